Source: an optimization exercise on an open RTL-to-GDS flow (aim: small area, a short achievable clock period and few clock cycles). Production flows keep margins and buffers that such runs may drop. Where RTL was checked, it was by simulation tests only, not by an equivalence proof against the original. The runs stand in the order in which they began. Some may have run side by side, so a run need not build on the results above it, and the first need not be the original design. Some runs may be left out. An edit can pass the tests and still lose a function that they never use. The RTL of runs 2 to 4, 6 to 10, 14 to 16, 24, 25, 27 and 28 was laid out without a check of its function.

### design.v
module pm25_codec (
    input  wire         clk,
    input  wire         rst,         
    input  wire         req_valid,
    input  wire [31:0]  req_word,
    input  wire [5:0]   req_nops,    
    input  wire [255:0] req_ops,     
    output wire         busy,
    input  wire         rx_valid,
    input  wire [1:0]   rx_kind,     
    input  wire [7:0]   rx_byte,
    output reg          rx_ready,
    output reg  [2:0]   st,
    output reg  [1:0]   rop,
    output reg  [7:0]   nrx,
    output reg          len_vld,
    output reg  [15:0]  lenf_r,
    output reg          lmatch,
    output reg          csc_vld,
    output reg  [15:0]  csc,
    output reg          csr_vld,
    output reg  [15:0]  csr,
    output reg  [5:0]   flen,
    output wire [255:0] fbuf,
    output reg          cbuf_vld,
    output wire [55:0]  cbuf
);
    localparam [2:0] ST_OK      = 3'd0,
                     ST_TIMEOUT = 3'd1,
                     ST_LENMIS  = 3'd2,
                     ST_CSUM    = 3'd3,
                     ST_TERR    = 3'd4,
                     ST_ILLEGAL = 3'd6,
                     ST_NONE    = 3'd7;
    localparam [3:0] S_IDLE   = 4'd0,
                     S_HUNT0  = 4'd1,
                     S_HUNT1  = 4'd2,
                     S_LEN_HI = 4'd3,
                     S_LEN_LO = 4'd4,
                     S_BODY   = 4'd5,
                     S_CHECK  = 4'd6,
                     S_VSUM   = 4'd7;
    localparam [7:0] SYNC0 = 8'h42,
                     SYNC1 = 8'h4D;
    reg  [3:0]  state;
    reg  [5:0]  e_len;       
    reg         pol;         
    reg  [6:0]  scan;        
    reg  [5:0]  idx;         
    reg  [5:0]  tgt;         
    reg  [15:0] acc;         
    reg  [5:0]  vn;          
    reg  [7:0]  vop [0:31];  
    reg  [7:0]  fb  [0:31];  
    reg  [7:0]  cb  [0:6];   
    assign busy = (state != S_IDLE);
    genvar g;
    generate
        for (g = 0; g < 32; g = g + 1) begin : g_fbuf
            assign fbuf[8*g+7:8*g] = fb[g];
        end
        for (g = 0; g < 7; g = g + 1) begin : g_cbuf
            assign cbuf[8*g+7:8*g] = cb[g];
        end
    endgenerate
    wire [3:0]  w_op    = req_word[3:0];
    wire        w_pol   = req_word[4];
    wire [7:0]  w_arg8  = req_word[15:8];
    wire [15:0] w_arg16 = req_word[31:16];
    wire sync_ok = (w_op == 4'h1) && (req_word[7:5] == 3'b000) &&
                   (w_arg16 == 16'h0000) && (w_arg8 >= 8'd6) && (w_arg8 <= 8'd32);
    wire enc_ok  = (w_op == 4'h2) && (req_word[7:4] == 4'h0);
    wire ver_ok  = (w_op == 4'h3) && (req_word[7:4] == 4'h0) &&
                   (w_arg16 == 16'h0000) && (w_arg8 >= 8'd2) && (w_arg8 <= 8'd32) &&
                   ({2'b00, req_nops} == w_arg8);
    wire [15:0] enc_sum = 16'h008F + {8'h00, w_arg8} + {8'h00, w_arg16[15:8]} +
                          {8'h00, w_arg16[7:0]};
    wire [6:0]  budget   = {e_len, 1'b0} + 7'd1;           
    wire        rx_fire  = rx_valid && rx_ready;
    wire        ev_byte  = (rx_kind == 2'd0);
    wire        ev_tmo   = (rx_kind == 2'd1);
    wire [15:0] lenf_new = {fb[2], rx_byte};
    wire [16:0] total    = {1'b0, lenf_new} + 17'd4;
    wire        len_eq   = (total == {11'd0, e_len});
    wire [5:0]  tol_tgt  = (total < {11'd0, e_len}) ? total[5:0] : e_len;
    wire [7:0]  ck_hi    = fb[tgt - 6'd2];
    wire [7:0]  ck_lo    = fb[tgt - 6'd1];
    wire [15:0] ck_calc  = acc - {8'h00, ck_hi} - {8'h00, ck_lo};
    wire [15:0] ck_recv  = {ck_hi, ck_lo};
    wire [5:0]  vi       = idx;
    wire [15:0] vcsr     = {vop[vn - 6'd2], vop[vn - 6'd1]};
    always @(*) begin
        case (state)
            S_HUNT0:  rx_ready = (scan != budget);
            S_HUNT1,
            S_LEN_HI,
            S_LEN_LO: rx_ready = 1'b1;
            S_BODY:   rx_ready = (idx != tgt);
            default:  rx_ready = 1'b0;
        endcase
    end
    integer i;
    always @(posedge clk) begin
        if (rst) begin
            state    <= S_IDLE;
            st       <= ST_NONE;
            rop      <= 2'd0;
            nrx      <= 8'd0;
            flen     <= 6'd0;
            len_vld  <= 1'b0;
            csc_vld  <= 1'b0;
            csr_vld  <= 1'b0;
            cbuf_vld <= 1'b0;
            scan     <= 7'd0;
            idx      <= 6'd0;
            tgt      <= 6'd0;
            acc      <= 16'd0;
        end else begin
            case (state)
            S_IDLE: begin
                if (req_valid) begin
                    len_vld <= 1'b0;
                    csc_vld <= 1'b0;
                    csr_vld <= 1'b0;
                    nrx     <= 8'd0;
                    if (sync_ok) begin
                        e_len <= w_arg8[5:0];
                        pol   <= w_pol;
                        scan  <= 7'd0;
                        idx   <= 6'd0;
                        tgt   <= 6'd0;
                        acc   <= 16'd0;
                        state <= S_HUNT0;
                    end else if (enc_ok) begin
                        cb[0]    <= SYNC0;
                        cb[1]    <= SYNC1;
                        cb[2]    <= w_arg8;
                        cb[3]    <= w_arg16[15:8];
                        cb[4]    <= w_arg16[7:0];
                        cb[5]    <= enc_sum[15:8];
                        cb[6]    <= enc_sum[7:0];
                        cbuf_vld <= 1'b1;
                        csc      <= enc_sum;
                        csc_vld  <= 1'b1;
                        st       <= ST_OK;
                        rop      <= 2'd2;
                    end else if (ver_ok) begin
                        for (i = 0; i < 32; i = i + 1)
                            vop[i] <= req_ops[8*i +: 8];
                        vn    <= w_arg8[5:0];
                        idx   <= 6'd0;
                        acc   <= 16'd0;
                        state <= S_VSUM;
                    end else begin
                        st  <= ST_ILLEGAL;
                        rop <= 2'd0;
                    end
                end
            end
            S_HUNT0: begin
                if (scan == budget) begin
                    st    <= ST_TIMEOUT;
                    rop   <= 2'd1;
                    flen  <= idx;
                    state <= S_IDLE;
                end else if (rx_fire) begin
                    nrx <= nrx + 8'd1;
                    if (!ev_byte) begin
                        st    <= ev_tmo ? ST_TIMEOUT : ST_TERR;
                        rop   <= 2'd1;
                        flen  <= idx;
                        state <= S_IDLE;
                    end else begin
                        scan <= scan + 7'd1;
                        if (rx_byte == SYNC0)
                            state <= S_HUNT1;
                    end
                end
            end
            S_HUNT1: begin
                if (rx_fire) begin
                    nrx <= nrx + 8'd1;
                    if (!ev_byte) begin
                        st    <= ev_tmo ? ST_TIMEOUT : ST_TERR;
                        rop   <= 2'd1;
                        flen  <= idx;
                        state <= S_IDLE;
                    end else if (rx_byte == SYNC1) begin
                        fb[0] <= SYNC0;
                        fb[1] <= SYNC1;
                        idx   <= 6'd2;
                        acc   <= {8'h00, SYNC0} + {8'h00, SYNC1};
                        state <= S_LEN_HI;
                    end else if (scan == budget) begin
                        st    <= ST_TIMEOUT;
                        rop   <= 2'd1;
                        flen  <= idx;
                        state <= S_IDLE;
                    end else begin
                        scan <= scan + 7'd1;
                        if (rx_byte != SYNC0)
                            state <= S_HUNT0;
                    end
                end
            end
            S_LEN_HI: begin
                if (rx_fire) begin
                    nrx <= nrx + 8'd1;
                    if (!ev_byte) begin
                        st    <= ev_tmo ? ST_TIMEOUT : ST_TERR;
                        rop   <= 2'd1;
                        flen  <= idx;
                        state <= S_IDLE;
                    end else begin
                        fb[2] <= rx_byte;
                        acc   <= acc + {8'h00, rx_byte};
                        idx   <= 6'd3;
                        state <= S_LEN_LO;
                    end
                end
            end
            S_LEN_LO: begin
                if (rx_fire) begin
                    nrx <= nrx + 8'd1;
                    if (!ev_byte) begin
                        st    <= ev_tmo ? ST_TIMEOUT : ST_TERR;
                        rop   <= 2'd1;
                        flen  <= idx;
                        state <= S_IDLE;
                    end else begin
                        fb[3]   <= rx_byte;
                        acc     <= acc + {8'h00, rx_byte};
                        idx     <= 6'd4;
                        lenf_r  <= lenf_new;
                        lmatch  <= len_eq;
                        len_vld <= 1'b1;
                        if (!pol && !len_eq) begin
                            st    <= ST_LENMIS;
                            rop   <= 2'd1;
                            flen  <= 6'd4;
                            state <= S_IDLE;
                        end else begin
                            tgt   <= pol ? tol_tgt : e_len;
                            state <= S_BODY;
                        end
                    end
                end
            end
            S_BODY: begin
                if (idx == tgt) begin
                    state <= S_CHECK;
                end else if (rx_fire) begin
                    nrx <= nrx + 8'd1;
                    if (!ev_byte) begin
                        st    <= ev_tmo ? ST_TIMEOUT : ST_TERR;
                        rop   <= 2'd1;
                        flen  <= idx;
                        state <= S_IDLE;
                    end else begin
                        fb[idx[4:0]] <= rx_byte;
                        acc          <= acc + {8'h00, rx_byte};
                        idx          <= idx + 6'd1;
                    end
                end
            end
            S_CHECK: begin
                csc     <= ck_calc;
                csr     <= ck_recv;
                csc_vld <= 1'b1;
                csr_vld <= 1'b1;
                st      <= (ck_calc == ck_recv) ? ST_OK : ST_CSUM;
                rop     <= 2'd1;
                flen    <= idx;
                state   <= S_IDLE;
            end
            S_VSUM: begin
                if (vi == vn - 6'd2) begin
                    csc     <= acc;
                    csr     <= vcsr;
                    csc_vld <= 1'b1;
                    csr_vld <= 1'b1;
                    st      <= (acc == vcsr) ? ST_OK : ST_CSUM;
                    rop     <= 2'd3;
                    state   <= S_IDLE;
                end else begin
                    acc <= acc + {8'h00, vop[vi[4:0]]};
                    idx <= idx + 6'd1;
                end
            end
            default: state <= S_IDLE;
            endcase
        end
    end
endmodule
### run.sh
#!/bin/bash
# synth_recipe.tcl (not shown) runs the flow's synth.tcl, then flattens the netlist and writes it again
# the make line also repeats each setting of config.mk as NAME=value (left out here)
make -C /OpenROAD-flow-scripts/flow DESIGN_CONFIG=/design/flow/config.mk WORK_HOME=/design/flow/orfs CLKGATE_MAP_FILE= SYNTH_SCRIPT=/design/flow/synth_recipe.tcl finish
### config.mk
export PLATFORM = sky130hd
export DESIGN_NAME = pm25_codec
export DESIGN_NICKNAME = pm25_codec
export VERILOG_FILES = /design/flow/design.v
export SDC_FILE = /design/flow/constraint.sdc
export NUM_CORES = 4
export LEC_CHECK = 0
export CAP_MARGIN = 35
export CORE_MARGIN = 2
export CORE_UTILIZATION = 30
export SLEW_MARGIN = 20
### constraint.sdc
create_clock -name core_clock -period 10.0 [get_ports {clk}]
set_input_delay 2.0000 -clock core_clock [delete_from_list [all_inputs] [get_ports {clk}]]
set_output_delay 2.0000 -clock core_clock [all_outputs]
set_load 0.01 [all_outputs]
==> qor.yml, run 1 <==
numCtsBuffers: 76
antenna_found_initial: 10
hold_buffers: 0
first_pass_iters: 7
min_from: "csc_vld"
synth_top_cells_by_area: "edfxtp_1 49%, mux4_2 8.4%, dfxtp_1 3.3%, mux2i_1 3.2%, nor2_1 2.3%"
hold_path_class: "flop to flop"
drc_errors: 0
cts_buffer_depth: 3
wl_um: 192000
rows: 129
cts_resized: 0
track_usage: 0.293
worstPathArrival_ns: 8.15
grt_max_degree: 153
grt_pass1_vias: 31800
nets: 4151
netlist-cell-type-count: 100
gp_congestion: 1.06
cp_slowest_cell: "o311ai_0"
critPathKind: "flop to flop"
grt_pass1_wl_um: 260000
worst_setup_path_end_kind: "flop"
regToRegSetupSlack_ns: 2.41
outcome: "complete, no violations"
die_w_um: 356
dp_hpwl_um: 145000
yosys_warnings: 3
start_util: 0.301
cts-htree-levels: 3
r2r_cells: 22
io_pins: 694
dieArea_um2: 127000
overflow: 0
clkLatencyLatePin_ns: 0.69
post_drt_wl_per_cell_um: 35.0
avgSynthCellArea_um2: 12.2
fin_worst_skew_ns: 0.0461
synth_most_common_cell: "edfxtp_1"
r2r_end: "st[1]"
async_flop_share: 0
cts-root-buf: "clkbuf_16"
synth_edf_count: 608
via_per_inst: 6.04
fin_crit_sh: 0.759
slowest_delay_ns: 0.71
post_cts_buffers: 0
die_h_um: 356
min_period_ns: 7.59
setup_viol: 0
r2r-start: "tgt[0]"
slew_violations: 0
holdPathEnd: "csc_vld"
vias: 33000
drv_cap: 0
max_clock_freq_mhz: 132
ys.flop_type: "edfxtp_1"
crit_fanout: 43
core_um2: 123000
numPortBuffers: 671
synth.largest_area_cell: "edfxtp_1"
cts_tree: "built"
rsz0062_at_grt: "false"
required_ns: 10.56
drive_above_1_share: 0.130
area_growth_pct: 31.9
tns_ns: 0
initialDrtViolationCount: 4806
tightest_slew_ns: 1.08
netlist_top_cells_count: "608 x edfxtp_1, 225 x nor2_1, 170 x nand2_1, 139 x mux4_2, 123 x a21oi_1"
ant_nets: 0
slew_headroom: 0.274
yosys_register_bits: 669
crit_chain: "buf_4, buf_4, mux4_2, mux4_2, mux2i_1, inv_1, fa_1, inv_1, ha_1, nor2_1, fa_1, nor2b_1, o31a_1, nor3_1, o311ai_0, nor2_1, o21a_1, o31ai_1, nand4_1, o21a_1, o21ai_0, nand2_1"
synth_cells: 3053
yosysSeqAreaShare: 0.524
startpoint_type: "flop"
cts.clk_slew.worst_paths_ns: 0.07
synth_area_um2: 37200
finalHoldViolCount: 0
synth_top_area_frac: 0.491
cts.sinks: 669
min_path_cells: 2
[worst max-delay path: cells and delay by family (launching register included)]
family	cells	cell delay (ns)
DFF	1	0.66
AOI/OAI and AO/OA	6	1.70
muxes	3	1.72
buffers and inverters	4	1.52
adders and majority gates	3	1.11
and+or+nand+nor	6	0.70
[state kept, by name, indices dropped and copies added, names as in the netlist, 6 cells and up]
signal,flops
scan,7
csc,16
csr,16
e_len,6
cb,34
tgt,6
vn,6
flen,6
vop,256
lenf_r,16
nrx,8
idx,6
fb,256
acc,16
[logic make-up (layout without fill, tap and decap cells)]
| logic type | count (synthesis) | count (layout) | synth area share |
|---|---|---|---|
| flops | 669 | 669 | 0.524 |
| fa+ha+maj | 78 | 78 | 0.0297 |
| other cells | 2 | 25 | 0.000202 |
| compound gates | 706 | 706 | 0.138 |
| simple gates | 890 | 890 | 0.120 |
| buf+inv | 321 | 1074 | 0.0402 |
| xor+xnor | 110 | 110 | 0.0261 |
| mux | 277 | 277 | 0.122 |
[through the flow]
| step | utilization | area, um2 | hold slack (ns) | setup slack, ns | cells |
|---|---|---|---|---|---|
| after global routing | 0.397 | 49000 | 0.487 | 1.76 | 5464 |
| final | 0.398 | 49000 | 0.459 | 2.41 | 5466 |
| after global placement | 0.374 | 46100 | 0.445 | 2.21 | 5304 |
| after detailed placement | 0.375 | 46300 | 0.456 | 2.19 | 5317 |
| after floorplan | - | 37200 | 0.444 | 0.0864 | 3073 |
| after CTS | 0.397 | 48900 | 0.465 | 2.14 | 5456 |
[worst max-delay path by stage]
stage | from | cells past startpoint | slack (ns) | to
4_1_cts | tgt[0] | 23 | 2.14 | st[1]
3_5_place_dp | tgt[0] | 23 | 2.19 | st[1]
5_1_grt | tgt[0] | 23 | 1.76 | st[0]
6_report | tgt[0] | 22 | 2.41 | st[1]
2_1_floorplan | req_word[5] | 4 | 0.09 | vn[0]
3_3_place_gp | tgt[0] | 23 | 2.21 | st[1]
[layout by cell type, fill, tap and decap left out, types with 15 or more instances in the layout]
| master | synthesis | final |
|---|---|---|
| or3_1 | 19 | 19 |
| nand2b_1 | 24 | 24 |
| a21oi_1 | 123 | 122 |
| xor2_1 | 44 | 40 |
| edfxtp_1 | 608 | 608 |
| clkdlybuf4s50_1 | 0 | 669 |
| a221oi_1 | 54 | 54 |
| mux2i_1 | 117 | 117 |
| inv_1 | 102 | 102 |
| ha_1 | 61 | 59 |
| o211ai_1 | 15 | 15 |
| a21o_1 | 19 | 19 |
| nor2_1 | 225 | 221 |
| nand3_1 | 111 | 111 |
| and2_1 | 18 | 18 |
| dfxtp_1 | 61 | 59 |
| nor3_1 | 104 | 96 |
| o22ai_1 | 26 | 26 |
| a31oi_1 | 34 | 34 |
| clkbuf_1 | 91 | 17 |
| a32oi_1 | 24 | 24 |
| mux2_2 | 21 | 21 |
| buf_4 | 37 | 145 |
| nor4_1 | 30 | 29 |
| conb_1 | 2 | 22 |
| fa_1 | 17 | 17 |
| mux4_2 | 139 | 139 |
| and3_1 | 28 | 28 |
| nor2b_1 | 24 | 22 |
| nand4_1 | 65 | 65 |
| xnor2_1 | 65 | 63 |
| a22oi_1 | 90 | 90 |
| clkbuf_16 | 0 | 76 |
| nand2_1 | 170 | 170 |
| o21ai_0 | 88 | 87 |
| a22o_1 | 58 | 58 |
[area by class of cell]
type	count	area [um2]
Fill cell	11800	74300
Sequential cell	669	19500
Multi-Input combinational cell	2083	16400
Timing Repair Buffer	829	7990
Tap cell	1637	2050
Clock buffer	95	1990
Clock inverter	44	662
Inverter	106	398
Antenna cell	3	7.51
[layer usage]
layer | wire length (um) | GRT usage | vias up
met4 | 11300 | 0.151 | 6
met2 | 90200 | 0.477 | 2608
li1 | - | - | 13500
met5 | 31 | 0 | -
met1 | 69200 | 0.358 | 16300
met3 | 20900 | 0.0771 | 599
Testbench counts, summed over its fixed seeds: cycles 34,192.
Power of run 1 is not shown: the default activity estimate is doubtful for this run.
==> run 2: changes to the inputs <==
==> design.v (replaced) <==
module pm25_codec (
    input  wire         clk,
    input  wire         rst,         
    input  wire         req_valid,
    input  wire [31:0]  req_word,
    input  wire [5:0]   req_nops,    
    input  wire [255:0] req_ops,     
    output wire         busy,
    input  wire         rx_valid,
    input  wire [1:0]   rx_kind,     
    input  wire [7:0]   rx_byte,
    output wire         rx_ready,
    output reg  [2:0]   st,
    output reg  [1:0]   rop,
    output wire [7:0]   nrx,
    output reg          len_vld,
    output wire [15:0]  lenf_r,
    output reg          lmatch,
    output reg          csc_vld,
    output wire [15:0]  csc,
    output reg          csr_vld,
    output reg  [15:0]  csr,
    output wire [5:0]   flen,
    output wire [255:0] fbuf,
    output reg          cbuf_vld,
    output wire [55:0]  cbuf
);
    localparam [2:0] ST_OK      = 3'd0,
                     ST_TIMEOUT = 3'd1,
                     ST_LENMIS  = 3'd2,
                     ST_CSUM    = 3'd3,
                     ST_TERR    = 3'd4,
                     ST_ILLEGAL = 3'd6,
                     ST_NONE    = 3'd7;
    reg         s_h0, s_h1, s_lh, s_ll, s_bd, s_vs;
    reg         busy_r;      
    reg         rxr;         
    reg         pol;         
    reg  [5:0]  tg;          
    reg  [5:0]  idx;         
    reg  [6:0]  cnt;         
    reg  [12:0] acc;         
    reg  [7:0]  fb  [2:31];  
    reg  [23:0] cbd;         
    reg  [9:0]  cck;         
    reg  [255:0] vsr;        
    assign busy     = busy_r;
    assign rx_ready = rxr;
    assign nrx      = {busy_r, cnt};         
    assign flen     = idx;
    assign csc      = {{3{~csc_vld}}, acc};  
    wire fsy = |idx[5:1];
    assign fbuf[7:0]  = {~fsy, fsy, ~fsy, ~fsy, ~fsy, ~fsy, fsy, ~fsy};   
    assign fbuf[15:8] = {~fsy, fsy, ~fsy, ~fsy, fsy, fsy, ~fsy, fsy};     
    genvar g;
    generate
        for (g = 2; g < 32; g = g + 1) begin : g_fbuf
            assign fbuf[8*g+7:8*g] = fb[g];
        end
    endgenerate
    assign lenf_r = {fb[2], fb[3]};
    wire cv = cbuf_vld;
    assign cbuf[7:0]   = {~cv, cv, ~cv, ~cv, ~cv, ~cv, cv, ~cv};           
    assign cbuf[15:8]  = {~cv, cv, ~cv, ~cv, cv, cv, ~cv, cv};             
    assign cbuf[39:16] = cbd;
    assign cbuf[47:40] = {{6{~cv}}, cck[9:8]};
    assign cbuf[55:48] = cck[7:0];
    wire [3:0]  w_op    = req_word[3:0];
    wire [7:0]  w_arg8  = req_word[15:8];
    wire [15:0] w_arg16 = req_word[31:16];
    wire sync_ok = (w_op == 4'h1) && (req_word[7:5] == 3'b000) &&
                   (w_arg16 == 16'h0000) && (w_arg8 >= 8'd6) && (w_arg8 <= 8'd32);
    wire enc_ok  = (w_op == 4'h2) && (req_word[7:4] == 4'h0);
    wire ver_ok  = (w_op == 4'h3) && (req_word[7:4] == 4'h0) &&
                   (w_arg16 == 16'h0000) && (w_arg8 >= 8'd2) && (w_arg8 <= 8'd32) &&
                   ({2'b00, req_nops} == w_arg8);
    wire [9:0]  enc_sum = 10'h08F + {2'b00, w_arg8} + {2'b00, w_arg16[15:8]} +
                          {2'b00, w_arg16[7:0]};
    wire take = req_valid && !busy_r;
    wire        fire  = rx_valid && rxr;
    wire        isb   = (rx_kind == 2'd0);
    wire        istmo = (rx_kind == 2'd1);
    wire        b42   = (rx_byte == 8'h42);
    wire        b4d   = (rx_byte == 8'h4D);
    wire        at2e  = (cnt == {tg, 1'b0});    
    wire        at2e1 = (cnt == {tg, 1'b1});    
    wire        stor  = s_lh || s_ll || s_bd;   
    wire [5:0]  em4   = tg - 6'd4;
    wire        hi0   = (fb[2] == 8'h00);
    wire        lm    = hi0 && (rx_byte == {2'b00, em4});
    wire        lless = hi0 && (rx_byte < {2'b00, em4});
    wire [5:0]  tnew  = lless ? (rx_byte[5:0] + 6'd4) : tg;
    wire [12:0] accn  = acc + {5'd0, csr[15:8]};
    wire        ckeqh = (csr[7:5] == 3'd0) && (accn[12:8] == csr[4:0]);
    wire        ckok  = ckeqh && (rx_byte == accn[7:0]);
    wire        last  = (s_bd && (idx + 6'd1 == tg)) ||
                        (s_ll && pol && hi0 && (rx_byte == 8'h00));
    wire [7:0]  v0 = (tg >= 6'd3) ? vsr[7:0]   : 8'd0;
    wire [7:0]  v1 = (tg >= 6'd4) ? vsr[15:8]  : 8'd0;
    wire [7:0]  v2 = (tg >= 6'd5) ? vsr[23:16] : 8'd0;
    wire [7:0]  v3 = (tg >= 6'd6) ? vsr[31:24] : 8'd0;
    wire [12:0] vacc = acc + {5'd0, v0} + {5'd0, v1} + {5'd0, v2} + {5'd0, v3};
    wire        vlast = (tg <= 6'd6);
    reg  [15:0] vcsr;
    always @(*) begin
        case (tg[2:0])
            3'd2:    vcsr = {vsr[7:0],   vsr[15:8]};
            3'd3:    vcsr = {vsr[15:8],  vsr[23:16]};
            3'd4:    vcsr = {vsr[23:16], vsr[31:24]};
            3'd5:    vcsr = {vsr[31:24], vsr[39:32]};
            default: vcsr = {vsr[39:32], vsr[47:40]};
        endcase
    end
    always @(posedge clk) begin
        if (rst) begin
            s_h0     <= 1'b0;
            s_h1     <= 1'b0;
            s_lh     <= 1'b0;
            s_ll     <= 1'b0;
            s_bd     <= 1'b0;
            s_vs     <= 1'b0;
            busy_r   <= 1'b0;
            rxr      <= 1'b0;
            st       <= ST_NONE;
            rop      <= 2'd0;
            cnt      <= 7'd0;
            idx      <= 6'd0;
            len_vld  <= 1'b0;
            csc_vld  <= 1'b0;
            csr_vld  <= 1'b0;
            cbuf_vld <= 1'b0;
        end else if (take) begin
            len_vld <= 1'b0;
            csc_vld <= 1'b0;
            csr_vld <= 1'b0;
            cnt     <= 7'd0;
            if (sync_ok) begin
                s_h0   <= 1'b1;
                busy_r <= 1'b1;
                rxr    <= 1'b1;
                idx    <= 6'd0;
            end else if (enc_ok) begin
                cbuf_vld <= 1'b1;
                csc_vld  <= 1'b1;
                st       <= ST_OK;
                rop      <= 2'd2;
            end else if (ver_ok) begin
                s_vs   <= 1'b1;
                busy_r <= 1'b1;
            end else begin
                st  <= ST_ILLEGAL;
                rop <= 2'd0;
            end
        end else if (s_vs) begin
            if (vlast) begin
                s_vs    <= 1'b0;
                busy_r  <= 1'b0;
                csc_vld <= 1'b1;
                csr_vld <= 1'b1;
                st      <= (vacc == vcsr[12:0] && vcsr[15:13] == 3'd0) ? ST_OK : ST_CSUM;
                rop     <= 2'd3;
            end
        end else if (fire) begin
            cnt <= cnt + 7'd1;
            if (!isb) begin
                {s_h0, s_h1, s_lh, s_ll, s_bd} <= 5'd0;
                busy_r <= 1'b0;
                rxr    <= 1'b0;
                st     <= istmo ? ST_TIMEOUT : ST_TERR;
                rop    <= 2'd1;
            end else begin
                if (stor)
                    idx <= idx + 6'd1;
                if (s_h0) begin
                    if (b42) begin
                        s_h0 <= 1'b0;
                        s_h1 <= 1'b1;
                    end else if (at2e) begin
                        s_h0   <= 1'b0;
                        busy_r <= 1'b0;
                        rxr    <= 1'b0;
                        st     <= ST_TIMEOUT;
                        rop    <= 2'd1;
                    end
                end
                if (s_h1) begin
                    if (b4d) begin
                        s_h1 <= 1'b0;
                        s_lh <= 1'b1;
                        idx  <= 6'd2;
                    end else if (at2e1 || (!b42 && at2e)) begin
                        s_h1   <= 1'b0;
                        busy_r <= 1'b0;
                        rxr    <= 1'b0;
                        st     <= ST_TIMEOUT;
                        rop    <= 2'd1;
                    end else if (!b42) begin
                        s_h1 <= 1'b0;
                        s_h0 <= 1'b1;
                    end
                end
                if (s_lh) begin
                    s_lh <= 1'b0;
                    s_ll <= 1'b1;
                end
                if (s_ll) begin
                    len_vld <= 1'b1;
                    s_ll    <= 1'b0;
                    if (!pol && !lm) begin
                        busy_r <= 1'b0;
                        rxr    <= 1'b0;
                        st     <= ST_LENMIS;
                        rop    <= 2'd1;
                    end else if (!last) begin
                        s_bd <= 1'b1;
                    end
                end
                if (last) begin
                    s_bd    <= 1'b0;
                    busy_r  <= 1'b0;
                    rxr     <= 1'b0;
                    csc_vld <= 1'b1;
                    csr_vld <= 1'b1;
                    st      <= ckok ? ST_OK : ST_CSUM;
                    rop     <= 2'd1;
                end
            end
        end
    end
    integer i;
    always @(posedge clk) begin
        if (take) begin
            tg  <= w_arg8[5:0];
            pol <= req_word[4];
            acc <= (w_op[1] && !w_op[0]) ? {3'd0, enc_sum} : 13'd0;
        end else if (s_vs) begin
            tg  <= tg - 6'd4;
            acc <= vacc;
            csr <= vcsr;
        end else if (fire) begin
            csr <= {csr[7:0], rx_byte};
            if (stor)
                acc <= accn;
            if (s_ll)
                tg <= pol ? tnew : tg;
        end
        if (s_ll && fire)
            lmatch <= lm;
    end
    always @(posedge clk) begin
        if (take && enc_ok) begin
            cbd   <= {w_arg16[7:0], w_arg16[15:8], w_arg8};
            cck   <= enc_sum;
        end
    end
    always @(posedge clk) begin
        for (i = 2; i < 32; i = i + 1)
            if (stor && idx[4:0] == i)
                fb[i] <= rx_byte;
    end
    always @(posedge clk) begin
        vsr[255:224] <= req_ops[255:224];
        if (s_vs)
            vsr[223:0] <= vsr[255:32];
        else
            vsr[223:0] <= req_ops[223:0];
    end
endmodule
==> run 2 against run 1 <==
Critical endpoint unchanged. Critical path depth fell by 4. Utilization rose by 3.0 points. Via count fell by 49%. Cell count fell by 34%. Highest routed layer unchanged. Critical path type unchanged. Register-to-register slack improved by 1.4 ns. Routed wire length fell by 58%. Count of clock-buffer cells in the layout fell by 18. Die area fell by 34%. Hold slack got worse by 0.016 ns.
==> qor.yml, run 2 <==
synth_most_common_cell: "edfxtp_1"
synth.largest_area_cell: "edfxtp_1"
cts.sinks: 597
first_pass_iters: 5
mostFrequentLayoutCells: "687 x clkdlybuf4s50_1, 311 x edfxtp_1, 285 x dfxtp_1"
critPathCapture: "st[1]"
r2r_end: "st[1]"
antenna_found_initial: 11
avgSynthCellArea_um2: 13.4
finalHoldViolCount: 0
post_cts_buffers: 0
ant_nets: 0
hold_buffers: 0
vias: 16900
netlist_top_cells_count: "311 x edfxtp_1, 286 x dfxtp_1, 224 x mux2_2, 112 x nor2_1, 77 x nand2_1"
crit_path_start: "tg[0]"
drv_cap: 0
cts-root-buf: "clkbuf_16"
fin_cells: 3588
min_period_ns: 6.17
fin_worst_skew_ns: 0.0208
cts_tree: "built"
finalWorstSetupSlack_ns: 3.83
setup_viol: 0
grt_pass1_wl_um: 115000
rsz0062_at_grt: "false"
r2r_cells: 18
r2r-start: "tg[0]"
io_pins: 694
wl_um: 81200
top_regs: "vsr (256), fb (240), cbd (24)"
track_usage: 0.189
ys.flop_type: "edfxtp_1"
via_per_inst: 4.70
die_w_um: 289
regToRegSetupSlack_ns: 3.83
drive_above_1_share: 0.156
regMostFlops: "vsr"
cts_buffer_depth: 3
worst_setup_path_end_kind: "flop"
dieArea_um2: 83300
fin_crit_sh: 0.617
cts_resized: 0
fillCellCount: 7290
hold_ws_ns: 0.443
dp_hpwl_um: 62100
required_ns: 10.47
overflow: 0
area_growth_pct: 41.6
critPathKind: "flop to flop"
post_drt_wl_per_cell_um: 22.6
slew_violations: 0
outcome: "complete, no violations"
gp_congestion: 0.879
placed_cells: 3459
initialDrtViolationCount: 983
netlist-cell-type-count: 81
nets: 2872
synth_top_area_frac: 0.384
drc_errors: 0
clkLatencyLatePin_ns: 0.61
tightest_slew_ns: 0.837
max_clock_freq_mhz: 162
grt_pass1_vias: 17100
tns_ns: 0
synth_cells: 1808
cts.clk_slew.worst_paths_ns: 0.06
cts-htree-levels: 3
largest_reg_flops: 256
synth_top_cells_by_area: "edfxtp_1 38%, dfxtp_1 24%, mux2_2 10%, ha_1 2.9%, fa_1 2.6%"
worstPathArrival_ns: 6.64
grt_max_degree: 69
start_util: 0.302
synth_area_um2: 24300
place_ws_ns: 3.87
final_common_cell: "clkdlybuf4s50_1"
slew_headroom: 0.440
yosys_warnings: 2
die_h_um: 289
yosysSeqAreaShare: 0.620
synth_edf_count: 311
async_flop_share: 0
startpoint_type: "flop"
rows: 104
core_um2: 80400
hold_path_class: "flop to flop"
numPortBuffers: 693
yosys_register_bits: 597
numCtsBuffers: 68
crit_fanout: 36
## run 2: cell count changes after synthesis, sizes merged, moves of 59 or more
cell and delta:
a21oi -62, a22oi -89, dfxtp +225, edfxtp -297, mux2 +207, mux2i -86
mux4 -139, nand2 -94, nand3 -89, nand4 -59, nor2 -114, nor3 -86
## run 2: layout make-up
| type | count | area (um2) | area share |
|---|---|---|---|
| Sequential cell | 597 | 15100 | 0.438 |
| Inverter | 73 | 274 | 0.00796 |
| Clock buffer | 77 | 1760 | 0.0510 |
| Antenna cell | 2 | 5.00 | 0.000145 |
| Clock inverter | 44 | 520 | 0.0151 |
| Tap cell | 1060 | 1330 | 0.0385 |
| Multi-Input combinational cell | 1014 | 8320 | 0.242 |
| Timing Repair Buffer | 721 | 7150 | 0.208 |
## run 2: worst min-delay path by stage
stage / from / to / slack (ns) / cells after the start
2_1_floorplan: vsr[255] / vsr[223] / 0.43 / 1
3_3_place_gp: vsr[187] / vsr[155] / 0.44 / 1
3_5_place_dp: vsr[130] / vsr[98] / 0.44 / 1
4_1_cts: vsr[108] / vsr[76] / 0.45 / 1
5_1_grt: vsr[100] / vsr[68] / 0.45 / 1
6_report: vsr[108] / vsr[76] / 0.44 / 1
## run 2: cell families after synthesis
| logic type | count (synthesis) | share of synthesized area |
|---|---|---|
| multiplexers | 259 | 0.119 |
| buffers and inverters | 197 | 0.0397 |
| adder cells (fa/ha/maj) | 89 | 0.0557 |
| XOR/XNOR | 73 | 0.0280 |
| AO/OA/AOI/OAI | 231 | 0.0630 |
| AND/OR/NAND/NOR | 362 | 0.0754 |
| flip-flops | 597 | 0.620 |
## run 2: critical path: stages (launching register included)
cell       delay, ns
edfxtp_1        0.32
buf_4           0.46
inv_1           0.21
o211ai_1        0.63
nand2_1         0.16
fa_1            0.52
fa_1            0.55
inv_1           0.06
fa_1            0.47
ha_1            0.25
fa_1            0.41
a21oi_1         0.21
nor2_1          0.09
o311ai_0        0.41
a21oi_1         0.16
nand3b_1        0.20
a2111oi_0       0.42
and4_1          0.38
o311ai_1        0.13
## run 2: stage by stage
stage	area, um2	util
finish	34400	0.428
global route	34400	0.428
global placement	32000	0.398
detailed placement	32100	0.399
floorplan	24300	-
CTS	34400	0.427
## run 2: per-layer routing
layer | vias up | track usage | part of all wire
met4 | 10 | 0.0608 | 0.028
li1 | 7806 | - | -
met3 | 121 | 0.0483 | 0.080
met5 | - | 0 | 0.00078
met2 | 748 | 0.341 | 0.51
met1 | 8178 | 0.217 | 0.38
Power of run 2 is not shown: the default activity estimate is doubtful for this run.
==> run 3: changes to the inputs <==
--- a/design.v
+++ b/design.v
@@ -34,4 +34,6 @@
                      ST_NONE    = 3'd7;
-    reg         s_h0, s_h1, s_lh, s_ll, s_bd, s_vs;
+    reg         s_h0, s_h1, s_lh, s_ll, s_bd, s_vs, s_vc;
     reg         busy_r;      
+    reg         busy_o;      
+    reg         busy_n;      
     reg         rxr;         
@@ -40,28 +42,25 @@
     reg  [5:0]  idx;         
+    reg         fsy;         
+    reg         fsyn;        
     reg  [6:0]  cnt;         
     reg  [12:0] acc;         
-    reg  [7:0]  fb  [2:31];  
+    reg         cscz;        
+    reg  [239:0] fb;         
     reg  [23:0] cbd;         
     reg  [9:0]  cck;         
+    reg         cv1, cv0;    
     reg  [255:0] vsr;        
-    assign busy     = busy_r;
+    assign busy     = busy_o;
     assign rx_ready = rxr;
-    assign nrx      = {busy_r, cnt};         
+    assign nrx      = {busy_n, cnt};
     assign flen     = idx;
-    assign csc      = {{3{~csc_vld}}, acc};  
-    wire fsy = |idx[5:1];
-    assign fbuf[7:0]  = {~fsy, fsy, ~fsy, ~fsy, ~fsy, ~fsy, fsy, ~fsy};   
-    assign fbuf[15:8] = {~fsy, fsy, ~fsy, ~fsy, fsy, fsy, ~fsy, fsy};     
-    genvar g;
-    generate
-        for (g = 2; g < 32; g = g + 1) begin : g_fbuf
-            assign fbuf[8*g+7:8*g] = fb[g];
-        end
-    endgenerate
-    assign lenf_r = {fb[2], fb[3]};
-    wire cv = cbuf_vld;
-    assign cbuf[7:0]   = {~cv, cv, ~cv, ~cv, ~cv, ~cv, cv, ~cv};           
-    assign cbuf[15:8]  = {~cv, cv, ~cv, ~cv, cv, cv, ~cv, cv};             
+    assign csc      = {cscz, cscz, cscz, acc};
+    assign fbuf[7:0]   = {fsyn, fsy, fsyn, fsyn, fsyn, fsyn, fsy, fsyn};   
+    assign fbuf[15:8]  = {fsyn, fsy, fsyn, fsyn, fsy, fsy, fsyn, fsy};     
+    assign fbuf[255:16] = fb;
+    assign lenf_r = {fb[7:0], fb[15:8]};
+    assign cbuf[7:0]   = {cv0, cv1, cv0, cv0, cv0, cv0, cv1, cv0};         
+    assign cbuf[15:8]  = {cv0, cv1, cv0, cv0, cv1, cv1, cv0, cv1};         
     assign cbuf[39:16] = cbd;
-    assign cbuf[47:40] = {{6{~cv}}, cck[9:8]};
+    assign cbuf[47:40] = {cv0, cv0, cv0, cv0, cv0, cv0, cck[9:8]};
     assign cbuf[55:48] = cck[7:0];
@@ -86,5 +85,6 @@
     wire        at2e1 = (cnt == {tg, 1'b1});    
+    wire        hunt  = s_h0 || s_h1;
     wire        stor  = s_lh || s_ll || s_bd;   
     wire [5:0]  em4   = tg - 6'd4;
-    wire        hi0   = (fb[2] == 8'h00);
+    wire        hi0   = (fb[7:0] == 8'h00);
     wire        lm    = hi0 && (rx_byte == {2'b00, em4});
@@ -92,7 +92,6 @@
     wire [5:0]  tnew  = lless ? (rx_byte[5:0] + 6'd4) : tg;
-    wire [12:0] accn  = acc + {5'd0, csr[15:8]};
-    wire        ckeqh = (csr[7:5] == 3'd0) && (accn[12:8] == csr[4:0]);
-    wire        ckok  = ckeqh && (rx_byte == accn[7:0]);
-    wire        last  = (s_bd && (idx + 6'd1 == tg)) ||
-                        (s_ll && pol && hi0 && (rx_byte == 8'h00));
+    wire        lastb = s_bd && (idx + 6'd1 == tg);
+    wire        lastl = s_ll && pol && hi0 && (rx_byte == 8'h00);
+    wire        ckhi  = (acc[12:8] == csr[4:0]) && (csr[7:5] == 3'd0);
+    wire        ckok  = ckhi && (rx_byte == acc[7:0]);
     wire [7:0]  v0 = (tg >= 6'd3) ? vsr[7:0]   : 8'd0;
@@ -115,10 +114,7 @@
         if (rst) begin
-            s_h0     <= 1'b0;
-            s_h1     <= 1'b0;
-            s_lh     <= 1'b0;
-            s_ll     <= 1'b0;
-            s_bd     <= 1'b0;
-            s_vs     <= 1'b0;
-            busy_r   <= 1'b0;
-            rxr      <= 1'b0;
+            {s_h0, s_h1, s_lh, s_ll, s_bd, s_vs, s_vc} <= 7'd0;
+            busy_r <= 1'b0;
+            busy_o <= 1'b0;
+            busy_n <= 1'b0;
+            rxr    <= 1'b0;
             st       <= ST_NONE;
@@ -127,6 +123,11 @@
             idx      <= 6'd0;
+            fsy      <= 1'b0;
+            fsyn     <= 1'b1;
             len_vld  <= 1'b0;
             csc_vld  <= 1'b0;
+            cscz     <= 1'b1;
             csr_vld  <= 1'b0;
             cbuf_vld <= 1'b0;
+            cv1      <= 1'b0;
+            cv0      <= 1'b1;
         end else if (take) begin
@@ -134,2 +135,3 @@
             csc_vld <= 1'b0;
+            cscz    <= 1'b1;
             csr_vld <= 1'b0;
@@ -139,7 +141,14 @@
                 busy_r <= 1'b1;
+                busy_o <= 1'b1;
+                busy_n <= 1'b1;
                 rxr    <= 1'b1;
                 idx    <= 6'd0;
+                fsy    <= 1'b0;
+                fsyn   <= 1'b1;
             end else if (enc_ok) begin
                 cbuf_vld <= 1'b1;
+                cv1      <= 1'b1;
+                cv0      <= 1'b0;
                 csc_vld  <= 1'b1;
+                cscz     <= 1'b0;
                 st       <= ST_OK;
@@ -149,2 +158,4 @@
                 busy_r <= 1'b1;
+                busy_o <= 1'b1;
+                busy_n <= 1'b1;
             end else begin
@@ -155,9 +166,16 @@
             if (vlast) begin
-                s_vs    <= 1'b0;
-                busy_r  <= 1'b0;
-                csc_vld <= 1'b1;
-                csr_vld <= 1'b1;
-                st      <= (vacc == vcsr[12:0] && vcsr[15:13] == 3'd0) ? ST_OK : ST_CSUM;
-                rop     <= 2'd3;
+                s_vs <= 1'b0;
+                s_vc <= 1'b1;
             end
+        end else if (s_vc) begin
+            {s_h0, s_h1, s_lh, s_ll, s_bd, s_vs, s_vc} <= 7'd0;
+            busy_r <= 1'b0;
+            busy_o <= 1'b0;
+            busy_n <= 1'b0;
+            rxr    <= 1'b0;
+            csc_vld <= 1'b1;
+            cscz    <= 1'b0;
+            csr_vld <= 1'b1;
+            st      <= ({3'd0, acc} == csr) ? ST_OK : ST_CSUM;
+            rop     <= 2'd3;
         end else if (fire) begin
@@ -165,7 +183,9 @@
             if (!isb) begin
-                {s_h0, s_h1, s_lh, s_ll, s_bd} <= 5'd0;
+                {s_h0, s_h1, s_lh, s_ll, s_bd, s_vs, s_vc} <= 7'd0;
                 busy_r <= 1'b0;
+                busy_o <= 1'b0;
+                busy_n <= 1'b0;
                 rxr    <= 1'b0;
-                st     <= istmo ? ST_TIMEOUT : ST_TERR;
-                rop    <= 2'd1;
+                st  <= istmo ? ST_TIMEOUT : ST_TERR;
+                rop <= 2'd1;
             end else begin
@@ -178,7 +198,9 @@
                     end else if (at2e) begin
-                        s_h0   <= 1'b0;
+                        {s_h0, s_h1, s_lh, s_ll, s_bd, s_vs, s_vc} <= 7'd0;
                         busy_r <= 1'b0;
+                        busy_o <= 1'b0;
+                        busy_n <= 1'b0;
                         rxr    <= 1'b0;
-                        st     <= ST_TIMEOUT;
-                        rop    <= 2'd1;
+                        st  <= ST_TIMEOUT;
+                        rop <= 2'd1;
                     end
@@ -190,8 +212,12 @@
                         idx  <= 6'd2;
+                        fsy  <= 1'b1;
+                        fsyn <= 1'b0;
                     end else if (at2e1 || (!b42 && at2e)) begin
-                        s_h1   <= 1'b0;
+                        {s_h0, s_h1, s_lh, s_ll, s_bd, s_vs, s_vc} <= 7'd0;
                         busy_r <= 1'b0;
+                        busy_o <= 1'b0;
+                        busy_n <= 1'b0;
                         rxr    <= 1'b0;
-                        st     <= ST_TIMEOUT;
-                        rop    <= 2'd1;
+                        st  <= ST_TIMEOUT;
+                        rop <= 2'd1;
                     end else if (!b42) begin
@@ -209,7 +235,10 @@
                     if (!pol && !lm) begin
+                        {s_h0, s_h1, s_lh, s_ll, s_bd, s_vs, s_vc} <= 7'd0;
                         busy_r <= 1'b0;
+                        busy_o <= 1'b0;
+                        busy_n <= 1'b0;
                         rxr    <= 1'b0;
-                        st     <= ST_LENMIS;
-                        rop    <= 2'd1;
-                    end else if (!last) begin
+                        st  <= ST_LENMIS;
+                        rop <= 2'd1;
+                    end else if (!lastl) begin
                         s_bd <= 1'b1;
@@ -217,7 +246,10 @@
                 end
-                if (last) begin
-                    s_bd    <= 1'b0;
-                    busy_r  <= 1'b0;
-                    rxr     <= 1'b0;
+                if (lastb || lastl) begin
+                    {s_h0, s_h1, s_lh, s_ll, s_bd, s_vs, s_vc} <= 7'd0;
+                    busy_r <= 1'b0;
+                    busy_o <= 1'b0;
+                    busy_n <= 1'b0;
+                    rxr    <= 1'b0;
                     csc_vld <= 1'b1;
+                    cscz    <= 1'b0;
                     csr_vld <= 1'b1;
@@ -229,3 +261,2 @@
     end
-    integer i;
     always @(posedge clk) begin
@@ -241,6 +272,8 @@
             csr <= {csr[7:0], rx_byte};
-            if (stor)
-                acc <= accn;
-            if (s_ll)
-                tg <= pol ? tnew : tg;
+            if (hunt)
+                acc <= 13'h042;
+            else if (stor && !lastb)
+                acc <= acc + {5'd0, csr[7:0]};
+            if (s_ll && pol)
+                tg <= tnew;
         end
@@ -251,11 +284,14 @@
         if (take && enc_ok) begin
-            cbd   <= {w_arg16[7:0], w_arg16[15:8], w_arg8};
-            cck   <= enc_sum;
+            cbd <= {w_arg16[7:0], w_arg16[15:8], w_arg8};
+            cck <= enc_sum;
         end
     end
-    always @(posedge clk) begin
-        for (i = 2; i < 32; i = i + 1)
-            if (stor && idx[4:0] == i)
-                fb[i] <= rx_byte;
-    end
+    genvar g;
+    generate
+        for (g = 2; g < 32; g = g + 1) begin : g_fb
+            always @(posedge clk)
+                if (stor && idx[4:0] == g)
+                    fb[8*g-9:8*g-16] <= rx_byte;
+        end
+    endgenerate
     always @(posedge clk) begin
==> run 3 against run 2 <==
Register-to-register slack better by 0.47 ns. Utilization up 0.48 points. Cell area decreased by 1.1%. Hold slack better by 0.0021 ns. Cell count shrank 1.9%. Critical path type unchanged.
==> qor.yml, run 3 <==
outcome: "complete, no violations"
post_cts_buffers: 0
regMostFlops: "vsr"
fin_worst_skew_ns: 0.0296
slew_headroom: 0.227
synth_edf_count: 311
dp_hpwl_um: 59700
fillCellCount: 7197
via_per_inst: 4.67
fin_util: 0.433
cpMostUsedCell: "fa_1"
crit_fanout: 34
setup_viol: 0
ys.flop_type: "edfxtp_1"
first_pass_iters: 5
drive_above_1_share: 0.165
vias: 16400
cts_resized: 0
die_h_um: 285
critPathKind: "flop to flop"
die_w_um: 285
rows: 103
antenna_found_initial: 19
dpl_cell_area_um2: 31500
cts.sinks: 604
yosysSeqAreaShare: 0.640
holdPathEnd: "vsr[116]"
numPortBuffers: 693
worst_setup_path_end_kind: "flop"
cts.clk_slew.worst_paths_ns: 0.06
cts_tree: "built"
cp_top_family: "adder cells"
cts-root-buf: "clkbuf_16"
synth_top_area_frac: 0.393
post_drt_wl_per_cell_um: 22.3
start_util: 0.302
synth_cells: 1733
tightest_slew_ns: 1.16
startpoint_type: "flop"
drc_errors: 0
crit_buf_inv: 3
numCtsBuffers: 70
netlist_top_cells_count: "311 x edfxtp_1, 293 x dfxtp_1, 224 x mux2_2, 104 x nor2_1, 87 x inv_1"
slowest_delay_ns: 0.71
track_usage: 0.187
mostFrequentLayoutCells: "686 x clkdlybuf4s50_1, 311 x edfxtp_1, 292 x dfxtp_1"
r2r_end: "acc[11]"
design_area_um2: 34000
async_flop_share: 0
max_clock_freq_mhz: 175
worstPathArrival_ns: 6.14
crit_path_start: "tg[0]"
rsz0062_at_grt: "false"
min_period_ns: 5.70
core_um2: 78600
clkLatencyLatePin_ns: 0.62
r2r-start: "tg[0]"
synth_most_common_cell: "edfxtp_1"
grt_pass1_wl_um: 112000
avgSynthCellArea_um2: 13.7
regToRegSetupSlack_ns: 4.30
dieArea_um2: 81400
cp_slowest_cell: "o211ai_1"
top_regs: "vsr (256), fb (240), cbd (24)"
io_pins: 694
r2r_cells: 17
grt_max_degree: 167
nets: 2805
yosys_register_bits: 604
synth_area_um2: 23700
final_common_cell: "clkdlybuf4s50_1"
wl_um: 78400
fin_crit_sh: 0.570
tns_ns: 0
slew_violations: 0
cts-htree-levels: 3
netlist-cell-type-count: 74
hold_buffers: 0
area_growth_pct: 43.3
path_depth: 17
largest_reg_flops: 256
min_path_cells: 1
initialDrtViolationCount: 1113
hold_path_class: "flop to flop"
grt_pass1_vias: 16500
cts_buffer_depth: 3
crit_chain: "buf_4, inv_1, o211ai_1, nand2_1, fa_1, fa_1, inv_1, fa_1, ha_1, fa_1, a21o_1, a21oi_1, a2bb2oi_1, a211oi_1, o21ai_0, a31o_2, a2bb2oi_1"
synth_top_cells_by_area: "edfxtp_1 39%, dfxtp_1 25%, mux2_2 11%, ha_1 3.0%, fa_1 2.7%"
gp_congestion: 0.878
drv_cap: 0
finalHoldViolCount: 0
overflow: 0
yosys_warnings: 1
required_ns: 10.44
synth.largest_area_cell: "edfxtp_1"
min_from: "vsr[148]"
ant_nets: 0
==> run 3: cell types whose count changed after synthesis, moves of 8 or more <==
cell | before | now
mux2i_1 | 31 | 3
nor3_1 | 19 | 36
inv_1 | 71 | 87
nor2b_1 | 21 | 6
o21ai_1 | 16 | 1
a211oi_1 | 18 | 4
a221oi_1 | 4 | 18
and3_1 | 16 | 4
a22oi_1 | 1 | 10
nand2_1 | 77 | 69
nor2_1 | 112 | 104
==> run 3: logic make-up after synthesis <==
logic type,count (synthesis),share of synthesized area
mux,227,0.108
compound gates,211,0.0609
buf+inv,213,0.0432
fa+ha+maj,89,0.0570
flops,604,0.640
simple gates,317,0.0641
xor+xnor,72,0.0269
==> run 3: metrics by stage <==
stage	hold WS, ns	worst slack, ns	std cells
floorplan	0.433	5.06	1733
global placement	0.437	4.18	3373
detailed placement	0.438	4.12	3380
CTS	0.445	4.40	3509
global route	0.460	4.02	3516
finish	0.445	4.30	3519
==> run 3: per-layer routing <==
| metal | part of all wire | track usage |
|---|---|---|
| met5 | 0.0027 | 0 |
| met4 | 0.037 | 0.0759 |
| met3 | 0.092 | 0.0644 |
| met2 | 0.50 | 0.327 |
| met1 | 0.37 | 0.207 |
==> run 3: worst max path at each step <==
stage,to,slack (ns)
2_1_floorplan,acc[11],5.06
3_3_place_gp,acc[9],4.18
3_5_place_dp,acc[9],4.12
4_1_cts,acc[11],4.40
5_1_grt,acc[11],4.02
6_report,acc[11],4.30
==> run 3: area by class of cell <==
| type | instances | area [um2] | area share |
|---|---|---|---|
| Multi-Input combinational cell | 916 | 7540 | 0.222 |
| Antenna cell | 4 | 10.0 | 0.000294 |
| Inverter | 89 | 334 | 0.00982 |
| Clock buffer | 87 | 1910 | 0.0561 |
| Tap cell | 1050 | 1310 | 0.0386 |
| Clock inverter | 42 | 552 | 0.0162 |
| Sequential cell | 604 | 15200 | 0.447 |
| Timing Repair Buffer | 727 | 7160 | 0.210 |
Power of run 3 is not shown: the default activity estimate is doubtful for this run.
==> run 4: changes to the inputs <==
==> flow/run.sh (new file) <==
#!/bin/bash
# Standard layout, with the smallest buffer on every input and output port.
set -euo pipefail
export BUFFER_PORTS_ARGS="-buffer_cell sky130_fd_sc_hd__buf_1"
bash standard.sh > standard.log 2>&1
==> standard.sh (new file) <==
#!/bin/bash
# synth_recipe.tcl (not shown) runs the flow's synth.tcl, then flattens the netlist and writes it again
# the make line also repeats each setting of config.mk as NAME=value (left out here)
make -C /OpenROAD-flow-scripts/flow DESIGN_CONFIG=/design/flow/config.mk WORK_HOME=/design/flow/orfs CLKGATE_MAP_FILE= SYNTH_SCRIPT=/design/flow/synth_recipe.tcl "${@:-finish}"
--- a/config.mk
+++ b/config.mk
@@ -7,2 +7,3 @@
 export LEC_CHECK = 0
+export ABC_CLOCK_PERIOD_IN_PS = 3000
 export CAP_MARGIN = 35
@@ -10,2 +11,3 @@
 export CORE_UTILIZATION = 30
+export SETUP_SLACK_MARGIN = 5
 export SLEW_MARGIN = 20
removed: run.sh
==> run 4 against run 3 <==
Utilization fell by 5.3 points. Cell area fell by 12%. Routed wire length fell by 5.1%. Flip-flop and latch count did not move. Critical path depth rose by 2. Cell count rose by 0.26%. Maximum frequency rose by 18%. Clock skew fell by 0.0035 ns.
==> qor.yml, run 4 <==
outcome: "complete, no violations"
gp_congestion: 0.874
synth_comb_area_leader: "multiplexers"
dp_hpwl_um: 56100
grt_pass1_vias: 15600
io_pins: 694
mostFrequentLayoutCells: "684 x buf_1, 311 x edfxtp_1, 292 x dfxtp_1"
max_clock_freq_mhz: 207
required_ns: 10.33
async_flop_share: 0
initialDrtViolationCount: 1016
yosys_warnings: 1
yosys_register_bits: 604
synth_cells: 1733
holdPathEnd: "vsr[129]"
synth.largest_area_cell: "edfxtp_1"
cts.clk_slew.worst_paths_ns: 0.06
grt_pass1_wl_um: 105000
rows: 103
via_per_inst: 4.61
numPortBuffers: 693
post_drt_wl_per_cell_um: 21.1
dpl_cell_area_um2: 27300
synth-compound-area-share: 0.0609
gr-usage-met1: 0.200
ant_nets: 0
drv_cap: 0
gr-usage-met2: 0.303
cts.sinks: 604
clkLatencyLatePin_ns: 0.61
ys.flop_type: "edfxtp_1"
critPathKind: "flop to flop"
r2r_end: "acc[10]"
overflow: 0
cts_tree: "built"
cts-root-buf: "clkbuf_16"
dieArea_um2: 81400
r2r_cells: 19
hold_buffers: 0
synthMuxAreaShare: 0.108
yosysSeqAreaShare: 0.640
netlist-cell-type-count: 74
drc_errors: 0
first_pass_iters: 5
synth_xor_area_frac: 0.0269
top_regs: "vsr (256), fb (240), cbd (24)"
crit_fanout: 5
largest_reg_flops: 256
core_um2: 78600
fin_worst_skew_ns: 0.0261
min_path_cells: 1
synth_top_cells_by_area: "edfxtp_1 39%, dfxtp_1 25%, mux2_2 11%, ha_1 3.0%, fa_1 2.7%"
design_area_um2: 29900
slew_violations: 0
min_period_ns: 4.84
cts-htree-levels: 3
startpoint_type: "flop"
cp_slowest_cell: "fa_1"
tightest_slew_ns: 0.937
finalHoldViolCount: 0
final_common_cell: "buf_1"
synth_top_area_frac: 0.393
antenna_found_initial: 19
area_growth_pct: 25.8
avgSynthCellArea_um2: 13.7
gr-usage-met3: 0.0638
synth_area_um2: 23700
vias: 16300
synth_fa_ha_area_frac: 0.0570
r2r-start: "tg[2]"
crit_buf_inv: 5
cp_top_family: "adder cells"
min_from: "vsr[161]"
setup_viol: 0
die_w_um: 285
regToRegSetupSlack_ns: 5.16
wl_um: 74400
slew_headroom: 0.373
grt_busiest_layer: "met2"
grt_max_degree: 68
synthSimpleGateAreaFrac: 0.0641
tns_ns: 0
nets: 2819
regMostFlops: "vsr"
hold_path_class: "flop to flop"
synth_edf_count: 311
crit_chain: "buf_4, nand2_2, o311ai_4, buf_6, nand2_1, fa_1, inv_1, fa_1, inv_1, fa_1, inv_1, ha_1, a21o_1, a211oi_2, o21ai_2, a31o_2, a21oi_2, xor2_1, o22ai_1"
cts_buffer_depth: 3
fin_crit_sh: 0.484
worstPathArrival_ns: 5.17
netlist_top_cells_count: "311 x edfxtp_1, 293 x dfxtp_1, 224 x mux2_2, 104 x nor2_1, 87 x inv_1"
track_usage: 0.176
worst_setup_path_end_kind: "flop"
synth_most_common_cell: "edfxtp_1"
start_util: 0.302
numCtsBuffers: 68
drive_above_1_share: 0.174
die_h_um: 285
slowest_delay_ns: 0.55
rsz0062_at_grt: "false"
run 4: cell counts after synthesis:
No cell type changed its count.
run 4: worst max-delay path by stage:
stage | start | endpoint | slack (ns) | depth (start not counted)
global placement | tg[0] | acc[11] | 4.19 | 16
detailed placement | req_word[9] | acc[9] | 4.46 | 14
CTS | tg[1] | acc[10] | 5.03 | 19
finish | tg[2] | acc[10] | 5.16 | 19
global route | tg[2] | acc[10] | 5.02 | 19
floorplan | tg[1] | acc[11] | 5.06 | 18
run 4: repair_timing:
item                                   in CTS  in global routing
gates resized for setup                     5                 15
pin swaps                                   1                  9
setup buffers                               8                  3
endpoints found under the hold margin       0                  0
setup endpoints to repair                   7                  7
run 4: metrics by stage:
stage          worst slack (ns)  hold WS [ns]  std cells   util
6_report                   5.16         0.445       3528  0.380
5_1_grt                    5.02         0.461       3525  0.380
4_1_cts                    5.03         0.440       3517  0.378
3_5_place_dp               4.46         0.438       3386  0.347
3_3_place_gp               4.19         0.436       3374  0.346
2_1_floorplan              5.06         0.433       1733      -
run 4: cell families (layout without fill, tap and decap cells):
group,count (synthesis),after routing
DFF,604,604
other,0,3
buffers and inverters,213,955
xor gates and xnor gates,72,72
and+or+nand+nor,317,317
AOI/OAI and AO/OA,211,211
muxes,227,227
adders and majority gates,89,89
run 4: cell type report:
cell class | count | area, um2
Tap cell | 1050 | 1310
Antenna cell | 3 | 7.51
Fill cell | 7609 | 48700
Clock buffer | 85 | 1840
Timing Repair Buffer | 743 | 3030
Sequential cell | 604 | 15200
Inverter | 89 | 334
Clock inverter | 38 | 505
Multi-Input combinational cell | 916 | 7630
run 4: per-layer routing:
| layer | wire, um | share of wire | up-vias |
|---|---|---|---|
| met5 | 178 | 0.0024 | - |
| met4 | 2470 | 0.033 | 30 |
| met3 | 7270 | 0.098 | 169 |
| met2 | 36800 | 0.50 | 822 |
| met1 | 27700 | 0.37 | 7674 |
| li1 | - | - | 7564 |
Power of run 4 is not shown: the default activity estimate is doubtful for this run.
==> run 5: changes to the inputs <==
--- a/design.v
+++ b/design.v
@@ -34,3 +34,3 @@
                      ST_NONE    = 3'd7;
-    reg         s_h0, s_h1, s_lh, s_ll, s_bd, s_vs, s_vc;
+    reg         s_h0, s_h1, s_lh, s_ll, s_bd, s_vs, s_vc, s_en;
     reg         busy_r;      
@@ -52,2 +52,5 @@
     reg  [255:0] vsr;        
+    reg  [3:0]  vm;          
+    reg         vl;          
+    reg  [9:0]  vs;          
     assign busy     = busy_o;
@@ -75,4 +78,4 @@
                    ({2'b00, req_nops} == w_arg8);
-    wire [9:0]  enc_sum = 10'h08F + {2'b00, w_arg8} + {2'b00, w_arg16[15:8]} +
-                          {2'b00, w_arg16[7:0]};
+    wire [9:0]  enc_sum = 10'h08F + {2'b00, cbd[7:0]} + {2'b00, cbd[15:8]} +
+                          {2'b00, cbd[23:16]};
     wire take = req_valid && !busy_r;
@@ -96,8 +99,8 @@
     wire        ckok  = ckhi && (rx_byte == acc[7:0]);
-    wire [7:0]  v0 = (tg >= 6'd3) ? vsr[7:0]   : 8'd0;
-    wire [7:0]  v1 = (tg >= 6'd4) ? vsr[15:8]  : 8'd0;
-    wire [7:0]  v2 = (tg >= 6'd5) ? vsr[23:16] : 8'd0;
-    wire [7:0]  v3 = (tg >= 6'd6) ? vsr[31:24] : 8'd0;
-    wire [12:0] vacc = acc + {5'd0, v0} + {5'd0, v1} + {5'd0, v2} + {5'd0, v3};
-    wire        vlast = (tg <= 6'd6);
+    wire [7:0]  v0 = vm[0] ? vsr[7:0]   : 8'd0;
+    wire [7:0]  v1 = vm[1] ? vsr[15:8]  : 8'd0;
+    wire [7:0]  v2 = vm[2] ? vsr[23:16] : 8'd0;
+    wire [7:0]  v3 = vm[3] ? vsr[31:24] : 8'd0;
+    wire [9:0]  vsum = ({1'b0, v0} + {1'b0, v1}) + ({1'b0, v2} + {1'b0, v3});
+    wire [12:0] vacc = acc + {3'd0, vs};
     reg  [15:0] vcsr;
@@ -114,3 +117,3 @@
         if (rst) begin
-            {s_h0, s_h1, s_lh, s_ll, s_bd, s_vs, s_vc} <= 7'd0;
+            {s_h0, s_h1, s_lh, s_ll, s_bd, s_vs, s_vc, s_en} <= 8'd0;
             busy_r <= 1'b0;
@@ -148,9 +151,6 @@
             end else if (enc_ok) begin
-                cbuf_vld <= 1'b1;
-                cv1      <= 1'b1;
-                cv0      <= 1'b0;
-                csc_vld  <= 1'b1;
-                cscz     <= 1'b0;
-                st       <= ST_OK;
-                rop      <= 2'd2;
+                s_en   <= 1'b1;
+                busy_r <= 1'b1;
+                busy_o <= 1'b1;
+                busy_n <= 1'b1;
             end else if (ver_ok) begin
@@ -164,4 +164,16 @@
             end
+        end else if (s_en) begin
+            {s_h0, s_h1, s_lh, s_ll, s_bd, s_vs, s_vc, s_en} <= 8'd0;
+            busy_r   <= 1'b0;
+            busy_o   <= 1'b0;
+            busy_n   <= 1'b0;
+            cbuf_vld <= 1'b1;
+            cv1      <= 1'b1;
+            cv0      <= 1'b0;
+            csc_vld  <= 1'b1;
+            cscz     <= 1'b0;
+            st       <= ST_OK;
+            rop      <= 2'd2;
         end else if (s_vs) begin
-            if (vlast) begin
+            if (vl) begin
                 s_vs <= 1'b0;
@@ -170,3 +182,3 @@
         end else if (s_vc) begin
-            {s_h0, s_h1, s_lh, s_ll, s_bd, s_vs, s_vc} <= 7'd0;
+            {s_h0, s_h1, s_lh, s_ll, s_bd, s_vs, s_vc, s_en} <= 8'd0;
             busy_r <= 1'b0;
@@ -178,3 +190,3 @@
             csr_vld <= 1'b1;
-            st      <= ({3'd0, acc} == csr) ? ST_OK : ST_CSUM;
+            st      <= ({3'd0, vacc} == csr) ? ST_OK : ST_CSUM;
             rop     <= 2'd3;
@@ -183,3 +195,3 @@
             if (!isb) begin
-                {s_h0, s_h1, s_lh, s_ll, s_bd, s_vs, s_vc} <= 7'd0;
+                {s_h0, s_h1, s_lh, s_ll, s_bd, s_vs, s_vc, s_en} <= 8'd0;
                 busy_r <= 1'b0;
@@ -198,3 +210,3 @@
                     end else if (at2e) begin
-                        {s_h0, s_h1, s_lh, s_ll, s_bd, s_vs, s_vc} <= 7'd0;
+                        {s_h0, s_h1, s_lh, s_ll, s_bd, s_vs, s_vc, s_en} <= 8'd0;
                         busy_r <= 1'b0;
@@ -215,3 +227,3 @@
                     end else if (at2e1 || (!b42 && at2e)) begin
-                        {s_h0, s_h1, s_lh, s_ll, s_bd, s_vs, s_vc} <= 7'd0;
+                        {s_h0, s_h1, s_lh, s_ll, s_bd, s_vs, s_vc, s_en} <= 8'd0;
                         busy_r <= 1'b0;
@@ -235,3 +247,3 @@
                     if (!pol && !lm) begin
-                        {s_h0, s_h1, s_lh, s_ll, s_bd, s_vs, s_vc} <= 7'd0;
+                        {s_h0, s_h1, s_lh, s_ll, s_bd, s_vs, s_vc, s_en} <= 8'd0;
                         busy_r <= 1'b0;
@@ -247,3 +259,3 @@
                 if (lastb || lastl) begin
-                    {s_h0, s_h1, s_lh, s_ll, s_bd, s_vs, s_vc} <= 7'd0;
+                    {s_h0, s_h1, s_lh, s_ll, s_bd, s_vs, s_vc, s_en} <= 8'd0;
                     busy_r <= 1'b0;
@@ -265,7 +277,17 @@
             pol <= req_word[4];
-            acc <= (w_op[1] && !w_op[0]) ? {3'd0, enc_sum} : 13'd0;
-        end else if (s_vs) begin
+            acc <= 13'd0;
+            vs  <= 10'd0;
+            vm  <= {w_arg8[5:0] >= 6'd6, w_arg8[5:0] >= 6'd5,
+                    w_arg8[5:0] >= 6'd4, w_arg8[5:0] >= 6'd3};
+            vl  <= (w_arg8[5:0] <= 6'd6);
+        end else if (s_en) begin
+            acc <= {3'd0, enc_sum};
+        end else if (s_vs || s_vc) begin
             tg  <= tg - 6'd4;
             acc <= vacc;
-            csr <= vcsr;
+            vs  <= vsum;
+            vm  <= {tg >= 6'd10, tg >= 6'd9, tg >= 6'd8, tg >= 6'd7};
+            vl  <= (tg <= 6'd10);
+            if (s_vs)
+                csr <= vcsr;
         end else if (fire) begin
@@ -283,6 +305,6 @@
     always @(posedge clk) begin
-        if (take && enc_ok) begin
+        if (take && enc_ok)
             cbd <= {w_arg16[7:0], w_arg16[15:8], w_arg8};
+        if (s_en)
             cck <= enc_sum;
-        end
     end
==> run 5 against run 4 <==
Synthesized cell count rose by 12%. First-iteration DRC count rose by 13%. Via count rose by 8.8%. Clock skew rose by 0.015 ns. Worst setup slack improved by 0.92 ns. Critical path type is now primary input to flop. Critical path depth fell by 9. Still clean. Critical endpoint is now tg[2]. Cell area rose by 3.9%. Routed wire length rose by 13%. Synthesized area rose by 6.1%. Utilization fell by 0.80 points.
==> qor.yml, run 5 <==
overflow: 0
die_w_um: 294
rsz0062_at_grt: "false"
dieArea_um2: 86300
top_regs: "vsr (256), fb (240), cbd (24)"
initialDrtViolationCount: 1151
crit_fanout: 34
synth_area_um2: 25200
numCtsBuffers: 67
clkLatencyLatePin_ns: 0.63
outcome: "complete, no violations"
place_ws_ns: 5.36
synth.largest_area_cell: "edfxtp_1"
avgSynthCellArea_um2: 13.0
fin_worst_skew_ns: 0.0412
first_pass_iters: 5
synth-compound-area-share: 0.0777
min_period_ns: 3.92
io_pins: 694
synth_edf_count: 303
wl_um: 84400
cts_resized: 0
nets: 2993
synth_fa_ha_area_frac: 0.0525
drv_cap: 0
netlist_top_cells_count: "317 x dfxtp_1, 303 x edfxtp_1, 225 x mux2_2, 112 x nor2_1, 111 x nand2_1"
synth_most_common_cell: "dfxtp_1"
area_growth_pct: 23.2
mostFrequentLayoutCells: "685 x buf_1, 316 x dfxtp_1, 303 x edfxtp_1"
setup_viol: 0
regMostFlops: "vsr"
tightest_slew_ns: 0.915
synth_top_area_frac: 0.361
ys.flop_type: "dfxtp_1"
die_h_um: 294
slew_headroom: 0.388
startpoint_type: "primary input"
finalHoldViolCount: 0
post_cts_buffers: 0
worstPathArrival_ns: 4.18
max_clock_freq_mhz: 255
gr-usage-met1: 0.206
drc_errors: 0
grt_pass1_wl_um: 119000
grt_max_degree: 70
gr-usage-met2: 0.351
ant_nets: 0
critPathKind: "primary input to flop"
largest_reg_flops: 256
fin_cells: 3728
final_common_cell: "buf_1"
synth_xor_area_frac: 0.0270
placed_cells: 3602
track_usage: 0.190
grt_busiest_layer: "met2"
synthMuxAreaShare: 0.109
cts-htree-levels: 3
vias: 17700
hold_path_class: "flop to flop"
cts-root-buf: "clkbuf_16"
antenna_found_initial: 12
synth_top_cells_by_area: "edfxtp_1 36%, dfxtp_1 25%, mux2_2 10%, ha_1 3.2%, fa_1 2.1%"
post_drt_wl_per_cell_um: 22.7
netlist-cell-type-count: 90
slew_violations: 0
drive_above_1_share: 0.158
dp_hpwl_um: 64900
via_per_inst: 4.74
async_flop_share: 0
synth_cells: 1938
yosysSeqAreaShare: 0.613
cts_buffer_depth: 3
hold_buffers: 0
fin_util: 0.372
fin_crit_sh: 0.392
rows: 106
gr-usage-met3: 0.0471
core_um2: 83400
cts_tree: "built"
grt_pass1_vias: 17300
yosys_warnings: 1
yosys_register_bits: 620
start_util: 0.302
numPortBuffers: 693
gp_congestion: 0.926
cts.sinks: 620
synthSimpleGateAreaFrac: 0.0786
tns_ns: 0
synth_comb_area_leader: "multiplexers"
required_ns: 10.26
worst_setup_path_end_kind: "flop"
cts.clk_slew.worst_paths_ns: 0.06
finalWorstSetupSlack_ns: 6.08
-- run 5: cell types whose count changed in the layout (fill, tap and decap cells not counted), moves of 14 or more --
cell	change
o21ai_0	+27
a21oi_1	+14
nand3_1	+15
nand2_1	+43
a211oi_1	+21
dfxtp_1	+24
mux2i_1	+18
-- run 5: metrics by stage --
stage | hold slack [ns] | area, um2
6_report | 0.438 | 31000
5_1_grt | 0.451 | 31000
4_1_cts | 0.440 | 31000
3_5_place_dp | 0.439 | 28700
3_3_place_gp | 0.437 | 28600
2_1_floorplan | 0.432 | 25200
-- run 5: cells by family (layout without fill, tap and decap cells) --
family	after synthesis	count (layout)
multiplexers	246	246
adder cells (fa/ha/maj)	90	90
AND/OR/NAND/NOR	402	402
buffers and inverters	217	925
flip-flops	620	620
other	0	2
XOR/XNOR	76	76
AO/OA/AOI/OAI	287	287
-- run 5: worst max-delay path, cell delays in order --
cell and delay (ns):
clkbuf_2 0.08, buf_4 0.41, ha_1 0.34, nor2b_1 0.13, o21ai_0 0.15, nand2b_1 0.07, a21oi_1 0.15, nor2_1 0.05
o31a_1 0.31, o21ai_0 0.46
-- run 5: final timing paths --
check / cells after the start / slack, ns / start / end
setup / recovery: 10 / 6.08 / rx_byte[1] / tg[2]
hold / removal: 1 / 0.44 / vsr[93] / vsr[61]
setup reg to reg: 14 / 6.20 / vm[0] / vs[7]
hold reg to reg: 1 / 0.44 / vsr[93] / vsr[61]
-- run 5: area by class of cell --
| cell class | count | area (um2) |
|---|---|---|
| Fill cell | 8219 | 52400 |
| Antenna cell | 2 | 5.00 |
| Clock buffer | 77 | 1790 |
| Sequential cell | 620 | 15400 |
| Clock inverter | 43 | 507 |
| Inverter | 75 | 282 |
| Multi-Input combinational cell | 1101 | 8720 |
| Timing Repair Buffer | 730 | 2930 |
| Tap cell | 1080 | 1350 |
-- run 5: layer usage --
metal  wire length [um]  part of all wire
met5                 51           0.00060
met4               3510             0.042
met3               6030             0.071
met1              31000              0.37
met2              43800              0.52
Testbench counts for the RTL of run 5, summed over its fixed seeds: cycles 28,075.
Power of run 5 is not shown: the default activity estimate is doubtful for this run.
==> run 6: changes to the inputs <==
--- a/design.v
+++ b/design.v
@@ -54,3 +54,5 @@
     reg         vl;          
-    reg  [9:0]  vs;          
+    reg  [8:0]  s01, s23;    
+    reg         tl;          
+    reg         lastr;       
     assign busy     = busy_o;
@@ -94,4 +96,4 @@
     wire        lless = hi0 && (rx_byte < {2'b00, em4});
-    wire [5:0]  tnew  = lless ? (rx_byte[5:0] + 6'd4) : tg;
-    wire        lastb = s_bd && (idx + 6'd1 == tg);
+    wire [5:0]  tbody = tl ? (fb[13:8] + 6'd4) : tg;
+    wire        lastb = s_bd && lastr;
     wire        lastl = s_ll && pol && hi0 && (rx_byte == 8'h00);
@@ -103,4 +105,9 @@
     wire [7:0]  v3 = vm[3] ? vsr[31:24] : 8'd0;
-    wire [9:0]  vsum = ({1'b0, v0} + {1'b0, v1}) + ({1'b0, v2} + {1'b0, v3});
-    wire [12:0] vacc = acc + {3'd0, vs};
+    wire [12:0] vacc = acc + {4'd0, s01} + {4'd0, s23};
+    wire [15:0] q1 = {3'd0, acc}, q2 = {7'd0, s01}, q3 = {7'd0, s23};
+    wire [15:0] qs = q1 ^ q2 ^ q3;
+    wire [15:0] qc = {(q1[14:0] & q2[14:0]) | (q1[14:0] & q3[14:0]) | (q2[14:0] & q3[14:0]), 1'b0};
+    wire [15:0] qneed = qs ^ qc ^ csr;
+    wire [15:0] qgen  = (qs & qc) | ((qs | qc) & ~csr);
+    wire        veq   = (qneed == {qgen[14:0], 1'b0});
     reg  [15:0] vcsr;
@@ -190,3 +197,3 @@
             csr_vld <= 1'b1;
-            st      <= ({3'd0, vacc} == csr) ? ST_OK : ST_CSUM;
+            st      <= veq ? ST_OK : ST_CSUM;
             rop     <= 2'd3;
@@ -278,3 +285,4 @@
             acc <= 13'd0;
-            vs  <= 10'd0;
+            s01 <= 9'd0;
+            s23 <= 9'd0;
             vm  <= {w_arg8[5:0] >= 6'd6, w_arg8[5:0] >= 6'd5,
@@ -287,3 +295,4 @@
             acc <= vacc;
-            vs  <= vsum;
+            s01 <= {1'b0, v0} + {1'b0, v1};
+            s23 <= {1'b0, v2} + {1'b0, v3};
             vm  <= {tg >= 6'd10, tg >= 6'd9, tg >= 6'd8, tg >= 6'd7};
@@ -298,5 +307,11 @@
                 acc <= acc + {5'd0, csr[7:0]};
-            if (s_ll && pol)
-                tg <= tnew;
         end
+        if (s_bd)
+            tg <= tbody;
+        if (fire && s_ll) begin
+            tl    <= pol && lless;
+            lastr <= pol && hi0 && (rx_byte == 8'h01);
+        end
+        if (fire && s_bd)
+            lastr <= (idx + 6'd2 == tbody);
         if (s_ll && fire)
==> flow/run.sh (replaced) <==
#!/bin/bash
set -euo pipefail
export BUFFER_PORTS_ARGS="-buffer_cell sky130_fd_sc_hd__buf_1"
export SETUP_SLACK_MARGIN=6.6
bash standard.sh > standard.log 2>&1
--- a/config.mk
+++ b/config.mk
@@ -10,4 +10,3 @@
 export CORE_MARGIN = 2
-export CORE_UTILIZATION = 30
-export SETUP_SLACK_MARGIN = 5
+export CORE_UTILIZATION = 50
 export SLEW_MARGIN = 20
==> run 6 against run 5 <==
Hold slack improved by 0.010 ns. Clock skew shrank 0.020 ns. Maximum frequency rose by 12%. Synthesized cell count rose by 2.3%. Worst setup slack improved by 0.42 ns. Die area fell by 38%. Largest cell class unchanged. Critical path depth grew 1. Critical endpoint is now st[1]. Sequential share of layout area shrank 0.38 points. Register-to-register slack better by 0.40 ns. Critical path type unchanged. First-iteration DRC count grew 12%. Synthesized area increased by 2.0%.
==> qor.yml, run 6 <==
outcome: "complete, no violations"
tightest_slew_ns: 0.850
setup_viol: 0
hold_path_class: "flop to flop"
grt_pass1_vias: 17400
cts-htree-levels: 3
synth_top_cells_by_area: "edfxtp_1 36%, dfxtp_1 25%, mux2_2 9.9%, ha_1 3.6%, fa_1 2.3%"
track_usage: 0.284
final_common_cell: "buf_1"
r2r_end: "st[1]"
largest_reg_flops: 256
core_um2: 51100
synth_top_area_frac: 0.356
cts_buffer_depth: 3
wl_um: 78600
r2r_cells: 13
avgSynthCellArea_um2: 13.0
synth_area_um2: 25700
required_ns: 10.46
yosysSeqAreaShare: 0.610
synth_edf_count: 305
start_util: 0.503
ys.flop_type: "dfxtp_1"
yosys_register_bits: 630
regToRegSetupSlack_ns: 6.60
yosys_warnings: 1
drive_above_1_share: 0.180
numPortBuffers: 693
synth_cells: 1982
min_path_cells: 1
synth_most_common_cell: "dfxtp_1"
drv_cap: 0
die_h_um: 231
post_drt_wl_per_cell_um: 23.0
worstPathArrival_ns: 3.96
dpl_cell_area_um2: 28700
finalHoldViolCount: 0
grt_pass1_wl_um: 111000
async_flop_share: 0
slew_headroom: 0.433
fin_crit_sh: 0.349
tns_ns: 0
cts.clk_slew.worst_paths_ns: 0.06
rsz0062_at_grt: "true"
seq_area_um2: 15700
max_clock_freq_mhz: 286
overflow: 0
io_pins: 694
grt_max_degree: 71
antenna_found_initial: 10
drc_errors: 0
design_area_um2: 31700
top_regs: "vsr (256), fb (240), cbd (24)"
rows: 83
crit_fanout: 4
fin_util: 0.621
startpoint_type: "primary input"
cts_tree: "built"
multi_input_area_um2: 9330
netlist-cell-type-count: 81
fin_worst_skew_ns: 0.0217
fillCellCount: 4242
via_per_inst: 5.29
dieArea_um2: 53200
worst_setup_path_end_kind: "flop"
synth.largest_area_cell: "edfxtp_1"
initialDrtViolationCount: 1294
r2r-start: "tg[2]"
numCtsBuffers: 67
critPathKind: "primary input to flop"
first_pass_iters: 5
vias: 18100
die_w_um: 231
hold_buffers: 0
crit_path_start: "rx_byte[5]"
hold_ws_ns: 0.448
dp_hpwl_um: 58500
ant_nets: 0
cts-root-buf: "clkbuf_16"
mostFrequentLayoutCells: "679 x buf_1, 311 x dfxtp_1, 305 x edfxtp_1"
min_period_ns: 3.49
critPathCapture: "st[1]"
clkLatencyLatePin_ns: 0.60
area_growth_pct: 23.5
nets: 3091
slew_violations: 0
regMostFlops: "vsr"
gp_congestion: 0.928
cts.sinks: 630
netlist_top_cells_count: "325 x dfxtp_1, 305 x edfxtp_1, 226 x mux2_2, 113 x nor2_1, 101 x nand2_1"
## run 6: changes by cell type in the layout (fill, tap and decap cells not counted), sizes merged, moves of 11 or more
cell	change
buf	+28
nand2	-11
mux2i	+13
and2	+15
clkbuf	+13
a221oi	-18
o21ai	+17
xor2	+14
## run 6: layer usage
metal | global-route usage | routed length, um
met5 | 0 | 80
met4 | 0.111 | 2790
met3 | 0.0644 | 5620
met2 | 0.519 | 41000
met1 | 0.321 | 29100
## run 6: metrics by stage
step	setup slack (ns)	instances
2_1_floorplan	6.00	1982
3_3_place_gp	5.44	3239
3_5_place_dp	5.34	3247
4_1_cts	6.56	3387
5_1_grt	6.43	3415
6_report	6.51	3416
## run 6: how the worst min path moves through the flow
stage / startpoint / slack [ns] / end
after CTS: vsr[119] / 0.45 / vsr[87]
after global routing: vsr[231] / 0.46 / vsr[199]
after detailed placement: vsr[128] / 0.44 / vsr[96]
after global placement: vsr[131] / 0.44 / vsr[99]
final: vsr[80] / 0.45 / vsr[48]
after floorplan: vsr[248] / 0.43 / vsr[216]
## run 6: kinds of logic after synthesis
group	share of synthesized area
DFF	0.610
and+or+nand+nor	0.0781
AOI/OAI and AO/OA	0.0703
muxes	0.112
buffers and inverters	0.0411
adders and majority gates	0.0589
xor gates and xnor gates	0.0297
## run 6: repair_timing
action	4_1_cts	5_1_grt
setup buffers	16	20
endpoints found under the setup margin	81	54
resized for setup	48	57
gates cloned	3	2
pin swaps	9	28
## run 6: cell type report
class	instances	share of cell area
well taps	680	0.0268
repair buffers	762	0.107
multi-input cells	1136	0.294
diodes	4	0.000315
clock inverters	33	0.00911
clock buffers	88	0.0592
flip-flops and latches	630	0.494
inverters	83	0.00982
## run 6: critical path: stages
cell and delay (ns):
buf_8 0.10, buf_12 0.13, ha_4 0.27, nand4bb_4 0.14
nor4_4 0.31, nor3b_2 0.10, nor2_2 0.21, buf_4 0.17
o21ai_2 0.06, a311oi_1 0.32, o31ai_1 0.14
Power of run 6 is not shown: the default activity estimate is doubtful for this run.
==> run 7: changes to the inputs <==
==> flow/run.sh (replaced) <==
#!/bin/bash
set -euo pipefail
export BUFFER_PORTS_ARGS="-buffer_cell sky130_fd_sc_hd__buf_1"
export SETUP_SLACK_MARGIN=6.9
export CTS_ARGS="-sink_clustering_enable -repair_clock_nets -dont_use_dummy_load"
bash standard.sh > standard.log 2>&1
==> run 7 against run 6 <==
Still clean. Routed wire length rose by 5.0%. Critical path depth fell by 3. Cell area rose by 5.5%. Flip-flop and latch count did not move. Count of clock-buffer cells in the layout fell by 22. Critical endpoint is now rop[0].
==> qor.yml, run 7 <==
rsz0062_at_grt: "true"
fin_crit_sh: 0.342
crit_fanout: 8
netlist-cell-type-count: 81
synth.largest_area_cell: "edfxtp_1"
yosys_warnings: 1
drive_above_1_share: 0.338
yosysSeqAreaShare: 0.610
min_path_cells: 1
cts.sinks: 630
hold_path_class: "flop to flop"
grt_pass1_wl_um: 117000
area_growth_pct: 30.3
r2r_end: "s_h1"
place_ws_ns: 5.38
initialDrtViolationCount: 1116
max_clock_freq_mhz: 293
r2r_cells: 11
slowest_delay_ns: 0.52
async_flop_share: 0
gp_congestion: 0.910
min_period_ns: 3.42
rows: 83
numCtsBuffers: 66
cts-htree-levels: 3
worstPathArrival_ns: 3.88
finalHoldViolCount: 0
cts_buffer_depth: 3
startpoint_type: "primary input"
via_per_inst: 5.39
tightest_slew_ns: 0.888
crit_buf_inv: 1
core_um2: 51100
cts.clk_slew.worst_paths_ns: 0.06
clkLatencyLatePin_ns: 0.61
grt_max_degree: 78
post_drt_wl_per_cell_um: 23.8
start_util: 0.503
top_regs: "vsr (256), fb (240), cbd (24)"
cts-root-buf: "clkbuf_16"
ys.flop_type: "dfxtp_1"
cts_tree: "built"
holdPathEnd: "vsr[194]"
io_pins: 694
final_common_cell: "buf_1"
ant_nets: 0
overflow: 0
setup_viol: 0
avgSynthCellArea_um2: 13.0
outcome: "complete, no violations"
design_area_um2: 33500
worst_setup_path_end_kind: "flop"
fin_worst_skew_ns: 0.0450
synth_cells: 1982
synth_edf_count: 305
cp_top_family: "simple AND/OR/NAND/NOR gates"
synth_most_common_cell: "dfxtp_1"
r2r-start: "tg[2]"
drc_errors: 0
track_usage: 0.300
required_ns: 10.47
numPortBuffers: 693
critPathKind: "primary input to flop"
slew_headroom: 0.403
regMostFlops: "vsr"
finalWorstSetupSlack_ns: 6.58
min_from: "vsr[226]"
die_w_um: 231
regToRegSetupSlack_ns: 6.77
dp_hpwl_um: 59100
vias: 18600
grt_pass1_vias: 18300
netlist_top_cells_count: "325 x dfxtp_1, 305 x edfxtp_1, 226 x mux2_2, 113 x nor2_1, 101 x nand2_1"
cp_slowest_cell: "or4_4"
first_pass_iters: 6
slew_violations: 0
dieArea_um2: 53200
drv_cap: 0
die_h_um: 231
wl_um: 82500
yosys_register_bits: 630
largest_reg_flops: 256
nets: 3184
dpl_cell_area_um2: 28800
hold_buffers: 0
mostFrequentLayoutCells: "366 x buf_1, 305 x edfxtp_1, 288 x dfxtp_1"
synth_top_cells_by_area: "edfxtp_1 36%, dfxtp_1 25%, mux2_2 9.9%, ha_1 3.6%, fa_1 2.3%"
synth_top_area_frac: 0.356
tns_ns: 0
antenna_found_initial: 13
synth_area_um2: 25700
crit_chain: "buf_1, or3_4, or3b_4, or4_4, nand2_2, a22o_4, o21ba_4, nor3_2"
-- run 7: logic make-up after synthesis --
| logic type | after synthesis | share of synthesized area |
|---|---|---|
| adder cells (fa/ha/maj) | 103 | 0.0589 |
| flip-flops | 630 | 0.610 |
| AO/OA/AOI/OAI | 282 | 0.0703 |
| AND/OR/NAND/NOR | 403 | 0.0781 |
| multiplexers | 260 | 0.112 |
| XOR/XNOR | 87 | 0.0297 |
| buffers and inverters | 217 | 0.0411 |
-- run 7: worst max path at each step --
stage	slack [ns]	depth (start not counted)	start	to
floorplan	6.00	4	req_word[5]	cbd[0]
global placement	5.45	8	rx_byte[6]	st[0]
detailed placement	5.38	10	rx_byte[0]	st[0]
CTS	6.57	6	req_word[7]	cbd[18]
global route	6.54	8	req_word[7]	rop[0]
finish	6.58	8	req_word[7]	rop[0]
-- run 7: area by class of cell --
cell class	count	area, um2
timing repair buffer	854	5200
inverter	83	324
tap	680	851
sequential	630	15800
multi-input combinational	1138	9640
clock buffer	66	1650
antenna	9	22.5
fill	4019	17600
-- run 7: what timing repair did --
item,CTS,global route
cloned,8,1
setup buffers,98,28
resized for setup,408,256
endpoints found under the setup margin,422,386
pin swaps,35,37
-- run 7: layer usage --
metal / GRT usage / share of wire / up-vias
met1: 0.331 / 0.36 / 8967
met5: 0 / 0.00084 / -
met4: 0.143 / 0.049 / 10
met3: 0.0635 / 0.068 / 201
met2: 0.549 / 0.53 / 835
li1: - / - / 8623
-- run 7: through the flow --
stage	hold slack, ns	util	std cells
after detailed placement	0.438	0.563	3245
after global placement	0.437	0.562	3238
after CTS	0.447	0.637	3417
after floorplan	0.433	-	1982
after global routing	0.458	0.655	3457
final	0.445	0.655	3460
-- run 7: worst register-to-register path: stages (launching register included) --
cell	delay, ns
edfxtp_1	0.52
buf_4	0.43
inv_1	0.12
ha_1	0.41
ha_4	0.31
nand4_1	0.14
nor4_4	0.27
nor3b_2	0.10
nor2_2	0.22
nand2_2	0.10
or4_4	0.42
a21oi_2	0.14
Power of run 7 is not shown: the default activity estimate is doubtful for this run.
==> run 8: changes to the inputs <==
--- a/design.v
+++ b/design.v
@@ -40,3 +40,4 @@
     reg         pol;         
-    reg  [5:0]  tg;          
+    reg  [7:0]  tg;          
+    reg  [5:0]  em4;         
     reg  [5:0]  idx;         
@@ -80,4 +81,4 @@
                    ({2'b00, req_nops} == w_arg8);
-    wire [9:0]  enc_sum = 10'h08F + {2'b00, cbd[7:0]} + {2'b00, cbd[15:8]} +
-                          {2'b00, cbd[23:16]};
+    wire [9:0]  enc_sum = 10'h08F + {2'b00, tg} + {2'b00, csr[15:8]} +
+                          {2'b00, csr[7:0]};
     wire take = req_valid && !busy_r;
@@ -88,7 +89,6 @@
     wire        b4d   = (rx_byte == 8'h4D);
-    wire        at2e  = (cnt == {tg, 1'b0});    
-    wire        at2e1 = (cnt == {tg, 1'b1});    
+    wire        at2e  = (cnt == {tg[5:0], 1'b0});    
+    wire        at2e1 = (cnt == {tg[5:0], 1'b1});    
     wire        hunt  = s_h0 || s_h1;
     wire        stor  = s_lh || s_ll || s_bd;   
-    wire [5:0]  em4   = tg - 6'd4;
     wire        hi0   = (fb[7:0] == 8'h00);
@@ -96,3 +96,3 @@
     wire        lless = hi0 && (rx_byte < {2'b00, em4});
-    wire [5:0]  tbody = tl ? (fb[13:8] + 6'd4) : tg;
+    wire [5:0]  tbody = tl ? (fb[13:8] + 6'd4) : tg[5:0];
     wire        lastb = s_bd && lastr;
@@ -142,59 +142,2 @@
             cv0      <= 1'b1;
-        end else if (take) begin
-            len_vld <= 1'b0;
-            csc_vld <= 1'b0;
-            cscz    <= 1'b1;
-            csr_vld <= 1'b0;
-            cnt     <= 7'd0;
-            if (sync_ok) begin
-                s_h0   <= 1'b1;
-                busy_r <= 1'b1;
-                busy_o <= 1'b1;
-                busy_n <= 1'b1;
-                rxr    <= 1'b1;
-                idx    <= 6'd0;
-                fsy    <= 1'b0;
-                fsyn   <= 1'b1;
-            end else if (enc_ok) begin
-                s_en   <= 1'b1;
-                busy_r <= 1'b1;
-                busy_o <= 1'b1;
-                busy_n <= 1'b1;
-            end else if (ver_ok) begin
-                s_vs   <= 1'b1;
-                busy_r <= 1'b1;
-                busy_o <= 1'b1;
-                busy_n <= 1'b1;
-            end else begin
-                st  <= ST_ILLEGAL;
-                rop <= 2'd0;
-            end
-        end else if (s_en) begin
-            {s_h0, s_h1, s_lh, s_ll, s_bd, s_vs, s_vc, s_en} <= 8'd0;
-            busy_r   <= 1'b0;
-            busy_o   <= 1'b0;
-            busy_n   <= 1'b0;
-            cbuf_vld <= 1'b1;
-            cv1      <= 1'b1;
-            cv0      <= 1'b0;
-            csc_vld  <= 1'b1;
-            cscz     <= 1'b0;
-            st       <= ST_OK;
-            rop      <= 2'd2;
-        end else if (s_vs) begin
-            if (vl) begin
-                s_vs <= 1'b0;
-                s_vc <= 1'b1;
-            end
-        end else if (s_vc) begin
-            {s_h0, s_h1, s_lh, s_ll, s_bd, s_vs, s_vc, s_en} <= 8'd0;
-            busy_r <= 1'b0;
-            busy_o <= 1'b0;
-            busy_n <= 1'b0;
-            rxr    <= 1'b0;
-            csc_vld <= 1'b1;
-            cscz    <= 1'b0;
-            csr_vld <= 1'b1;
-            st      <= veq ? ST_OK : ST_CSUM;
-            rop     <= 2'd3;
         end else if (fire) begin
@@ -278,2 +221,59 @@
             end
+        end else if (take) begin
+            len_vld <= 1'b0;
+            csc_vld <= 1'b0;
+            cscz    <= 1'b1;
+            csr_vld <= 1'b0;
+            cnt     <= 7'd0;
+            if (sync_ok) begin
+                s_h0   <= 1'b1;
+                busy_r <= 1'b1;
+                busy_o <= 1'b1;
+                busy_n <= 1'b1;
+                rxr    <= 1'b1;
+                idx    <= 6'd0;
+                fsy    <= 1'b0;
+                fsyn   <= 1'b1;
+            end else if (enc_ok) begin
+                s_en   <= 1'b1;
+                busy_r <= 1'b1;
+                busy_o <= 1'b1;
+                busy_n <= 1'b1;
+            end else if (ver_ok) begin
+                s_vs   <= 1'b1;
+                busy_r <= 1'b1;
+                busy_o <= 1'b1;
+                busy_n <= 1'b1;
+            end else begin
+                st  <= ST_ILLEGAL;
+                rop <= 2'd0;
+            end
+        end else if (s_en) begin
+            {s_h0, s_h1, s_lh, s_ll, s_bd, s_vs, s_vc, s_en} <= 8'd0;
+            busy_r   <= 1'b0;
+            busy_o   <= 1'b0;
+            busy_n   <= 1'b0;
+            cbuf_vld <= 1'b1;
+            cv1      <= 1'b1;
+            cv0      <= 1'b0;
+            csc_vld  <= 1'b1;
+            cscz     <= 1'b0;
+            st       <= ST_OK;
+            rop      <= 2'd2;
+        end else if (s_vs) begin
+            if (vl) begin
+                s_vs <= 1'b0;
+                s_vc <= 1'b1;
+            end
+        end else if (s_vc) begin
+            {s_h0, s_h1, s_lh, s_ll, s_bd, s_vs, s_vc, s_en} <= 8'd0;
+            busy_r <= 1'b0;
+            busy_o <= 1'b0;
+            busy_n <= 1'b0;
+            rxr    <= 1'b0;
+            csc_vld <= 1'b1;
+            cscz    <= 1'b0;
+            csr_vld <= 1'b1;
+            st      <= veq ? ST_OK : ST_CSUM;
+            rop     <= 2'd3;
         end
@@ -281,4 +281,12 @@
     always @(posedge clk) begin
-        if (take) begin
-            tg  <= w_arg8[5:0];
+        if (fire) begin
+            csr <= {csr[7:0], rx_byte};
+            if (hunt)
+                acc <= 13'h042;
+            else if (stor && !lastb)
+                acc <= acc + {5'd0, csr[7:0]};
+        end else if (take) begin
+            tg  <= w_arg8;
+            em4 <= w_arg8[5:0] - 6'd4;
+            csr <= w_arg16;
             pol <= req_word[4];
@@ -293,3 +301,3 @@
         end else if (s_vs || s_vc) begin
-            tg  <= tg - 6'd4;
+            tg[5:0] <= tg[5:0] - 6'd4;
             acc <= vacc;
@@ -297,15 +305,9 @@
             s23 <= {1'b0, v2} + {1'b0, v3};
-            vm  <= {tg >= 6'd10, tg >= 6'd9, tg >= 6'd8, tg >= 6'd7};
-            vl  <= (tg <= 6'd10);
+            vm  <= {tg[5:0] >= 6'd10, tg[5:0] >= 6'd9, tg[5:0] >= 6'd8, tg[5:0] >= 6'd7};
+            vl  <= (tg[5:0] <= 6'd10);
             if (s_vs)
                 csr <= vcsr;
-        end else if (fire) begin
-            csr <= {csr[7:0], rx_byte};
-            if (hunt)
-                acc <= 13'h042;
-            else if (stor && !lastb)
-                acc <= acc + {5'd0, csr[7:0]};
         end
         if (s_bd)
-            tg <= tbody;
+            tg[5:0] <= tbody;
         if (fire && s_ll) begin
@@ -320,6 +322,6 @@
     always @(posedge clk) begin
-        if (take && enc_ok)
-            cbd <= {w_arg16[7:0], w_arg16[15:8], w_arg8};
-        if (s_en)
+        if (s_en) begin
+            cbd <= {csr[7:0], csr[15:8], tg};
             cck <= enc_sum;
+        end
     end
==> flow/run.sh (replaced) <==
#!/bin/bash
set -euo pipefail
export BUFFER_PORTS_ARGS="-buffer_cell sky130_fd_sc_hd__buf_1"
export SETUP_SLACK_MARGIN=6.6
bash standard.sh > standard.log 2>&1
==> run 8 against run 7 <==
Worst setup slack worse by 0.095 ns. Flip-flop and latch count is 8 higher. Still clean. First-iteration DRC count is 32% higher. Critical path type unchanged. Global-route usage is 0.82 points higher. Die area is 1.8% higher. Synthesized cell count is 1.2% lower. Non-clock buffer count is 52 lower. Routed wire length is 4.3% higher.
==> qor.yml, run 8 <==
holdPathEnd: "vsr[90]"
initialDrtViolationCount: 1476
numCtsBuffers: 67
grt_pass1_wl_um: 120000
max_clock_freq_mhz: 285
min_from: "vsr[122]"
r2r_end: "st[1]"
track_usage: 0.308
rsz0062_at_grt: "true"
critPathKind: "primary input to flop"
r2r_cells: 8
first_pass_iters: 6
die_w_um: 233
slew_headroom: 0.391
place_ws_ns: 5.44
synth_most_common_cell: "edfxtp_1"
largest_reg_flops: 256
die_h_um: 233
gp_congestion: 0.943
cts.clk_slew.worst_paths_ns: 0.06
cts.sinks: 638
mostFrequentLayoutCells: "675 x buf_1, 344 x edfxtp_1, 285 x dfxtp_1"
startpoint_type: "primary input"
synth_area_um2: 26200
tightest_slew_ns: 0.913
wl_um: 86000
worst_setup_path_end_kind: "flop"
hold_buffers: 0
drv_cap: 0
cts-htree-levels: 3
grt_max_degree: 75
overflow: 0
io_pins: 694
start_util: 0.508
cts-root-buf: "clkbuf_16"
area_growth_pct: 25.4
regMostFlops: "vsr"
required_ns: 10.49
finalHoldViolCount: 0
regToRegSetupSlack_ns: 6.56
outcome: "complete, no violations"
fin_crit_sh: 0.351
tns_ns: 0
hold_path_class: "flop to flop"
drc_errors: 0
fin_util: 0.637
clkLatencyLatePin_ns: 0.61
cts_buffer_depth: 3
crit_fanout: 6
dp_hpwl_um: 62900
ant_nets: 0
drive_above_1_share: 0.194
yosys_register_bits: 638
post_drt_wl_per_cell_um: 25.0
numPortBuffers: 693
netlist_top_cells_count: "344 x edfxtp_1, 294 x dfxtp_1, 228 x mux2_2, 119 x nor2_1, 87 x nand2_1"
min_path_cells: 1
ys.flop_type: "edfxtp_1"
netlist-cell-type-count: 73
slew_violations: 0
via_per_inst: 5.45
dieArea_um2: 54200
nets: 3118
finalWorstSetupSlack_ns: 6.49
synth_edf_count: 344
min_period_ns: 3.51
grt_pass1_vias: 18100
core_um2: 51500
fin_worst_skew_ns: 0.0188
antenna_found_initial: 13
rows: 83
synth_top_cells_by_area: "edfxtp_1 39%, dfxtp_1 22%, mux2_2 9.8%, ha_1 3.7%, fa_1 2.3%"
worstPathArrival_ns: 4.00
vias: 18800
synth_cells: 1959
avgSynthCellArea_um2: 13.4
yosysSeqAreaShare: 0.620
r2r-start: "acc[2]"
synth.largest_area_cell: "edfxtp_1"
async_flop_share: 0
yosys_warnings: 1
setup_viol: 0
synth_top_area_frac: 0.395
cts_tree: "built"
final_common_cell: "buf_1"
top_regs: "vsr (256), fb (240), cbd (24)"
-- run 8: changes by cell type after synthesis, moves of 7 or more --
cell,delta
edfxtp_1,+39
xor2_1,-13
nor2b_1,+9
o21ai_0,-11
mux2i_1,+20
a211oi_1,-22
nand2_1,-14
o22ai_1,+19
a21oi_1,-13
inv_1,-7
dfxtp_1,-31
-- run 8: layout make-up --
cell class              count  area, um2
clock inverters            35        423
diodes                      7       17.5
well taps                 680        851
repair buffers            802       3830
inverters                  77        317
fillers                  4110      18700
clock buffers              85       1820
flip-flops and latches    638      16200
multi-input cells        1117       9320
-- run 8: through the flow --
stage / hold WS [ns] / instances / instance area [um2]
after global placement: 0.437 / 3225 / 29200
after detailed placement: 0.438 / 3228 / 29300
after floorplan: 0.426 / 1959 / 26300
after global routing: 0.450 / 3437 / 32800
after CTS: 0.452 / 3399 / 32200
final: 0.448 / 3441 / 32800
-- run 8: per-layer routing --
metal,part of all wire,global-route usage,vias to the layer above
met2,0.50,0.524,936
met4,0.029,0.0936,10
li1,-,-,8553
met3,0.088,0.0810,149
met5,0.00077,0,-
met1,0.38,0.385,9102
-- run 8: timing repair --
| action | 4_1_cts | 5_1_grt |
|---|---|---|
| gates resized for setup | 44 | 61 |
| pin swaps | 9 | 18 |
| setup buffers | 46 | 28 |
| endpoints found under the setup margin | 84 | 47 |
| cloned | 5 | 3 |
-- run 8: worst max-delay path by stage --
stage,start,end,slack (ns),cells after the start
2_1_floorplan,req_word[11],st[1],6.20,9
4_1_cts,req_word[11],st[1],6.47,9
5_1_grt,req_word[10],st[1],6.43,9
3_3_place_gp,req_word[11],st[1],5.49,9
3_5_place_dp,req_word[11],st[1],5.44,9
6_report,req_word[10],st[1],6.49,9
-- run 8: worst max-delay path: stages --
cell and delay (ns):
clkbuf_4 0.17, inv_6 0.08, ha_4 0.13, or3b_4 0.38, a221oi_4 0.24, o41ai_1 0.11, a21o_2 0.25, or4_1 0.48
o32a_1 0.16
-- run 8: kinds of logic (layout without fill, tap and decap cells) --
group | Yosys count | count (layout) | synth area share
buf+inv | 204 | 999 | 0.0378
xor+xnor | 71 | 71 | 0.0238
other cells | 0 | 7 | 0
mux | 282 | 282 | 0.119
compound gates | 251 | 251 | 0.0628
flops | 638 | 638 | 0.620
simple gates | 406 | 406 | 0.0774
fa+ha+maj | 107 | 107 | 0.0598
Power of run 8 is not shown: the default activity estimate is doubtful for this run.
==> run 9: changes to the inputs <==
--- a/config.mk
+++ b/config.mk
@@ -7,3 +7,3 @@
 export LEC_CHECK = 0
-export ABC_CLOCK_PERIOD_IN_PS = 3000
+export ABC_CLOCK_PERIOD_IN_PS = 1500
 export CAP_MARGIN = 35
==> run 9 against run 8 <==
Critical path type unchanged. Non-clock buffer count is the same. Cell count did not move. Clock skew is the same. Die area unchanged. Still clean on timing, DRC and antenna. Worst setup slack did not move. Synthesized cell count is the same. Hold slack did not move.
==> qor.yml, run 9 <==
start_util: 0.508
synth_most_common_cell: "edfxtp_1"
cts.clk_slew.worst_paths_ns: 0.06
setup_viol: 0
synth_cells: 1959
numCtsBuffers: 67
synth_fa_ha_area_frac: 0.0598
worstPathArrival_ns: 4.00
grt_max_degree: 75
ant_nets: 0
slew_headroom: 0.391
yosys_register_bits: 638
cts_tree: "built"
design_area_um2: 32800
tightest_slew_ns: 0.913
synth_xor_area_frac: 0.0238
max_clock_freq_mhz: 285
outcome: "complete, no violations"
die_h_um: 233
gp_congestion: 0.943
die_w_um: 233
yosysSeqAreaShare: 0.620
cts.sinks: 638
dieArea_um2: 54200
hold_path_class: "flop to flop"
critPathKind: "primary input to flop"
worst_setup_path_end_kind: "flop"
area_growth_pct: 25.4
grt_pass1_vias: 18100
synth_top_cells_by_area: "edfxtp_1 39%, dfxtp_1 22%, mux2_2 9.8%, ha_1 3.7%, fa_1 2.3%"
vias: 18800
tns_ns: 0
avgSynthCellArea_um2: 13.4
dp_hpwl_um: 62900
rsz0062_at_grt: "true"
mostFrequentLayoutCells: "675 x buf_1, 344 x edfxtp_1, 285 x dfxtp_1"
async_flop_share: 0
synth_comb_area_leader: "multiplexers"
top_regs: "vsr (256), fb (240), cbd (24)"
antenna_found_initial: 13
grt_pass1_wl_um: 120000
drc_errors: 0
synthSimpleGateAreaFrac: 0.0774
post_drt_wl_per_cell_um: 25.0
cts-htree-levels: 3
required_ns: 10.49
synthMuxAreaShare: 0.119
yosys_warnings: 1
fin_worst_skew_ns: 0.0188
overflow: 0
synth_top_area_frac: 0.395
drive_above_1_share: 0.194
synth.largest_area_cell: "edfxtp_1"
clkLatencyLatePin_ns: 0.61
track_usage: 0.308
finalHoldViolCount: 0
rows: 83
initialDrtViolationCount: 1476
synth-compound-area-share: 0.0628
dpl_cell_area_um2: 29300
min_period_ns: 3.51
via_per_inst: 5.45
wl_um: 86000
first_pass_iters: 6
synth_edf_count: 344
regMostFlops: "vsr"
crit_fanout: 6
synth_area_um2: 26200
final_common_cell: "buf_1"
slew_violations: 0
nets: 3118
numPortBuffers: 693
io_pins: 694
ys.flop_type: "edfxtp_1"
netlist_top_cells_count: "344 x edfxtp_1, 294 x dfxtp_1, 228 x mux2_2, 119 x nor2_1, 87 x nand2_1"
core_um2: 51500
fin_crit_sh: 0.351
hold_buffers: 0
cts_buffer_depth: 3
cts-root-buf: "clkbuf_16"
netlist-cell-type-count: 73
startpoint_type: "primary input"
drv_cap: 0
largest_reg_flops: 256
==> run 9: cell counts in the layout (fill, tap and decap cells not counted) <==
Identical to the previous run, type by type.
==> run 9: area by class of cell <==
| class | count | area [um2] |
|---|---|---|
| Sequential cell | 638 | 16200 |
| Antenna cell | 7 | 17.5 |
| Fill cell | 4110 | 18700 |
| Clock inverter | 35 | 423 |
| Clock buffer | 85 | 1820 |
| Timing Repair Buffer | 802 | 3830 |
| Multi-Input combinational cell | 1117 | 9320 |
| Inverter | 77 | 317 |
| Tap cell | 680 | 851 |
==> run 9: stage by stage <==
step / setup slack, ns / std cells / hold slack [ns] / utilization
2_1_floorplan: 6.20 / 1959 / 0.426 / -
3_3_place_gp: 5.49 / 3225 / 0.437 / 0.567
3_5_place_dp: 5.44 / 3228 / 0.438 / 0.568
4_1_cts: 6.47 / 3399 / 0.452 / 0.626
5_1_grt: 6.43 / 3437 / 0.450 / 0.637
6_report: 6.49 / 3441 / 0.448 / 0.637
==> run 9: logic make-up after synthesis <==
group | count (synthesis)
AO/OA/AOI/OAI | 251
multiplexers | 282
XOR/XNOR | 71
flip-flops | 638
AND/OR/NAND/NOR | 406
buffers and inverters | 204
adder cells (fa/ha/maj) | 107
==> run 9: final timing paths <==
check          startpoint       to  slack, ns  cells after the start
max          req_word[10]    st[1]       6.49                      9
min              vsr[122]  vsr[90]       0.45                      1
max reg2reg        acc[2]    st[1]       6.56                      8
min reg2reg      vsr[122]  vsr[90]       0.45                      1
==> run 9: per-layer routing <==
metal / part of all wire / vias to the layer above / track usage / routed length (um)
met1: 0.38 / 9102 / 0.385 / 33000
met4: 0.029 / 10 / 0.0936 / 2510
met3: 0.088 / 149 / 0.0810 / 7600
li1: - / 8553 / - / -
met2: 0.50 / 936 / 0.524 / 42900
met5: 0.00077 / - / 0 / 66
==> run 9: worst max-delay path, cell delays in order <==
cell,delay [ns]
clkbuf_4,0.17
inv_6,0.08
ha_4,0.13
or3b_4,0.38
a221oi_4,0.24
o41ai_1,0.11
a21o_2,0.25
or4_1,0.48
o32a_1,0.16
==> run 9: what timing repair did <==
item	4_1_cts	5_1_grt
pin swaps	9	18
endpoints found under the setup margin	84	47
gates resized for setup	44	61
gates cloned	5	3
setup buffers	46	28
Power of run 9 is not shown: the default activity estimate is doubtful for this run.
==> run 10: changes to the inputs <==
--- a/design.v
+++ b/design.v
@@ -40,3 +40,3 @@
     reg         pol;         
-    reg  [7:0]  tg;          
+    reg  [5:0]  tg;          
     reg  [5:0]  em4;         
@@ -75,10 +75,13 @@
     wire [15:0] w_arg16 = req_word[31:16];
+    wire a_le32  = (w_arg8[7:6] == 2'b00) && (!w_arg8[5] || (w_arg8[4:0] == 5'd0));
+    wire a_ge6   = (w_arg8[7:3] != 5'd0) || (w_arg8[2:1] == 2'b11);
+    wire a_ge2   = (w_arg8[7:1] != 7'd0);
     wire sync_ok = (w_op == 4'h1) && (req_word[7:5] == 3'b000) &&
-                   (w_arg16 == 16'h0000) && (w_arg8 >= 8'd6) && (w_arg8 <= 8'd32);
+                   (w_arg16 == 16'h0000) && a_ge6 && a_le32;
     wire enc_ok  = (w_op == 4'h2) && (req_word[7:4] == 4'h0);
     wire ver_ok  = (w_op == 4'h3) && (req_word[7:4] == 4'h0) &&
-                   (w_arg16 == 16'h0000) && (w_arg8 >= 8'd2) && (w_arg8 <= 8'd32) &&
+                   (w_arg16 == 16'h0000) && a_ge2 && a_le32 &&
                    ({2'b00, req_nops} == w_arg8);
-    wire [9:0]  enc_sum = 10'h08F + {2'b00, tg} + {2'b00, csr[15:8]} +
-                          {2'b00, csr[7:0]};
+    wire [9:0]  enc_sum = 10'h08F + {2'b00, cbd[7:0]} + {2'b00, cbd[15:8]} +
+                          {2'b00, cbd[23:16]};
     wire take = req_valid && !busy_r;
@@ -89,4 +92,4 @@
     wire        b4d   = (rx_byte == 8'h4D);
-    wire        at2e  = (cnt == {tg[5:0], 1'b0});    
-    wire        at2e1 = (cnt == {tg[5:0], 1'b1});    
+    wire        at2e  = (cnt == {tg, 1'b0});    
+    wire        at2e1 = (cnt == {tg, 1'b1});    
     wire        hunt  = s_h0 || s_h1;
@@ -95,4 +98,11 @@
     wire        lm    = hi0 && (rx_byte == {2'b00, em4});
-    wire        lless = hi0 && (rx_byte < {2'b00, em4});
-    wire [5:0]  tbody = tl ? (fb[13:8] + 6'd4) : tg[5:0];
+    reg         blt;
+    integer     k;
+    always @(*) begin
+        blt = 1'b0;
+        for (k = 0; k < 6; k = k + 1)
+            blt = (!rx_byte[k] && em4[k]) || (!(rx_byte[k] ^ em4[k]) && blt);
+    end
+    wire        lless = hi0 && (rx_byte[7:6] == 2'b00) && blt;
+    wire [5:0]  tbody = tl ? (fb[13:8] + 6'd4) : tg;
     wire        lastb = s_bd && lastr;
@@ -142,3 +152,35 @@
             cv0      <= 1'b1;
-        end else if (fire) begin
+        end else if (!busy_r) begin
+          if (req_valid) begin
+            len_vld <= 1'b0;
+            csc_vld <= 1'b0;
+            cscz    <= 1'b1;
+            csr_vld <= 1'b0;
+            cnt     <= 7'd0;
+            if (sync_ok) begin
+                s_h0   <= 1'b1;
+                busy_r <= 1'b1;
+                busy_o <= 1'b1;
+                busy_n <= 1'b1;
+                rxr    <= 1'b1;
+                idx    <= 6'd0;
+                fsy    <= 1'b0;
+                fsyn   <= 1'b1;
+            end else if (enc_ok) begin
+                s_en   <= 1'b1;
+                busy_r <= 1'b1;
+                busy_o <= 1'b1;
+                busy_n <= 1'b1;
+            end else if (ver_ok) begin
+                s_vs   <= 1'b1;
+                busy_r <= 1'b1;
+                busy_o <= 1'b1;
+                busy_n <= 1'b1;
+            end else begin
+                st  <= ST_ILLEGAL;
+                rop <= 2'd0;
+            end
+          end
+        end else if (rxr) begin
+          if (rx_valid) begin
             cnt <= cnt + 7'd1;
@@ -221,31 +263,3 @@
             end
-        end else if (take) begin
-            len_vld <= 1'b0;
-            csc_vld <= 1'b0;
-            cscz    <= 1'b1;
-            csr_vld <= 1'b0;
-            cnt     <= 7'd0;
-            if (sync_ok) begin
-                s_h0   <= 1'b1;
-                busy_r <= 1'b1;
-                busy_o <= 1'b1;
-                busy_n <= 1'b1;
-                rxr    <= 1'b1;
-                idx    <= 6'd0;
-                fsy    <= 1'b0;
-                fsyn   <= 1'b1;
-            end else if (enc_ok) begin
-                s_en   <= 1'b1;
-                busy_r <= 1'b1;
-                busy_o <= 1'b1;
-                busy_n <= 1'b1;
-            end else if (ver_ok) begin
-                s_vs   <= 1'b1;
-                busy_r <= 1'b1;
-                busy_o <= 1'b1;
-                busy_n <= 1'b1;
-            end else begin
-                st  <= ST_ILLEGAL;
-                rop <= 2'd0;
-            end
+          end
         end else if (s_en) begin
@@ -281,12 +295,5 @@
     always @(posedge clk) begin
-        if (fire) begin
-            csr <= {csr[7:0], rx_byte};
-            if (hunt)
-                acc <= 13'h042;
-            else if (stor && !lastb)
-                acc <= acc + {5'd0, csr[7:0]};
-        end else if (take) begin
-            tg  <= w_arg8;
+        if (take) begin
+            tg  <= w_arg8[5:0];
             em4 <= w_arg8[5:0] - 6'd4;
-            csr <= w_arg16;
             pol <= req_word[4];
@@ -301,3 +308,3 @@
         end else if (s_vs || s_vc) begin
-            tg[5:0] <= tg[5:0] - 6'd4;
+            tg  <= tg - 6'd4;
             acc <= vacc;
@@ -305,9 +312,15 @@
             s23 <= {1'b0, v2} + {1'b0, v3};
-            vm  <= {tg[5:0] >= 6'd10, tg[5:0] >= 6'd9, tg[5:0] >= 6'd8, tg[5:0] >= 6'd7};
-            vl  <= (tg[5:0] <= 6'd10);
+            vm  <= {tg >= 6'd10, tg >= 6'd9, tg >= 6'd8, tg >= 6'd7};
+            vl  <= (tg <= 6'd10);
             if (s_vs)
                 csr <= vcsr;
+        end else if (fire) begin
+            csr <= {csr[7:0], rx_byte};
+            if (hunt)
+                acc <= 13'h042;
+            else if (stor && !lastb)
+                acc <= acc + {5'd0, csr[7:0]};
         end
         if (s_bd)
-            tg[5:0] <= tbody;
+            tg <= tbody;
         if (fire && s_ll) begin
@@ -322,6 +335,6 @@
     always @(posedge clk) begin
-        if (s_en) begin
-            cbd <= {csr[7:0], csr[15:8], tg};
+        if (take && enc_ok)
+            cbd <= {w_arg16[7:0], w_arg16[15:8], w_arg8};
+        if (s_en)
             cck <= enc_sum;
-        end
     end
--- a/config.mk
+++ b/config.mk
@@ -7,3 +7,3 @@
 export LEC_CHECK = 0
-export ABC_CLOCK_PERIOD_IN_PS = 1500
+export ABC_CLOCK_PERIOD_IN_PS = 3000
 export CAP_MARGIN = 35
==> run 10 against run 9 <==
Hold slack got worse by 0.015 ns. Register-to-register slack improved by 0.21 ns. Worst setup slack gained 0.0099 ns. Critical path depth increased by 3. Critical endpoint is now s_h0. Synthesized cell count increased by 1.7%. Highest routed layer unchanged.
==> qor.yml, run 10 <==
outcome: "complete, no violations"
grt_busiest_layer: "met2"
area_growth_pct: 24.2
synth-compound-area-share: 0.0740
critPathKind: "primary input to flop"
first_pass_iters: 7
max_clock_freq_mhz: 285
hold_ws_ns: 0.434
slew_headroom: 0.317
synth_edf_count: 311
cts-htree-levels: 3
slew_violations: 0
regMostFlops: "vsr"
synth_comb_area_leader: "multiplexers"
fillCellCount: 4183
via_per_inst: 5.47
cts.clk_slew.worst_paths_ns: 0.07
ys.flop_type: "dfxtp_1"
die_w_um: 231
synth_top_area_frac: 0.362
avgSynthCellArea_um2: 12.9
nets: 3116
crit_fanout: 3
largest_reg_flops: 256
dp_hpwl_um: 63100
min_from: "vsr[244]"
hold_path_class: "flop to flop"
yosys_warnings: 1
fin_crit_sh: 0.350
cts.sinks: 636
min_period_ns: 3.50
yosys_register_bits: 636
fin_worst_skew_ns: 0.0251
drc_errors: 0
numPortBuffers: 693
worstPathArrival_ns: 4.04
grt_max_degree: 187
post_drt_wl_per_cell_um: 25.4
tightest_slew_ns: 1.02
synth_xor_area_frac: 0.0258
ant_nets: 0
gp_congestion: 0.939
tns_ns: 0
die_h_um: 231
yosysSeqAreaShare: 0.615
startpoint_type: "primary input"
async_flop_share: 0
antenna_found_initial: 10
cts-root-buf: "clkbuf_16"
cts_buffer_depth: 3
grt_pass1_vias: 18400
synthMuxAreaShare: 0.101
netlist_top_cells_count: "325 x dfxtp_1, 311 x edfxtp_1, 226 x mux2_2, 141 x nor2_1, 103 x nand2_1"
setup_viol: 0
synth_fa_ha_area_frac: 0.0602
vias: 18800
hold_buffers: 0
r2r-start: "cbd[1]"
synth_cells: 1993
grt_pass1_wl_um: 122000
worst_setup_path_end_kind: "flop"
final_common_cell: "buf_1"
wl_um: 87200
overflow: 0
gr-usage-met3: 0.0684
synth_area_um2: 25800
clkLatencyLatePin_ns: 0.61
gr-usage-met2: 0.574
synth.largest_area_cell: "edfxtp_1"
dieArea_um2: 53400
netlist-cell-type-count: 83
synth_most_common_cell: "dfxtp_1"
min_path_cells: 1
r2r_cells: 14
rsz0062_at_grt: "true"
crit_path_start: "rx_byte[5]"
finalHoldViolCount: 0
track_usage: 0.319
rows: 83
core_um2: 51100
numCtsBuffers: 67
synth_top_cells_by_area: "edfxtp_1 36%, dfxtp_1 25%, mux2_2 9.9%, ha_1 3.7%, fa_1 2.3%"
drive_above_1_share: 0.187
start_util: 0.504
top_regs: "vsr (256), fb (240), cbd (24)"
synthSimpleGateAreaFrac: 0.0823
gr-usage-met1: 0.375
initialDrtViolationCount: 1209
io_pins: 694
required_ns: 10.53
mostFrequentLayoutCells: "670 x buf_1, 314 x dfxtp_1, 311 x edfxtp_1"
drv_cap: 0
cts_tree: "built"
==> run 10: changes by cell type after synthesis, moves of 6 or more <==
cell / before / now
a211oi_1: 9 / 17
a21oi_1: 62 / 74
a221oi_1: 3 / 18
a22oi_1: 4 / 15
dfxtp_1: 294 / 325
edfxtp_1: 344 / 311
inv_1: 75 / 89
mux2i_1: 54 / 4
nand2_1: 87 / 103
nor2_1: 119 / 141
o22ai_1: 21 / 1
or4_1: 6 / 0
==> run 10: kinds of logic (layout without fill, tap and decap cells) <==
group / count (synthesis) / after routing
XOR/XNOR: 76 / 76
other: 0 / 4
multiplexers: 231 / 231
adder cells (fa/ha/maj): 106 / 106
buffers and inverters: 219 / 976
AND/OR/NAND/NOR: 437 / 437
AO/OA/AOI/OAI: 288 / 288
flip-flops: 636 / 636
==> run 10: repair_timing <==
item	4_1_cts	5_1_grt
endpoints found under the setup margin	63	83
resized for setup	82	67
cloned	6	0
pin swaps	22	28
setup buffers	30	10
==> run 10: path summary, 6_finish.rpt <==
kind	end	slack (ns)
max	s_h0	6.50
max reg2reg	acc[9]	6.77
min	vsr[212]	0.43
min reg2reg	vsr[212]	0.43
==> run 10: layout make-up <==
| cell class | instances | area, um2 | area share |
|---|---|---|---|
| diodes | 4 | 10.0 | 0.000313 |
| repair buffers | 768 | 3580 | 0.112 |
| flip-flops and latches | 636 | 15900 | 0.496 |
| clock inverters | 35 | 364 | 0.0114 |
| clock buffers | 82 | 1760 | 0.0551 |
| well taps | 680 | 851 | 0.0266 |
| inverters | 91 | 384 | 0.0120 |
| multi-input cells | 1138 | 9190 | 0.287 |
==> run 10: layer usage <==
metal,up-vias,wire length [um]
met4,12,2990
met1,9194,32400
met3,151,6720
met5,-,69
met2,906,45000
li1,8519,-
==> run 10: worst max-delay path, cell delays in order <==
cell and delay (ns):
clkbuf_16 0.11, buf_12 0.12, inv_6 0.04, ha_4 0.25, and4_1 0.22, nand4_1 0.14
a32oi_2 0.42, buf_4 0.19, and2_4 0.14, and3_4 0.20, a21oi_1 0.07, nor3_1 0.13
==> run 10: stage by stage <==
step | setup WS [ns] | util | instance area [um2] | instances
6_report | 6.50 | 0.627 | 32000 | 3434
4_1_cts | 6.50 | 0.620 | 31700 | 3420
5_1_grt | 6.45 | 0.627 | 32000 | 3433
3_5_place_dp | 5.27 | 0.564 | 28800 | 3267
2_1_floorplan | 6.17 | - | 25900 | 1993
3_3_place_gp | 5.34 | 0.564 | 28800 | 3261
Power of run 10 is not shown: the default activity estimate is doubtful for this run.
==> run 11: changes to the inputs <==
==> design.v: back to that of run 5 <==
==> run 11 against run 10 <==
Critical endpoint is now vs[7]. Still clean on timing, DRC and antenna. Critical path type is now flop to flop. Sequential share of layout area fell by 0.99 points. Register-to-register slack got worse by 0.23 ns. Synthesized area down 2.3%. Clock skew down 0.0012 ns. Worst setup slack better by 0.049 ns.
==> qor.yml, run 11 <==
grt_pass1_vias: 18300
regMostFlops: "vsr"
grt_max_degree: 64
cts-htree-levels: 2
crit_fanout: 6
max_clock_freq_mhz: 289
nets: 3065
synth_top_area_frac: 0.361
die_h_um: 228
startpoint_type: "flop"
drc_errors: 0
synth_edf_count: 303
rows: 82
maxUsedRoutingLayer: "met5"
antenna_found_initial: 22
fin_crit_sh: 0.346
post_drt_wl_per_cell_um: 27.5
overflow: 0
async_flop_share: 0
area_growth_pct: 26.5
synth_cells: 1938
fin_worst_skew_ns: 0.0239
tns_ns: 0
worstPathArrival_ns: 4.03
synth_top_cells_by_area: "edfxtp_1 36%, dfxtp_1 25%, mux2_2 10%, ha_1 3.2%, fa_1 2.1%"
cts_buffer_depth: 3
worst_setup_path_end_kind: "flop"
ant_nets: 0
numCtsBuffers: 61
cts_tree: "built"
finalHoldViolCount: 0
wl_met2_um: 46100
numPortBuffers: 693
dieArea_um2: 52200
wl_met1_um: 34600
die_w_um: 228
drv_cap: 0
hold_path_class: "flop to flop"
min_period_ns: 3.46
hold_buffers: 0
netlist_top_cells_count: "317 x dfxtp_1, 303 x edfxtp_1, 225 x mux2_2, 112 x nor2_1, 111 x nand2_1"
synth_area_um2: 25200
synth.largest_area_cell: "edfxtp_1"
initialDrtViolationCount: 1760
met3_length_um: 8590
slew_violations: 0
top_regs: "vsr (256), fb (240), cbd (24)"
mostFrequentLayoutCells: "668 x buf_1, 303 x edfxtp_1, 301 x dfxtp_1"
core_um2: 50000
io_pins: 694
avgSynthCellArea_um2: 13.0
netlist-cell-type-count: 90
ys.flop_type: "dfxtp_1"
yosys_warnings: 1
final_common_cell: "buf_1"
tightest_slew_ns: 0.895
gp_congestion: 0.926
required_ns: 10.58
largest_reg_flops: 256
first_pass_iters: 5
dp_hpwl_um: 68500
wl_um: 93500
setup_viol: 0
yosysSeqAreaShare: 0.613
outcome: "complete, no violations"
yosys_register_bits: 620
synth_most_common_cell: "dfxtp_1"
cts.clk_slew.worst_paths_ns: 0.06
critPathKind: "flop to flop"
drive_above_1_share: 0.208
clkLatencyLatePin_ns: 0.64
start_util: 0.504
track_usage: 0.346
grt_pass1_wl_um: 130000
rsz0062_at_grt: "true"
cts.sinks: 620
cts-root-buf: "clkbuf_16"
via_per_inst: 5.58
slew_headroom: 0.400
vias: 19000
run 11: changes by cell type after synthesis, sizes merged, moves of 8 or more:
| cell | previous run | this run |
|---|---|---|
| nor2 | 143 | 112 |
| and2 | 38 | 16 |
| mux2i | 4 | 21 |
| inv | 89 | 75 |
| buf | 72 | 85 |
| ha | 76 | 64 |
| a22oi | 15 | 6 |
| dfxtp | 325 | 317 |
| edfxtp | 311 | 303 |
| nand2 | 104 | 112 |
| o21ai | 68 | 60 |
| o22ai | 1 | 9 |
run 11: path summary, 6_finish.rpt:
path / from / end / slack (ns) / depth (start not counted)
setup / recovery: vm[0] / vs[7] / 6.54 / 15
hold / removal: csc_vld / csc_vld / 0.45 / 2
hold reg to reg: csc_vld / csc_vld / 0.45 / 2
setup reg to reg: vm[0] / vs[7] / 6.54 / 15
run 11: final cells by class:
type / count / area [um2]
antenna: 6 / 15.0
timing repair buffer: 808 / 4090
inverter: 75 / 285
tap: 672 / 841
multi-input combinational: 1101 / 9210
sequential: 620 / 15500
clock inverter: 36 / 307
fill: 4084 / 18100
clock buffer: 77 / 1640
run 11: repair_timing:
item | in CTS | in global routing
pin swaps | 24 | 33
setup endpoints to repair | 132 | 67
setup buffers | 60 | 13
resized for setup | 94 | 83
gates cloned | 6 | 2
run 11: per-stage QoR:
step	hold slack (ns)	setup WS [ns]	utilization	instances	cell area [um2]
2_1_floorplan	0.433	6.29	-	1938	25400
5_1_grt	0.464	6.42	0.637	3391	31800
6_report	0.447	6.54	0.638	3395	31900
3_5_place_dp	0.438	5.40	0.566	3190	28300
3_3_place_gp	0.434	5.36	0.564	3180	28200
4_1_cts	0.447	6.55	0.627	3369	31300
run 11: logic make-up after synthesis:
group / count (synthesis) / share of synthesized area
DFF: 620 / 0.613
buffers and inverters: 217 / 0.0422
AOI/OAI and AO/OA: 287 / 0.0777
adders and majority gates: 90 / 0.0525
xor gates and xnor gates: 76 / 0.0270
muxes: 246 / 0.109
and+or+nand+nor: 402 / 0.0786
run 11: worst max-delay path, cell delays in order (launching register included):
cell and delay [ns]:
edfxtp_1 0.35, buf_6 0.13, nand2_2 0.06, fa_1 0.54
inv_1 0.06, fa_1 0.51, ha_2 0.17, inv_1 0.05
fa_2 0.37, nor2b_1 0.14, o21ai_1 0.11, a21boi_2 0.17
o21ai_1 0.10, nor3b_1 0.14, or3_1 0.36, a21oi_2 0.13
run 11: metal layers:
layer,vias up,track usage
met3,184,0.0928
met1,9289,0.421
met5,-,0
met4,18,0.124
met2,1022,0.593
li1,8437,-
Testbench counts for the RTL of run 11, summed over its fixed seeds: cycles 28,075.
Power of run 11 is not shown: the default activity estimate is doubtful for this run.
==> run 12: changes to the inputs <==
==> design.v (replaced) <==
module pm25_codec (
    input  wire         clk,
    input  wire         rst,         
    input  wire         req_valid,
    input  wire [31:0]  req_word,
    input  wire [5:0]   req_nops,    
    input  wire [255:0] req_ops,     
    output wire         busy,
    input  wire         rx_valid,
    input  wire [1:0]   rx_kind,     
    input  wire [7:0]   rx_byte,
    output wire         rx_ready,
    output reg  [2:0]   st,
    output reg  [1:0]   rop,
    output wire [7:0]   nrx,
    output reg          len_vld,
    output wire [15:0]  lenf_r,
    output reg          lmatch,
    output reg          csc_vld,
    output wire [15:0]  csc,
    output reg          csr_vld,
    output reg  [15:0]  csr,
    output wire [5:0]   flen,
    output wire [255:0] fbuf,
    output reg          cbuf_vld,
    output wire [55:0]  cbuf
);
    localparam [2:0] ST_OK      = 3'd0,
                     ST_TIMEOUT = 3'd1,
                     ST_LENMIS  = 3'd2,
                     ST_CSUM    = 3'd3,
                     ST_TERR    = 3'd4,
                     ST_ILLEGAL = 3'd6,
                     ST_NONE    = 3'd7;
    reg         s_h0, s_h1, s_lh, s_ll, s_bd;    
    reg         s_en;                            
    reg         s_vs, s_vc;                      
    reg         busy_r;      
    reg         busy_o;      
    reg         busy_n;      
    reg         rxr;         
    reg         pol;         
    reg  [5:0]  tg;          
    reg  [5:0]  em4;         
    reg         tl;          
    reg         lastr;       
    reg  [5:0]  idx;         
    reg         fsy;         
    reg         fsyn;        
    reg  [6:0]  cnt;         
    reg  [12:0] acc;         
    reg         cscz;        
    reg  [239:0] fb;         
    reg  [23:0] cbd;         
    reg  [9:0]  cck;         
    reg         cv1, cv0;    
    reg  [255:0] vsr;        
    reg  [3:0]  vm;          
    reg         vl;          
    reg  [8:0]  s01, s23;    
    assign busy     = busy_o;
    assign rx_ready = rxr;
    assign nrx      = {busy_n, cnt};
    assign flen     = idx;
    assign csc      = {cscz, cscz, cscz, acc};
    assign fbuf[7:0]    = {fsyn, fsy, fsyn, fsyn, fsyn, fsyn, fsy, fsyn};   
    assign fbuf[15:8]   = {fsyn, fsy, fsyn, fsyn, fsy, fsy, fsyn, fsy};     
    assign fbuf[255:16] = fb;
    assign lenf_r = {fb[7:0], fb[15:8]};
    assign cbuf[7:0]   = {cv0, cv1, cv0, cv0, cv0, cv0, cv1, cv0};         
    assign cbuf[15:8]  = {cv0, cv1, cv0, cv0, cv1, cv1, cv0, cv1};         
    assign cbuf[39:16] = cbd;
    assign cbuf[47:40] = {cv0, cv0, cv0, cv0, cv0, cv0, cck[9:8]};
    assign cbuf[55:48] = cck[7:0];
    wire [3:0]  w_op    = req_word[3:0];
    wire [7:0]  w_arg8  = req_word[15:8];
    wire [15:0] w_arg16 = req_word[31:16];
    wire a_le32  = (w_arg8[7:6] == 2'b00) && (!w_arg8[5] || (w_arg8[4:0] == 5'd0));
    wire a_ge6   = (w_arg8[7:3] != 5'd0) || (w_arg8[2:1] == 2'b11);
    wire a_ge2   = (w_arg8[7:1] != 7'd0);
    wire sync_ok = (w_op == 4'h1) && (req_word[7:5] == 3'b000) &&
                   (w_arg16 == 16'h0000) && a_ge6 && a_le32;
    wire enc_ok  = (w_op == 4'h2) && (req_word[7:4] == 4'h0);
    wire ver_ok  = (w_op == 4'h3) && (req_word[7:4] == 4'h0) &&
                   (w_arg16 == 16'h0000) && a_ge2 && a_le32 &&
                   ({2'b00, req_nops} == w_arg8);
    wire [9:0]  enc_sum = 10'h08F + {2'b00, cbd[7:0]} + {2'b00, cbd[15:8]} +
                          {2'b00, cbd[23:16]};
    wire take = req_valid && !busy_r;
    wire        rv    = rx_valid;
    wire        fire  = rx_valid && rxr;
    wire        isb   = (rx_kind == 2'd0);
    wire        istmo = (rx_kind == 2'd1);
    wire        b42   = (rx_byte == 8'h42);
    wire        b4d   = (rx_byte == 8'h4D);
    wire        bz    = (rx_byte == 8'h00);
    wire        at2e  = (cnt == {tg, 1'b0});    
    wire        at2e1 = (cnt == {tg, 1'b1});    
    wire        hunt  = s_h0 || s_h1;
    wire        stor  = s_lh || s_ll || s_bd;   
    wire        hi0   = (fb[7:0] == 8'h00);
    wire        lm    = hi0 && (rx_byte == {2'b00, em4});
    reg         blt;
    integer     k;
    always @(*) begin
        blt = 1'b0;
        for (k = 0; k < 6; k = k + 1)
            blt = (!rx_byte[k] && em4[k]) || (!(rx_byte[k] ^ em4[k]) && blt);
    end
    wire        lless = hi0 && (rx_byte[7:6] == 2'b00) && blt;
    wire [5:0]  tbody = tl ? (fb[13:8] + 6'd4) : tg;
    wire        ckhi  = (acc[12:8] == csr[4:0]) && (csr[7:5] == 3'd0);
    wire        ckok  = ckhi && (rx_byte == acc[7:0]);
    wire        h0end = !b42 && at2e;                        
    wire        h1end = !b4d && (at2e1 || (!b42 && at2e));   
    wire        llgo  = pol ? !(hi0 && bz) : lm;             
    wire        lastl = pol && hi0 && bz;                    
    wire        tmo   = (s_h0 && h0end) || (s_h1 && h1end);
    wire        lmis  = s_ll && !pol && !lm;
    wire        ckend = (s_ll && lastl) || (s_bd && lastr);
    wire        bend  = tmo || (s_ll && !llgo) || (s_bd && lastr);
    wire        sdone = !isb || bend;                        
    wire [2:0]  sst   = !isb  ? (istmo ? ST_TIMEOUT : ST_TERR) :
                        tmo   ? ST_TIMEOUT :
                        lmis  ? ST_LENMIS :
                        ckok  ? ST_OK : ST_CSUM;
    wire [7:0]  v0 = vm[0] ? vsr[7:0]   : 8'd0;
    wire [7:0]  v1 = vm[1] ? vsr[15:8]  : 8'd0;
    wire [7:0]  v2 = vm[2] ? vsr[23:16] : 8'd0;
    wire [7:0]  v3 = vm[3] ? vsr[31:24] : 8'd0;
    wire [12:0] vacc = acc + {4'd0, s01} + {4'd0, s23};
    wire [15:0] q1 = {3'd0, acc}, q2 = {7'd0, s01}, q3 = {7'd0, s23};
    wire [15:0] qs = q1 ^ q2 ^ q3;
    wire [15:0] qc = {(q1[14:0] & q2[14:0]) | (q1[14:0] & q3[14:0]) | (q2[14:0] & q3[14:0]), 1'b0};
    wire [15:0] qneed = qs ^ qc ^ csr;
    wire [15:0] qgen  = (qs & qc) | ((qs | qc) & ~csr);
    wire        veq   = (qneed == {qgen[14:0], 1'b0});
    reg  [15:0] vcsr;
    always @(*) begin
        case (tg[2:0])
            3'd2:    vcsr = {vsr[7:0],   vsr[15:8]};
            3'd3:    vcsr = {vsr[15:8],  vsr[23:16]};
            3'd4:    vcsr = {vsr[23:16], vsr[31:24]};
            3'd5:    vcsr = {vsr[31:24], vsr[39:32]};
            default: vcsr = {vsr[39:32], vsr[47:40]};
        endcase
    end
    always @(posedge clk) begin
        if (rst) begin
            {s_h0, s_h1, s_lh, s_ll, s_bd, s_en, s_vs, s_vc} <= 8'd0;
            busy_r   <= 1'b0;
            busy_o   <= 1'b0;
            busy_n   <= 1'b0;
            rxr      <= 1'b0;
            st       <= ST_NONE;
            rop      <= 2'd0;
            cnt      <= 7'd0;
            idx      <= 6'd0;
            fsy      <= 1'b0;
            fsyn     <= 1'b1;
            len_vld  <= 1'b0;
            csc_vld  <= 1'b0;
            cscz     <= 1'b1;
            csr_vld  <= 1'b0;
            cbuf_vld <= 1'b0;
            cv1      <= 1'b0;
            cv0      <= 1'b1;
        end else if (!busy_r) begin
            if (req_valid) begin
                len_vld <= 1'b0;
                csc_vld <= 1'b0;
                cscz    <= 1'b1;
                csr_vld <= 1'b0;
                cnt     <= 7'd0;
                s_h0    <= sync_ok;
                s_en    <= enc_ok;
                s_vs    <= ver_ok;
                rxr     <= sync_ok;
                busy_r  <= sync_ok || enc_ok || ver_ok;
                busy_o  <= sync_ok || enc_ok || ver_ok;
                busy_n  <= sync_ok || enc_ok || ver_ok;
                if (sync_ok) begin
                    idx  <= 6'd0;
                    fsy  <= 1'b0;
                    fsyn <= 1'b1;
                end
                if (!(sync_ok || enc_ok || ver_ok)) begin
                    st  <= ST_ILLEGAL;
                    rop <= 2'd0;
                end
            end
        end else if (rxr) begin
            if (rv) begin
                cnt  <= cnt + 7'd1;
                s_h0 <= isb && (s_h0 ? (!b42 && !at2e) :
                                s_h1 && !b4d && !b42 && !at2e1 && !at2e);
                s_h1 <= isb && (s_h0 ? b42 : s_h1 && b42 && !at2e1);
                s_lh <= isb && s_h1 && b4d;
                s_ll <= isb && s_lh;
                s_bd <= isb && (s_ll ? llgo : s_bd && !lastr);
                if (sdone) begin
                    busy_r <= 1'b0;
                    busy_o <= 1'b0;
                    busy_n <= 1'b0;
                    rxr    <= 1'b0;
                    st     <= sst;
                    rop    <= 2'd1;
                end
                if (isb && s_ll)
                    len_vld <= 1'b1;
                if (isb && ckend) begin
                    csc_vld <= 1'b1;
                    cscz    <= 1'b0;
                    csr_vld <= 1'b1;
                end
                if (isb && stor)
                    idx <= idx + 6'd1;
                if (isb && s_h1 && b4d) begin
                    idx  <= 6'd2;
                    fsy  <= 1'b1;
                    fsyn <= 1'b0;
                end
            end
        end else if (s_en) begin
            s_en     <= 1'b0;
            busy_r   <= 1'b0;
            busy_o   <= 1'b0;
            busy_n   <= 1'b0;
            cbuf_vld <= 1'b1;
            cv1      <= 1'b1;
            cv0      <= 1'b0;
            csc_vld  <= 1'b1;
            cscz     <= 1'b0;
            st       <= ST_OK;
            rop      <= 2'd2;
        end else if (s_vs) begin
            if (vl) begin
                s_vs <= 1'b0;
                s_vc <= 1'b1;
            end
        end else begin
            s_vc    <= 1'b0;
            busy_r  <= 1'b0;
            busy_o  <= 1'b0;
            busy_n  <= 1'b0;
            csc_vld <= 1'b1;
            cscz    <= 1'b0;
            csr_vld <= 1'b1;
            st      <= veq ? ST_OK : ST_CSUM;
            rop     <= 2'd3;
        end
    end
    always @(posedge clk) begin
        if (!busy_r) begin
            if (req_valid) begin
                tg  <= w_arg8[5:0];
                em4 <= w_arg8[5:0] - 6'd4;
                pol <= req_word[4];
                acc <= 13'd0;
                s01 <= 9'd0;
                s23 <= 9'd0;
                vm  <= {w_arg8[5:0] >= 6'd6, w_arg8[5:0] >= 6'd5,
                        w_arg8[5:0] >= 6'd4, w_arg8[5:0] >= 6'd3};
                vl  <= (w_arg8[5:0] <= 6'd6);
            end
        end else if (rxr) begin
            if (rv) begin
                csr <= {csr[7:0], rx_byte};
                if (hunt)
                    acc <= 13'h042;
                else if (stor && !(s_bd && lastr))
                    acc <= acc + {5'd0, csr[7:0]};
                if (s_ll) begin
                    tl     <= pol && lless;
                    lastr  <= pol && hi0 && (rx_byte == 8'h01);
                    lmatch <= lm;
                end
                if (s_bd)
                    lastr <= (idx + 6'd2 == tbody);
            end
            if (s_bd)
                tg <= tbody;
        end else if (s_en) begin
            acc <= {3'd0, enc_sum};
        end else begin
            tg  <= tg - 6'd4;
            acc <= vacc;
            s01 <= {1'b0, v0} + {1'b0, v1};
            s23 <= {1'b0, v2} + {1'b0, v3};
            vm  <= {tg >= 6'd10, tg >= 6'd9, tg >= 6'd8, tg >= 6'd7};
            vl  <= (tg <= 6'd10);
            if (s_vs)
                csr <= vcsr;
        end
    end
    always @(posedge clk) begin
        if (take && enc_ok)
            cbd <= {w_arg16[7:0], w_arg16[15:8], w_arg8};
        if (s_en)
            cck <= enc_sum;
    end
    genvar g;
    generate
        for (g = 2; g < 32; g = g + 1) begin : g_fb
            always @(posedge clk)
                if (stor && idx[4:0] == g)
                    fb[8*g-9:8*g-16] <= rx_byte;
        end
    endgenerate
    always @(posedge clk) begin
        vsr[255:224] <= req_ops[255:224];
        if (s_vs)
            vsr[223:0] <= vsr[255:32];
        else
            vsr[223:0] <= req_ops[223:0];
    end
endmodule
==> run 12 against run 11 <==
Critical path type is now primary input to flop. Still clean on timing, DRC and antenna. Die area rose by 1.5%. Maximum frequency fell by 1.6%. Register-to-register slack improved by 0.18 ns. Non-clock buffer count fell by 29. Highest routed layer unchanged. Critical endpoint is now st[1].
==> qor.yml, run 12 <==
cts-htree-levels: 3
min_path_cells: 1
fin_worst_skew_ns: 0.0250
fin_cells: 3352
clkLatencyLatePin_ns: 0.62
worstPathArrival_ns: 4.01
avgSynthCellArea_um2: 13.5
setup_viol: 0
cts_tree: "built"
rsz0062_at_grt: "true"
cts.clk_slew.worst_paths_ns: 0.06
min_period_ns: 3.51
synth_area_um2: 25600
via_per_inst: 5.50
critPathKind: "primary input to flop"
min_from: "vsr[127]"
synth_top_area_frac: 0.401
synth_cells: 1890
slowest_delay_ns: 0.36
slew_violations: 0
outcome: "complete, no violations"
ys.flop_type: "edfxtp_1"
top_regs: "vsr (256), fb (240), cbd (24)"
yosys_warnings: 1
antenna_found_initial: 30
fin_crit_sh: 0.351
vias: 18400
hold_buffers: 0
crit_chain: "clkbuf_16, buf_12, inv_2, ha_4, and4_1, nand4_1, a311oi_2, o211ai_2, o211ai_4, nand2_2, o32a_1"
tns_ns: 0
gp_congestion: 0.932
required_ns: 10.50
finalHoldViolCount: 0
crit_fanout: 6
met3_length_um: 9670
placed_cells: 3156
regMostFlops: "vsr"
synth_most_common_cell: "edfxtp_1"
largest_reg_flops: 256
post_drt_wl_per_cell_um: 26.7
rows: 82
cts_buffer_depth: 3
wl_met1_um: 33700
yosys_register_bits: 634
ant_nets: 0
overflow: 0
fillCellCount: 4074
startpoint_type: "primary input"
synth_top_cells_by_area: "edfxtp_1 40%, dfxtp_1 23%, mux2_2 9.9%, ha_1 3.7%, fa_1 2.3%"
die_w_um: 230
fin_util: 0.633
hold_path_class: "flop to flop"
r2r-start: "acc[2]"
worst_setup_path_end_kind: "flop"
numCtsBuffers: 67
area_growth_pct: 24.6
r2r_cells: 8
first_pass_iters: 5
io_pins: 694
dieArea_um2: 53000
synth.largest_area_cell: "edfxtp_1"
cts.sinks: 634
yosysSeqAreaShare: 0.630
netlist-cell-type-count: 73
synth_edf_count: 342
slew_headroom: 0.370
track_usage: 0.332
initialDrtViolationCount: 1634
nets: 3028
maxUsedRoutingLayer: "met5"
grt_max_degree: 77
cp_slowest_cell: "a311oi_2"
mostFrequentLayoutCells: "669 x buf_1, 342 x edfxtp_1, 281 x dfxtp_1"
max_clock_freq_mhz: 285
tightest_slew_ns: 0.941
final_common_cell: "buf_1"
drc_errors: 0
drive_above_1_share: 0.186
crit_path_start: "rx_byte[5]"
wl_met2_um: 43300
drv_cap: 0
start_util: 0.508
grt_pass1_vias: 17900
wl_um: 89600
netlist_top_cells_count: "342 x edfxtp_1, 292 x dfxtp_1, 224 x mux2_2, 115 x nor2_1, 89 x inv_1"
core_um2: 50400
dp_hpwl_um: 65700
grt_pass1_wl_um: 126000
die_h_um: 230
cts-root-buf: "clkbuf_16"
numPortBuffers: 693
async_flop_share: 0
-- run 12: cell type report --
cell class                      instances  area, um2  share of cell area
Antenna cell                           16       40.0             0.00126
Clock buffer                           92       1810              0.0569
Clock inverter                         27        304             0.00954
Inverter                               90        360              0.0113
Multi-Input combinational cell       1042       8670               0.272
Sequential cell                       634      16100               0.506
Tap cell                              672        841              0.0264
Timing Repair Buffer                  779       3710               0.116
-- run 12: path summary, 6_finish.rpt --
kind	slack (ns)	to
worst max register to register	6.72	st[1]
worst min register to register	0.45	vsr[95]
worst min-delay path	0.45	vsr[95]
worst max-delay path	6.49	st[1]
-- run 12: kinds of logic (layout without fill, tap and decap cells) --
logic type / count (synthesis) / count (layout) / synth area share
simple gates: 371 / 371 / 0.0746
fa+ha+maj: 106 / 106 / 0.0606
buf+inv: 214 / 988 / 0.0408
other cells: 0 / 16 / 0
flops: 634 / 634 / 0.630
mux: 228 / 228 / 0.100
compound gates: 260 / 260 / 0.0675
xor+xnor: 77 / 77 / 0.0264
-- run 12: critical path: cells and delay by family --
family,cells,cell delay [ns]
buf+inv,3,0.30
simple gates,3,0.50
fa+ha+maj,1,0.26
compound gates,4,0.93
-- run 12: per-layer routing --
layer,GRT usage,vias up
met2,0.550,993
met1,0.414,8976
met3,0.106,172
met4,0.101,28
met5,0,-
li1,-,8276
-- run 12: timing repair --
action / 4_1_cts / 5_1_grt
gates cloned: 8 / 0
pin swaps: 9 / 21
resized for setup: 70 / 46
endpoints found under the setup margin: 61 / 33
setup buffers: 34 / 15
-- run 12: stage by stage --
step / hold WS [ns] / cell area (um2) / setup WS, ns
4_1_cts: 0.454 / 31500 / 6.51
6_report: 0.452 / 31900 / 6.49
5_1_grt: 0.460 / 31800 / 6.44
2_1_floorplan: 0.433 / 25700 / 6.36
3_5_place_dp: 0.439 / 28600 / 5.44
3_3_place_gp: 0.436 / 28600 / 5.48
Testbench counts for the RTL of run 12, summed over its fixed seeds: cycles 28,075.
Power of run 12 is not shown: the default activity estimate is doubtful for this run.
==> run 13: changes to the inputs <==
--- a/config.mk
+++ b/config.mk
@@ -7,3 +7,2 @@
 export LEC_CHECK = 0
-export ABC_CLOCK_PERIOD_IN_PS = 3000
 export CAP_MARGIN = 35
@@ -11,2 +10,4 @@
 export CORE_UTILIZATION = 50
+export CTS_BUF_LIST = sky130_fd_sc_hd__clkbuf_4 sky130_fd_sc_hd__clkbuf_8
+export CTS_CLUSTER_SIZE = 20
 export SLEW_MARGIN = 20
==> run 13 against run 12 <==
Sequential share of layout area hardly changed. Cell area increased by 0.16%. Largest cell class unchanged. Global-route usage is 0.19 points lower. Routed wire length increased by 0.20%. Register-to-register slack got worse by 0.04 ns. Cell count is 1.9% higher. Synthesized area unchanged. Count of clock-buffer cells in the layout grew 68. Die area unchanged.
==> qor.yml, run 13 <==
min_path_cells: 1
die_w_um: 230
hold_ws_ns: 0.447
gr-usage-met3: 0.106
synth_cells: 1890
cts.sinks: 634
nets: 3064
required_ns: 8.00
vias: 18700
die_h_um: 230
fin_crit_sh: 0.341
synth_top_cells_by_area: "edfxtp_1 40%, dfxtp_1 23%, mux2_2 9.9%, ha_1 3.7%, fa_1 2.3%"
post_drt_wl_per_cell_um: 26.3
slew_violations: 0
worst_setup_path_end_kind: "output port"
hold_path_class: "flop to flop"
gr-usage-met2: 0.542
dp_hpwl_um: 65700
synth-compound-area-share: 0.0675
area_growth_pct: 24.8
synth_top_area_frac: 0.401
max_clock_freq_mhz: 293
yosys_register_bits: 634
grt_pass1_vias: 18100
gr-usage-met1: 0.411
critPathKind: "flop to output port"
dieArea_um2: 53000
r2r_end: "st[1]"
wl_um: 89800
cts_buffer_depth: 3
gp_congestion: 0.932
io_pins: 694
cts_tree: "built"
outcome: "complete, no violations"
rsz0062_at_grt: "true"
crit_fanout: 2
synth_edf_count: 342
synth_area_um2: 25600
regMostFlops: "vsr"
start_util: 0.508
avgSynthCellArea_um2: 13.5
min_from: "vsr[123]"
synth.largest_area_cell: "edfxtp_1"
synth_xor_area_frac: 0.0264
synth_comb_area_leader: "multiplexers"
drc_errors: 0
netlist-cell-type-count: 73
cts-root-buf: "clkbuf_8"
synthMuxAreaShare: 0.100
core_um2: 50400
antenna_found_initial: 26
r2r-start: "acc[2]"
synth_fa_ha_area_frac: 0.0606
synthSimpleGateAreaFrac: 0.0746
holdPathEnd: "vsr[91]"
largest_reg_flops: 256
numPortBuffers: 693
yosys_warnings: 1
top_regs: "vsr (256), fb (240), cbd (24)"
tns_ns: 0
drv_cap: 0
grt_busiest_layer: "met2"
startpoint_type: "flop"
grt_pass1_wl_um: 125000
yosysSeqAreaShare: 0.630
drive_above_1_share: 0.216
final_common_cell: "buf_1"
fillCellCount: 4085
async_flop_share: 0
r2r_cells: 8
worstPathArrival_ns: 1.41
cts.clk_slew.worst_paths_ns: 0.06
mostFrequentLayoutCells: "658 x buf_1, 342 x edfxtp_1, 274 x dfxtp_1"
overflow: 0
clkLatencyLatePin_ns: 0.70
min_period_ns: 3.41
numCtsBuffers: 101
tightest_slew_ns: 0.935
track_usage: 0.330
fin_worst_skew_ns: 0.0254
via_per_inst: 5.46
rows: 82
synth_most_common_cell: "edfxtp_1"
finalHoldViolCount: 0
first_pass_iters: 5
setup_viol: 0
grt_max_degree: 77
cts-htree-levels: 3
slew_headroom: 0.374
ant_nets: 0
ys.flop_type: "edfxtp_1"
regToRegSetupSlack_ns: 6.68
netlist_top_cells_count: "342 x edfxtp_1, 292 x dfxtp_1, 224 x mux2_2, 115 x nor2_1, 89 x inv_1"
initialDrtViolationCount: 1390
-- run 13: cell counts after synthesis --
Identical to the previous run, type by type.
-- run 13: worst max path at each step --
stage,cells after the start,slack [ns],start,end
6_report,2,6.59,cbd[12],cbuf[28]
2_1_floorplan,9,6.36,rx_byte[4],st[1]
3_5_place_dp,11,5.44,rx_byte[0],st[1]
4_1_cts,11,6.54,rx_byte[2],st[1]
5_1_grt,2,6.55,cbd[12],cbuf[28]
3_3_place_gp,11,5.48,rx_byte[0],st[1]
-- run 13: metal layers --
metal	part of all wire	vias to the layer above	wire length, um
met2	0.48	1007	42900
met5	0.0023	-	207
met1	0.38	9051	34100
met4	0.036	32	3230
li1	-	8360	-
met3	0.10	208	9330
-- run 13: final cells by class --
type / count / area (um2) / area share
tap: 672 / 841 / 0.0263
inverter: 90 / 353 / 0.0111
clock inverter: 28 / 243 / 0.00760
multi-input combinational: 1042 / 8620 / 0.270
clock buffer: 160 / 1970 / 0.0617
sequential: 634 / 16200 / 0.506
antenna: 9 / 22.5 / 0.000706
timing repair buffer: 781 / 3720 / 0.116
-- run 13: per-stage QoR --
step / instance area (um2) / setup WS, ns / cells / utilization
after CTS: 31500 / 6.54 / 3390 / 0.626
after floorplan: 25700 / 6.36 / 1890 / -
after global routing: 31900 / 6.55 / 3409 / 0.633
final: 31900 / 6.59 / 3416 / 0.634
after detailed placement: 28600 / 5.44 / 3156 / 0.568
after global placement: 28600 / 5.48 / 3151 / 0.567
-- run 13: cell families after synthesis --
family / Yosys count
compound gates: 260
simple gates: 371
fa+ha+maj: 106
mux: 228
flops: 634
xor+xnor: 77
buf+inv: 214
-- run 13: critical path, cell delays in order, from the launching register on --
cell and delay, ns:
edfxtp_1 0.41, buf_12 0.16, buf_8 0.12
-- run 13: what timing repair did --
item / 4_1_cts / 5_1_grt
setup endpoints to repair: 97 / 46
gates cloned: 7 / 1
pin swaps: 3 / 13
resized for setup: 76 / 66
hold buffers: 0 / 0
setup buffers: 39 / 12
Power of run 13 is not shown: the default activity estimate is doubtful for this run.
==> run 14: changes to the inputs <==
--- a/design.v
+++ b/design.v
@@ -56,3 +56,3 @@
     reg         cv1, cv0;    
-    reg  [255:0] vsr;        
+    reg  [223:0] vsr;        
     reg  [3:0]  vm;          
@@ -80,2 +80,3 @@
     wire a_ge2   = (w_arg8[7:1] != 7'd0);
+    wire a_le6   = (w_arg8[7:3] == 5'd0) && (w_arg8[2:0] <= 3'd6);
     wire sync_ok = (w_op == 4'h1) && (req_word[7:5] == 3'b000) &&
@@ -126,2 +127,17 @@
                         ckok  ? ST_OK : ST_CSUM;
+    wire [5:0]  n   = w_arg8[5:0];
+    wire [7:0]  u0  = (n >= 6'd3) ? req_ops[7:0]   : 8'd0;
+    wire [7:0]  u1  = (n >= 6'd4) ? req_ops[15:8]  : 8'd0;
+    wire [7:0]  u2  = (n >= 6'd5) ? req_ops[23:16] : 8'd0;
+    wire [7:0]  u3  = (n >= 6'd6) ? req_ops[31:24] : 8'd0;
+    reg  [15:0] ucsr;
+    always @(*) begin
+        case (n[2:0])
+            3'd2:    ucsr = {req_ops[7:0],   req_ops[15:8]};
+            3'd3:    ucsr = {req_ops[15:8],  req_ops[23:16]};
+            3'd4:    ucsr = {req_ops[23:16], req_ops[31:24]};
+            3'd5:    ucsr = {req_ops[31:24], req_ops[39:32]};
+            default: ucsr = {req_ops[39:32], req_ops[47:40]};
+        endcase
+    end
     wire [7:0]  v0 = vm[0] ? vsr[7:0]   : 8'd0;
@@ -139,3 +155,3 @@
     always @(*) begin
-        case (tg[2:0])
+        case (em4[2:0])
             3'd2:    vcsr = {vsr[7:0],   vsr[15:8]};
@@ -176,3 +192,7 @@
                 s_en    <= enc_ok;
-                s_vs    <= ver_ok;
+                s_vs    <= ver_ok && !a_le6;
+                s_vc    <= ver_ok && a_le6;
+                rop     <= sync_ok ? 2'd1 : enc_ok ? 2'd2 : ver_ok ? 2'd3 : 2'd0;
+                if (enc_ok)
+                    st  <= ST_OK;
                 rxr     <= sync_ok;
@@ -186,6 +206,4 @@
                 end
-                if (!(sync_ok || enc_ok || ver_ok)) begin
+                if (!(sync_ok || enc_ok || ver_ok))
                     st  <= ST_ILLEGAL;
-                    rop <= 2'd0;
-                end
             end
@@ -206,3 +224,2 @@
                     st     <= sst;
-                    rop    <= 2'd1;
                 end
@@ -233,4 +250,2 @@
             cscz     <= 1'b0;
-            st       <= ST_OK;
-            rop      <= 2'd2;
         end else if (s_vs) begin
@@ -249,3 +264,2 @@
             st      <= veq ? ST_OK : ST_CSUM;
-            rop     <= 2'd3;
         end
@@ -259,7 +273,7 @@
                 acc <= 13'd0;
-                s01 <= 9'd0;
-                s23 <= 9'd0;
-                vm  <= {w_arg8[5:0] >= 6'd6, w_arg8[5:0] >= 6'd5,
-                        w_arg8[5:0] >= 6'd4, w_arg8[5:0] >= 6'd3};
-                vl  <= (w_arg8[5:0] <= 6'd6);
+                s01 <= {1'b0, u0} + {1'b0, u1};
+                s23 <= {1'b0, u2} + {1'b0, u3};
+                csr <= ucsr;
+                vm  <= {n >= 6'd10, n >= 6'd9, n >= 6'd8, n >= 6'd7};
+                vl  <= (n <= 6'd10);
             end
@@ -285,3 +299,3 @@
         end else begin
-            tg  <= tg - 6'd4;
+            em4 <= em4 - 6'd4;
             acc <= vacc;
@@ -289,4 +303,4 @@
             s23 <= {1'b0, v2} + {1'b0, v3};
-            vm  <= {tg >= 6'd10, tg >= 6'd9, tg >= 6'd8, tg >= 6'd7};
-            vl  <= (tg <= 6'd10);
+            vm  <= {em4 >= 6'd10, em4 >= 6'd9, em4 >= 6'd8, em4 >= 6'd7};
+            vl  <= (em4 <= 6'd10);
             if (s_vs)
@@ -310,7 +324,7 @@
     always @(posedge clk) begin
-        vsr[255:224] <= req_ops[255:224];
+        vsr[223:192] <= req_ops[255:224];
         if (s_vs)
-            vsr[223:0] <= vsr[255:32];
+            vsr[191:0] <= vsr[223:32];
         else
-            vsr[223:0] <= req_ops[223:0];
+            vsr[191:0] <= req_ops[223:32];
     end
==> run 14 against run 13 <==
Still clean. Global-route usage is 2.1 points lower. Routed wire length hardly changed. Clock skew is 0.015 ns higher. Critical path type is now primary input to flop. Critical endpoint is now s01[7]. Largest cell class unchanged.
==> qor.yml, run 14 <==
mostFrequentLayoutCells: "658 x buf_1, 342 x edfxtp_1, 243 x dfxtp_1"
drive_above_1_share: 0.218
hold_path_class: "flop to flop"
synth_area_um2: 26700
cts-htree-levels: 3
area_growth_pct: 26.0
io_pins: 694
die_h_um: 235
synth_top_area_frac: 0.384
min_path_cells: 1
avgSynthCellArea_um2: 12.7
track_usage: 0.309
finalHoldViolCount: 0
via_per_inst: 5.49
clkLatencyLatePin_ns: 0.71
numPortBuffers: 693
post_drt_wl_per_cell_um: 24.5
ys.flop_type: "edfxtp_1"
setup_viol: 0
overflow: 0
rsz0062_at_grt: "true"
grt_max_degree: 79
first_pass_iters: 5
max_clock_freq_mhz: 259
cts_buffer_depth: 3
required_ns: 10.43
fin_crit_sh: 0.386
drc_errors: 0
slew_violations: 0
startpoint_type: "primary input"
synth_most_common_cell: "edfxtp_1"
core_um2: 52700
tightest_slew_ns: 0.903
cts.clk_slew.worst_paths_ns: 0.07
dp_hpwl_um: 63100
async_flop_share: 0
tns_ns: 0
start_util: 0.508
yosysSeqAreaShare: 0.579
synth_edf_count: 342
cpMostUsedCell: "ha_4"
gp_congestion: 0.914
synth.largest_area_cell: "edfxtp_1"
dieArea_um2: 55300
hold_buffers: 0
critPathKind: "primary input to flop"
rows: 84
die_w_um: 235
synth_top_cells_by_area: "edfxtp_1 38%, dfxtp_1 19%, mux2_2 8.2%, ha_1 4.4%, mux2i_1 3.4%"
cp_top_family: "compound AO/OA/AOI/OAI gates"
crit_buf_inv: 4
yosys_register_bits: 602
nets: 3328
drv_cap: 0
grt_pass1_vias: 19700
path_depth: 15
slew_headroom: 0.398
crit_chain: "clkbuf_16, buf_12, clkinv_8, ha_4, nand2_4, a21o_4, buf_4, and2_1, ha_4, a21oi_2, o21bai_4, a2111oi_2, nor3_1, xnor2_1, mux2i_1"
numCtsBuffers: 99
worstPathArrival_ns: 4.30
cts.sinks: 602
grt_pass1_wl_um: 127000
outcome: "complete, no violations"
crit_fanout: 4
synth_cells: 2108
slowest_delay_ns: 0.33
regMostFlops: "fb"
top_regs: "fb (240), vsr (224), cbd (24)"
largest_reg_flops: 240
ant_nets: 0
netlist-cell-type-count: 80
yosys_warnings: 1
regToRegSetupSlack_ns: 6.69
cts-root-buf: "clkbuf_8"
vias: 20100
fin_worst_skew_ns: 0.0406
min_period_ns: 3.86
cts_tree: "built"
fillCellCount: 4282
worst_setup_path_end_kind: "flop"
cp_slowest_cell: "a2111oi_2"
netlist_top_cells_count: "342 x edfxtp_1, 260 x dfxtp_1, 195 x mux2_2, 145 x nor2_1, 100 x a21oi_1"
wl_um: 89800
antenna_found_initial: 4
initialDrtViolationCount: 1271
final_common_cell: "buf_1"
r2r_cells: 10
[run 14: cells by family after synthesis]
family,Yosys count,share of synthesized area
compound gates,321,0.0768
xor+xnor,90,0.0295
fa+ha+maj,126,0.0680
buf+inv,227,0.0419
flops,602,0.579
mux,285,0.116
simple gates,457,0.0890
[run 14: routing by layer]
metal	track usage	share of wire	wire (um)	vias up
met1	0.379	0.39	35200	9821
met5	0	0.00045	40	-
met4	0.126	0.042	3730	6
met2	0.528	0.49	44200	939
li1	-	-	-	9183
met3	0.0689	0.073	6530	196
[run 14: what timing repair did]
item                       CTS  global route
gates cloned                 7             6
setup endpoints to repair  134            64
pin swaps                   32            22
gates resized for setup     97            53
setup buffers               55            32
[run 14: path summary, 6_finish.rpt]
| path | startpoint | endpoint |
|---|---|---|
| worst max-delay path | req_word[10] | s01[7] |
| worst min-delay path | vsr[68] | vsr[36] |
| worst max register to register | acc[3] | st[0] |
| worst min register to register | vsr[68] | vsr[36] |
[run 14: area by class of cell]
cell class / count / area [um2] / share of cell area
sequential: 602 / 15500 / 0.461
multi-input combinational: 1279 / 10600 / 0.314
timing repair buffer: 825 / 4160 / 0.123
clock buffer: 147 / 1840 / 0.0547
tap: 688 / 861 / 0.0256
clock inverter: 38 / 368 / 0.0109
inverter: 87 / 348 / 0.0103
antenna: 2 / 5.00 / 0.000149
[run 14: stage by stage]
step / hold slack, ns / std cells / instance area, um2 / utilization / worst slack (ns)
after floorplan: 0.433 / 2108 / 27100 / - / 5.60
after global placement: 0.436 / 3370 / 29800 / 0.566 / 4.92
after detailed placement: 0.438 / 3372 / 29800 / 0.567 / 4.84
after CTS: 0.444 / 3619 / 33000 / 0.627 / 6.19
after global routing: 0.458 / 3666 / 33700 / 0.639 / 6.05
final: 0.431 / 3668 / 33700 / 0.640 / 6.14
[run 14: worst register-to-register path: stages, from the launching register on]
cell	delay, ns
edfxtp_1	0.44
buf_4	0.19
fa_1	0.57
inv_1	0.06
fa_1	0.40
xor2_1	0.18
nor4_1	0.33
nand3_1	0.14
o31ai_1	0.44
inv_1	0.11
a221o_1	0.32
Power of run 14 is not shown: the default activity estimate is doubtful for this run.
==> run 15: changes to the inputs <==
--- a/design.v
+++ b/design.v
@@ -56,3 +56,3 @@
     reg         cv1, cv0;    
-    reg  [223:0] vsr;        
+    reg  [255:0] vsr;        
     reg  [3:0]  vm;          
@@ -80,3 +80,2 @@
     wire a_ge2   = (w_arg8[7:1] != 7'd0);
-    wire a_le6   = (w_arg8[7:3] == 5'd0) && (w_arg8[2:0] <= 3'd6);
     wire sync_ok = (w_op == 4'h1) && (req_word[7:5] == 3'b000) &&
@@ -127,17 +126,2 @@
                         ckok  ? ST_OK : ST_CSUM;
-    wire [5:0]  n   = w_arg8[5:0];
-    wire [7:0]  u0  = (n >= 6'd3) ? req_ops[7:0]   : 8'd0;
-    wire [7:0]  u1  = (n >= 6'd4) ? req_ops[15:8]  : 8'd0;
-    wire [7:0]  u2  = (n >= 6'd5) ? req_ops[23:16] : 8'd0;
-    wire [7:0]  u3  = (n >= 6'd6) ? req_ops[31:24] : 8'd0;
-    reg  [15:0] ucsr;
-    always @(*) begin
-        case (n[2:0])
-            3'd2:    ucsr = {req_ops[7:0],   req_ops[15:8]};
-            3'd3:    ucsr = {req_ops[15:8],  req_ops[23:16]};
-            3'd4:    ucsr = {req_ops[23:16], req_ops[31:24]};
-            3'd5:    ucsr = {req_ops[31:24], req_ops[39:32]};
-            default: ucsr = {req_ops[39:32], req_ops[47:40]};
-        endcase
-    end
     wire [7:0]  v0 = vm[0] ? vsr[7:0]   : 8'd0;
@@ -155,3 +139,3 @@
     always @(*) begin
-        case (em4[2:0])
+        case (tg[2:0])
             3'd2:    vcsr = {vsr[7:0],   vsr[15:8]};
@@ -192,4 +176,3 @@
                 s_en    <= enc_ok;
-                s_vs    <= ver_ok && !a_le6;
-                s_vc    <= ver_ok && a_le6;
+                s_vs    <= ver_ok;
                 rop     <= sync_ok ? 2'd1 : enc_ok ? 2'd2 : ver_ok ? 2'd3 : 2'd0;
@@ -273,7 +256,7 @@
                 acc <= 13'd0;
-                s01 <= {1'b0, u0} + {1'b0, u1};
-                s23 <= {1'b0, u2} + {1'b0, u3};
-                csr <= ucsr;
-                vm  <= {n >= 6'd10, n >= 6'd9, n >= 6'd8, n >= 6'd7};
-                vl  <= (n <= 6'd10);
+                s01 <= 9'd0;
+                s23 <= 9'd0;
+                vm  <= {w_arg8[5:0] >= 6'd6, w_arg8[5:0] >= 6'd5,
+                        w_arg8[5:0] >= 6'd4, w_arg8[5:0] >= 6'd3};
+                vl  <= (w_arg8[5:0] <= 6'd6);
             end
@@ -299,3 +282,3 @@
         end else begin
-            em4 <= em4 - 6'd4;
+            tg  <= tg - 6'd4;
             acc <= vacc;
@@ -303,4 +286,4 @@
             s23 <= {1'b0, v2} + {1'b0, v3};
-            vm  <= {em4 >= 6'd10, em4 >= 6'd9, em4 >= 6'd8, em4 >= 6'd7};
-            vl  <= (em4 <= 6'd10);
+            vm  <= {tg >= 6'd10, tg >= 6'd9, tg >= 6'd8, tg >= 6'd7};
+            vl  <= (tg <= 6'd10);
             if (s_vs)
@@ -324,7 +307,7 @@
     always @(posedge clk) begin
-        vsr[223:192] <= req_ops[255:224];
+        vsr[255:224] <= req_ops[255:224];
         if (s_vs)
-            vsr[191:0] <= vsr[223:32];
+            vsr[223:0] <= vsr[255:32];
         else
-            vsr[191:0] <= req_ops[223:32];
+            vsr[223:0] <= req_ops[223:0];
     end
==> run 15 against run 14 <==
Via count fell by 9.2%. Die area fell by 3.4%. Sequential share of layout area grew 4.3 points. Cell area down 4.8%. Critical path depth is 6 lower. Hold slack better by 0.022 ns.
==> qor.yml, run 15 <==
outcome: "complete, no violations"
yosysSeqAreaShare: 0.625
crit_chain: "clkbuf_16, buf_12, or4b_4, or4_4, a2bb2oi_2, a21oi_4, o221a_1, nor3_1, a211o_1"
required_ns: 10.60
startpoint_type: "primary input"
worstPathArrival_ns: 4.10
drc_errors: 0
overflow: 0
grt_pass1_vias: 18200
synth_edf_count: 342
rsz0062_at_grt: "true"
r2r_end: "st[0]"
grt_max_degree: 72
regMostFlops: "vsr"
synth_top_cells_by_area: "edfxtp_1 40%, dfxtp_1 23%, mux2_2 10%, ha_1 3.7%, fa_1 2.3%"
vias: 18300
first_pass_iters: 6
synth.largest_area_cell: "edfxtp_1"
yosys_warnings: 1
wl_um: 85300
start_util: 0.504
met3_length_um: 6780
synth_top_area_frac: 0.398
drv_cap: 0
cts.sinks: 634
synth_area_um2: 25800
max_clock_freq_mhz: 286
worst_setup_path_end_kind: "flop"
drive_above_1_share: 0.220
area_growth_pct: 24.3
gp_congestion: 0.911
post_drt_wl_per_cell_um: 24.8
critPathKind: "primary input to flop"
fillCellCount: 4213
cts_buffer_depth: 3
initialDrtViolationCount: 1406
cp_slowest_cell: "or4_4"
synth_cells: 1920
holdPathEnd: "vsr[153]"
fin_worst_skew_ns: 0.0377
setup_viol: 0
avgSynthCellArea_um2: 13.4
slowest_delay_ns: 0.50
cts.clk_slew.worst_paths_ns: 0.07
numCtsBuffers: 101
final_common_cell: "buf_1"
rows: 83
min_from: "vsr[185]"
antenna_found_initial: 12
hold_path_class: "flop to flop"
wl_met1_um: 31700
finalWorstSetupSlack_ns: 6.50
r2r-start: "acc[6]"
io_pins: 694
yosys_register_bits: 634
hold_buffers: 0
netlist-cell-type-count: 74
cts_tree: "built"
die_h_um: 231
cts-htree-levels: 3
netlist_top_cells_count: "342 x edfxtp_1, 292 x dfxtp_1, 228 x mux2_2, 103 x nor2_1, 82 x nand2_1"
fin_crit_sh: 0.350
slew_headroom: 0.377
dp_hpwl_um: 62900
largest_reg_flops: 256
r2r_cells: 9
numPortBuffers: 693
nets: 3085
via_per_inst: 5.31
maxUsedRoutingLayer: "met5"
core_um2: 51200
grt_pass1_wl_um: 119000
track_usage: 0.311
min_path_cells: 1
ant_nets: 0
crit_fanout: 4
min_period_ns: 3.50
finalHoldViolCount: 0
regToRegSetupSlack_ns: 6.70
wl_met2_um: 44400
top_regs: "vsr (256), fb (240), cbd (24)"
cts-root-buf: "clkbuf_8"
clkLatencyLatePin_ns: 0.71
slew_violations: 0
tns_ns: 0
die_w_um: 231
mostFrequentLayoutCells: "641 x buf_1, 342 x edfxtp_1, 274 x dfxtp_1"
async_flop_share: 0
synth_most_common_cell: "edfxtp_1"
place_ws_ns: 5.28
tightest_slew_ns: 0.926
dieArea_um2: 53400
ys.flop_type: "edfxtp_1"
[run 15: what timing repair did]
item                       in CTS  in global routing
pin swaps                       8                 14
cloned                          5                  2
setup buffers                  38                 16
setup endpoints to repair     146                 69
resized for setup             105                 43
[run 15: per-stage QoR]
stage               hold slack, ns  utilization  std cells  instance area [um2]
floorplan                    0.433            -       1920                25900
global placement             0.436        0.562       3180                28800
detailed placement           0.440        0.563       3185                28800
CTS                          0.444        0.621       3419                31800
global route                 0.464        0.626       3443                32100
finish                       0.453        0.626       3445                32100
[run 15: logic make-up (layout without fill, tap and decap cells)]
kind of cell | count (synthesis) | count (layout) | synth area share
flops | 634 | 634 | 0.625
xor+xnor | 81 | 81 | 0.0275
buf+inv | 211 | 1049 | 0.0392
fa+ha+maj | 107 | 107 | 0.0606
mux | 249 | 249 | 0.108
simple gates | 389 | 389 | 0.0755
other cells | 0 | 7 | 0
compound gates | 249 | 249 | 0.0647
[run 15: layout make-up]
type	instances	area, um2	area share
Antenna cell	7	17.5	0.000546
Clock buffer	144	1820	0.0567
Clock inverter	47	402	0.0125
Inverter	82	328	0.0102
Multi-Input combinational cell	1075	8850	0.276
Sequential cell	634	16200	0.504
Tap cell	680	851	0.0265
Timing Repair Buffer	776	3640	0.114
[run 15: worst max-delay path by stage]
stage	start	endpoint	depth (start not counted)
after CTS	rx_byte[0]	st[1]	9
after global placement	rx_byte[3]	st[1]	8
after global routing	rx_byte[3]	st[1]	9
final	rx_byte[7]	st[0]	9
after detailed placement	rx_byte[4]	st[1]	8
after floorplan	req_word[10]	st[0]	10
[run 15: per-layer routing]
metal,global-route usage,vias up
met5,0,-
met4,0.107,12
met3,0.0768,132
met2,0.560,854
met1,0.359,8883
li1,-,8403
[run 15: worst max-delay path, delay by kind of cell]
| family | cells | cell delay, ns |
|---|---|---|
| compound gates | 4 | 0.81 |
| buf+inv | 2 | 0.25 |
| simple gates | 3 | 1.03 |
Power of run 15 is not shown: the default activity estimate is doubtful for this run.
==> run 16: changes to the inputs <==
--- a/design.v
+++ b/design.v
@@ -35,3 +35,2 @@
     reg         s_h0, s_h1, s_lh, s_ll, s_bd;    
-    reg         s_en;                            
     reg         s_vs, s_vc;                      
@@ -86,4 +85,4 @@
                    ({2'b00, req_nops} == w_arg8);
-    wire [9:0]  enc_sum = 10'h08F + {2'b00, cbd[7:0]} + {2'b00, cbd[15:8]} +
-                          {2'b00, cbd[23:16]};
+    wire [9:0]  enc_sum = 10'h08F + {2'b00, w_arg8} + {2'b00, w_arg16[15:8]} +
+                          {2'b00, w_arg16[7:0]};
     wire take = req_valid && !busy_r;
@@ -149,3 +148,3 @@
         if (rst) begin
-            {s_h0, s_h1, s_lh, s_ll, s_bd, s_en, s_vs, s_vc} <= 8'd0;
+            {s_h0, s_h1, s_lh, s_ll, s_bd, s_vs, s_vc} <= 7'd0;
             busy_r   <= 1'b0;
@@ -175,11 +174,16 @@
                 s_h0    <= sync_ok;
-                s_en    <= enc_ok;
                 s_vs    <= ver_ok;
                 rop     <= sync_ok ? 2'd1 : enc_ok ? 2'd2 : ver_ok ? 2'd3 : 2'd0;
-                if (enc_ok)
-                    st  <= ST_OK;
+                if (enc_ok) begin
+                    st       <= ST_OK;
+                    cbuf_vld <= 1'b1;
+                    cv1      <= 1'b1;
+                    cv0      <= 1'b0;
+                    csc_vld  <= 1'b1;
+                    cscz     <= 1'b0;
+                end
                 rxr     <= sync_ok;
-                busy_r  <= sync_ok || enc_ok || ver_ok;
-                busy_o  <= sync_ok || enc_ok || ver_ok;
-                busy_n  <= sync_ok || enc_ok || ver_ok;
+                busy_r  <= sync_ok || ver_ok;
+                busy_o  <= sync_ok || ver_ok;
+                busy_n  <= sync_ok || ver_ok;
                 if (sync_ok) begin
@@ -223,12 +227,2 @@
             end
-        end else if (s_en) begin
-            s_en     <= 1'b0;
-            busy_r   <= 1'b0;
-            busy_o   <= 1'b0;
-            busy_n   <= 1'b0;
-            cbuf_vld <= 1'b1;
-            cv1      <= 1'b1;
-            cv0      <= 1'b0;
-            csc_vld  <= 1'b1;
-            cscz     <= 1'b0;
         end else if (s_vs) begin
@@ -255,3 +249,3 @@
                 pol <= req_word[4];
-                acc <= 13'd0;
+                acc <= (w_op[1] && !w_op[0]) ? {3'd0, enc_sum} : 13'd0;
                 s01 <= 9'd0;
@@ -279,4 +273,2 @@
                 tg <= tbody;
-        end else if (s_en) begin
-            acc <= {3'd0, enc_sum};
         end else begin
@@ -293,6 +285,6 @@
     always @(posedge clk) begin
-        if (take && enc_ok)
+        if (take && enc_ok) begin
             cbd <= {w_arg16[7:0], w_arg16[15:8], w_arg8};
-        if (s_en)
             cck <= enc_sum;
+        end
     end
==> run 16 against run 15 <==
Count of clock-buffer cells in the layout is 4 higher. Die area about the same. Via count is 0.56% lower. First-iteration DRC count shrank 8.8%. Cell count is essentially flat. Flip-flop and latch count decreased by 1. Critical path type unchanged. Critical endpoint is now acc[9].
==> qor.yml, run 16 <==
io_pins: 694
mostFrequentLayoutCells: "659 x buf_1, 342 x edfxtp_1, 275 x dfxtp_1"
r2r-start: "acc[1]"
netlist_top_cells_count: "342 x edfxtp_1, 291 x dfxtp_1, 224 x mux2_2, 100 x nor2_1, 92 x nand2_1"
post_drt_wl_per_cell_um: 23.6
antenna_found_initial: 25
hold_path_class: "flop to flop"
r2r_cells: 10
holdPathEnd: "vsr[182]"
tns_ns: 0
fin_crit_sh: 0.424
vias: 18200
synth_top_area_frac: 0.398
nets: 3089
critPathKind: "primary input to flop"
drv_cap: 0
crit_path_start: "req_word[9]"
yosysSeqAreaShare: 0.624
dieArea_um2: 53500
start_util: 0.504
finalHoldViolCount: 0
die_h_um: 231
clkLatencyLatePin_ns: 0.69
slowest_delay_ns: 0.50
synth_edf_count: 342
grt_pass1_wl_um: 115000
first_pass_iters: 7
avgSynthCellArea_um2: 13.4
fillCellCount: 4177
ant_nets: 0
rsz0062_at_grt: "true"
top_regs: "vsr (256), fb (240), cbd (24)"
min_from: "vsr[214]"
max_clock_freq_mhz: 236
crit_chain: "buf_12, inv_8, ha_4, fa_1, inv_2, ha_4, fa_2, a21o_1, a21oi_2, nor2b_1, o21a_1, o21a_1, o31a_1, a221o_1"
synth_area_um2: 25800
synth_cells: 1920
cts-htree-levels: 3
netlist-cell-type-count: 71
tightest_slew_ns: 0.928
numPortBuffers: 693
cts.sinks: 633
synth_most_common_cell: "edfxtp_1"
grt_pass1_vias: 17900
cts_buffer_depth: 3
rows: 83
regToRegSetupSlack_ns: 6.73
startpoint_type: "primary input"
area_growth_pct: 24.1
track_usage: 0.294
final_common_cell: "buf_1"
worstPathArrival_ns: 4.69
cp_slowest_cell: "fa_1"
worst_setup_path_end_kind: "flop"
r2r_end: "acc[9]"
cts.clk_slew.worst_paths_ns: 0.06
drc_errors: 0
numCtsBuffers: 99
min_path_cells: 1
core_um2: 51200
setup_viol: 0
overflow: 0
yosys_register_bits: 633
required_ns: 10.44
grt_max_degree: 76
initialDrtViolationCount: 1282
cts_tree: "built"
dp_hpwl_um: 59600
ys.flop_type: "edfxtp_1"
crit_fanout: 2
cts-root-buf: "clkbuf_8"
largest_reg_flops: 256
min_period_ns: 4.24
die_w_um: 231
slew_headroom: 0.380
fin_worst_skew_ns: 0.0278
crit_buf_inv: 3
yosys_warnings: 1
synth.largest_area_cell: "edfxtp_1"
async_flop_share: 0
synth_top_cells_by_area: "edfxtp_1 40%, dfxtp_1 23%, mux2_2 9.8%, ha_1 3.7%, fa_1 2.3%"
cp_top_family: "compound AO/OA/AOI/OAI gates"
slew_violations: 0
wl_um: 81200
drive_above_1_share: 0.220
via_per_inst: 5.27
regMostFlops: "vsr"
gp_congestion: 0.912
outcome: "complete, no violations"
run 16: changes by cell type in the layout (fill, tap and decap cells not counted), sizes merged, moves of 7 or more:
cell and change:
buf +18, o22ai -9, a211oi +8, nand2 +10, a221oi -14, or3 +8, and2 -7, mux2i +16
o21ai +8
run 16: how the worst max path moves through the flow:
stage | end | cells past startpoint
final | acc[9] | 14
after global routing | acc[9] | 14
after global placement | acc[9] | 14
after floorplan | acc[9] | 14
after detailed placement | acc[9] | 14
after CTS | acc[9] | 14
run 16: final cells by class:
type / instances / area (um2) / area share
flip-flops and latches: 633 / 16100 / 0.503
multi-input cells: 1076 / 9000 / 0.281
repair buffers: 782 / 3660 / 0.114
clock buffers: 148 / 1810 / 0.0566
well taps: 680 / 851 / 0.0266
inverters: 83 / 332 / 0.0104
clock inverters: 37 / 226 / 0.00707
diodes: 8 / 20.0 / 0.000625
run 16: logic make-up (layout without fill, tap and decap cells):
logic type	Yosys count	count (layout)	share of synthesized area
flip-flops	633	633	0.624
multiplexers	261	261	0.112
AO/OA/AOI/OAI	245	245	0.0607
adder cells (fa/ha/maj)	106	106	0.0601
AND/OR/NAND/NOR	382	383	0.0744
other	0	8	0
buffers and inverters	212	1050	0.0415
XOR/XNOR	81	81	0.0275
run 16: stage by stage:
step / instance area (um2) / cells / setup WS [ns] / utilization / hold WS (ns)
after floorplan: 26000 / 1920 / 5.12 / - / 0.433
after global placement: 28800 / 3182 / 4.61 / 0.563 / 0.438
after detailed placement: 28900 / 3187 / 4.53 / 0.564 / 0.439
after CTS: 31600 / 3412 / 5.84 / 0.617 / 0.443
after global routing: 32000 / 3443 / 5.74 / 0.625 / 0.450
final: 32000 / 3447 / 5.76 / 0.626 / 0.441
run 16: layer usage:
metal / wire length [um] / part of all wire / track usage
met5: 195 / 0.0024 / 0
met4: 2850 / 0.035 / 0.101
met3: 7320 / 0.090 / 0.0909
met2: 39900 / 0.49 / 0.504
met1: 30900 / 0.38 / 0.351
run 16: repair_timing:
action | 4_1_cts | 5_1_grt
pin swaps | 15 | 20
hold buffers | 0 | 0
resized for setup | 107 | 41
setup buffers | 38 | 19
cloned | 2 | 4
setup endpoints to repair | 119 | 73
Power of run 16 is not shown: the default activity estimate is doubtful for this run.
==> run 17: changes to the inputs <==
==> design.v: back to that of run 12 <==
--- a/config.mk
+++ b/config.mk
@@ -10,4 +10,3 @@
 export CORE_UTILIZATION = 50
-export CTS_BUF_LIST = sky130_fd_sc_hd__clkbuf_4 sky130_fd_sc_hd__clkbuf_8
-export CTS_CLUSTER_SIZE = 20
+export CTS_BUF_LIST = sky130_fd_sc_hd__clkbuf_4
 export SLEW_MARGIN = 20
==> run 17 against run 16 <==
Synthesized cell count down 1.6%. Critical path depth down 12. Clock skew up 0.011 ns. Non-clock buffer count up 39. Die area down 0.86%. Routed wire length up 9.9%. Critical endpoint is now cbuf[28].
==> qor.yml, run 17 <==
outcome: "complete, no violations"
max_clock_freq_mhz: 268
setup_viol: 0
final_common_cell: "edfxtp_1"
worst_setup_path_end_kind: "output port"
ys.flop_type: "edfxtp_1"
drv_cap: 0
gp_congestion: 0.932
initialDrtViolationCount: 1553
grt_pass1_wl_um: 125000
nets: 3166
synth_edf_count: 342
cts.clk_slew.worst_paths_ns: 0.07
dieArea_um2: 53000
synth_most_common_cell: "edfxtp_1"
fin_util: 0.651
crit_buf_inv: 2
antenna_found_initial: 27
tightest_slew_ns: 0.954
grt_pass1_vias: 19000
synth_top_area_frac: 0.401
avgSynthCellArea_um2: 13.5
io_pins: 694
via_per_inst: 5.39
core_um2: 50400
tns_ns: 0
synth.largest_area_cell: "edfxtp_1"
clkLatencyLatePin_ns: 1.03
overflow: 0
numCtsBuffers: 163
track_usage: 0.330
post_drt_wl_per_cell_um: 25.1
slew_headroom: 0.361
fillCellCount: 4053
design_area_um2: 32800
min_period_ns: 3.73
die_h_um: 230
hold_ws_ns: 0.433
drc_errors: 0
worstPathArrival_ns: 1.73
grt_max_degree: 77
vias: 19100
finalHoldViolCount: 0
yosys_warnings: 1
first_pass_iters: 7
netlist-cell-type-count: 73
numPortBuffers: 693
cts-root-buf: "clkbuf_4"
startpoint_type: "flop"
area_growth_pct: 28.2
hold_path_class: "flop to flop"
required_ns: 8.00
mostFrequentLayoutCells: "342 x edfxtp_1, 340 x buf_1, 263 x dfxtp_1"
crit_fanout: 2
crit_chain: "buf_12, buf_8"
slew_violations: 0
dp_hpwl_um: 65700
synth_cells: 1890
yosys_register_bits: 634
cts.sinks: 634
crit_path_start: "cbd[12]"
cts_buffer_depth: 3
min_from: "vsr[141]"
async_flop_share: 0
slowest_delay_ns: 0.42
yosysSeqAreaShare: 0.630
rsz0062_at_grt: "true"
r2r-start: "cbd[9]"
largest_reg_flops: 256
rows: 82
fin_worst_skew_ns: 0.0387
die_w_um: 230
cts-htree-levels: 4
critPathKind: "flop to output port"
cp_slowest_cell: "edfxtp_1"
cp_top_family: "flip-flops"
netlist_top_cells_count: "342 x edfxtp_1, 292 x dfxtp_1, 224 x mux2_2, 115 x nor2_1, 89 x inv_1"
drive_above_1_share: 0.361
dpl_cell_area_um2: 28600
top_regs: "vsr (256), fb (240), cbd (24)"
regMostFlops: "vsr"
synth_top_cells_by_area: "edfxtp_1 40%, dfxtp_1 23%, mux2_2 9.9%, ha_1 3.7%, fa_1 2.3%"
synth_area_um2: 25600
cts_tree: "built"
start_util: 0.508
ant_nets: 0
fin_crit_sh: 0.373
wl_um: 89300
-- run 17: cell count changes in the layout (fill, tap and decap cells not counted), sizes merged, moves of 9 or more --
cell,before,now
and2,46,32
a221oi,0,17
clkbuf,162,395
mux2i,37,4
nand3,10,19
nor2,100,116
a211oi,32,21
nand2,92,73
buf,766,660
a22oi,1,11
inv,84,97
-- run 17: per-stage QoR --
step                setup slack, ns  cells
finish                         6.27   3552
global route                   6.20   3543
CTS                            6.20   3505
global placement               5.48   3151
floorplan                      6.36   1890
detailed placement             5.44   3156
-- run 17: path summary, 6_finish.rpt --
kind	cells past startpoint	slack [ns]	endpoint
worst max-delay path	2	6.27	cbuf[28]
worst min-delay path	1	0.43	vsr[109]
worst max register to register	16	6.63	acc[9]
worst min register to register	1	0.43	vsr[109]
-- run 17: repair_timing --
action | CTS | global route
hold buffers | 0 | 0
gates cloned | 2 | 2
resized for setup | 368 | 206
pin swaps | 0 | 22
setup buffers | 67 | 28
endpoints found under the setup margin | 389 | 401
-- run 17: routing by layer --
layer  global-route usage  part of all wire  vias up
met5                    0            0.0018        -
met4                0.140             0.038       26
met3                0.113              0.10      221
met2                0.533              0.48     1064
met1                0.404              0.38     9183
li1                     -                 -     8635
-- run 17: final cells by class --
class | instances | area [um2] | area share
flip-flops and latches | 634 | 16200 | 0.495
multi-input cells | 1042 | 8610 | 0.263
repair buffers | 821 | 4740 | 0.145
clock buffers | 236 | 1770 | 0.0540
well taps | 672 | 841 | 0.0256
inverters | 90 | 353 | 0.0108
clock inverters | 44 | 220 | 0.00672
diodes | 13 | 32.5 | 0.000992
-- run 17: kinds of logic (layout without fill, tap and decap cells) --
| logic type | after synthesis | count (layout) | share of synthesized area |
|---|---|---|---|
| XOR/XNOR | 77 | 77 | 0.0264 |
| adder cells (fa/ha/maj) | 106 | 106 | 0.0606 |
| flip-flops | 634 | 634 | 0.630 |
| buffers and inverters | 214 | 1191 | 0.0408 |
| AO/OA/AOI/OAI | 260 | 260 | 0.0675 |
| AND/OR/NAND/NOR | 371 | 371 | 0.0746 |
| multiplexers | 228 | 228 | 0.100 |
| other | 0 | 13 | 0 |
-- run 17: worst register-to-register path, cell delays in order, from the launching register on --
cell and delay (ns):
edfxtp_1 0.40, buf_6 0.14, buf_6 0.11, inv_4 0.05, ha_4 0.21, fa_1 0.48, inv_1 0.04, ha_2 0.18
inv_2 0.06, fa_2 0.20, nor2b_1 0.05, o21ai_1 0.21, a21boi_2 0.11, o311a_1 0.39, o21ai_2 0.17, a211o_1 0.20
o221ai_2 0.10
Testbench counts for the RTL of run 17, summed over its fixed seeds: cycles 28,075.
Power of run 17 is not shown: the default activity estimate is doubtful for this run.
==> run 18: changes to the inputs <==
--- a/flow/run.sh
+++ b/flow/run.sh
@@ -4,2 +4,7 @@
 export SETUP_SLACK_MARGIN=6.6
+slow=""
+for c in or3 or3b or4 or4b or4bb; do
+  for d in 1 2 4; do slow="$slow sky130_fd_sc_hd__${c}_${d}"; done
+done
+export DONT_USE_CELLS="$slow"
 bash standard.sh > standard.log 2>&1
--- a/config.mk
+++ b/config.mk
@@ -10,3 +10,3 @@
 export CORE_UTILIZATION = 50
-export CTS_BUF_LIST = sky130_fd_sc_hd__clkbuf_4
+export CTS_BUF_LIST = sky130_fd_sc_hd__clkbuf_8
 export SLEW_MARGIN = 20
==> run 18 against run 17 <==
Still clean on timing, DRC and antenna. Register-to-register slack better by 0.07 ns. Global-route usage about the same. Non-clock buffer count down 36. Via count down 2.7%. Critical path depth unchanged. Die area unchanged. Count of clock-buffer cells in the layout down 113. Hold slack better by 0.0099 ns. Sequential share of layout area up 1.3 points. Synthesized area unchanged. Critical path type unchanged. Highest routed layer unchanged.
==> qor.yml, run 18 <==
core_um2: 50400
grt_pass1_vias: 18200
cts-root-buf: "clkbuf_8"
regToRegSetupSlack_ns: 6.70
cp_top_family: "flip-flops"
die_w_um: 230
die_h_um: 230
antenna_found_initial: 24
crit_fanout: 2
setup_viol: 0
r2r_end: "acc[7]"
wl_um: 89800
ant_nets: 0
clkLatencyLatePin_ns: 0.70
wl_met1_um: 34800
outcome: "complete, no violations"
required_ns: 8.00
io_pins: 694
first_pass_iters: 5
r2r_cells: 12
cts-htree-levels: 3
fin_worst_skew_ns: 0.0200
numCtsBuffers: 101
tightest_slew_ns: 0.991
largest_reg_flops: 256
wl_met2_um: 43000
worstPathArrival_ns: 1.41
top_regs: "vsr (256), fb (240), cbd (24)"
start_util: 0.508
finalHoldViolCount: 0
critPathKind: "flop to output port"
netlist-cell-type-count: 73
drive_above_1_share: 0.203
regMostFlops: "vsr"
crit_chain: "buf_12, buf_8"
drc_errors: 0
yosysSeqAreaShare: 0.630
slew_headroom: 0.337
startpoint_type: "flop"
synth.largest_area_cell: "edfxtp_1"
initialDrtViolationCount: 1421
cp_slowest_cell: "edfxtp_1"
r2r-start: "cbd[3]"
nets: 3068
maxUsedRoutingLayer: "met5"
drv_cap: 0
overflow: 0
netlist_top_cells_count: "342 x edfxtp_1, 292 x dfxtp_1, 224 x mux2_2, 115 x nor2_1, 89 x inv_1"
via_per_inst: 5.45
vias: 18600
area_growth_pct: 24.3
fin_crit_sh: 0.341
grt_max_degree: 77
numPortBuffers: 693
max_clock_freq_mhz: 293
grt_pass1_wl_um: 125000
dp_hpwl_um: 65700
crit_buf_inv: 2
rsz0062_at_grt: "true"
post_drt_wl_per_cell_um: 26.3
cts.clk_slew.worst_paths_ns: 0.06
synth_top_cells_by_area: "edfxtp_1 40%, dfxtp_1 23%, mux2_2 9.9%, ha_1 3.7%, fa_1 2.3%"
yosys_register_bits: 634
final_common_cell: "buf_1"
slew_violations: 0
dieArea_um2: 53000
min_period_ns: 3.41
async_flop_share: 0
hold_path_class: "flop to flop"
min_from: "vsr[97]"
tns_ns: 0
fillCellCount: 4110
synth_area_um2: 25600
holdPathEnd: "vsr[65]"
seq_area_um2: 16200
rows: 82
met3_length_um: 8560
hold_buffers: 0
synth_top_area_frac: 0.401
cts.sinks: 634
slowest_delay_ns: 0.41
worst_setup_path_end_kind: "output port"
cts_buffer_depth: 3
multi_input_area_um2: 8610
mostFrequentLayoutCells: "657 x buf_1, 342 x edfxtp_1, 273 x dfxtp_1"
avgSynthCellArea_um2: 13.5
synth_cells: 1890
yosys_warnings: 1
track_usage: 0.330
min_path_cells: 1
cts_tree: "built"
gp_congestion: 0.932
synth_most_common_cell: "edfxtp_1"
synth_edf_count: 342
ys.flop_type: "edfxtp_1"
==> run 18: cell counts after synthesis <==
Identical to the previous run, type by type.
==> run 18: how the worst max path moves through the flow <==
stage	start	endpoint	slack [ns]	cells past startpoint
floorplan	rx_byte[4]	st[1]	6.36	9
global placement	rx_byte[0]	st[1]	5.48	11
detailed placement	rx_byte[0]	st[1]	5.44	11
CTS	rxr	rx_ready	6.44	2
global route	cbd[12]	cbuf[28]	6.54	2
finish	cbd[12]	cbuf[28]	6.59	2
==> run 18: cells by family after synthesis <==
group | after synthesis | synth area share
buffers and inverters | 214 | 0.0408
muxes | 228 | 0.100
DFF | 634 | 0.630
AOI/OAI and AO/OA | 260 | 0.0675
xor gates and xnor gates | 77 | 0.0264
adders and majority gates | 106 | 0.0606
and+or+nand+nor | 371 | 0.0746
==> run 18: layout make-up <==
cell class | instances | share of cell area
antenna | 6 | 0.000472
tap | 672 | 0.0264
multi-input combinational | 1042 | 0.271
timing repair buffer | 785 | 0.118
clock buffer | 123 | 0.0532
sequential | 634 | 0.508
inverter | 90 | 0.0110
clock inverter | 65 | 0.0120
==> run 18: routing by layer <==
layer | global-route usage | vias to the layer above
met4 | 0.110 | 30
met2 | 0.543 | 986
met5 | 0 | -
met1 | 0.417 | 9028
met3 | 0.0992 | 202
li1 | - | 8371
==> run 18: what timing repair did <==
action | CTS | global route
setup buffers | 40 | 15
pin swaps | 6 | 11
setup endpoints to repair | 98 | 46
endpoints found under the hold margin | 0 | 0
resized for setup | 84 | 53
cloned | 6 | 2
==> run 18: per-stage QoR <==
step	hold WS, ns	setup slack [ns]	cells	area (um2)	util
after floorplan	0.433	6.36	1890	25700	-
after global placement	0.436	5.48	3151	28600	0.567
after detailed placement	0.439	5.44	3156	28600	0.568
after CTS	0.451	6.44	3390	31400	0.623
after global routing	0.457	6.54	3413	31800	0.631
final	0.443	6.59	3417	31800	0.631
Power of run 18 is not shown: the default activity estimate is doubtful for this run.
==> run 19: changes to the inputs <==
==> flow/run.sh (replaced) <==
#!/bin/bash
set -euo pipefail
export BUFFER_PORTS_ARGS="-buffer_cell sky130_fd_sc_hd__buf_1"
export SETUP_SLACK_MARGIN=6.6
bash standard.sh > standard.log 2>&1
==> run 19 against run 18 <==
Via count stayed put. Non-clock buffer count did not move. Cell area unchanged. Flip-flop and latch count is the same. Utilization is the same. Critical endpoint unchanged.
==> qor.yml, run 19 <==
outcome: "complete, no violations"
fin_worst_skew_ns: 0.0200
slew_violations: 0
wl_um: 89800
area_growth_pct: 24.3
required_ns: 8.00
multi_input_area_um2: 8610
synth_cells: 1890
core_um2: 50400
start_util: 0.508
clkLatencyLatePin_ns: 0.70
cts.sinks: 634
netlist_top_cells_count: "342 x edfxtp_1, 292 x dfxtp_1, 224 x mux2_2, 115 x nor2_1, 89 x inv_1"
top_regs: "vsr (256), fb (240), cbd (24)"
ys.flop_type: "edfxtp_1"
synth_edf_count: 342
slowest_delay_ns: 0.41
nets: 3068
via_per_inst: 5.45
worstPathArrival_ns: 1.41
grt_max_degree: 77
dieArea_um2: 53000
avgSynthCellArea_um2: 13.5
antenna_found_initial: 24
drive_above_1_share: 0.203
grt_pass1_wl_um: 125000
drc_errors: 0
synth_top_cells_by_area: "edfxtp_1 40%, dfxtp_1 23%, mux2_2 9.9%, ha_1 3.7%, fa_1 2.3%"
max_clock_freq_mhz: 293
startpoint_type: "flop"
initialDrtViolationCount: 1421
grt_pass1_vias: 18200
yosysSeqAreaShare: 0.630
min_from: "vsr[97]"
tightest_slew_ns: 0.991
min_period_ns: 3.41
synth_most_common_cell: "edfxtp_1"
setup_viol: 0
cts-htree-levels: 3
seq_area_um2: 16200
crit_path_start: "cbd[12]"
cts_tree: "built"
worst_setup_path_end_kind: "output port"
mostFrequentLayoutCells: "657 x buf_1, 342 x edfxtp_1, 273 x dfxtp_1"
crit_chain: "buf_12, buf_8"
tns_ns: 0
fin_crit_sh: 0.341
rsz0062_at_grt: "true"
fillCellCount: 4110
rows: 82
cts.clk_slew.worst_paths_ns: 0.06
final_common_cell: "buf_1"
synth_area_um2: 25600
first_pass_iters: 5
synth.largest_area_cell: "edfxtp_1"
regMostFlops: "vsr"
cp_slowest_cell: "edfxtp_1"
slew_headroom: 0.337
gp_congestion: 0.932
critPathKind: "flop to output port"
numPortBuffers: 693
finalHoldViolCount: 0
vias: 18600
largest_reg_flops: 256
r2r-start: "cbd[3]"
dp_hpwl_um: 65700
netlist-cell-type-count: 73
fin_util: 0.631
die_h_um: 230
cts-root-buf: "clkbuf_8"
post_drt_wl_per_cell_um: 26.3
overflow: 0
ant_nets: 0
numCtsBuffers: 101
async_flop_share: 0
die_w_um: 230
yosys_register_bits: 634
io_pins: 694
drv_cap: 0
hold_buffers: 0
hold_path_class: "flop to flop"
crit_fanout: 2
track_usage: 0.330
synth_top_area_frac: 0.401
cts_buffer_depth: 3
yosys_warnings: 1
==> run 19: cell counts after synthesis <==
Identical to the previous run, type by type.
==> run 19: routing by layer <==
metal	vias up	wire length (um)	GRT usage
met3	202	8560	0.0992
met1	9028	34800	0.417
met2	986	43000	0.543
li1	8371	-	-
met4	30	3170	0.110
met5	-	192	0
==> run 19: per-stage QoR <==
stage / std cells / worst slack, ns / instance area, um2 / hold WS (ns)
global placement: 3151 / 5.48 / 28600 / 0.436
finish: 3417 / 6.59 / 31800 / 0.443
detailed placement: 3156 / 5.44 / 28600 / 0.439
CTS: 3390 / 6.44 / 31400 / 0.451
floorplan: 1890 / 6.36 / 25700 / 0.433
global route: 3413 / 6.54 / 31800 / 0.457
==> run 19: kinds of logic after synthesis <==
family / Yosys count / synth area share
buffers and inverters: 214 / 0.0408
adders and majority gates: 106 / 0.0606
and+or+nand+nor: 371 / 0.0746
muxes: 228 / 0.100
xor gates and xnor gates: 77 / 0.0264
DFF: 634 / 0.630
AOI/OAI and AO/OA: 260 / 0.0675
==> run 19: final cells by class <==
type,instances,area share
well taps,672,0.0264
flip-flops and latches,634,0.508
clock inverters,65,0.0120
inverters,90,0.0110
diodes,6,0.000472
repair buffers,785,0.118
multi-input cells,1042,0.271
clock buffers,123,0.0532
==> run 19: worst max-delay path, delay by kind of cell, from the launching register on <==
kind / cells / cell delay [ns]
flops: 1 / 0.41
buf+inv: 2 / 0.30
==> run 19: final timing paths <==
| path | endpoint | slack (ns) | cells past startpoint |
|---|---|---|---|
| min reg2reg | vsr[65] | 0.44 | 1 |
| max reg2reg | acc[7] | 6.70 | 12 |
| max | cbuf[28] | 6.59 | 2 |
| min | vsr[65] | 0.44 | 1 |
==> run 19: what timing repair did <==
item	CTS	global route
cloned	6	2
pin swaps	6	11
setup buffers	40	15
gates resized for setup	84	53
setup endpoints to repair	98	46
Power of run 19 is not shown: the default activity estimate is doubtful for this run.
==> run 20: changes to the inputs <==
==> flow/run.sh (replaced) <==
#!/bin/bash
set -euo pipefail
export BUFFER_PORTS_ARGS="-buffer_cell sky130_fd_sc_hd__buf_1"
export SETUP_SLACK_MARGIN=6.8
bash standard.sh > standard.log 2>&1
==> run 20 against run 19 <==
Sequential share of layout area down 2.7 points. Critical path depth up 9. Flip-flop and latch count is the same. Cell area rose by 6.0%. Count of clock-buffer cells in the layout is 7 lower. Routed wire length rose by 3.7%. Register-to-register slack worse by 0.02 ns. Utilization grew 3.8 points. Maximum frequency decreased by 4.7%. Largest cell class unchanged. Highest routed layer unchanged.
==> qor.yml, run 20 <==
outcome: "complete, no violations"
yosys_warnings: 1
placed_cells: 3156
slowest_delay_ns: 0.40
post_drt_wl_per_cell_um: 26.5
yosysSeqAreaShare: 0.630
fillCellCount: 3900
nets: 3150
setup_viol: 0
netlist_top_cells_count: "342 x edfxtp_1, 292 x dfxtp_1, 224 x mux2_2, 115 x nor2_1, 89 x inv_1"
dp_hpwl_um: 64700
hold_ws_ns: 0.450
gp_congestion: 0.919
numPortBuffers: 693
yosys_register_bits: 634
antenna_found_initial: 28
cts_buffer_depth: 3
finalHoldViolCount: 0
initialDrtViolationCount: 1697
vias: 19300
netlist-cell-type-count: 73
synth-compound-area-share: 0.0675
crit_fanout: 5
ant_nets: 0
synth_top_cells_by_area: "edfxtp_1 40%, dfxtp_1 23%, mux2_2 9.9%, ha_1 3.7%, fa_1 2.3%"
cp_slowest_cell: "a311oi_2"
synth_edf_count: 342
worstPathArrival_ns: 4.18
synth.largest_area_cell: "edfxtp_1"
drive_above_1_share: 0.358
slew_violations: 0
slew_headroom: 0.428
hold_path_class: "flop to flop"
synth_area_um2: 25600
track_usage: 0.341
drv_cap: 0
synth_comb_area_leader: "multiplexers"
critPathKind: "primary input to flop"
grt_pass1_wl_um: 129000
synth_most_common_cell: "edfxtp_1"
grt_pass1_vias: 18900
max_clock_freq_mhz: 280
avgSynthCellArea_um2: 13.5
top_regs: "vsr (256), fb (240), cbd (24)"
rows: 82
wl_um: 93100
seq_area_um2: 16200
die_h_um: 230
clkLatencyLatePin_ns: 0.71
die_w_um: 230
tns_ns: 0
multi_input_area_um2: 8850
first_pass_iters: 5
mostFrequentLayoutCells: "342 x edfxtp_1, 335 x buf_1, 263 x dfxtp_1"
fin_crit_sh: 0.358
async_flop_share: 0
area_growth_pct: 31.8
cts-root-buf: "clkbuf_8"
ys.flop_type: "edfxtp_1"
final_common_cell: "edfxtp_1"
overflow: 0
synthMuxAreaShare: 0.100
regMostFlops: "vsr"
fin_cells: 3511
drc_errors: 0
synthSimpleGateAreaFrac: 0.0746
startpoint_type: "primary input"
crit_chain: "clkbuf_16, buf_12, inv_8, ha_4, nor4bb_4, nand4_1, a311oi_2, o211ai_2, o211ai_4, nand2_2, o32a_1"
synth_top_area_frac: 0.401
cts_tree: "built"
fin_util: 0.669
largest_reg_flops: 256
via_per_inst: 5.48
cts.clk_slew.worst_paths_ns: 0.06
synth_xor_area_frac: 0.0264
grt_max_degree: 73
io_pins: 694
cts-htree-levels: 3
fin_worst_skew_ns: 0.0420
min_period_ns: 3.58
hold_buffers: 0
rsz0062_at_grt: "true"
synth_fa_ha_area_frac: 0.0606
numCtsBuffers: 102
synth_cells: 1890
tightest_slew_ns: 0.848
dieArea_um2: 53000
start_util: 0.508
cts.sinks: 634
core_um2: 50400
required_ns: 10.60
worst_setup_path_end_kind: "flop"
==> run 20: cell counts after synthesis <==
Identical to the previous run, type by type.
==> run 20: what timing repair did <==
| action | in CTS | in global routing |
|---|---|---|
| pin swaps | 27 | 41 |
| endpoints found under the setup margin | 412 | 410 |
| cloned | 9 | 0 |
| setup buffers | 92 | 38 |
| resized for setup | 425 | 242 |
==> run 20: area by class of cell <==
type	instances	share of cell area
inverters	90	0.0108
well taps	672	0.0249
multi-input cells	1042	0.263
diodes	16	0.00119
flip-flops and latches	634	0.481
clock inverters	75	0.0115
repair buffers	866	0.161
clock buffers	116	0.0474
==> run 20: through the flow <==
step	area, um2	worst slack, ns
4_1_cts	32700	6.56
3_5_place_dp	28600	5.38
2_1_floorplan	25700	6.36
5_1_grt	33700	6.42
6_report	33700	6.42
3_3_place_gp	28600	5.46
==> run 20: worst paths after layout <==
path,startpoint,endpoint,slack (ns),depth (start not counted)
worst max register to register,acc[1],st[1],6.68,9
worst min register to register,vsr[171],vsr[139],0.45,1
worst min-delay path,vsr[171],vsr[139],0.45,1
worst max-delay path,rx_byte[0],st[1],6.42,11
==> run 20: routing by layer <==
layer / up-vias / track usage / share of wire / wire [um]
met2: 1111 / 0.555 / 0.47 / 44000
met5: - / 0 / 0.0017 / 160
met4: 24 / 0.117 / 0.038 / 3500
met3: 218 / 0.128 / 0.12 / 10800
met1: 9365 / 0.418 / 0.37 / 34700
li1: 8539 / - / - / -
==> run 20: cells by family after synthesis <==
group | after synthesis
mux | 228
simple gates | 371
buf+inv | 214
xor+xnor | 77
flops | 634
fa+ha+maj | 106
compound gates | 260
==> run 20: worst max-delay path, delay by kind of cell <==
family                     cells  cell delay [ns]
AOI/OAI and AO/OA              4             1.01
buffers and inverters          3             0.26
and+or+nand+nor                3             0.65
adders and majority gates      1             0.25
Power of run 20 is not shown: the default activity estimate is doubtful for this run.
==> run 21: changes to the inputs <==
==> flow/run.sh (replaced) <==
#!/bin/bash
set -euo pipefail
export BUFFER_PORTS_ARGS="-buffer_cell sky130_fd_sc_hd__buf_1"
export SETUP_SLACK_MARGIN=6.6
platform_dont_use="sky130_fd_sc_hd__probe_p_8 sky130_fd_sc_hd__probec_p_8 sky130_fd_sc_hd__lpflow_bleeder_1 sky130_fd_sc_hd__lpflow_clkbufkapwr_1 sky130_fd_sc_hd__lpflow_clkbufkapwr_16 sky130_fd_sc_hd__lpflow_clkbufkapwr_2 sky130_fd_sc_hd__lpflow_clkbufkapwr_4 sky130_fd_sc_hd__lpflow_clkbufkapwr_8 sky130_fd_sc_hd__lpflow_clkinvkapwr_1 sky130_fd_sc_hd__lpflow_clkinvkapwr_16 sky130_fd_sc_hd__lpflow_clkinvkapwr_2 sky130_fd_sc_hd__lpflow_clkinvkapwr_4 sky130_fd_sc_hd__lpflow_clkinvkapwr_8 sky130_fd_sc_hd__lpflow_decapkapwr_12 sky130_fd_sc_hd__lpflow_decapkapwr_3 sky130_fd_sc_hd__lpflow_decapkapwr_4 sky130_fd_sc_hd__lpflow_decapkapwr_6 sky130_fd_sc_hd__lpflow_decapkapwr_8 sky130_fd_sc_hd__lpflow_inputiso0n_1 sky130_fd_sc_hd__lpflow_inputiso0p_1 sky130_fd_sc_hd__lpflow_inputiso1n_1 sky130_fd_sc_hd__lpflow_inputiso1p_1 sky130_fd_sc_hd__lpflow_inputisolatch_1 sky130_fd_sc_hd__lpflow_isobufsrc_1 sky130_fd_sc_hd__lpflow_isobufsrc_16 sky130_fd_sc_hd__lpflow_isobufsrc_2 sky130_fd_sc_hd__lpflow_isobufsrc_4 sky130_fd_sc_hd__lpflow_isobufsrc_8 sky130_fd_sc_hd__lpflow_isobufsrckapwr_16 sky130_fd_sc_hd__lpflow_lsbuf_lh_hl_isowell_tap_1 sky130_fd_sc_hd__lpflow_lsbuf_lh_hl_isowell_tap_2 sky130_fd_sc_hd__lpflow_lsbuf_lh_hl_isowell_tap_4 sky130_fd_sc_hd__lpflow_lsbuf_lh_isowell_4 sky130_fd_sc_hd__lpflow_lsbuf_lh_isowell_tap_1 sky130_fd_sc_hd__lpflow_lsbuf_lh_isowell_tap_2 sky130_fd_sc_hd__lpflow_lsbuf_lh_isowell_tap_4"
slow=""
for c in or3 or3b or4 or4b or4bb; do
  for d in 1 2 4; do slow="$slow sky130_fd_sc_hd__${c}_${d}"; done
done
bash standard.sh "DONT_USE_CELLS=$platform_dont_use$slow" finish > standard.log 2>&1
==> run 21 against run 20 <==
Still clean. Critical path type is now flop to output port. Global-route usage shrank 3.4 points. Critical path depth shrank 10. Non-clock buffer count shrank 87. Count of clock-buffer cells in the layout shrank 3. Routed wire length shrank 9.7%. Maximum frequency grew 4.6%. Register-to-register slack gained 0.05 ns.
==> qor.yml, run 21 <==
outcome: "complete, no violations"
tns_ns: 0
slew_headroom: 0.362
wl_um: 84100
slew_violations: 0
synth_top_cells_by_area: "edfxtp_1 40%, dfxtp_1 23%, mux2_2 9.8%, ha_1 3.7%, fa_1 2.3%"
critPathKind: "flop to output port"
seq_area_um2: 16200
io_pins: 694
nets: 3055
multi_input_area_um2: 8770
cts_buffer_depth: 3
rsz0062_at_grt: "true"
top_regs: "vsr (256), fb (240), cbd (24)"
synth_cells: 1890
fin_crit_sh: 0.342
die_w_um: 231
crit_fanout: 2
synth_area_um2: 25700
cts.clk_slew.worst_paths_ns: 0.06
startpoint_type: "flop"
rows: 83
synth_edf_count: 342
setup_viol: 0
overflow: 0
synthSimpleGateAreaFrac: 0.0728
crit_buf_inv: 1
numCtsBuffers: 100
synth_comb_area_leader: "multiplexers"
grt_max_degree: 168
synth-compound-area-share: 0.0710
vias: 18200
cp_top_family: "flip-flops"
die_h_um: 231
finalHoldViolCount: 0
grt_pass1_vias: 18300
fin_worst_skew_ns: 0.0360
worstPathArrival_ns: 1.42
first_pass_iters: 8
drc_errors: 0
largest_reg_flops: 256
cts-root-buf: "clkbuf_8"
area_growth_pct: 22.9
slowest_delay_ns: 0.52
via_per_inst: 5.33
drv_cap: 0
min_period_ns: 3.42
final_common_cell: "buf_1"
dieArea_um2: 53300
post_drt_wl_per_cell_um: 24.7
ant_nets: 0
synth_fa_ha_area_frac: 0.0603
synth_most_common_cell: "edfxtp_1"
avgSynthCellArea_um2: 13.6
cts_tree: "built"
grt_pass1_wl_um: 120000
dp_hpwl_um: 60900
antenna_found_initial: 16
core_um2: 51100
synth_top_area_frac: 0.399
mostFrequentLayoutCells: "662 x buf_1, 342 x edfxtp_1, 273 x dfxtp_1"
cp_slowest_cell: "edfxtp_1"
synthMuxAreaShare: 0.100
gp_congestion: 0.884
cts-htree-levels: 3
numPortBuffers: 693
netlist_top_cells_count: "342 x edfxtp_1, 292 x dfxtp_1, 225 x mux2_2, 107 x nor2_1, 90 x inv_1"
initialDrtViolationCount: 1280
track_usage: 0.307
ys.flop_type: "edfxtp_1"
synth.largest_area_cell: "edfxtp_1"
yosys_register_bits: 634
async_flop_share: 0
max_clock_freq_mhz: 292
start_util: 0.504
fillCellCount: 4238
tightest_slew_ns: 0.954
yosysSeqAreaShare: 0.626
drive_above_1_share: 0.202
yosys_warnings: 1
regMostFlops: "vsr"
synth_xor_area_frac: 0.0272
worst_setup_path_end_kind: "output port"
cts.sinks: 634
hold_path_class: "flop to flop"
crit_chain: "buf_6"
clkLatencyLatePin_ns: 0.71
required_ns: 8.00
netlist-cell-type-count: 82
## run 21: cell type report
class	count	area share
Sequential cell	634	0.511
Clock inverter	66	0.00977
Timing Repair Buffer	779	0.114
Clock buffer	113	0.0492
Multi-Input combinational cell	1036	0.277
Antenna cell	12	0.000949
Tap cell	680	0.0269
Inverter	90	0.0115
## run 21: layer usage
metal / wire [um] / vias up / track usage
met4: 2560 / 16 / 0.108
met5: 101 / - / 0
met2: 42200 / 846 / 0.533
li1: - / 8327 / -
met1: 32500 / 8839 / 0.372
met3: 6700 / 145 / 0.0758
## run 21: path summary, 6_finish.rpt
path	from	to	slack (ns)	cells past startpoint
min	vsr[75]	vsr[43]	0.44	1
max	csr[1]	csr[1]	6.58	1
max reg2reg	acc[1]	acc[11]	6.73	11
min reg2reg	vsr[75]	vsr[43]	0.44	1
## run 21: logic make-up (layout without fill, tap and decap cells)
kind of cell             after synthesis  in the layout
AO/OA/AOI/OAI                        263            263
multiplexers                         229            229
XOR/XNOR                              80             80
AND/OR/NAND/NOR                      358            358
adder cells (fa/ha/maj)              106            106
flip-flops                           634            634
buffers and inverters                220           1048
other                                  0             12
## run 21: timing repair
item | in CTS | in global routing
resized for setup | 61 | 62
gates cloned | 5 | 1
endpoints found under the setup margin | 109 | 31
pin swaps | 1 | 14
setup buffers | 39 | 8
hold buffers | 0 | 0
## run 21: per-stage QoR
step | setup WS, ns | area, um2 | util | std cells | hold WS, ns
2_1_floorplan | 6.38 | 25800 | - | 1890 | 0.433
3_3_place_gp | 5.45 | 28700 | 0.562 | 3155 | 0.438
3_5_place_dp | 5.32 | 28700 | 0.563 | 3161 | 0.438
4_1_cts | 6.54 | 31200 | 0.612 | 3384 | 0.447
5_1_grt | 6.54 | 31600 | 0.619 | 3402 | 0.459
6_report | 6.58 | 31600 | 0.619 | 3410 | 0.441
Power of run 21 is not shown: the default activity estimate is doubtful for this run.
==> run 22: changes to the inputs <==
==> flow/run.sh (replaced) <==
#!/bin/bash
set -euo pipefail
export BUFFER_PORTS_ARGS="-buffer_cell sky130_fd_sc_hd__buf_1"
export SETUP_SLACK_MARGIN=6.4
bash standard.sh > standard.log 2>&1
==> run 22 against run 21 <==
Maximum frequency decreased by 4.3%. Critical endpoint is now cbuf[39]. Highest routed layer unchanged. Register-to-register slack got worse by 0.16 ns. Clock skew decreased by 0.0029 ns.
==> qor.yml, run 22 <==
outcome: "complete, no violations"
multi_input_area_um2: 8520
rsz0062_at_grt: "true"
dp_hpwl_um: 63100
nets: 3044
fin_worst_skew_ns: 0.0331
yosys_warnings: 1
hold_path_class: "flop to flop"
numCtsBuffers: 102
synth_most_common_cell: "edfxtp_1"
mostFrequentLayoutCells: "678 x buf_1, 342 x edfxtp_1, 287 x dfxtp_1"
slowest_delay_ns: 0.56
core_um2: 50400
rows: 82
slew_headroom: 0.402
cp_slowest_cell: "edfxtp_1"
start_util: 0.508
fin_crit_sh: 0.357
cts-root-buf: "clkbuf_8"
dieArea_um2: 53000
drv_cap: 0
die_w_um: 230
first_pass_iters: 6
cts.sinks: 634
tightest_slew_ns: 0.894
grt_max_degree: 62
synth_top_area_frac: 0.401
numPortBuffers: 693
gr-usage-met3: 0.0955
worstPathArrival_ns: 1.57
cts.clk_slew.worst_paths_ns: 0.07
yosysSeqAreaShare: 0.630
gr-usage-met2: 0.507
regToRegSetupSlack_ns: 6.57
tns_ns: 0
synth_cells: 1890
synth_top_cells_by_area: "edfxtp_1 40%, dfxtp_1 23%, mux2_2 9.9%, ha_1 3.7%, fa_1 2.3%"
antenna_found_initial: 25
ant_nets: 0
netlist-cell-type-count: 73
async_flop_share: 0
track_usage: 0.307
cts_buffer_depth: 3
wl_um: 85600
gp_congestion: 0.917
grt_busiest_layer: "met2"
cts_tree: "built"
regMostFlops: "vsr"
ys.flop_type: "edfxtp_1"
io_pins: 694
clkLatencyLatePin_ns: 0.70
startpoint_type: "flop"
cts-htree-levels: 3
final_common_cell: "buf_1"
seq_area_um2: 16100
drc_errors: 0
cp_top_family: "flip-flops"
critPathKind: "flop to output port"
finalHoldViolCount: 0
grt_pass1_wl_um: 119000
synth_edf_count: 342
netlist_top_cells_count: "342 x edfxtp_1, 292 x dfxtp_1, 224 x mux2_2, 115 x nor2_1, 89 x inv_1"
largest_reg_flops: 256
gr-usage-met1: 0.381
vias: 18500
die_h_um: 230
setup_viol: 0
drive_above_1_share: 0.178
fillCellCount: 4112
crit_fanout: 2
required_ns: 8.00
grt_pass1_vias: 18000
avgSynthCellArea_um2: 13.5
min_period_ns: 3.57
crit_buf_inv: 1
yosys_register_bits: 634
crit_chain: "buf_1"
slew_violations: 0
max_clock_freq_mhz: 280
post_drt_wl_per_cell_um: 25.2
overflow: 0
via_per_inst: 5.44
worst_setup_path_end_kind: "output port"
synth_area_um2: 25600
initialDrtViolationCount: 1479
synth.largest_area_cell: "edfxtp_1"
top_regs: "vsr (256), fb (240), cbd (24)"
area_growth_pct: 22.5
-- run 22: timing repair --
| action | CTS | global route |
|---|---|---|
| cloned | 0 | 7 |
| setup buffers | 0 | 26 |
| pin swaps | 0 | 7 |
| gates resized for setup | 19 | 49 |
| hold buffers | 0 | 0 |
| endpoints found under the setup margin | 14 | 23 |
-- run 22: path summary, 6_finish.rpt --
kind	from	to	depth (start not counted)
worst max register to register	cbd[1]	acc[9]	14
worst max-delay path	cbd[23]	cbuf[39]	1
worst min-delay path	vsr[62]	vsr[30]	1
worst min register to register	vsr[62]	vsr[30]	1
-- run 22: worst register-to-register path, stage by stage, from the launching register on --
cell and delay (ns):
edfxtp_1 0.44, inv_1 0.07, ha_1 0.38, fa_1 0.48, inv_1 0.07, ha_1 0.17, inv_1 0.06, fa_1 0.39
nor2b_1 0.14, o21ai_1 0.10, a21boi_2 0.22, o311a_1 0.22, o21ai_0 0.11, a211o_1 0.33, o221ai_1 0.07
-- run 22: logic make-up after synthesis --
kind of cell,Yosys count,synth area share
compound gates,260,0.0675
xor+xnor,77,0.0264
fa+ha+maj,106,0.0606
buf+inv,214,0.0408
flops,634,0.630
mux,228,0.100
simple gates,371,0.0746
-- run 22: layout make-up --
type                       instances  area share
antenna                           13     0.00104
tap                              672      0.0268
inverter                          90      0.0112
multi-input combinational       1042       0.272
sequential                       634       0.514
clock inverter                    79      0.0180
clock buffer                     108      0.0474
timing repair buffer             760       0.109
-- run 22: layer usage --
| metal | vias up | wire length (um) | share of wire |
|---|---|---|---|
| met5 | - | 195 | 0.0023 |
| met4 | 28 | 2710 | 0.032 |
| met3 | 175 | 8520 | 0.099 |
| met2 | 1000 | 40900 | 0.48 |
| met1 | 8952 | 33400 | 0.39 |
| li1 | 8321 | - | - |
-- run 22: per-stage QoR --
stage / utilization / instance area [um2] / cells / setup WS [ns] / hold WS [ns]
6_report: 0.622 / 31300 / 3398 / 6.43 / 0.446
5_1_grt: 0.622 / 31300 / 3386 / 6.37 / 0.463
4_1_cts: 0.611 / 30800 / 3348 / 6.35 / 0.444
3_5_place_dp: 0.569 / 28700 / 3161 / 5.40 / 0.439
3_3_place_gp: 0.566 / 28500 / 3150 / 5.49 / 0.435
2_1_floorplan: - / 25600 / 1890 / 6.35 / 0.433
Power of run 22 is not shown: the default activity estimate is doubtful for this run.
==> run 23: changes to the inputs <==
==> flow/run.sh (replaced) <==
#!/bin/bash
set -euo pipefail
export BUFFER_PORTS_ARGS="-buffer_cell sky130_fd_sc_hd__buf_1"
export SETUP_SLACK_MARGIN=6.6
bash standard.sh > standard.log 2>&1
--- a/config.mk
+++ b/config.mk
@@ -9,3 +9,3 @@
 export CORE_MARGIN = 2
-export CORE_UTILIZATION = 50
+export CORE_UTILIZATION = 65
 export CTS_BUF_LIST = sky130_fd_sc_hd__clkbuf_8
==> run 23 against run 22 <==
Non-clock buffer count up 16. Sequential share of layout area up 0.19 points. Maximum frequency up 3.7%. First-iteration DRC count up 43%. Still clean. Synthesized area unchanged. Flip-flop and latch count unchanged. Die area down 23%. Count of clock-buffer cells in the layout down 2.
==> qor.yml, run 23 <==
outcome: "complete, no violations"
post_drt_wl_per_cell_um: 25.8
avgSynthCellArea_um2: 13.5
overflow: 0
gp_congestion: 0.968
cts-htree-levels: 3
worst_setup_path_end_kind: "flop"
seq_area_um2: 16100
synth_top_cells_by_area: "edfxtp_1 40%, dfxtp_1 23%, mux2_2 9.9%, ha_1 3.7%, fa_1 2.3%"
yosys_warnings: 1
synth_cells: 1890
ant_nets: 0
grt_max_degree: 77
vias: 19100
tns_ns: 0
place_ws_ns: 5.12
regMostFlops: "vsr"
worstPathArrival_ns: 3.98
synth_most_common_cell: "edfxtp_1"
hold_buffers: 0
crit_chain: "buf_12, buf_12, buf_4, xor2_1, nor4_1, nand3_1, nor3_4, a221oi_1, o32a_1"
slew_violations: 0
drv_cap: 0
fin_worst_skew_ns: 0.0358
startpoint_type: "primary input"
hold_path_class: "flop to flop"
hold_ws_ns: 0.451
track_usage: 0.398
cts.clk_slew.worst_paths_ns: 0.06
cpMostUsedCell: "buf_12"
numPortBuffers: 693
fillCellCount: 2351
setup_viol: 0
clkLatencyLatePin_ns: 0.68
cp_top_family: "simple AND/OR/NAND/NOR gates"
ys.flop_type: "edfxtp_1"
finalWorstSetupSlack_ns: 6.55
final_common_cell: "buf_1"
top_regs: "vsr (256), fb (240), cbd (24)"
first_pass_iters: 6
die_w_um: 202
start_util: 0.660
required_ns: 10.54
cts.sinks: 634
grt_pass1_vias: 18600
finalHoldViolCount: 0
async_flop_share: 0
numCtsBuffers: 96
synth_edf_count: 342
die_h_um: 202
slowest_delay_ns: 0.38
grt_pass1_wl_um: 118000
core_um2: 38700
cp_slowest_cell: "nor3_4"
slew_headroom: 0.338
netlist_top_cells_count: "342 x edfxtp_1, 292 x dfxtp_1, 224 x mux2_2, 115 x nor2_1, 89 x inv_1"
design_area_um2: 31300
initialDrtViolationCount: 2110
crit_fanout: 3
synth_top_area_frac: 0.401
synth.largest_area_cell: "edfxtp_1"
tightest_slew_ns: 0.989
crit_buf_inv: 3
rsz0062_at_grt: "true"
dpl_cell_area_um2: 28400
mostFrequentLayoutCells: "669 x buf_1, 342 x edfxtp_1, 281 x dfxtp_1"
nets: 3054
min_period_ns: 3.45
rows: 72
synth_area_um2: 25600
via_per_inst: 5.88
cts_tree: "built"
area_growth_pct: 22.2
cts_buffer_depth: 3
critPathKind: "primary input to flop"
yosys_register_bits: 634
dp_hpwl_um: 60200
largest_reg_flops: 256
io_pins: 694
yosysSeqAreaShare: 0.630
wl_um: 83800
cts-root-buf: "clkbuf_8"
drive_above_1_share: 0.191
fin_crit_sh: 0.345
max_clock_freq_mhz: 290
dieArea_um2: 41000
netlist-cell-type-count: 73
multi_input_area_um2: 8640
drc_errors: 0
antenna_found_initial: 19
## run 23: layout make-up
class	instances	area share
antenna	10	0.000801
sequential	634	0.516
multi-input combinational	1042	0.276
inverter	90	0.0114
clock inverter	67	0.0132
tap	518	0.0207
timing repair buffer	776	0.114
clock buffer	106	0.0467
## run 23: repair_timing
action / in CTS / in global routing
gates resized for setup: 48 / 51
setup buffers: 36 / 17
pin swaps: 4 / 19
gates cloned: 5 / 1
endpoints found under the hold margin: 0 / 0
setup endpoints to repair: 83 / 32
## run 23: cell families after synthesis
family                   after synthesis  synth area share
buffers and inverters                214            0.0408
XOR/XNOR                              77            0.0264
AND/OR/NAND/NOR                      371            0.0746
multiplexers                         228             0.100
AO/OA/AOI/OAI                        260            0.0675
flip-flops                           634             0.630
adder cells (fa/ha/maj)              106            0.0606
## run 23: worst paths after layout
kind	from	to	slack (ns)	depth (start not counted)
worst max-delay path	rx_byte[4]	st[1]	6.55	9
worst min-delay path	vsr[139]	vsr[107]	0.45	1
worst max register to register	acc[2]	st[1]	6.74	7
worst min register to register	vsr[139]	vsr[107]	0.45	1
## run 23: worst register-to-register path, delay by kind of cell (launching register included)
family / cells / cell delay [ns]
fa+ha+maj: 2 / 1.17
simple gates: 2 / 0.69
flops: 1 / 0.55
compound gates: 2 / 0.49
xor+xnor: 1 / 0.24
## run 23: routing by layer
metal  wire length (um)  vias up  global-route usage
met5                 27        -                   0
met4               5010        4               0.215
met3               9790      278               0.110
met2              41000     1352               0.669
met1              28000     9123               0.464
li1                   -     8314                   -
## run 23: per-stage QoR
step,util,instances
floorplan,-,1890
global placement,0.731,2992
detailed placement,0.733,2996
CTS,0.796,3210
global route,0.807,3240
finish,0.807,3243
Power of run 23 is not shown: the default activity estimate is doubtful for this run.
==> run 24: changes to the inputs <==
--- a/design.v
+++ b/design.v
@@ -94,4 +94,2 @@
     wire        b42   = (rx_byte == 8'h42);
-    wire        b4d   = (rx_byte == 8'h4D);
-    wire        bz    = (rx_byte == 8'h00);
     wire        at2e  = (cnt == {tg, 1'b0});    
@@ -112,16 +110,16 @@
     wire        ckhi  = (acc[12:8] == csr[4:0]) && (csr[7:5] == 3'd0);
-    wire        ckok  = ckhi && (rx_byte == acc[7:0]);
-    wire        h0end = !b42 && at2e;                        
-    wire        h1end = !b4d && (at2e1 || (!b42 && at2e));   
-    wire        llgo  = pol ? !(hi0 && bz) : lm;             
-    wire        lastl = pol && hi0 && bz;                    
-    wire        tmo   = (s_h0 && h0end) || (s_h1 && h1end);
-    wire        lmis  = s_ll && !pol && !lm;
-    wire        ckend = (s_ll && lastl) || (s_bd && lastr);
-    wire        bend  = tmo || (s_ll && !llgo) || (s_bd && lastr);
+    wire [7:0]  cmpv  = s_h0 ? 8'h42 : s_h1 ? 8'h4D :
+                        s_ll ? (pol ? 8'h00 : {2'b00, em4}) : acc[7:0];
+    wire        beq   = (rx_byte == cmpv);
+    wire        e1    = (s_ll && (pol ? hi0 : !hi0)) || (s_bd && lastr);
+    wire        e0    = (s_h0 && at2e) || (s_h1 && (at2e1 || (!b42 && at2e))) ||
+                        (s_ll && !pol) || (s_bd && lastr);
+    wire        ck0   = ckhi && (acc[7:0] == 8'h00);    
+    wire [2:0]  sv1   = s_ll ? (pol ? (ck0 ? ST_OK : ST_CSUM) : ST_LENMIS) :
+                        (ckhi ? ST_OK : ST_CSUM);
+    wire [2:0]  sv0   = (s_h0 || s_h1) ? ST_TIMEOUT : s_ll ? ST_LENMIS : ST_CSUM;
+    wire        bend  = beq ? e1 : e0;
     wire        sdone = !isb || bend;                        
-    wire [2:0]  sst   = !isb  ? (istmo ? ST_TIMEOUT : ST_TERR) :
-                        tmo   ? ST_TIMEOUT :
-                        lmis  ? ST_LENMIS :
-                        ckok  ? ST_OK : ST_CSUM;
+    wire [2:0]  sst   = !isb ? (istmo ? ST_TIMEOUT : ST_TERR) : (beq ? sv1 : sv0);
+    wire        ckend = (s_ll && pol && hi0 && beq) || (s_bd && lastr);
     wire [7:0]  v0 = vm[0] ? vsr[7:0]   : 8'd0;
@@ -177,2 +175,5 @@
                 s_vs    <= ver_ok;
+                rop     <= sync_ok ? 2'd1 : enc_ok ? 2'd2 : ver_ok ? 2'd3 : 2'd0;
+                if (enc_ok)
+                    st  <= ST_OK;
                 rxr     <= sync_ok;
@@ -186,6 +187,4 @@
                 end
-                if (!(sync_ok || enc_ok || ver_ok)) begin
+                if (!(sync_ok || enc_ok || ver_ok))
                     st  <= ST_ILLEGAL;
-                    rop <= 2'd0;
-                end
             end
@@ -194,8 +193,8 @@
                 cnt  <= cnt + 7'd1;
-                s_h0 <= isb && (s_h0 ? (!b42 && !at2e) :
-                                s_h1 && !b4d && !b42 && !at2e1 && !at2e);
-                s_h1 <= isb && (s_h0 ? b42 : s_h1 && b42 && !at2e1);
-                s_lh <= isb && s_h1 && b4d;
+                s_h0 <= isb && (s_h0 ? (!beq && !at2e) :
+                                s_h1 && !beq && !b42 && !at2e1 && !at2e);
+                s_h1 <= isb && (s_h0 ? beq : s_h1 && b42 && !at2e1);
+                s_lh <= isb && s_h1 && beq;
                 s_ll <= isb && s_lh;
-                s_bd <= isb && (s_ll ? llgo : s_bd && !lastr);
+                s_bd <= isb && (s_ll ? !bend : s_bd && !lastr);
                 if (sdone) begin
@@ -206,3 +205,2 @@
                     st     <= sst;
-                    rop    <= 2'd1;
                 end
@@ -217,3 +215,3 @@
                     idx <= idx + 6'd1;
-                if (isb && s_h1 && b4d) begin
+                if (isb && s_h1 && beq) begin
                     idx  <= 6'd2;
@@ -233,4 +231,2 @@
             cscz     <= 1'b0;
-            st       <= ST_OK;
-            rop      <= 2'd2;
         end else if (s_vs) begin
@@ -249,3 +245,2 @@
             st      <= veq ? ST_OK : ST_CSUM;
-            rop     <= 2'd3;
         end
--- a/config.mk
+++ b/config.mk
@@ -9,3 +9,3 @@
 export CORE_MARGIN = 2
-export CORE_UTILIZATION = 65
+export CORE_UTILIZATION = 50
 export CTS_BUF_LIST = sky130_fd_sc_hd__clkbuf_8
==> run 24 against run 23 <==
Still clean. Sequential share of layout area fell by 2.7 points. Synthesized area grew 1.8%. Clock skew fell by 0.0066 ns. Register-to-register slack got worse by 0.10 ns. Cell area rose by 5.6%. Global-route usage down 5.4 points. First-iteration DRC count decreased by 19%. Flip-flop and latch count stayed put. Count of clock-buffer cells in the layout up 12. Via count rose by 2.4%. Worst setup slack lost 0.26 ns. Routed wire length grew 13%. Critical endpoint unchanged.
==> qor.yml, run 24 <==
grt_max_degree: 59
synth_edf_count: 342
first_pass_iters: 5
post_drt_wl_per_cell_um: 26.8
cts.sinks: 634
async_flop_share: 0
synth_top_area_frac: 0.394
holdPathEnd: "vsr[51]"
fin_worst_skew_ns: 0.0293
max_clock_freq_mhz: 270
ys.flop_type: "edfxtp_1"
fin_cells: 3536
die_h_um: 232
largest_reg_flops: 256
setup_viol: 0
yosys_register_bits: 634
finalWorstSetupSlack_ns: 6.29
vias: 19500
tns_ns: 0
io_pins: 694
cts.clk_slew.worst_paths_ns: 0.06
clkLatencyLatePin_ns: 0.71
min_from: "vsr[83]"
outcome: "complete, no violations"
yosys_warnings: 1
rows: 83
r2r_end: "acc[9]"
fin_crit_sh: 0.371
via_per_inst: 5.52
synth_area_um2: 26000
rsz0062_at_grt: "true"
hold_path_class: "flop to flop"
nets: 3172
min_period_ns: 3.71
overflow: 0
cts_tree: "built"
slew_headroom: 0.388
cts-htree-levels: 3
track_usage: 0.343
r2r-start: "cbd[11]"
hold_buffers: 0
area_growth_pct: 26.8
netlist_top_cells_count: "342 x edfxtp_1, 292 x dfxtp_1, 227 x mux2_2, 105 x nor2_1, 91 x inv_1"
multi_input_area_um2: 9220
critPathKind: "primary input to flop"
netlist-cell-type-count: 81
seq_area_um2: 16200
regMostFlops: "vsr"
cts-root-buf: "clkbuf_8"
grt_pass1_vias: 18800
dp_hpwl_um: 69600
numPortBuffers: 693
synth_top_cells_by_area: "edfxtp_1 39%, dfxtp_1 22%, mux2_2 9.8%, ha_1 3.7%, fa_1 2.3%"
worst_setup_path_end_kind: "flop"
synth.largest_area_cell: "edfxtp_1"
drive_above_1_share: 0.231
dieArea_um2: 53900
ant_nets: 0
initialDrtViolationCount: 1699
worstPathArrival_ns: 4.32
synth_cells: 1952
grt_pass1_wl_um: 131000
wl_um: 94800
avgSynthCellArea_um2: 13.3
min_path_cells: 1
crit_fanout: 4
drv_cap: 0
regToRegSetupSlack_ns: 6.64
hold_ws_ns: 0.443
slew_violations: 0
start_util: 0.506
synth_most_common_cell: "edfxtp_1"
gp_congestion: 0.985
core_um2: 51400
tightest_slew_ns: 0.908
placed_cells: 3219
startpoint_type: "primary input"
required_ns: 10.61
finalHoldViolCount: 0
place_ws_ns: 4.94
antenna_found_initial: 31
mostFrequentLayoutCells: "642 x buf_1, 342 x edfxtp_1, 275 x dfxtp_1"
drc_errors: 0
r2r_cells: 14
die_w_um: 232
cts_buffer_depth: 3
final_common_cell: "buf_1"
top_regs: "vsr (256), fb (240), cbd (24)"
fillCellCount: 4184
numCtsBuffers: 101
yosysSeqAreaShare: 0.619
run 24: changes by cell type in the layout (fill, tap and decap cells not counted), moves of 11 or more:
cell      before  now
mux2i_1        4   38
buf_12         5   16
inv_1        112  126
clkbuf_8     107  121
a221oi_1      17    3
buf_4         69   94
buf_1        669  642
nor2_1       114  103
buf_6          4   32
run 24: layer usage:
layer / vias to the layer above / share of wire / GRT usage / wire length (um)
li1: 8656 / - / - / -
met1: 9528 / 0.39 / 0.444 / 37400
met2: 1111 / 0.46 / 0.528 / 43300
met3: 208 / 0.11 / 0.122 / 10500
met4: 32 / 0.037 / 0.134 / 3470
met5: - / 0.0022 / 0 / 207
run 24: cells by family (layout without fill, tap and decap cells):
family	Yosys count	count (layout)	share of synthesized area
AO/OA/AOI/OAI	277	277	0.0698
XOR/XNOR	71	71	0.0239
adder cells (fa/ha/maj)	107	107	0.0601
buffers and inverters	223	1113	0.0413
flip-flops	634	634	0.619
multiplexers	266	266	0.113
other	0	13	0
AND/OR/NAND/NOR	374	375	0.0726
run 24: what timing repair did:
item | 4_1_cts | 5_1_grt
setup buffers | 87 | 17
resized for setup | 169 | 55
pin swaps | 28 | 20
gates cloned | 9 | 0
endpoints found under the setup margin | 153 | 113
run 24: critical path, stage by stage:
cell	delay, ns
buf_12	0.10
buf_12	0.12
or4_4	0.53
or4_4	0.45
o21ai_2	0.14
o21ai_2	0.09
a211oi_2	0.18
buf_4	0.16
a211oi_4	0.07
mux2_4	0.33
a31oi_4	0.14
run 24: how the worst max path moves through the flow:
stage | start | cells after the start | end
2_1_floorplan | rx_byte[2] | 8 | st[1]
3_3_place_gp | rx_byte[6] | 9 | st[1]
3_5_place_dp | rx_byte[6] | 9 | st[1]
4_1_cts | rx_byte[5] | 11 | st[1]
5_1_grt | rx_byte[5] | 11 | st[1]
6_report | rx_byte[5] | 11 | st[1]
run 24: final cells by class:
type | instances | share of cell area
clock inverter | 71 | 0.0120
tap | 680 | 0.0258
antenna | 13 | 0.000986
multi-input combinational | 1096 | 0.279
inverter | 94 | 0.0112
clock buffer | 118 | 0.0492
timing repair inverter | 1 | 0.000227
timing repair buffer | 829 | 0.131
sequential | 634 | 0.490
run 24: stage by stage:
| stage | utilization | cell area, um2 |
|---|---|---|
| 2_1_floorplan | - | 26200 |
| 3_3_place_gp | 0.565 | 29000 |
| 3_5_place_dp | 0.566 | 29100 |
| 4_1_cts | 0.635 | 32600 |
| 5_1_grt | 0.642 | 33000 |
| 6_report | 0.642 | 33000 |
Power of run 24 is not shown: the default activity estimate is doubtful for this run.
==> run 25: changes to the inputs <==
==> design.v: back to that of run 15 <==
==> run 25 against run 24 <==
Cell count decreased by 2.7%. Maximum frequency increased by 5.0%. Die area decreased by 0.91%. Count of clock-buffer cells in the layout unchanged. Critical endpoint is now st[0]. Non-clock buffer count decreased by 60. Still clean on timing, DRC and antenna. Critical path type unchanged.
==> qor.yml, run 25 <==
drive_above_1_share: 0.209
r2r_end: "st[0]"
rows: 83
fillCellCount: 4230
worstPathArrival_ns: 4.13
startpoint_type: "primary input"
synth_most_common_cell: "edfxtp_1"
crit_buf_inv: 2
fin_crit_sh: 0.353
r2r-start: "acc[6]"
regMostFlops: "vsr"
r2r_cells: 9
cp_top_family: "simple AND/OR/NAND/NOR gates"
worst_setup_path_end_kind: "flop"
ys.flop_type: "edfxtp_1"
grt_pass1_wl_um: 120000
cts.clk_slew.worst_paths_ns: 0.06
rsz0062_at_grt: "true"
io_pins: 694
synth.largest_area_cell: "edfxtp_1"
top_regs: "vsr (256), fb (240), cbd (24)"
synth_area_um2: 25800
place_ws_ns: 5.28
slew_headroom: 0.382
largest_reg_flops: 256
cp_slowest_cell: "or4b_4"
required_ns: 10.60
synth_cells: 1920
finalHoldViolCount: 0
vias: 18200
core_um2: 51200
tns_ns: 0
finalWorstSetupSlack_ns: 6.47
grt_pass1_vias: 18200
netlist_top_cells_count: "342 x edfxtp_1, 292 x dfxtp_1, 228 x mux2_2, 103 x nor2_1, 82 x nand2_1"
hold_path_class: "flop to flop"
cts_tree: "built"
crit_chain: "clkbuf_16, buf_12, or4b_4, or4_4, a2bb2oi_2, a21oi_4, o221a_1, nor3_1, a211o_1"
area_growth_pct: 23.7
cts.sinks: 634
synth_edf_count: 342
post_drt_wl_per_cell_um: 24.7
ant_nets: 0
antenna_found_initial: 11
min_period_ns: 3.53
grt_max_degree: 72
regToRegSetupSlack_ns: 6.69
setup_viol: 0
cts_buffer_depth: 3
critPathKind: "primary input to flop"
tightest_slew_ns: 0.925
async_flop_share: 0
crit_fanout: 4
clkLatencyLatePin_ns: 0.71
critPathCapture: "st[0]"
numPortBuffers: 693
final_common_cell: "buf_1"
design_area_um2: 31900
numCtsBuffers: 101
slew_violations: 0
start_util: 0.504
first_pass_iters: 5
nets: 3078
dpl_cell_area_um2: 28800
max_clock_freq_mhz: 283
crit_path_start: "rx_byte[7]"
dieArea_um2: 53400
path_depth: 9
netlist-cell-type-count: 74
cts-htree-levels: 3
overflow: 0
track_usage: 0.311
wl_um: 84900
dp_hpwl_um: 62900
drc_errors: 0
yosysSeqAreaShare: 0.625
synth_top_cells_by_area: "edfxtp_1 40%, dfxtp_1 23%, mux2_2 10%, ha_1 3.7%, fa_1 2.3%"
fin_worst_skew_ns: 0.0358
die_h_um: 231
yosys_warnings: 1
die_w_um: 231
avgSynthCellArea_um2: 13.4
cts-root-buf: "clkbuf_8"
drv_cap: 0
mostFrequentLayoutCells: "641 x buf_1, 342 x edfxtp_1, 274 x dfxtp_1"
via_per_inst: 5.30
synth_top_area_frac: 0.398
slowest_delay_ns: 0.52
yosys_register_bits: 634
gp_congestion: 0.911
outcome: "complete, no violations"
initialDrtViolationCount: 1274
-- run 25: final cells by class --
type                       instances  area [um2]  share of cell area
sequential                       634       16200               0.507
clock buffer                     118        1620              0.0509
inverter                          82         328              0.0103
multi-input combinational       1075        8840               0.277
clock inverter                    73         499              0.0157
antenna                            8        20.0            0.000628
tap                              680         851              0.0267
timing repair buffer             769        3570               0.112
-- run 25: repair_timing --
item,CTS,global route
pin swaps,12,10
setup buffers,41,8
gates resized for setup,107,37
hold buffers,0,0
cloned,5,0
endpoints found under the setup margin,146,69
-- run 25: per-stage QoR --
stage | hold WS [ns] | utilization | instances
global route | 0.464 | 0.623 | 3436
detailed placement | 0.440 | 0.563 | 3185
CTS | 0.444 | 0.619 | 3422
finish | 0.450 | 0.623 | 3439
floorplan | 0.433 | - | 1920
global placement | 0.436 | 0.562 | 3180
-- run 25: logic make-up (layout without fill, tap and decap cells) --
family | after synthesis | in the layout | share of synthesized area
compound gates | 249 | 249 | 0.0647
xor+xnor | 81 | 81 | 0.0275
flops | 634 | 634 | 0.625
other cells | 0 | 8 | 0
buf+inv | 211 | 1042 | 0.0392
mux | 249 | 249 | 0.108
fa+ha+maj | 107 | 107 | 0.0606
simple gates | 389 | 389 | 0.0755
-- run 25: how the worst min path moves through the flow --
stage / startpoint / endpoint / slack (ns) / depth (start not counted)
6_report: vsr[185] / vsr[153] / 0.45 / 1
5_1_grt: vsr[89] / vsr[57] / 0.46 / 1
4_1_cts: vsr[165] / vsr[133] / 0.44 / 1
3_5_place_dp: vsr[195] / vsr[163] / 0.44 / 1
3_3_place_gp: vsr[230] / vsr[198] / 0.44 / 1
2_1_floorplan: vsr[255] / vsr[223] / 0.43 / 1
-- run 25: worst reg2reg max path: cells and delay by family (launching register included) --
family,cells,cell delay (ns)
AOI/OAI and AO/OA,2,0.79
adders and majority gates,2,1.06
DFF,1,0.44
and+or+nand+nor,3,0.60
xor gates and xnor gates,1,0.15
buffers and inverters,1,0.19
-- run 25: layer usage --
layer	track usage	vias to the layer above	share of wire
met5	0	-	0.00088
met4	0.103	12	0.030
met3	0.0780	135	0.076
met2	0.565	817	0.52
met1	0.357	8879	0.37
li1	-	8381	-
Power of run 25 is not shown: the default activity estimate is doubtful for this run.
==> run 26: changes to the inputs <==
--- a/design.v
+++ b/design.v
@@ -177,5 +177,2 @@
                 s_vs    <= ver_ok;
-                rop     <= sync_ok ? 2'd1 : enc_ok ? 2'd2 : ver_ok ? 2'd3 : 2'd0;
-                if (enc_ok)
-                    st  <= ST_OK;
                 rxr     <= sync_ok;
@@ -189,4 +186,6 @@
                 end
-                if (!(sync_ok || enc_ok || ver_ok))
+                if (!(sync_ok || enc_ok || ver_ok)) begin
                     st  <= ST_ILLEGAL;
+                    rop <= 2'd0;
+                end
             end
@@ -207,2 +206,3 @@
                     st     <= sst;
+                    rop    <= 2'd1;
                 end
@@ -233,2 +233,4 @@
             cscz     <= 1'b0;
+            st       <= ST_OK;
+            rop      <= 2'd2;
         end else if (s_vs) begin
@@ -247,2 +249,3 @@
             st      <= veq ? ST_OK : ST_CSUM;
+            rop     <= 2'd3;
         end
==> flow/run.sh (replaced) <==
#!/bin/bash
set -euo pipefail
export BUFFER_PORTS_ARGS="-buffer_cell sky130_fd_sc_hd__buf_1"
export SETUP_SLACK_MARGIN=6.7
bash standard.sh > standard.log 2>&1
==> run 26 against run 25 <==
Critical endpoint is now st[2]. Largest cell class unchanged. Critical path type unchanged. Highest routed layer unchanged. Register-to-register slack hardly changed. Global-route usage is 1.8 points higher. Synthesized cell count is 1.6% lower.
==> qor.yml, run 26 <==
outcome: "complete, no violations"
cts_tree: "built"
slew_violations: 0
rows: 82
cts.clk_slew.worst_paths_ns: 0.06
numPortBuffers: 693
synth.largest_area_cell: "edfxtp_1"
cts_buffer_depth: 3
synth_most_common_cell: "edfxtp_1"
holdPathEnd: "vsr[197]"
min_path_cells: 1
synth_top_area_frac: 0.401
synth_cells: 1890
hold_path_class: "flop to flop"
yosys_warnings: 1
mostFrequentLayoutCells: "533 x buf_1, 342 x edfxtp_1, 268 x dfxtp_1"
start_util: 0.508
overflow: 0
antenna_found_initial: 26
slew_headroom: 0.372
initialDrtViolationCount: 1597
tns_ns: 0
die_w_um: 230
cp_slowest_cell: "a311oi_2"
drc_errors: 0
r2r_end: "acc[9]"
clkLatencyLatePin_ns: 0.71
regToRegSetupSlack_ns: 6.70
netlist-cell-type-count: 73
min_from: "vsr[229]"
startpoint_type: "primary input"
grt_pass1_vias: 18500
numCtsBuffers: 103
setup_viol: 0
cp_top_family: "compound AO/OA/AOI/OAI gates"
ant_nets: 0
drive_above_1_share: 0.282
cts-root-buf: "clkbuf_8"
top_regs: "vsr (256), fb (240), cbd (24)"
cts.sinks: 634
post_drt_wl_per_cell_um: 25.8
track_usage: 0.329
dp_hpwl_um: 63400
max_clock_freq_mhz: 288
slowest_delay_ns: 0.41
final_common_cell: "buf_1"
dieArea_um2: 53000
grt_max_degree: 79
async_flop_share: 0
min_period_ns: 3.48
largest_reg_flops: 256
netlist_top_cells_count: "342 x edfxtp_1, 292 x dfxtp_1, 224 x mux2_2, 115 x nor2_1, 89 x inv_1"
grt_pass1_wl_um: 125000
crit_chain: "clkbuf_16, buf_12, inv_8, ha_4, nor4bb_4, nand4_1, a311oi_2, o211ai_4, o211ai_4, buf_4, a211oi_2, a21oi_1"
required_ns: 10.63
finalHoldViolCount: 0
synth_area_um2: 25600
avgSynthCellArea_um2: 13.5
wl_um: 90100
hold_buffers: 0
regMostFlops: "vsr"
worst_setup_path_end_kind: "flop"
cts-htree-levels: 3
ys.flop_type: "edfxtp_1"
core_um2: 50400
drv_cap: 0
rsz0062_at_grt: "true"
synth_top_cells_by_area: "edfxtp_1 40%, dfxtp_1 23%, mux2_2 9.9%, ha_1 3.7%, fa_1 2.3%"
cpMostUsedCell: "o211ai_4"
fin_worst_skew_ns: 0.0255
yosysSeqAreaShare: 0.630
synth_edf_count: 342
tightest_slew_ns: 0.939
crit_fanout: 7
nets: 3133
gp_congestion: 0.931
worstPathArrival_ns: 4.11
r2r_cells: 14
area_growth_pct: 28.5
die_h_um: 230
r2r-start: "cbd[10]"
io_pins: 694
yosys_register_bits: 634
vias: 19000
via_per_inst: 5.44
first_pass_iters: 5
critPathKind: "primary input to flop"
fin_crit_sh: 0.348
crit_buf_inv: 4
==> run 26: cell types whose count changed after synthesis, moves of 6 or more <==
cell	change
a21oi_1	+6
nand2b_1	-7
mux2i_1	-17
nor3_1	-8
a31oi_1	+7
o21ai_1	-6
nand2_1	-9
a22o_1	+9
buf_2	+8
nor2_1	+12
clkbuf_1	-10
inv_1	+9
and2_1	-21
==> run 26: how the worst max path moves through the flow <==
| stage | cells after the start | startpoint | end |
|---|---|---|---|
| 3_3_place_gp | 11 | rx_byte[0] | st[1] |
| 2_1_floorplan | 9 | rx_byte[4] | st[1] |
| 4_1_cts | 1 | csr[0] | csr[0] |
| 3_5_place_dp | 11 | rx_byte[0] | st[1] |
| 6_report | 12 | rx_byte[0] | st[2] |
| 5_1_grt | 11 | rx_byte[0] | st[1] |
==> run 26: cell type report <==
| cell class | instances | area (um2) |
|---|---|---|
| Inverter | 90 | 358 |
| Sequential cell | 634 | 16200 |
| Multi-Input combinational cell | 1042 | 8810 |
| Antenna cell | 15 | 37.5 |
| Clock inverter | 70 | 438 |
| Tap cell | 672 | 841 |
| Timing Repair Buffer | 848 | 4600 |
| Clock buffer | 117 | 1610 |
| Fill cell | 3960 | 17500 |
==> run 26: logic make-up (layout without fill, tap and decap cells) <==
family          Yosys count  in the layout  synth area share
flops                   634            634             0.630
fa+ha+maj               106            106            0.0606
simple gates            371            371            0.0746
other cells               0             15                 0
mux                     228            228             0.100
buf+inv                 214           1125            0.0408
compound gates          260            260            0.0675
xor+xnor                 77             77            0.0264
==> run 26: routing by layer <==
layer | global-route usage | part of all wire | vias to the layer above
met5 | 0 | 0.0016 | -
met4 | 0.129 | 0.038 | 24
met3 | 0.104 | 0.10 | 202
met2 | 0.545 | 0.48 | 1078
met1 | 0.401 | 0.38 | 9172
li1 | - | - | 8498
==> run 26: what timing repair did <==
action | CTS | global route
endpoints found under the setup margin | 199 | 165
setup buffers | 77 | 40
pin swaps | 14 | 22
cloned | 8 | 0
resized for setup | 243 | 116
==> run 26: per-stage QoR <==
step | cells | hold slack (ns) | util | instance area (um2) | setup slack (ns)
3_3_place_gp | 3149 | 0.435 | 0.567 | 28600 | 5.51
5_1_grt | 3479 | 0.447 | 0.652 | 32900 | 6.50
4_1_cts | 3427 | 0.443 | 0.638 | 32100 | 6.54
3_5_place_dp | 3155 | 0.438 | 0.568 | 28600 | 5.42
6_report | 3488 | 0.445 | 0.653 | 32900 | 6.52
2_1_floorplan | 1890 | 0.433 | - | 25700 | 6.36
Testbench counts for the RTL of run 26, summed over its fixed seeds: cycles 28,075.
Power of run 26 is not shown: the default activity estimate is doubtful for this run.
==> run 27: changes to the inputs <==
--- a/design.v
+++ b/design.v
@@ -254,13 +254,7 @@
         if (!busy_r) begin
-            if (req_valid) begin
-                tg  <= w_arg8[5:0];
-                em4 <= w_arg8[5:0] - 6'd4;
-                pol <= req_word[4];
+            tg  <= w_arg8[5:0];
+            em4 <= w_arg8[5:0] - 6'd4;
+            pol <= req_word[4];
+            if (req_valid)
                 acc <= 13'd0;
-                s01 <= 9'd0;
-                s23 <= 9'd0;
-                vm  <= {w_arg8[5:0] >= 6'd6, w_arg8[5:0] >= 6'd5,
-                        w_arg8[5:0] >= 6'd4, w_arg8[5:0] >= 6'd3};
-                vl  <= (w_arg8[5:0] <= 6'd6);
-            end
         end else if (rxr) begin
@@ -287,6 +281,2 @@
             acc <= vacc;
-            s01 <= {1'b0, v0} + {1'b0, v1};
-            s23 <= {1'b0, v2} + {1'b0, v3};
-            vm  <= {tg >= 6'd10, tg >= 6'd9, tg >= 6'd8, tg >= 6'd7};
-            vl  <= (tg <= 6'd10);
             if (s_vs)
@@ -294,2 +284,14 @@
         end
+    end
+    always @(posedge clk) begin
+        s01 <= s_vs ? {1'b0, v0} + {1'b0, v1} : 9'd0;
+        s23 <= s_vs ? {1'b0, v2} + {1'b0, v3} : 9'd0;
+        if (busy_r) begin
+            vm <= {tg >= 6'd10, tg >= 6'd9, tg >= 6'd8, tg >= 6'd7};
+            vl <= (tg <= 6'd10);
+        end else begin
+            vm <= {w_arg8[5:0] >= 6'd6, w_arg8[5:0] >= 6'd5,
+                   w_arg8[5:0] >= 6'd4, w_arg8[5:0] >= 6'd3};
+            vl <= (w_arg8[5:0] <= 6'd6);
+        end
     end
==> flow/run.sh (replaced) <==
#!/bin/bash
set -euo pipefail
export BUFFER_PORTS_ARGS="-buffer_cell sky130_fd_sc_hd__buf_1"
export SETUP_SLACK_MARGIN=6.6
bash standard.sh > standard.log 2>&1
==> run 27 against run 26 <==
Hold slack got worse by 0.0055 ns. Largest cell class unchanged. Register-to-register slack improved by 0.06 ns. First-iteration DRC count decreased by 29%. Worst setup slack got worse by 0.15 ns. Clock skew increased by 0.0076 ns. Still clean on timing, DRC and antenna. Cell area decreased by 3.5%. Flip-flop and latch count unchanged. Via count decreased by 4.3%. Critical path depth decreased by 2.
==> qor.yml, run 27 <==
numPortBuffers: 693
setup_viol: 0
async_flop_share: 0
die_h_um: 230
largest_reg_flops: 256
ys.flop_type: "edfxtp_1"
gp_congestion: 0.933
drv_cap: 0
post_drt_wl_per_cell_um: 24.0
startpoint_type: "primary input"
start_util: 0.508
worst_setup_path_end_kind: "flop"
tns_ns: 0
initialDrtViolationCount: 1137
mostFrequentLayoutCells: "659 x buf_1, 319 x edfxtp_1, 300 x dfxtp_1"
slew_violations: 0
drc_errors: 0
yosysSeqAreaShare: 0.621
fin_worst_skew_ns: 0.0331
min_period_ns: 3.63
ant_nets: 0
synth_edf_count: 319
synth_area_um2: 25600
slew_headroom: 0.314
netlist-cell-type-count: 70
grt_max_degree: 71
antenna_found_initial: 12
cts_tree: "built"
die_w_um: 230
vias: 18200
crit_fanout: 4
cts-root-buf: "clkbuf_8"
finalHoldViolCount: 0
dieArea_um2: 53000
numCtsBuffers: 102
hold_path_class: "flop to flop"
outcome: "complete, no violations"
grt_pass1_wl_um: 116000
core_um2: 50400
netlist_top_cells_count: "319 x edfxtp_1, 315 x dfxtp_1, 226 x mux2_2, 89 x nor2_1, 84 x inv_1"
rsz0062_at_grt: "true"
max_clock_freq_mhz: 276
overflow: 0
dp_hpwl_um: 59900
cts.clk_slew.worst_paths_ns: 0.07
io_pins: 694
grt_pass1_vias: 17900
hold_buffers: 0
synth_top_area_frac: 0.374
track_usage: 0.301
wl_um: 82500
regMostFlops: "vsr"
nets: 3081
top_regs: "vsr (256), fb (240), cbd (24)"
via_per_inst: 5.29
drive_above_1_share: 0.202
required_ns: 10.59
worstPathArrival_ns: 4.22
clkLatencyLatePin_ns: 0.71
final_common_cell: "buf_1"
fin_crit_sh: 0.363
rows: 82
yosys_register_bits: 634
synth.largest_area_cell: "edfxtp_1"
synth_top_cells_by_area: "edfxtp_1 37%, dfxtp_1 25%, mux2_2 9.9%, ha_1 3.7%, fa_1 2.3%"
cts-htree-levels: 3
synth_most_common_cell: "edfxtp_1"
cts.sinks: 634
tightest_slew_ns: 1.02
fin_util: 0.630
cts_buffer_depth: 3
area_growth_pct: 24.0
critPathKind: "primary input to flop"
yosys_warnings: 1
first_pass_iters: 5
synth_cells: 1908
avgSynthCellArea_um2: 13.4
run 27: cell types whose count changed in the layout (fill, tap and decap cells not counted), sizes merged, moves of 12 or more:
cell / change
edfxtp: -23
mux2i: +33
nor2: -27
clkbuf: -55
and2: +23
o21ai: -12
dfxtp: +23
a221oi: -16
run 27: worst max-delay path: stages:
cell      delay [ns]
buf_8           0.10
buf_12          0.13
or4b_4          0.51
or4_4           0.44
or3_4           0.35
o211ai_4        0.12
a21bo_4         0.18
buf_4           0.11
nor3b_2         0.04
a211o_1         0.23
run 27: final timing paths:
path,startpoint,end,slack (ns),cells after the start
hold / removal,vsr[64],vsr[32],0.44,1
setup reg to reg,cbd[9],acc[7],6.76,14
setup / recovery,rx_byte[5],st[0],6.37,10
hold reg to reg,vsr[64],vsr[32],0.44,1
run 27: what timing repair did:
item / in CTS / in global routing
cloned: 5 / 3
setup endpoints to repair: 102 / 32
pin swaps: 7 / 25
resized for setup: 74 / 52
setup buffers: 40 / 22
run 27: cell type report:
cell class              count  area [um2]
flip-flops and latches    634       15900
clock buffers             117        1610
multi-input cells        1060        8870
clock inverters            72         462
well taps                 672         841
inverters                  85         324
repair buffers            784        3680
fillers                  4088       18600
diodes                     10        25.0
run 27: through the flow:
| stage | cells | area, um2 | hold WS, ns | setup slack [ns] |
|---|---|---|---|---|
| final | 3434 | 31700 | 0.440 | 6.37 |
| after global routing | 3430 | 31700 | 0.457 | 6.37 |
| after CTS | 3399 | 31300 | 0.441 | 6.36 |
| after detailed placement | 3165 | 28600 | 0.439 | 5.10 |
| after global placement | 3163 | 28600 | 0.435 | 5.20 |
| after floorplan | 1908 | 25700 | 0.433 | 5.94 |
run 27: cells by family after synthesis:
| family | Yosys count | synth area share |
|---|---|---|
| fa+ha+maj | 106 | 0.0606 |
| simple gates | 368 | 0.0748 |
| mux | 263 | 0.114 |
| xor+xnor | 88 | 0.0301 |
| flops | 634 | 0.621 |
| compound gates | 234 | 0.0592 |
| buf+inv | 215 | 0.0405 |
run 27: metal layers:
layer | vias up | track usage | routed length, um
li1 | 8343 | - | -
met1 | 8764 | 0.360 | 31600
met2 | 894 | 0.516 | 41100
met4 | 8 | 0.118 | 2770
met5 | - | 0 | 55
met3 | 157 | 0.0791 | 6900
Power of run 27 is not shown: the default activity estimate is doubtful for this run.
==> run 28: changes to the inputs <==
--- a/config.mk
+++ b/config.mk
@@ -7,2 +7,3 @@
 export LEC_CHECK = 0
+export ABC_AREA = 1
 export CAP_MARGIN = 35
==> run 28 against run 27 <==
Still clean. Sequential share of layout area fell by 0.13 points. Register-to-register slack worse by 0.12 ns. Via count is 18% higher. Flip-flop and latch count did not move. Clock skew increased by 0.0038 ns. Cell area rose by 0.24%. Cell count increased by 23%. Synthesized area is 1.7% higher. Utilization down 1.1 points. Synthesized cell count increased by 42%. Highest routed layer unchanged.
==> qor.yml, run 28 <==
synth_top_cells_by_area: "edfxtp_1 37%, dfxtp_1 24%, nand2_1 15%, ha_1 3.7%, inv_1 3.3%"
tightest_slew_ns: 0.933
required_ns: 8.00
io_pins: 694
setup_viol: 0
tns_ns: 0
grt_pass1_vias: 20600
synth_most_common_cell: "nand2_1"
startpoint_type: "flop"
worst_setup_path_end_kind: "output port"
start_util: 0.506
worstPathArrival_ns: 1.43
hold_buffers: 0
nets: 3856
drc_errors: 0
gp_congestion: 0.948
hold_path_class: "flop to flop"
rows: 83
ys.flop_type: "edfxtp_1"
drive_above_1_share: 0.0884
track_usage: 0.312
cts.sinks: 634
numPortBuffers: 693
slew_violations: 0
yosys_register_bits: 634
finalHoldViolCount: 0
synth_top_area_frac: 0.368
grt_pass1_wl_um: 124000
wl_um: 85500
overflow: 0
yosysSeqAreaShare: 0.611
yosys_warnings: 1
die_h_um: 232
cp_slowest_cell: "edfxtp_1"
min_period_ns: 3.43
antenna_found_initial: 12
top_regs: "vsr (256), fb (240), cbd (24)"
fillCellCount: 4597
min_from: "vsr[179]"
crit_buf_inv: 1
cts-htree-levels: 3
final_common_cell: "nand2_1"
slew_headroom: 0.376
dieArea_um2: 53900
initialDrtViolationCount: 1542
grt_max_degree: 99
cp_top_family: "flip-flops"
vias: 21500
r2r_cells: 13
synth_cells: 2712
slowest_delay_ns: 0.52
clkLatencyLatePin_ns: 0.72
ant_nets: 0
regMostFlops: "vsr"
place_ws_ns: 5.59
async_flop_share: 0
multi_input_area_um2: 8510
finalWorstSetupSlack_ns: 6.57
die_w_um: 232
dpl_cell_area_um2: 28900
fin_crit_sh: 0.343
crit_fanout: 2
cts.clk_slew.worst_paths_ns: 0.07
crit_chain: "buf_1"
max_clock_freq_mhz: 292
via_per_inst: 5.10
synth_area_um2: 26000
largest_reg_flops: 256
dp_hpwl_um: 64200
netlist_top_cells_count: "1,012 x nand2_1, 319 x edfxtp_1, 315 x dfxtp_1, 227 x inv_1, 177 x nor2_1"
numCtsBuffers: 102
cts_buffer_depth: 3
r2r-start: "cbd[1]"
holdPathEnd: "vsr[147]"
fin_worst_skew_ns: 0.0370
core_um2: 51400
outcome: "complete, no violations"
netlist-cell-type-count: 53
post_drt_wl_per_cell_um: 20.3
r2r_end: "acc[9]"
design_area_um2: 31800
first_pass_iters: 5
avgSynthCellArea_um2: 9.59
min_path_cells: 2
mostFrequentLayoutCells: "1,011 x nand2_1, 649 x buf_1, 319 x edfxtp_1"
synth_edf_count: 319
seq_area_um2: 15900
synth.largest_area_cell: "edfxtp_1"
area_growth_pct: 22.3
critPathKind: "flop to output port"
drv_cap: 0
rsz0062_at_grt: "true"
cts-root-buf: "clkbuf_8"
regToRegSetupSlack_ns: 6.64
cts_tree: "built"
-- run 28: changes by cell type after synthesis, sizes merged, moves of 24 or more --
| cell | change |
|---|---|
| nand3 | +59 |
| and2 | -54 |
| nand2 | +944 |
| xnor2 | -40 |
| mux2i | -37 |
| inv | +148 |
| o21ai | +38 |
| a21oi | +24 |
| a211oi | -26 |
| mux2 | -226 |
| nor2 | +100 |
-- run 28: metal layers --
layer,part of all wire,wire [um],track usage,up-vias
li1,-,-,-,10200
met1,0.38,32400,0.365,10200
met2,0.51,43200,0.546,928
met3,0.075,6390,0.0685,163
met4,0.042,3550,0.141,4
met5,0.00025,21,0,-
-- run 28: how the worst max path moves through the flow --
stage / start / end / slack, ns / cells past startpoint
after floorplan: rx_valid / csr[0] / 6.66 / 4
after global placement: rx_byte[0] / busy_o / 5.64 / 14
after detailed placement: rx_byte[0] / st[0] / 5.59 / 14
after CTS: csr[5] / csr[5] / 6.52 / 1
after global routing: csr[5] / csr[5] / 6.54 / 1
final: csr[5] / csr[5] / 6.57 / 1
-- run 28: cell type report --
class,instances,area share
sequential,634,0.500
multi-input combinational,1704,0.268
timing repair buffer,763,0.109
clock buffer,120,0.0519
inverter,237,0.0282
tap,680,0.0268
clock inverter,70,0.0148
antenna,10,0.000787
-- run 28: cell families after synthesis --
| group | synth area share |
|---|---|
| DFF | 0.611 |
| and+or+nand+nor | 0.202 |
| adders and majority gates | 0.0596 |
| buffers and inverters | 0.0632 |
| xor gates and xnor gates | 0.00976 |
| AOI/OAI and AO/OA | 0.0548 |
-- run 28: repair_timing --
item / 4_1_cts / 5_1_grt
pin swaps: 0 / 1
setup endpoints to repair: 104 / 46
setup buffers: 31 / 11
resized for setup: 79 / 28
endpoints found under the hold margin: 0 / 0
gates cloned: 0 / 2
-- run 28: through the flow --
| step | hold WS (ns) | utilization | instances |
|---|---|---|---|
| finish | 0.414 | 0.619 | 4218 |
| global route | 0.432 | 0.619 | 4215 |
| CTS | 0.421 | 0.612 | 4189 |
| detailed placement | 0.409 | 0.563 | 3968 |
| global placement | 0.407 | 0.561 | 3964 |
| floorplan | 0.403 | - | 2712 |
Power of run 28 is not shown: the default activity estimate is doubtful for this run.
==> run 29: changes to the inputs <==
--- a/design.v
+++ b/design.v
@@ -254,7 +254,13 @@
         if (!busy_r) begin
-            tg  <= w_arg8[5:0];
-            em4 <= w_arg8[5:0] - 6'd4;
-            pol <= req_word[4];
-            if (req_valid)
+            if (req_valid) begin
+                tg  <= w_arg8[5:0];
+                em4 <= w_arg8[5:0] - 6'd4;
+                pol <= req_word[4];
                 acc <= 13'd0;
+                s01 <= 9'd0;
+                s23 <= 9'd0;
+                vm  <= {w_arg8[5:0] >= 6'd6, w_arg8[5:0] >= 6'd5,
+                        w_arg8[5:0] >= 6'd4, w_arg8[5:0] >= 6'd3};
+                vl  <= (w_arg8[5:0] <= 6'd6);
+            end
         end else if (rxr) begin
@@ -281,2 +287,6 @@
             acc <= vacc;
+            s01 <= {1'b0, v0} + {1'b0, v1};
+            s23 <= {1'b0, v2} + {1'b0, v3};
+            vm  <= {tg >= 6'd10, tg >= 6'd9, tg >= 6'd8, tg >= 6'd7};
+            vl  <= (tg <= 6'd10);
             if (s_vs)
@@ -284,14 +294,2 @@
         end
-    end
-    always @(posedge clk) begin
-        s01 <= s_vs ? {1'b0, v0} + {1'b0, v1} : 9'd0;
-        s23 <= s_vs ? {1'b0, v2} + {1'b0, v3} : 9'd0;
-        if (busy_r) begin
-            vm <= {tg >= 6'd10, tg >= 6'd9, tg >= 6'd8, tg >= 6'd7};
-            vl <= (tg <= 6'd10);
-        end else begin
-            vm <= {w_arg8[5:0] >= 6'd6, w_arg8[5:0] >= 6'd5,
-                   w_arg8[5:0] >= 6'd4, w_arg8[5:0] >= 6'd3};
-            vl <= (w_arg8[5:0] <= 6'd6);
-        end
     end
==> run 29 against run 28 <==
Worst setup slack improved by 0.039 ns. Register-to-register slack improved by 0.16 ns. First-iteration DRC count fell by 11%. Still clean on timing, DRC and antenna. Cell count fell by 11%. Critical path type unchanged. Clock skew fell by 0.0062 ns. Sequential share of layout area rose by 1.1 points. Non-clock buffer count fell by 7.
==> qor.yml, run 29 <==
gp_congestion: 0.951
multi_input_area_um2: 8340
rows: 83
regToRegSetupSlack_ns: 6.80
synthSimpleGateAreaFrac: 0.104
cts_tree: "built"
numCtsBuffers: 98
area_growth_pct: 21.3
min_period_ns: 3.39
cp_top_family: "flip-flops"
r2r_cells: 14
dp_hpwl_um: 64000
outcome: "complete, no violations"
die_h_um: 232
holdPathEnd: "vsr[127]"
synthMuxAreaShare: 0.0901
track_usage: 0.301
mostFrequentLayoutCells: "661 x buf_1, 343 x nand2_1, 342 x edfxtp_1"
grt_pass1_wl_um: 118000
tns_ns: 0
r2r_end: "acc[7]"
ys.flop_type: "edfxtp_1"
min_path_cells: 1
synth_edf_count: 342
top_regs: "vsr (256), fb (240), cbd (24)"
grt_pass1_vias: 18500
max_clock_freq_mhz: 295
required_ns: 8.00
die_w_um: 232
slew_violations: 0
synth_fa_ha_area_frac: 0.0597
final_common_cell: "buf_1"
io_pins: 694
regMostFlops: "vsr"
dieArea_um2: 53800
crit_fanout: 4
grt_max_degree: 85
drv_cap: 0
slowest_delay_ns: 0.51
cp_slowest_cell: "edfxtp_1"
synth_area_um2: 26000
synth_cells: 2226
slew_headroom: 0.382
ant_nets: 0
avgSynthCellArea_um2: 11.7
startpoint_type: "flop"
crit_chain: "buf_6"
antenna_found_initial: 9
via_per_inst: 5.12
hold_path_class: "flop to flop"
cts-htree-levels: 3
critPathKind: "flop to output port"
async_flop_share: 0
yosys_register_bits: 634
yosys_warnings: 1
tightest_slew_ns: 0.923
setup_viol: 0
initialDrtViolationCount: 1365
first_pass_iters: 5
drive_above_1_share: 0.162
fin_worst_skew_ns: 0.0308
worstPathArrival_ns: 1.39
worst_setup_path_end_kind: "output port"
largest_reg_flops: 256
post_drt_wl_per_cell_um: 22.4
start_util: 0.506
crit_buf_inv: 1
vias: 19100
synth-compound-area-share: 0.0531
min_from: "vsr[159]"
synth_most_common_cell: "nand2_1"
cts.clk_slew.worst_paths_ns: 0.07
netlist-cell-type-count: 55
overflow: 0
clkLatencyLatePin_ns: 0.70
core_um2: 51400
rsz0062_at_grt: "true"
nets: 3389
synth_xor_area_frac: 0.0131
yosysSeqAreaShare: 0.620
synth.largest_area_cell: "edfxtp_1"
r2r-start: "cbd[1]"
wl_um: 83600
fin_crit_sh: 0.339
fillCellCount: 4398
finalHoldViolCount: 0
seq_area_um2: 16100
synth_top_cells_by_area: "edfxtp_1 39%, dfxtp_1 22%, mux2_2 9.0%, nand2_1 5.0%, ha_1 3.7%"
numPortBuffers: 693
synth_top_area_frac: 0.395
synth_comb_area_leader: "simple AND/OR/NAND/NOR gates"
cts_buffer_depth: 3
cts.sinks: 634
drc_errors: 0
netlist_top_cells_count: "344 x nand2_1, 342 x edfxtp_1, 292 x dfxtp_1, 231 x inv_1, 208 x mux2_2"
cts-root-buf: "clkbuf_8"
-- run 29: changes by cell type after synthesis, moves of 18 or more --
cell and change:
nand2_1 -668, mux2_2 +208, clkbuf_1 -43, o21ai_0 +23, a31oi_1 -18, dfxtp_1 -23
edfxtp_1 +23, nand3_1 -32
-- run 29: logic make-up (layout without fill, tap and decap cells) --
family | Yosys count | count (layout)
xor gates and xnor gates | 39 | 39
AOI/OAI and AO/OA | 251 | 251
adders and majority gates | 106 | 106
other | 0 | 5
DFF | 634 | 634
muxes | 208 | 208
buffers and inverters | 349 | 1173
and+or+nand+nor | 639 | 639
-- run 29: through the flow --
step / cell area (um2) / worst slack (ns) / hold slack, ns / instances / util
2_1_floorplan: 26000 / 6.60 / 0.429 / 2226 / -
3_3_place_gp: 28900 / 5.65 / 0.436 / 3505 / 0.562
3_5_place_dp: 28900 / 5.55 / 0.441 / 3506 / 0.563
4_1_cts: 31200 / 6.57 / 0.450 / 3712 / 0.607
5_1_grt: 31500 / 6.55 / 0.458 / 3734 / 0.613
6_report: 31500 / 6.61 / 0.439 / 3735 / 0.614
-- run 29: how the worst max path moves through the flow --
stage                            start   endpoint  slack [ns]  cells after the start
after global placement      rx_byte[0]      st[1]        5.65                     14
after floorplan           req_word[11]        fsy        6.60                     14
after detailed placement    rx_byte[0]      st[2]        5.55                     14
after CTS                       fb[10]  lenf_r[2]        6.57                      1
after global routing            fb[10]  lenf_r[2]        6.55                      1
final                           fb[10]  lenf_r[2]        6.61                      1
-- run 29: final cells by class --
cell class / count / share of cell area
clock buffer: 107 / 0.0467
timing repair buffer: 756 / 0.107
antenna: 5 / 0.000397
multi-input combinational: 1243 / 0.265
inverter: 242 / 0.0288
tap: 680 / 0.0270
sequential: 634 / 0.512
clock inverter: 68 / 0.0142
-- run 29: layer usage --
layer / up-vias / GRT usage / part of all wire
met4: 10 / 0.0933 / 0.032
met5: - / 0 / 0.00079
met2: 825 / 0.534 / 0.51
li1: 8987 / - / -
met3: 145 / 0.0624 / 0.068
met1: 9173 / 0.368 / 0.39
-- run 29: timing repair --
action,in CTS,in global routing
cloned,1,3
setup buffers,30,12
gates resized for setup,43,43
hold endpoints to repair,0,0
pin swaps,0,2
hold buffers,0,0
endpoints found under the setup margin,91,38
Testbench counts for the RTL of run 29, summed over its fixed seeds: cycles 28,075.
Power of run 29 is not shown: the default activity estimate is doubtful for this run.
==> run 30: changes to the inputs <==
--- a/config.mk
+++ b/config.mk
@@ -10,3 +10,3 @@
 export CORE_MARGIN = 2
-export CORE_UTILIZATION = 50
+export CORE_UTILIZATION = 60
 export CTS_BUF_LIST = sky130_fd_sc_hd__clkbuf_8
==> run 30 against run 29 <==
Maximum frequency decreased by 2.4%. Sequential share of layout area rose by 0.20 points. Global-route usage grew 6.6 points. Cell area is 0.38% lower. Die area decreased by 16%. Routed wire length about the same. Critical endpoint is now fbuf[21]. Highest routed layer is now met4. Utilization rose by 12 points. Cell count fell by 2.8%. Synthesized cell count did not move. Still clean on timing, DRC and antenna. Flip-flop and latch count stayed put. Register-to-register slack better by 0.04 ns. Worst setup slack worse by 0.082 ns.
==> qor.yml, run 30 <==
synthMuxAreaShare: 0.0901
start_util: 0.606
vias: 19600
initialDrtViolationCount: 1677
yosysSeqAreaShare: 0.620
cts_buffer_depth: 3
cts_tree: "built"
synth_area_um2: 26000
mostFrequentLayoutCells: "647 x buf_1, 343 x nand2_1, 342 x edfxtp_1"
drive_above_1_share: 0.165
fillCellCount: 3079
area_growth_pct: 20.8
core_um2: 42900
drc_errors: 0
ys.flop_type: "edfxtp_1"
netlist-cell-type-count: 55
crit_fanout: 3
required_ns: 8.00
fin_worst_skew_ns: 0.0494
max_clock_freq_mhz: 288
grt_pass1_vias: 18700
synth_top_cells_by_area: "edfxtp_1 39%, dfxtp_1 22%, mux2_2 9.0%, nand2_1 5.0%, ha_1 3.7%"
numPortBuffers: 693
first_pass_iters: 7
cts-root-buf: "clkbuf_8"
slowest_delay_ns: 0.54
grt_pass1_wl_um: 118000
cts-htree-levels: 3
rows: 76
yosys_register_bits: 634
synth-compound-area-share: 0.0531
dp_hpwl_um: 63700
die_w_um: 212
fin_crit_sh: 0.347
crit_chain: "buf_2"
track_usage: 0.367
gp_congestion: 0.960
wl_um: 83600
final_common_cell: "buf_1"
via_per_inst: 5.39
slew_headroom: 0.381
synth.largest_area_cell: "edfxtp_1"
min_path_cells: 1
synth_most_common_cell: "nand2_1"
nets: 3373
grt_max_degree: 80
synth_cells: 2226
tns_ns: 0
numCtsBuffers: 97
yosys_warnings: 1
slew_violations: 0
cts.sinks: 634
min_period_ns: 3.47
tightest_slew_ns: 0.925
worst_setup_path_end_kind: "output port"
overflow: 0
clkLatencyLatePin_ns: 0.72
finalHoldViolCount: 0
startpoint_type: "flop"
avgSynthCellArea_um2: 11.7
worstPathArrival_ns: 1.47
die_h_um: 212
cp_slowest_cell: "edfxtp_1"
r2r_cells: 14
rsz0062_at_grt: "true"
crit_buf_inv: 1
fin_util: 0.733
post_drt_wl_per_cell_um: 23.0
largest_reg_flops: 256
regMostFlops: "vsr"
synth_top_area_frac: 0.395
synth_fa_ha_area_frac: 0.0597
synth_edf_count: 342
top_regs: "vsr (256), fb (240), cbd (24)"
synth_xor_area_frac: 0.0131
setup_viol: 0
hold_path_class: "flop to flop"
cts.clk_slew.worst_paths_ns: 0.06
path_depth: 1
outcome: "complete, no violations"
netlist_top_cells_count: "344 x nand2_1, 342 x edfxtp_1, 292 x dfxtp_1, 231 x inv_1, 208 x mux2_2"
io_pins: 694
synth_comb_area_leader: "simple AND/OR/NAND/NOR gates"
drv_cap: 0
synthSimpleGateAreaFrac: 0.104
critPathKind: "flop to output port"
cp_top_family: "flip-flops"
ant_nets: 0
async_flop_share: 0
hold_buffers: 0
antenna_found_initial: 5
dieArea_um2: 45000
## run 30: layer usage
metal	GRT usage	part of all wire
met1	0.446	0.38
met5	0	0
met2	0.627	0.49
met3	0.0668	0.079
met4	0.188	0.053
## run 30: through the flow
step	setup slack [ns]	hold slack [ns]	instance area [um2]	std cells
6_report	6.53	0.448	31400	3632
5_1_grt	6.51	0.457	31400	3629
4_1_cts	6.50	0.441	31300	3620
3_5_place_dp	5.49	0.438	28800	3407
3_3_place_gp	5.63	0.436	28800	3405
2_1_floorplan	6.60	0.429	26000	2226
## run 30: final timing paths
| check | start | endpoint | slack (ns) |
|---|---|---|---|
| hold reg to reg | vsr[188] | vsr[156] | 0.45 |
| setup / recovery | fb[5] | fbuf[21] | 6.53 |
| hold / removal | vsr[188] | vsr[156] | 0.45 |
| setup reg to reg | cbd[9] | acc[7] | 6.84 |
## run 30: cell families after synthesis
kind of cell | count (synthesis)
AND/OR/NAND/NOR | 639
flip-flops | 634
buffers and inverters | 349
AO/OA/AOI/OAI | 251
multiplexers | 208
adder cells (fa/ha/maj) | 106
XOR/XNOR | 39
## run 30: area by class of cell
cell class                      instances  area [um2]  share of cell area
Multi-Input combinational cell       1243        8350               0.266
Clock buffer                          114        1570              0.0499
Tap cell                              585         732              0.0233
Clock inverter                         68         432              0.0137
Timing Repair Buffer                  741        3270               0.104
Antenna cell                            5        12.5            0.000398
Sequential cell                       634       16100               0.514
Inverter                              242         910              0.0290
## run 30: what timing repair did
item                       CTS  global route
setup buffers               31             5
setup endpoints to repair  102            57
resized for setup           86            30
pin swaps                    0             1
Power of run 30 is not shown: the default activity estimate is doubtful for this run.
==> run 31: changes to the inputs <==
--- a/config.mk
+++ b/config.mk
@@ -10,4 +10,5 @@
 export CORE_MARGIN = 2
-export CORE_UTILIZATION = 60
+export CORE_UTILIZATION = 50
 export CTS_BUF_LIST = sky130_fd_sc_hd__clkbuf_8
+export PLACE_DENSITY = 0.75
 export SLEW_MARGIN = 20
==> run 31 against run 30 <==
Critical endpoint is now lenf_r[1]. Global-route usage is 7.6 points lower. Synthesized cell count unchanged. Flip-flop and latch count unchanged. Cell count increased by 2.5%.
==> qor.yml, run 31 <==
outcome: "complete, no violations"
mostFrequentLayoutCells: "665 x buf_1, 343 x nand2_1, 342 x edfxtp_1"
yosysSeqAreaShare: 0.620
r2r-start: "cbd[9]"
antenna_found_initial: 2
vias: 19600
cts_tree: "built"
required_ns: 8.00
min_from: "vsr[197]"
hold_path_class: "flop to flop"
cts-htree-levels: 3
crit_fanout: 3
via_per_inst: 5.26
numPortBuffers: 693
fin_crit_sh: 0.346
tns_ns: 0
fillCellCount: 4198
cts.sinks: 634
async_flop_share: 0
synth_area_um2: 26000
tightest_slew_ns: 0.903
ant_nets: 0
synth_cells: 2226
yosys_warnings: 1
setup_viol: 0
synth.largest_area_cell: "edfxtp_1"
numCtsBuffers: 99
cts-root-buf: "clkbuf_8"
gp_congestion: 0.992
startpoint_type: "flop"
cp_slowest_cell: "edfxtp_1"
slowest_delay_ns: 0.56
worstPathArrival_ns: 1.46
regMostFlops: "vsr"
drv_cap: 0
start_util: 0.506
netlist_top_cells_count: "344 x nand2_1, 342 x edfxtp_1, 292 x dfxtp_1, 231 x inv_1, 208 x mux2_2"
slew_violations: 0
grt_pass1_vias: 19100
drive_above_1_share: 0.159
wl_um: 80600
netlist-cell-type-count: 55
cts.clk_slew.worst_paths_ns: 0.06
dp_hpwl_um: 60700
dieArea_um2: 53800
crit_buf_inv: 1
drc_errors: 0
largest_reg_flops: 256
slew_headroom: 0.396
ys.flop_type: "edfxtp_1"
cp_top_family: "flip-flops"
worst_setup_path_end_kind: "output port"
top_regs: "vsr (256), fb (240), cbd (24)"
rows: 83
core_um2: 51400
cts_buffer_depth: 3
synth_edf_count: 342
crit_path_start: "fb[9]"
synth_most_common_cell: "nand2_1"
fin_worst_skew_ns: 0.0311
critPathKind: "flop to output port"
die_w_um: 232
synth_top_cells_by_area: "edfxtp_1 39%, dfxtp_1 22%, mux2_2 9.0%, nand2_1 5.0%, ha_1 3.7%"
io_pins: 694
clkLatencyLatePin_ns: 0.71
nets: 3376
first_pass_iters: 8
min_period_ns: 3.46
track_usage: 0.291
rsz0062_at_grt: "true"
grt_pass1_wl_um: 115000
synth_top_area_frac: 0.395
max_clock_freq_mhz: 289
design_area_um2: 31500
finalHoldViolCount: 0
post_drt_wl_per_cell_um: 21.7
avgSynthCellArea_um2: 11.7
die_h_um: 232
crit_chain: "buf_1"
overflow: 0
initialDrtViolationCount: 1452
yosys_register_bits: 634
dpl_cell_area_um2: 28900
area_growth_pct: 21.1
grt_max_degree: 86
final_common_cell: "buf_1"
[run 31: worst paths after layout]
path	to	slack, ns	cells after the start
min	vsr[165]	0.44	1
max reg2reg	acc[7]	6.74	15
min reg2reg	vsr[165]	0.44	1
max	lenf_r[1]	6.54	1
[run 31: final cells by class]
class / instances / area, um2 / area share
inverters: 242 / 910 / 0.0289
diodes: 1 / 2.50 / 0.0000795
clock buffers: 108 / 1490 / 0.0472
clock inverters: 71 / 566 / 0.0180
repair buffers: 742 / 3180 / 0.101
flip-flops and latches: 634 / 16100 / 0.513
well taps: 680 / 851 / 0.0270
multi-input cells: 1243 / 8350 / 0.265
[run 31: cell families (layout without fill, tap and decap cells)]
family / count (synthesis) / in the layout / share of synthesized area
fa+ha+maj: 106 / 106 / 0.0597
buf+inv: 349 / 1163 / 0.0605
xor+xnor: 39 / 39 / 0.0131
mux: 208 / 208 / 0.0901
compound gates: 251 / 251 / 0.0531
other cells: 0 / 1 / 0
flops: 634 / 634 / 0.620
simple gates: 639 / 639 / 0.104
[run 31: layer usage]
| metal | track usage | wire, um |
|---|---|---|
| met5 | 0 | 15 |
| met3 | 0.0629 | 6920 |
| met2 | 0.513 | 40900 |
| met1 | 0.338 | 29200 |
| met4 | 0.135 | 3600 |
[run 31: repair_timing]
item / CTS / global route
gates resized for setup: 45 / 25
hold buffers: 0 / 0
pin swaps: 0 / 3
setup buffers: 28 / 5
gates cloned: 0 / 2
endpoints found under the setup margin: 96 / 35
hold endpoints to repair: 0 / 0
[run 31: metrics by stage]
step	utilization	std cells	hold slack [ns]	setup slack (ns)
floorplan	-	2226	0.429	6.60
finish	0.612	3721	0.437	6.54
global placement	0.562	3503	0.434	5.64
detailed placement	0.563	3505	0.440	5.58
CTS	0.609	3712	0.440	6.49
global route	0.612	3721	0.458	6.52
Power of run 31 is not shown: the default activity estimate is doubtful for this run.

==> what the ideal ports hide <==
The results above use ideal ports. As a check the final layouts listed here were re-extracted and re-timed, cells and wires unchanged. Step 1 (the two cells are an assumption about what drives the block):
set clk [get_ports {clk}]
set_driving_cell -lib_cell sky130_fd_sc_hd__clkbuf_16 $clk
set_driving_cell -lib_cell sky130_fd_sc_hd__buf_2 [delete_from_list [all_inputs] $clk]
Step 2 times the ports against the registers' clock, not the clock port: input delays grow and output delays shrink by t, the midpoint of the rising clock arrivals with the driver on. Slacks: ideal / step 1 / step 2; pairs: ideal / step 1.
run | shift t [ns] | setup WS [ns] | clock arrival spread, ns | worst slew at a driven data input, ns | pins driven straight from the clock port
run 1 | 0.740 | 2.407 / 2.407 / 2.407 | 0.051 / 0.051 | 0.11 | 1
run 2 | 0.665 | 3.830 / 3.830 / 3.830 | 0.025 / 0.025 | 0.13 | 1
run 3 | 0.665 | 4.301 / 4.301 / 4.065 | 0.032 / 0.031 | 0.09 | 1
run 4 | 0.657 | 5.163 / 5.163 / 4.630 | 0.034 / 0.034 | 0.11 | 1
run 5 | 0.671 | 6.083 / 6.118 / 5.447 | 0.044 / 0.044 | 0.13 | 1
run 6 | 0.652 | 6.508 / 6.517 / 5.865 | 0.024 / 0.024 | 0.16 | 1
run 7 | 0.639 | 6.581 / 6.603 / 5.964 | 0.057 / 0.057 | 0.17 | 1
run 8 | 0.658 | 6.486 / 6.470 / 5.812 | 0.025 / 0.024 | 0.16 | 1
run 9 | 0.658 | 6.486 / 6.470 / 5.812 | 0.025 / 0.024 | 0.16 | 1
run 10 | 0.662 | 6.496 / 6.349 / 5.687 | 0.028 / 0.028 | 0.23 | 1
run 11 | 0.692 | 6.545 / 6.544 / 5.905 | 0.025 / 0.026 | 0.18 | 1
run 12 | 0.670 | 6.487 / 6.475 / 5.805 | 0.028 / 0.028 | 0.22 | 1
run 13 | 0.750 | 6.590 / 6.528 / 5.855 | 0.032 / 0.031 | 0.21 | 1
run 14 | 0.756 | 6.138 / 6.152 / 5.397 | 0.041 / 0.041 | 0.10 | 1
run 15 | 0.745 | 6.499 / 6.425 / 5.680 | 0.041 / 0.042 | 0.24 | 1
run 16 | 0.736 | 5.756 / 5.763 / 5.027 | 0.038 / 0.038 | 0.18 | 1
run 17 | 1.066 | 6.274 / 6.212 / 5.615 | 0.059 / 0.060 | 0.22 | 1
run 18 | 0.747 | 6.590 / 6.530 / 5.884 | 0.030 / 0.030 | 0.21 | 1
run 19 | 0.747 | 6.590 / 6.530 / 5.884 | 0.030 / 0.030 | 0.21 | 1
run 20 | 0.748 | 6.423 / 6.412 / 5.664 | 0.051 / 0.051 | 0.22 | 1
run 21 | 0.756 | 6.579 / 6.515 / 5.812 | 0.040 / 0.040 | 0.15 | 1
run 22 | 0.754 | 6.426 / 6.363 / 5.704 | 0.039 / 0.040 | 0.21 | 1
run 23 | 0.722 | 6.552 / 6.477 / 5.755 | 0.036 / 0.036 | 0.21 | 1
run 24 | 0.758 | 6.293 / 6.292 / 5.534 | 0.031 / 0.031 | 0.26 | 1
run 25 | 0.744 | 6.470 / 6.413 / 5.669 | 0.043 / 0.043 | 0.24 | 1
run 26 | 0.762 | 6.522 / 6.499 / 5.737 | 0.031 / 0.031 | 0.21 | 1
run 27 | 0.746 | 6.373 / 6.352 / 5.606 | 0.036 / 0.035 | 0.13 | 1
run 28 | 0.760 | 6.570 / 6.513 / 5.990 | 0.039 / 0.040 | 0.11 | 1
run 29 | 0.740 | 6.609 / 6.549 / 5.924 | 0.034 / 0.033 | 0.14 | 1
run 30 | 0.750 | 6.527 / 6.475 / 6.032 | 0.049 / 0.049 | 0.17 | 1
run 31 | 0.748 | 6.544 / 6.485 / 5.947 | 0.033 / 0.032 | 0.07 | 1
After both steps setup and hold are still met in every run listed. For run 15, which loses most, drivers alone change the setup slack by -0.074 ns; drivers and shift together by -0.819 ns.
